This is an optimization exercise on Yosys and OpenROAD, whose aim is small area, a short achievable clock period and few clock cycles, not a production implementation. Function was checked by simulation only, so behaviour that the tests miss may differ from the original. The runs stand in the order in which they began. Some may have run side by side, so a run need not build on the results above it, and the first need not be the original design. Not every run is shown, and edits may drop behaviour that the tests do not exercise. Power and IR drop assume default switching activity.

**flow/run.sh**
```bash
#!/bin/bash
# synth_recipe.tcl (not shown) runs the flow's synth.tcl, then flattens the netlist and writes it again
# the make line also repeats each setting of config.mk as NAME=value (left out here)
make -C /OpenROAD-flow-scripts/flow DESIGN_CONFIG=/design/flow/config.mk WORK_HOME=/design/flow/orfs CLKGATE_MAP_FILE= SYNTH_SCRIPT=/design/flow/synth_recipe.tcl finish
```
**flow/config.mk**
```make
export PLATFORM = sky130hd
export DESIGN_NAME = robo_math
export DESIGN_NICKNAME = robo_math
export VERILOG_FILES = /design/flow/design.v
export SDC_FILE = /design/flow/constraint.sdc
export NUM_CORES = 4
export LEC_CHECK = 0
export CAP_MARGIN = 20
export CORE_MARGIN = 2
export CORE_UTILIZATION = 40
export PLACE_DENSITY = 0.6
export SLEW_MARGIN = 20
```
**flow/constraint.sdc**
```tcl
create_clock -name core_clock -period 11.0 [get_ports {clk}]
set_input_delay 2.2000 -clock core_clock [delete_from_list [all_inputs] [get_ports {clk}]]
set_output_delay 2.2000 -clock core_clock [all_outputs]
set_load 0.01 [all_outputs]
```
**flow/design.v**
```verilog
module robo_math (
    input  wire        clk,
    input  wire        rst,           
    input  wire        cmd_valid,
    output wire        cmd_ready,
    input  wire [31:0] cmd_header,
    input  wire [31:0] cmd_arg0,
    input  wire [31:0] cmd_arg1,
    output wire        rsp_valid,
    input  wire        rsp_ready,
    output wire [7:0]  rsp_status,
    output wire [31:0] rsp_data0,
    output wire [31:0] rsp_data1
);
    localparam [7:0] OP_DIV_CALC  = 8'h02;
    localparam [7:0] OP_TO_MONO   = 8'h30;
    localparam [7:0] OP_TO_FLOAT  = 8'h31;
    localparam [7:0] OP_GET_PEAK  = 8'h32;
    localparam [7:0] ST_OK        = 8'h00;
    localparam [7:0] ST_E_ILLEGAL = 8'h21;
    localparam [7:0] ST_E_ARG     = 8'h23;
    localparam [2:0] S_IDLE  = 3'd0;
    localparam [2:0] S_NORM  = 3'd1;
    localparam [2:0] S_DIV   = 3'd2;
    localparam [2:0] S_ROUND = 3'd3;
    localparam [2:0] S_RESP  = 3'd4;
    reg  [2:0]  state;
    reg  [31:0] num_r;       
    reg  [55:0] den_r;       
    reg         sign_r;      
    reg  [56:0] rem_r;       
    reg  [55:0] dvs_r;       
    reg  [24:0] quo_r;       
    reg  [4:0]  cnt_r;       
    reg  signed [9:0] exp_r;  
    reg  [7:0]  status_r;
    reg  [31:0] data0_r;
    reg  [31:0] data1_r;
    assign cmd_ready  = (state == S_IDLE);
    assign rsp_valid  = (state == S_RESP);
    assign rsp_status = status_r;
    assign rsp_data0  = data0_r;
    assign rsp_data1  = data1_r;
    wire [7:0]  op  = cmd_header[31:24];
    wire [23:0] imm = cmd_header[23:0];
    wire signed [32:0] left_s  = {cmd_arg0[31], cmd_arg0};
    wire signed [32:0] right_s = {cmd_arg1[31], cmd_arg1};
    wire signed [32:0] lr_sum  = left_s + right_s;
    wire signed [32:0] lr_sum_adj = (lr_sum[32] && lr_sum[0]) ? lr_sum + 33'sd1 : lr_sum;
    wire [31:0] mono = lr_sum_adj[32:1];
    wire [31:0] abs_left  = cmd_arg0[31] ? (~cmd_arg0 + 32'd1) : cmd_arg0;
    wire [31:0] abs_right = cmd_arg1[31] ? (~cmd_arg1 + 32'd1) : cmd_arg1;
    wire [7:0]  width     = imm[7:0];
    wire        width_ok  = (width == 8'd16) || (width == 8'd24) || (width == 8'd32);
    wire [55:0] float_den = (width == 8'd16) ? 56'h7FFF :
                            (width == 8'd24) ? 56'h7FFFFF : 56'h7FFFFFFF;
    wire [55:0] div_den   = imm * cmd_arg1;
    reg [4:0] msb_num;
    reg [5:0] msb_den;
    integer i;
    always @(*) begin
        msb_num = 5'd0;
        for (i = 0; i < 32; i = i + 1)
            if (num_r[i]) msb_num = i[4:0];
        msb_den = 6'd0;
        for (i = 0; i < 56; i = i + 1)
            if (den_r[i]) msb_den = i[5:0];
    end
    wire [55:0] num_norm = {num_r, 24'd0} << (5'd31 - msb_num);
    wire [55:0] den_norm = den_r << (6'd55 - msb_den);
    wire        num_lt   = num_norm < den_norm;
    wire signed [9:0] exp_norm = $signed({5'd0, msb_num}) - $signed({4'd0, msb_den});
    wire        rem_ge   = rem_r >= {1'b0, dvs_r};
    wire [56:0] rem_diff = rem_ge ? (rem_r - {1'b0, dvs_r}) : rem_r;
    wire        guard    = quo_r[0];
    wire        sticky   = |rem_r;
    wire        round_up = guard && (sticky || quo_r[1]);
    wire [24:0] mant_rnd = {1'b0, quo_r[24:1]} + {24'd0, round_up};
    wire signed [9:0] exp_rnd = exp_r + (mant_rnd[24] ? 10'sd1 : 10'sd0);
    wire [9:0]  exp_bias = exp_rnd + 10'sd127;
    wire [22:0] frac_rnd = mant_rnd[24] ? 23'd0 : mant_rnd[22:0];
    wire [31:0] fp_result = {sign_r, exp_bias[7:0], frac_rnd};
    always @(posedge clk) begin
        if (rst) begin
            state    <= S_IDLE;
            status_r <= 8'd0;
            data0_r  <= 32'd0;
            data1_r  <= 32'd0;
            num_r    <= 32'd0;
            den_r    <= 56'd0;
            sign_r   <= 1'b0;
            rem_r    <= 57'd0;
            dvs_r    <= 56'd0;
            quo_r    <= 25'd0;
            cnt_r    <= 5'd0;
            exp_r    <= 10'sd0;
        end else begin
            case (state)
                S_IDLE: begin
                    if (cmd_valid) begin
                        data0_r <= 32'd0;
                        data1_r <= 32'd0;
                        state   <= S_RESP;
                        case (op)
                            OP_DIV_CALC: begin
                                status_r <= ST_OK;
                                if (imm != 24'd0 && cmd_arg0 != 32'd0 && cmd_arg1 != 32'd0) begin
                                    num_r  <= cmd_arg0;
                                    den_r  <= div_den;
                                    sign_r <= 1'b0;
                                    state  <= S_NORM;
                                end
                            end
                            OP_TO_MONO: begin
                                if (imm != 24'd0) begin
                                    status_r <= ST_E_ILLEGAL;
                                end else begin
                                    status_r <= ST_OK;
                                    data0_r  <= mono;
                                end
                            end
                            OP_TO_FLOAT: begin
                                if (imm[23:8] != 16'd0) begin
                                    status_r <= ST_E_ILLEGAL;
                                end else if (!width_ok) begin
                                    status_r <= ST_E_ARG;
                                end else begin
                                    status_r <= ST_OK;
                                    if (cmd_arg0 != 32'd0) begin
                                        num_r  <= abs_left;
                                        den_r  <= float_den;
                                        sign_r <= cmd_arg0[31];
                                        state  <= S_NORM;
                                    end
                                end
                            end
                            OP_GET_PEAK: begin
                                if (imm != 24'd0) begin
                                    status_r <= ST_E_ILLEGAL;
                                end else begin
                                    status_r <= ST_OK;
                                    data0_r  <= abs_left;
                                    data1_r  <= abs_right;
                                end
                            end
                            default: begin
                                status_r <= ST_E_ILLEGAL;
                            end
                        endcase
                    end
                end
                S_NORM: begin
                    dvs_r <= den_norm;
                    if (num_lt) begin
                        rem_r <= {num_norm, 1'b0};
                        exp_r <= exp_norm - 10'sd1;
                    end else begin
                        rem_r <= {1'b0, num_norm};
                        exp_r <= exp_norm;
                    end
                    quo_r <= 25'd0;
                    cnt_r <= 5'd24;
                    state <= S_DIV;
                end
                S_DIV: begin
                    quo_r <= {quo_r[23:0], rem_ge};
                    rem_r <= {rem_diff[55:0], 1'b0};
                    cnt_r <= cnt_r - 5'd1;
                    if (cnt_r == 5'd0)
                        state <= S_ROUND;
                end
                S_ROUND: begin
                    data0_r <= fp_result;
                    state   <= S_RESP;
                end
                S_RESP: begin
                    if (rsp_ready)
                        state <= S_IDLE;
                end
                default: state <= S_IDLE;
            endcase
        end
    end
endmodule
```
==> results of run 1 <==
==> metrics by stage <==
stage               area (um^2)  utilization [%]  worst slack (ns)  cells
finish                    55120            44.01            0.8512   7916
global route              55120            44.01            0.3558   7916
CTS                       55080            43.98            0.9633   7913
detailed placement        53830            42.98            0.3357   7852
global placement          53830            42.98            0.3769   7852
floorplan                 50370                -             1.343   6280
==> cell usage after synthesis, drive strengths merged (15+ instances only) <==
master | count | share of area, %
a2111oi | 16 | 0.30
a211oi | 95 | 1.4
a21o | 73 | 1.1
a21oi | 298 | 3.0
a221o | 23 | 0.46
a221oi | 23 | 0.40
a22oi | 105 | 1.6
a31oi | 26 | 0.32
and2 | 254 | 3.2
and3 | 34 | 0.42
buf | 63 | 0.66
clkbuf | 337 | 2.5
dfxtp | 308 | 12
fa | 661 | 26
ha | 317 | 7.9
inv | 778 | 5.8
mux2 | 22 | 0.50
mux2i | 254 | 5.1
nand2 | 882 | 6.6
nand2b | 51 | 0.63
nand3 | 82 | 0.81
nand4 | 30 | 0.37
nor2 | 475 | 3.5
nor2b | 38 | 0.47
nor3 | 117 | 1.2
nor4 | 68 | 0.88
o211ai | 27 | 0.40
o21a | 34 | 0.51
o21ai | 213 | 2.1
o21bai | 22 | 0.33
o22ai | 30 | 0.37
o31ai | 32 | 0.48
or3 | 37 | 0.47
or4 | 15 | 0.22
xnor2 | 175 | 3.0
xor2 | 91 | 1.6
==> worst paths after layout <==
kind	depth (start not counted)	endpoint	slack [ns]
max	30	den_r[55]	0.85
min	2	data1_r[0]	0.45
max reg2reg	29	rem_r[43]	2.36
min reg2reg	2	data1_r[0]	0.45
==> sequential cells by signal, summed over array words and instances (netlist names) <==
signal    count
exp_r         8
quo_r        25
status_r      2
dvs_r        56
rem_r        56
state         3
num_r        32
den_r        56
data0_r      32
data1_r      32
cnt_r         5
sign_r        1
==> logic make-up after synthesis <==
logic type               count (synthesis)  synth area share (%)
AND/OR/NAND/NOR                       2142                 19.68
XOR/XNOR                               266                 4.627
buffers and inverters                 1179                 8.975
flip-flops                             308                 12.24
AO/OA/AOI/OAI                         1125                 14.68
adder cells (fa/ha/maj)                978                 34.15
other                                    1              0.007447
multiplexers                           277                 5.630
==> per-layer routing <==
metal / share of wire, % / vias up / global-route usage [%] / wire, um
met3: 6.4 / 306 / 3.121 / 10960
met5: 0.0076 / - / 0 / 13
met2: 46 / 1562 / 43.43 / 79660
met4: 3.8 / 2 / 9.581 / 6555
li1: - / 20630 / - / -
met1: 43 / 22200 / 35.80 / 74580
==> layout make-up <==
type                       instances  share of cell area, %
sequential                       308                  11.19
clock inverter                    11                 0.3314
timing repair buffer             323                  5.243
inverter                         779                  5.305
multi-input combinational       4793                  72.25
antenna                            2               0.009080
tap                             1650                  3.745
clock buffer                      50                  1.934
==> cells in the final DEF, fill, tap and decap left out, drive strengths merged, types with 15 or more instances in the layout <==
| master | instances |
|---|---|
| nand2 | 882 |
| inv | 781 |
| fa | 661 |
| nor2 | 475 |
| ha | 317 |
| dfxtp | 308 |
| a21oi | 298 |
| and2 | 254 |
| mux2i | 254 |
| o21ai | 213 |
| xnor2 | 175 |
| clkdlybuf4s50 | 166 |
| buf | 157 |
| nor3 | 117 |
| a22oi | 105 |
| a211oi | 95 |
| xor2 | 91 |
| nand3 | 82 |
| a21o | 73 |
| nor4 | 68 |
| nand2b | 51 |
| clkbuf | 50 |
| nor2b | 38 |
| or3 | 37 |
| and3 | 34 |
| o21a | 34 |
| o31ai | 32 |
| nand4 | 30 |
| o22ai | 30 |
| o211ai | 27 |
| a31oi | 26 |
| a221o | 23 |
| a221oi | 23 |
| o21bai | 22 |
| mux2 | 22 |
| a2111oi | 16 |
| or4 | 15 |
==> critical path: cells and delay by family <==
kind                     cells  cell delay, ns
buffers and inverters        7            1.44
adder cells (fa/ha/maj)      8            3.98
AO/OA/AOI/OAI               11            2.64
XOR/XNOR                     1            0.14
AND/OR/NAND/NOR              3            0.25
==> impl_metrics.csv, run 1 <==
group,metric,value,unit
route,drtAntennaViolNets,0,
clock_tree,clk_latency,0.58,ns
outcome,run_status,"finished clean",
global_route,grt_max_degree,128,
yosys,synthArstFlopShare,0,%
die,die_w,358.8,um
cells_and_area,syn2layout_area_growth,9.464,%
clock_tree,clkSinkCount,308,
clock_tree,cts_buffers,36,
min_path,min_path_type,"flop to flop",
placement,hpwl,137.9,mm
timing,whs,0.4507,ns
cells_and_area,fin_nets,7319,
placement,place_congestion,0.9536,
clock_tree,clock_path_buffers,3,
route,via_count,44700,
setup_path,r2r_start,"den_r[49]",
setup_path,worstPathArrival,10.65,ns
global_route,grt_pass1_vias,44790,
timing,tightest_slew,1.056,ns
die,initial_core_util,40.21,%
setup_path,path_max_fanout,5,
setup_path,critPathRequiredTime,11.50,ns
route,drtIter0Drc,3856,
yosys,ys_seq_area_share,12.24,%
route,drc,0,
clock_tree,cts_tree,"done",
global_route,grt-ovfl-total,0,
die,design.die.area,128700,um^2
cells_and_area,multiInputGateArea,39820,um^2
min_path,hp-start,"data1_r[0]",
clock_tree,htree_levels,2,
die,coreArea,125200,um^2
clock_tree,clk_pin_slew_worst_paths,0.06,ns
setup_path,critical_path.startpoint,"cmd_header[14]",
setup_path,setup.worst_path.end_class,"flop",
timing,period_minus_slack,10.15,ns
clock_tree,cts_setup_buffers,0,
clock_tree,ctsHoldBuffers,0,
timing,fin_setup_tns,0,ns
timing,fmax,98.53,MHz
setup_path,cp_common_cell,"fa_1",
route,firstDrtPassIters,8,
yosys,synth-edff-count,0,
placement,io_buffers,168,
global_route,grt_use_total,26.44,%
die,die_h,358.8,um
yosys,synth-seq-cells,308,
timing,drv_slew,0,
yosys,dominantRegCellSynth,"dfxtp_1",
yosys,syn_area,50360,um^2
global_route,antenna_found_initial,8,
cells_and_area,fillerInstances,12590,
die,row_count,130,
timing,finalHoldViolCount,0,
timing,clock_skew,0.01507,ns
timing,finalCritPeriodShare,92.26,%
clock_tree,clockRootBuffer,"clkbuf_16",
timing,max_slew_margin,29.39,%
route,wl_per_cell,21.70,um
yosys,syn_area_per_cell,8.024,um^2
route,wl,171.8,mm
timing,setup_violations,0,
die,num_io_pins,174,
setup_path,cp_slowest_cell,"clkdlybuf4s50_1",
global_route,grt_pass1_wl,267.9,mm
yosys,yosysUniqueCellTypes,98,
yosys,synthCells,6276,
setup_path,start_kind,"input port",
cells_and_area,layout-drive-gt1-share,4.725,%
timing,rsz0062_at_grt,"false",
clock_tree,post_cts_resize_count,0,
route,via_per_inst,5.647,
yosys,yosys_warnings,1,
cells_and_area,layout.area.seq,6166,um^2
flow_run,drv_cap,0,
setup_path,max_stage_delay,0.88,ns
setup_path,crit_type,"input port to flop",
Testbench counts, summed over its fixed seeds: cycles 81,501.
Power of run 1 is not shown: the default activity estimate is doubtful for this run.
==> run 2, diff against run 1 <==
==> flow/design.v (replaced) <==
module robo_math (
    input  wire        clk,
    input  wire        rst,           
    input  wire        cmd_valid,
    output wire        cmd_ready,
    input  wire [31:0] cmd_header,
    input  wire [31:0] cmd_arg0,
    input  wire [31:0] cmd_arg1,
    output wire        rsp_valid,
    input  wire        rsp_ready,
    output wire [7:0]  rsp_status,
    output wire [31:0] rsp_data0,
    output wire [31:0] rsp_data1
);
    localparam [7:0] OP_DIV_CALC  = 8'h02;
    localparam [7:0] OP_TO_MONO   = 8'h30;
    localparam [7:0] OP_TO_FLOAT  = 8'h31;
    localparam [7:0] OP_GET_PEAK  = 8'h32;
    localparam [2:0] S_IDLE = 3'd0;
    localparam [2:0] S_FLT  = 3'd1;    
    localparam [2:0] S_NRMB = 3'd2;    
    localparam [2:0] S_MUL  = 3'd3;    
    localparam [2:0] S_DIV  = 3'd4;    
    localparam [2:0] S_RND  = 3'd5;    
    reg  [2:0]  state;
    reg         rsp_valid_r;
    reg         err_r;           
    reg         earg_r;          
    reg  [31:0] data0_r;
    reg  [31:0] data1_r;
    reg  [56:0] rem_r;           
    reg  [55:0] den_r;           
    reg  signed [7:0] exp_r;     
    reg         sign_r;
    reg  [1:0]  wsel_r;          
    reg         started_r;       
    wire idle = (state == S_IDLE);
    assign cmd_ready  = idle & (~rsp_valid_r | rsp_ready);
    assign rsp_valid  = rsp_valid_r;
    assign rsp_status = {2'b00, err_r, 3'b000, earg_r, err_r};
    assign rsp_data0  = data0_r;
    assign rsp_data1  = data1_r;
    wire fire = cmd_valid & cmd_ready;
    wire [7:0]  op  = cmd_header[31:24];
    wire [23:0] imm = cmd_header[23:0];
    wire        imm_zero = (imm == 24'd0);
    wire        is_div   = (op == OP_DIV_CALC);
    wire        is_mono  = (op == OP_TO_MONO)  & imm_zero;
    wire        is_peak  = (op == OP_GET_PEAK) & imm_zero;
    wire        is_flt   = (op == OP_TO_FLOAT) & (imm[23:8] == 16'd0);
    wire        w16      = (imm[7:0] == 8'd16);
    wire        w24      = (imm[7:0] == 8'd24);
    wire        w32      = (imm[7:0] == 8'd32);
    wire        w_ok     = w16 | w24 | w32;
    wire        arg0_nz  = (cmd_arg0 != 32'd0);
    wire        div_go   = is_div & ~imm_zero & arg0_nz & (cmd_arg1 != 32'd0);
    wire        flt_go   = is_flt & w_ok & arg0_nz;
    wire        c_err    = ~(is_div | is_mono | is_peak | (is_flt & w_ok));
    wire        c_earg   = is_flt & ~w_ok;
    wire [32:0] lr_sum  = {cmd_arg0[31], cmd_arg0} + {cmd_arg1[31], cmd_arg1};
    wire [32:0] lr_adj  = lr_sum + {32'd0, lr_sum[32] & lr_sum[0]};
    wire [31:0] mono    = lr_adj[32:1];
    wire [31:0] abs0 = cmd_arg0[31] ? (32'd0 - cmd_arg0) : cmd_arg0;
    wire [31:0] abs1 = cmd_arg1[31] ? (32'd0 - cmd_arg1) : cmd_arg1;
    wire [31:0] nrm_in = (state == S_NRMB) ? data1_r : (is_div ? cmd_arg0 : abs0);
    reg  [4:0]  nrm_lz;
    integer i;
    always @(*) begin
        nrm_lz = 5'd0;
        for (i = 0; i < 32; i = i + 1)
            if (nrm_in[i]) nrm_lz = 5'd31 - i[4:0];
    end
    wire [31:0] nrm_out = nrm_in << nrm_lz;
    wire [31:0] fn = rem_r[54:23];
    wire [17:0] f15_s1 = {1'b0, fn[31:15]} + {3'd0, fn[14:0]};
    wire [15:0] f15_s2 = {13'd0, f15_s1[17:15]} + {1'b0, f15_s1[14:0]};
    wire [16:0] f15_t  = {1'b0, f15_s2} + 17'd1;
    wire        f15_ge = f15_t[15];
    wire [14:0] f15_r  = f15_ge ? f15_t[14:0] : f15_s2[14:0];
    wire [17:0] f15_q  = {1'b0, fn[31:15]} + {15'd0, f15_s1[17:15]} + {17'd0, f15_ge};
    wire [32:0] f15_str = {f15_q, f15_r};
    wire [23:0] f23_s1 = {15'd0, fn[31:23]} + {1'b0, fn[22:0]};
    wire [23:0] f23_s2 = {23'd0, f23_s1[23]} + {1'b0, f23_s1[22:0]};
    wire [24:0] f23_t  = {1'b0, f23_s2} + 25'd1;
    wire        f23_ge = f23_t[23];
    wire [22:0] f23_r  = f23_ge ? f23_t[22:0] : f23_s2[22:0];
    wire [9:0]  f23_q  = {1'b0, fn[31:23]} + {9'd0, f23_s1[23]} + {9'd0, f23_ge};
    wire [32:0] f23_str = {f23_q, f23_r};
    wire [31:0] f31_s1 = {1'b0, fn[30:0]} + 32'd1;
    wire [31:0] f31_s2 = {31'd0, f31_s1[31]} + {1'b0, f31_s1[30:0]};
    wire [32:0] f31_t  = {1'b0, f31_s2} + 33'd1;
    wire        f31_ge = f31_t[31];
    wire [30:0] f31_r  = f31_ge ? f31_t[30:0] : f31_s2[30:0];
    wire [1:0]  f31_q  = 2'd1 + {1'b0, f31_s1[31]} + {1'b0, f31_ge};
    wire [32:0] f31_str = {f31_q, f31_r};
    wire [32:0] f_str = (wsel_r == 2'd0) ? f15_str : (wsel_r == 2'd1) ? f23_str : f31_str;
    wire        f_hi  = (wsel_r == 2'd0) ? f15_q[17] : (wsel_r == 2'd1) ? f23_q[9] : f31_q[1];
    wire [24:0] f_m25 = f_hi ? f_str[32:8] : f_str[31:7];
    wire [24:0] f_rnd = {1'b0, f_m25[24:1]} + {24'd0, f_m25[0]};
    wire [7:0]  f_ebase = (wsel_r == 2'd0) ? 8'd142 : (wsel_r == 2'd1) ? 8'd134 : 8'd126;
    wire [7:0]  f_bexp = f_ebase + exp_r + {7'd0, f_hi} + {7'd0, f_rnd[24]};
    wire [31:0] f_result = {sign_r, f_bexp, f_rnd[22:0]};
    wire [32:0] mul_sum  = {1'b0, den_r[55:24]} + {1'b0, data0_r[0] ? data1_r : 32'd0};
    wire        mul_last = (data0_r[23:1] == 23'd0);
    wire [57:0] div_diff = {1'b0, rem_r} - {2'b00, den_r};
    wire        div_bit  = ~div_diff[57];
    wire [56:0] div_rem  = div_bit ? div_diff[56:0] : rem_r;
    wire        div_shift = started_r | div_bit;
    wire        d_sticky = (rem_r != 57'd0);
    wire        d_up     = data0_r[0] & (d_sticky | data0_r[1]);
    wire [24:0] d_rnd    = {1'b0, data0_r[24:1]} + {24'd0, d_up};
    wire [7:0]  d_bexp   = exp_r + 8'd127 + {7'd0, d_rnd[24]};
    wire [31:0] d_result = {1'b0, d_bexp, d_rnd[22:0]};
    always @(posedge clk) begin
        if (rst) begin
            state       <= S_IDLE;
            rsp_valid_r <= 1'b0;
        end else begin
            if (rsp_valid_r & rsp_ready)
                rsp_valid_r <= 1'b0;
            case (state)
                S_IDLE: begin
                    if (fire) begin
                        err_r  <= c_err;
                        earg_r <= c_earg;
                        sign_r <= cmd_arg0[31];
                        wsel_r <= {w32, w24};
                        rem_r  <= {2'b00, nrm_out, 23'd0};
                        exp_r  <= 8'sd1 - $signed({3'd0, nrm_lz});
                        den_r  <= 56'd0;
                        data0_r <= is_mono ? mono : is_div ? {8'd0, imm} : flt_go ? 32'd0 : abs0;
                        data1_r <= is_div ? cmd_arg1 : abs1;
                        if (div_go) begin
                            state       <= S_NRMB;
                            rsp_valid_r <= 1'b0;
                        end else if (flt_go) begin
                            state       <= S_FLT;
                            rsp_valid_r <= 1'b0;
                        end else begin
                            rsp_valid_r <= 1'b1;
                        end
                    end
                end
                S_FLT: begin
                    data0_r     <= f_result;
                    rsp_valid_r <= 1'b1;
                    state       <= S_IDLE;
                end
                S_NRMB: begin
                    data1_r <= nrm_out;
                    exp_r   <= exp_r + $signed({3'd0, nrm_lz});
                    state   <= S_MUL;
                end
                S_MUL: begin
                    den_r   <= {mul_sum, den_r[23:1]};
                    data0_r <= {1'b0, data0_r[31:1]};
                    exp_r   <= exp_r - 8'sd1;
                    if (mul_last) begin
                        data0_r   <= 32'd1;
                        started_r <= 1'b0;
                        state     <= S_DIV;
                    end
                end
                S_DIV: begin
                    rem_r <= {div_rem[55:0], 1'b0};
                    if (div_shift) begin
                        started_r <= 1'b1;
                        data0_r   <= {data0_r[30:0], div_bit};
                        if (data0_r[24])
                            state <= S_RND;
                    end else begin
                        exp_r <= exp_r - 8'sd1;
                    end
                end
                S_RND: begin
                    data0_r     <= d_result;
                    rsp_valid_r <= 1'b1;
                    state       <= S_IDLE;
                end
                default: state <= S_IDLE;
            endcase
        end
    end
endmodule
==> impl_metrics.csv, run 2 <==
group,metric,value,unit
clock_tree,clk_pin_slew_worst_paths,0.09,ns
outcome,run_status,"finished clean",
die,coreArea,68830,um^2
pwr,swShare,49.23,%
placement,hpwl,88.03,mm
clock_tree,clkSinkCount,194,
cells_and_area,diodes,0,
clock_tree,clock_path_buffers,2,
yosys,syn_area_per_cell,7.596,um^2
timing,period_minus_slack,10.34,ns
setup_path,setup.worst_path.end_class,"flop",
yosys,yosys_warnings,1,
global_route,grt_pass1_wl,165.5,mm
yosys,netlist_top_cells_area,"edfxtp_1 20%, ha_1 7.9%, xnor2_1 6.8%, nor2_1 5.1%, o21ai_0 4.6%",
setup_path,r2r_start,"rem_r[25]",
global_route,grt_use_total,30.19,%
setup_path,r2r_setup_slack,0.66,ns
pwr,pwr-share-seq,23.3,%
yosys,dominantRegCellSynth,"edfxtp_1",
route,drc,0,
placement,io_buffers,168,
yosys,synth.cells.most_frequent,"383 x nor2_1, 322 x nand2_1, 257 x o21ai_0",
yosys,synth-seq-cells,194,
pwr,pwr-share-clk,15.7,%
pwr,p_comb_share,61.0,%
die,row_count,96,
min_path,holdPathStages,2,
placement,place_congestion,1.018,
route,via_count,29340,
placement,place_ws,0.2563,ns
die,die_h,268.3,um
min_path,hp-start,"den_r[15]",
route,via_per_inst,6.239,
setup_path,start_kind,"flop",
setup_path,critPathRequiredTime,11.26,ns
global_route,antenna_found_initial,3,
pwr,max-vdd-ir-drop,109.7,uV
yosys,synth_top_area_share,20.43,%
timing,drv_slew,0,
flow_run,drv_cap,0,
clock_tree,cts_tree,"done",
yosys,synth-edff-count,190,
timing,clock_skew,0.02208,ns
min_path,min_path_type,"flop to flop",
pwr,p_int,2264,uW
die,initial_core_util,40.58,%
setup_path,worstPathArrival,10.60,ns
pwr,cellPowerDensity,141.4,nW/um^2
die,design.die.area,71960,um^2
yosys,synthArstFlopShare,0,%
setup_path,path_max_fanout,8,
setup_path,rr_worst_depth,44,
yosys,synthCells,3677,
timing,setup_slack,0.6630,ns
yosys,yosysUniqueCellTypes,101,
route,firstDrtPassIters,6,
route,wl,111.3,mm
cells_and_area,reg_top3,"den_r (56), rem_r (56)",
cells_and_area,layout-drive-gt1-share,6.389,%
die,num_io_pins,174,
cells_and_area,multiInputGateArea,21020,um^2
setup_path,max_stage_delay,0.59,ns
cells_and_area,layout.area.seq,5787,um^2
timing,finalCritPeriodShare,93.97,%
pwr,p_switching,2195,uW
cells_and_area,final_common_cell,"nor2_1",
timing,finalHoldViolCount,0,
cells_and_area,fin_nets,4047,
global_route,grt_pass1_vias,26800,
clock_tree,clockRootBuffer,"clkbuf_16",
setup_path,cp_slowest_cell,"or4_4",
setup_path,worstReg2RegEnd,"data0_r[29]",
timing,fin_setup_tns,0,ns
clock_tree,cts_buffers,17,
route,wl_per_cell,23.67,um
clock_tree,ctsHoldBuffers,0,
cells_and_area,syn2layout_area_growth,12.89,%
yosys,syn_area,27930,um^2
timing,fmax,96.74,MHz
clock_tree,clk_latency,0.51,ns
min_path,hold-path-endpoint,"den_r[14]",
setup_path,crit_type,"flop to flop",
yosys,ys_seq_area_share,20.71,%
die,die_w,268.3,um
cells_and_area,fillerInstances,6966,
global_route,grt-ovfl-total,0,
timing,max_slew_margin,19.80,%
timing,tightest_slew,1.186,ns
timing,setup_violations,0,
yosys,yosysMostFrequentCell,"nor2_1",
clock_tree,htree_levels,4,
yosys,yosys.area.top_type,"edfxtp_1",
global_route,grt_max_degree,78,
cells_and_area,layout_common_cells,"381 x nor2_1, 321 x nand2_1, 255 x o21ai_0",
pwr,p_leak,0.01200,uW
route,drtAntennaViolNets,0,
route,drtIter0Drc,3171,
run 2: cell count changes in the layout (fill, tap and decap cells not counted), moves of 91 or more:
cell,delta
edfxtp_1,+190
fa_1,-651
and2_1,-192
ha_1,-142
dfxtp_1,-305
a22oi_1,-95
mux2i_1,-150
nor2_1,-91
nand2_1,-560
inv_1,-623
run 2: final cells by class:
cell class	instances	share of cell area [%]
multi-input cells	3137	66.68
flip-flops and latches	194	18.35
repair buffers	256	7.428
well taps	931	3.694
inverters	153	1.833
clock buffers	17	1.349
clock inverters	15	0.6666
run 2: how the worst max path moves through the flow:
| stage | from | to | slack (ns) | cells past startpoint |
|---|---|---|---|---|
| 6_report | rem_r[25] | data0_r[29] | 0.66 | 44 |
| 5_1_grt | rem_r[25] | data0_r[30] | -0.03 | 46 |
| 4_1_cts | rem_r[23] | data0_r[29] | 0.22 | 51 |
| 3_5_place_dp | rem_r[26] | data0_r[29] | 0.26 | 50 |
| 3_3_place_gp | rem_r[26] | data0_r[29] | 0.46 | 50 |
| 2_1_floorplan | rem_r[27] | data0_r[29] | 0.06 | 51 |
run 2: cells by family (layout without fill, tap and decap cells):
kind of cell    count (synthesis)  in the layout  share of synthesized area (%)
simple gates                 1410           1410                          25.19
compound gates               1051           1051                          24.57
mux                           119            119                          4.354
buf+inv                       350            441                          4.972
fa+ha+maj                     188            188                          8.717
other cells                     1              5                        0.01343
flops                         194            194                          20.71
xor+xnor                      364            364                          11.46
run 2: per-stage QoR:
stage	instance area [um^2]	utilization, %	total power [uW]	cells	hold WS (ns)
after floorplan	27950	-	2812	3681	0.5343
after global placement	30690	44.60	3666	4663	0.5456
after detailed placement	30700	44.60	3661	4663	0.5562
after CTS	31330	45.53	4365	4695	0.5760
after global routing	31530	45.81	4705	4703	0.6003
final	31530	45.81	4458	4703	0.5661
run 2: power by group through the flow:
stage	logic (uW)	registers [uW]	clock network (uW)
2_1_floorplan	1780	1030	0
3_3_place_gp	2620	1050	0
3_5_place_dp	2610	1050	0
4_1_cts	2620	1030	706
5_1_grt	2930	1050	728
6_report	2720	1040	698
run 2: critical path, delay by kind of cell, from the launching register on:
family	cells	cell delay (ns)
buffers and inverters	5	0.34
AOI/OAI and AO/OA	10	1.81
xor gates and xnor gates	1	0.13
adders and majority gates	7	2.08
muxes	1	0.17
and+or+nand+nor	20	5.13
DFF	1	0.44
run 2: what timing repair did:
item | CTS | global route
resized for setup | 0 | 28
setup endpoints to repair | 0 | 8
setup buffers | 0 | 8
run 2: routing by layer:
layer  vias to the layer above  GRT usage, %  share of wire, %  wire length, um
li1                      13770             -                 -                -
met1                     13990         41.78                44            48990
met2                      1341         46.69                44            48620
met3                       236         5.489               8.3             9261
met4                         6         11.16               3.9             4396
met5                         -             0             0.031               34
Testbench counts for the RTL of run 2, summed over its fixed seeds: cycles 41,313.
==> run 3, diff against run 2 <==
--- a/flow/config.mk
+++ b/flow/config.mk
@@ -11,2 +11,3 @@
 export PLACE_DENSITY = 0.6
+export SETUP_SLACK_MARGIN = 5
 export SLEW_MARGIN = 20
==> impl_metrics.csv, run 3 <==
group,metric,value,unit
outcome,run_status,"finished clean",
cells_and_area,utilization,54.03,%
yosys,syn_area_per_cell,7.596,um^2
die,num_io_pins,174,
placement,hpwl,89.21,mm
setup_path,critPathTopFamily,"simple AND/OR/NAND/NOR gates",
clock_tree,clkSinkCount,194,
die,die_h,268.3,um
cells_and_area,syn2layout_area_growth,33.13,%
flow_run,drv_cap,0,
setup_path,critPathRequiredTime,11.24,ns
timing,fmax,106.7,MHz
setup_path,setup.worst_path.end_class,"flop",
route,via_per_inst,6.341,
yosys,yosysMostFrequentCell,"nor2_1",
pwr,max-vdd-ir-drop,114.5,uV
timing,period_minus_slack,9.376,ns
route,drc,0,
clock_tree,clk_latency,0.51,ns
timing,max_slew_margin,20.88,%
clock_tree,htree_levels,4,
placement,io_buffers,168,
pwr,cellPowerDensity,143.3,nW/um^2
die,coreArea,68830,um^2
route,wl_per_cell,24.82,um
yosys,yosys.area.top_type,"edfxtp_1",
die,initial_core_util,40.58,%
cells_and_area,layout_common_cells,"352 x nor2_1, 333 x buf_4, 296 x nand2_1",
timing,fin_setup_tns,0,ns
cells_and_area,final_common_cell,"nor2_1",
yosys,synth.cells.most_frequent,"383 x nor2_1, 322 x nand2_1, 257 x o21ai_0",
yosys,yosys_warnings,1,
cells_and_area,layout-drive-gt1-share,23.75,%
yosys,syn_area,27930,um^2
clock_tree,clock_path_buffers,2,
yosys,dominantRegCellSynth,"edfxtp_1",
timing,drv_slew,0,
die,die_w,268.3,um
yosys,netlist_top_cells_area,"edfxtp_1 20%, ha_1 7.9%, xnor2_1 6.8%, nor2_1 5.1%, o21ai_0 4.6%",
cells_and_area,reg_top3,"den_r (56), rem_r (56)",
yosys,yosysUniqueCellTypes,101,
timing,finalHoldViolCount,0,
yosys,synth_top_area_share,20.43,%
setup_path,cp_slowest_cell,"edfxtp_1",
global_route,grt_use_total,32.66,%
route,drtAntennaViolNets,0,
cells_and_area,fin_nets,4368,
setup_path,crit_type,"flop to flop",
clock_tree,clockRootBuffer,"clkbuf_16",
yosys,synthCells,3677,
die,row_count,96,
clock_tree,cts_buffers,17,
setup_path,worstPathArrival,9.62,ns
yosys,ys_seq_area_share,20.71,%
setup_path,max_stage_delay,0.51,ns
timing,clock_skew,0.01948,ns
pwr,power.total,5330,uW
global_route,grt_pass1_vias,29290,
setup_path,start_kind,"flop",
global_route,grt-ovfl-total,0,
yosys,synth-seq-cells,194,
setup_path,path_max_fanout,5,
timing,finalCritPeriodShare,85.23,%
route,firstDrtPassIters,6,
yosys,synthArstFlopShare,0,%
global_route,grt_max_degree,78,
clock_tree,clk_pin_slew_worst_paths,0.09,ns
min_path,min_path_type,"flop to flop",
timing,setup_violations,0,
route,wl,124.7,mm
placement,place_congestion,1.009,
yosys,synth-edff-count,190,
clock_tree,cts_tree,"done",
route,via_count,31870,
route,drtIter0Drc,3577,
setup_path,path_buf_inv,10,
timing,tightest_slew,1.170,ns
global_route,antenna_found_initial,4,
die,design.die.area,71960,um^2
pwr,p_leak,0.01433,uW
global_route,grt_pass1_wl,179.3,mm
clock_tree,ctsHoldBuffers,0,
timing,rsz0062_at_grt,"true",
[run 3: cell counts after synthesis]
Identical to the previous run, type by type.
[run 3: worst min-delay path: stages, from the launching register on]
cell and delay, ns:
edfxtp_1 0.32, inv_1 0.05, nor2_1 0.09
[run 3: timing repair]
action	in CTS	in global routing
setup endpoints to repair	104	109
gates cloned	9	0
resized for setup	577	186
pin swaps	166	95
setup buffers	287	48
[run 3: layer usage]
metal / vias to the layer above / global-route usage [%] / part of all wire, %
li1: 14420 / - / -
met1: 15110 / 43.52 / 41
met2: 1890 / 50.73 / 44
met3: 447 / 6.112 / 9.4
met4: 4 / 15.84 / 5.9
met5: - / 0 / 0.018
[run 3: worst paths after layout]
kind | startpoint | endpoint | slack, ns | depth (start not counted)
setup / recovery | rem_r[29] | data0_r[29] | 1.62 | 47
hold / removal | den_r[5] | den_r[4] | 0.56 | 2
setup reg to reg | rem_r[29] | data0_r[29] | 1.62 | 47
hold reg to reg | den_r[5] | den_r[4] | 0.56 | 2
[run 3: power by group]
part | internal (uW) | switching, uW
logic | 1500 | 2080
clock network | 332 | 362
registers | 936 | 116
total | 2770 | 2560
[run 3: cells by family after synthesis]
group / after synthesis / share of synthesized area (%)
simple gates: 1410 / 25.19
buf+inv: 350 / 4.972
mux: 119 / 4.354
flops: 194 / 20.71
fa+ha+maj: 188 / 8.717
xor+xnor: 364 / 11.46
other cells: 1 / 0.01343
compound gates: 1051 / 24.57
[run 3: layout make-up]
cell class / count / area (um^2)
fill: 6285 / 31640
multi-input combinational: 3140 / 23820
sequential: 194 / 5787
timing repair buffer: 574 / 5184
tap: 931 / 1165
inverter: 153 / 590.6
clock buffer: 17 / 425.4
clock inverter: 15 / 209.0
antenna: 2 / 5.005
[run 3: stage by stage]
step / cell area, um^2 / worst slack, ns / instances / hold slack [ns]
3_5_place_dp: 31160 / 0.7068 / 4648 / 0.5535
5_1_grt: 37180 / 1.126 / 5025 / 0.5920
2_1_floorplan: 28790 / 1.076 / 3681 / 0.5343
4_1_cts: 36020 / 1.731 / 4976 / 0.5669
6_report: 37190 / 1.624 / 5026 / 0.5647
3_3_place_gp: 31160 / 0.8059 / 4648 / 0.5439
==> run 4, diff against run 3 <==
==> flow/design.v (replaced) <==
module robo_math (
    input  wire        clk,
    input  wire        rst,           
    input  wire        cmd_valid,
    output wire        cmd_ready,
    input  wire [31:0] cmd_header,
    input  wire [31:0] cmd_arg0,
    input  wire [31:0] cmd_arg1,
    output wire        rsp_valid,
    input  wire        rsp_ready,
    output wire [7:0]  rsp_status,
    output wire [31:0] rsp_data0,
    output wire [31:0] rsp_data1
);
    localparam integer DSTEP = 4;             
    localparam integer DCYC  = 28 / DSTEP;    
    localparam [7:0] OP_DIV_CALC  = 8'h02;
    localparam [7:0] OP_TO_MONO   = 8'h30;
    localparam [7:0] OP_TO_FLOAT  = 8'h31;
    localparam [7:0] OP_GET_PEAK  = 8'h32;
    localparam [2:0] S_IDLE = 3'd0;
    localparam [2:0] S_FLT  = 3'd1;    
    localparam [2:0] S_MUL  = 3'd2;    
    localparam [2:0] S_DIV  = 3'd3;    
    localparam [2:0] S_RND  = 3'd4;    
    reg  [2:0]  state;
    reg         rsp_valid_r;
    reg         err_r;           
    reg         earg_r;          
    reg  [31:0] data0_r;
    reg  [31:0] data1_r;
    reg         s0_v;
    reg         s0_mono, s0_flt, s0_div, s0_err, s0_earg;
    reg         sign_r;
    reg  [1:0]  wsel_r;          
    reg  [58:0] rem_r;           
    reg  [55:0] den_r;           
    reg  [58:0] car_r;           
    reg  signed [7:0] exp_r;     
    reg         first_r;         
    reg  [2:0]  cnt_r;
    wire out_free = ~rsp_valid_r | rsp_ready;
    wire idle     = (state == S_IDLE);
    wire s0_simple = ~s0_flt & ~s0_div;
    assign cmd_ready  = (idle & (~s0_v | (s0_simple & out_free))) |
                        ((state == S_FLT) & out_free) |
                        (state == S_RND);
    assign rsp_valid  = rsp_valid_r;
    assign rsp_status = {2'b00, err_r, 3'b000, earg_r, err_r};
    assign rsp_data0  = data0_r;
    assign rsp_data1  = data1_r;
    wire fire = cmd_valid & cmd_ready;
    wire [7:0]  op  = cmd_header[31:24];
    wire [23:0] imm = cmd_header[23:0];
    wire        imm_zero = (imm == 24'd0);
    wire        is_div   = (op == OP_DIV_CALC);
    wire        is_mono  = (op == OP_TO_MONO)  & imm_zero;
    wire        is_peak  = (op == OP_GET_PEAK) & imm_zero;
    wire        is_flt   = (op == OP_TO_FLOAT) & (imm[23:8] == 16'd0);
    wire        w16      = (imm[7:0] == 8'd16);
    wire        w24      = (imm[7:0] == 8'd24);
    wire        w32      = (imm[7:0] == 8'd32);
    wire        w_ok     = w16 | w24 | w32;
    wire        arg0_nz  = (cmd_arg0 != 32'd0);
    wire        div_go   = is_div & ~imm_zero & arg0_nz & (cmd_arg1 != 32'd0);
    wire        flt_go   = is_flt & w_ok & arg0_nz;
    wire [31:0] abs0   = cmd_arg0[31] ? (32'd0 - cmd_arg0) : cmd_arg0;
    wire [31:0] abs1   = cmd_arg1[31] ? (32'd0 - cmd_arg1) : cmd_arg1;
    wire [32:0] lr_sum = {cmd_arg0[31], cmd_arg0} + {cmd_arg1[31], cmd_arg1};
    wire [32:0] cap0   = is_mono ? lr_sum : is_div ? {1'b0, cmd_arg0} : {1'b0, abs0};
    wire [31:0] cap1   = is_peak ? abs1 : cmd_arg1;
    wire [32:0] mono_adj = rem_r[32:0] + {32'd0, rem_r[32] & rem_r[0]};
    wire [31:0] mono     = mono_adj[32:1];
    wire [31:0] nrm_in = (idle & s0_div) ? den_r[31:0] : rem_r[31:0];
    reg  [4:0]  nrm_lz;
    integer i;
    always @(*) begin
        nrm_lz = 5'd0;
        for (i = 0; i < 32; i = i + 1)
            if (nrm_in[i]) nrm_lz = 5'd31 - i[4:0];
    end
    wire [31:0] nrm_out = nrm_in << nrm_lz;
    wire [31:0] fn = rem_r[54:23];
    wire [17:0] f15_s1 = {1'b0, fn[31:15]} + {3'd0, fn[14:0]};
    wire [15:0] f15_t  = {1'b0, f15_s1[14:0]} + {13'd0, f15_s1[17:15]} + 16'd1;
    wire [2:0]  f15_d  = f15_s1[17:15] + {2'd0, f15_t[15]};
    wire [24:0] f23_t  = {16'd0, fn[31:23]} + {2'd0, fn[22:0]} + 25'd1;
    wire        f23_d  = f23_t[24] | f23_t[23];
    wire        f31_d  = &fn[30:1];
    wire [16:0] f_h = (wsel_r == 2'd0) ? fn[31:15] : (wsel_r == 2'd1) ? {8'd0, fn[31:23]} : 17'd1;
    wire [2:0]  f_d = (wsel_r == 2'd0) ? f15_d : (wsel_r == 2'd1) ? {2'd0, f23_d} : {2'd0, f31_d};
    wire [32:0] f_s = {1'b0, fn} + {16'd0, f_h} + {30'd0, f_d};
    wire        f_hi = f_s[32];
    wire [24:0] f_m25 = f_hi ? f_s[32:8] : f_s[31:7];
    wire [24:0] f_rnd = {1'b0, f_m25[24:1]} + {24'd0, f_m25[0]};
    wire [7:0]  f_ebase = (wsel_r == 2'd0) ? 8'd142 : (wsel_r == 2'd1) ? 8'd134 : 8'd126;
    wire [7:0]  f_bexp = f_ebase + exp_r + {7'd0, f_hi} + {7'd0, f_rnd[24]};
    wire [31:0] f_result = {sign_r, f_bexp, f_rnd[22:0]};
    wire [33:0] mul_sum  = {2'b00, den_r[55:24]} +
                           {2'b00, data0_r[0] ? data1_r : 32'd0} +
                           {1'b0, data0_r[1] ? {data1_r, 1'b0} : 33'd0};
    wire [55:0] mul_p    = {mul_sum, den_r[23:2]};
    wire        mul_last = (data0_r[23:2] == 22'd0);
    wire [55:0] mul_pn   = mul_p[55] ? mul_p : mul_p[54] ? {mul_p[54:0], 1'b0} : {mul_p[53:0], 2'b00};
    wire [1:0]  mul_sh   = mul_p[55] ? 2'd0 : mul_p[54] ? 2'd1 : 2'd2;
    wire [58:0] dext = {3'b000, den_r};
    reg  [58:0] ws [0:DSTEP];
    reg  [58:0] wc [0:DSTEP];
    reg  [27:0] qq [0:DSTEP];
    reg  [27:0] qm [0:DSTEP];
    reg  [58:0] ys, yc, ad, mj;
    reg  [3:0]  est;
    reg         qp, qn;           
    integer j;
    always @(*) begin
        ws[0] = rem_r;
        wc[0] = car_r;
        qq[0] = data0_r[27:0];
        qm[0] = data1_r[27:0];
        for (j = 0; j < DSTEP; j = j + 1) begin
            ys  = {ws[j][57:0], 1'b0};
            yc  = {wc[j][57:0], 1'b0};
            est = ys[58:55] + yc[58:55];
            qp  = ~est[3];
            qn  = est[3] & ~(est == 4'b1111);
            ad  = qp ? ~dext : qn ? dext : 59'd0;
            ws[j+1] = ys ^ yc ^ ad;
            mj  = (ys & yc) | (ys & ad) | (yc & ad);
            wc[j+1] = {mj[57:0], qp};
            qq[j+1] = qn ? {qm[j][26:0], 1'b1} : {qq[j][26:0], qp};
            qm[j+1] = qp ? {qq[j][26:0], 1'b0} : {qm[j][26:0], ~qn};
        end
    end
    wire [58:0] w_sum  = rem_r + car_r;
    wire        w_neg  = w_sum[58];
    wire [58:0] z0_x   = rem_r ^ car_r;
    wire [58:0] z0_o   = {(rem_r[57:0] | car_r[57:0]), 1'b0};
    wire        w_zero = (z0_x == z0_o);
    wire [58:0] z1_s   = rem_r ^ car_r ^ dext;
    wire [58:0] z1_c   = {((rem_r[57:0] & car_r[57:0]) | (rem_r[57:0] & dext[57:0]) | (car_r[57:0] & dext[57:0])), 1'b0};
    wire [58:0] z1_x   = z1_s ^ z1_c;
    wire [58:0] z1_o   = {(z1_s[57:0] | z1_c[57:0]), 1'b0};
    wire        w_zero_d = (z1_x == z1_o);
    wire        d_remnz = w_neg ? ~w_zero_d : ~w_zero;
    wire [27:0] d_q     = w_neg ? data1_r[27:0] : data0_r[27:0];
    wire        d_hi    = d_q[27];
    wire [23:0] d_mant  = d_hi ? d_q[27:4] : d_q[26:3];
    wire        d_g     = d_hi ? d_q[3] : d_q[2];
    wire        d_s     = (d_hi ? |d_q[2:0] : |d_q[1:0]) | d_remnz;
    wire        d_up    = d_g & (d_s | d_mant[0]);
    wire [24:0] d_rnd   = {1'b0, d_mant} + {24'd0, d_up};
    wire [7:0]  d_bexp  = exp_r + 8'd125 + {7'd0, d_hi} + {7'd0, d_rnd[24]};
    wire [31:0] d_result = {1'b0, d_bexp, d_rnd[22:0]};
    always @(posedge clk) begin
        if (rst) begin
            state       <= S_IDLE;
            rsp_valid_r <= 1'b0;
            s0_v        <= 1'b0;
        end else begin
            if (rsp_valid_r & rsp_ready)
                rsp_valid_r <= 1'b0;
            case (state)
                S_IDLE: begin
                    if (s0_v) begin
                        if (s0_flt) begin
                            rem_r <= {4'd0, nrm_out, 23'd0};
                            exp_r <= 8'sd1 - $signed({3'd0, nrm_lz});
                            state <= S_FLT;
                            s0_v  <= 1'b0;
                        end else if (s0_div) begin
                            if (out_free) begin
                                data0_r <= {8'd0, den_r[55:32]};
                                data1_r <= nrm_out;
                                exp_r   <= 8'sd1 + $signed({3'd0, nrm_lz});
                                den_r   <= 56'd0;
                                first_r <= 1'b1;
                                state   <= S_MUL;
                                s0_v    <= 1'b0;
                            end
                        end else if (out_free) begin
                            err_r       <= s0_err;
                            earg_r      <= s0_earg;
                            data0_r     <= s0_mono ? mono : rem_r[31:0];
                            data1_r     <= den_r[31:0];
                            rsp_valid_r <= 1'b1;
                            s0_v        <= 1'b0;
                        end
                    end
                end
                S_FLT: begin
                    if (out_free) begin
                        err_r       <= 1'b0;
                        earg_r      <= 1'b0;
                        data0_r     <= f_result;
                        rsp_valid_r <= 1'b1;
                        state       <= S_IDLE;
                    end
                end
                S_MUL: begin
                    den_r   <= mul_p;
                    data0_r <= {2'b00, data0_r[31:2]};
                    first_r <= 1'b0;
                    if (first_r)
                        rem_r <= {4'd0, nrm_out, 23'd0};
                    exp_r <= exp_r - 8'sd2 - (first_r ? $signed({3'd0, nrm_lz}) : 8'sd0)
                                           + (mul_last ? $signed({6'd0, mul_sh}) : 8'sd0);
                    if (mul_last) begin
                        den_r   <= mul_pn;
                        car_r   <= 59'd0;
                        data0_r <= 32'd0;
                        data1_r <= 32'hFFFFFFFF;
                        cnt_r   <= DCYC - 1;
                        state   <= S_DIV;
                    end
                end
                S_DIV: begin
                    rem_r   <= ws[DSTEP];
                    car_r   <= wc[DSTEP];
                    data0_r <= {4'd0, qq[DSTEP]};
                    data1_r <= {4'd0, qm[DSTEP]};
                    cnt_r   <= cnt_r - 3'd1;
                    if (cnt_r == 3'd0)
                        state <= S_RND;
                end
                S_RND: begin
                    err_r       <= 1'b0;
                    earg_r      <= 1'b0;
                    data0_r     <= d_result;
                    rsp_valid_r <= 1'b1;
                    state       <= S_IDLE;
                end
                default: state <= S_IDLE;
            endcase
            if (fire) begin
                s0_v    <= 1'b1;
                s0_mono <= is_mono;
                s0_flt  <= flt_go;
                s0_div  <= div_go;
                s0_err  <= ~(is_div | is_mono | is_peak | (is_flt & w_ok));
                s0_earg <= is_flt & ~w_ok;
                sign_r  <= cmd_arg0[31];
                wsel_r  <= {w32, w24};
                rem_r   <= {26'd0, cap0};
                den_r   <= {imm, cap1};
            end
        end
    end
endmodule
--- a/flow/config.mk
+++ b/flow/config.mk
@@ -11,3 +11,2 @@
 export PLACE_DENSITY = 0.6
-export SETUP_SLACK_MARGIN = 5
 export SLEW_MARGIN = 20
==> impl_metrics.csv, run 4 <==
group,metric,value,unit
outcome,run_status,"finished clean",
yosys,netlist_top_cells_area,"edfxtp_1 18%, fa_1 15%, ha_1 10%, a21oi_1 5.2%, inv_1 4.8%",
cells_and_area,fin_nets,5926,
clock_tree,cts_buffers,40,
placement,io_buffers,168,
timing,clock_skew,0.04668,ns
min_path,min_path_type,"flop to flop",
yosys,yosys.area.top_type,"edfxtp_1",
route,firstDrtPassIters,6,
cells_and_area,layout_common_cells,"545 x inv_1, 438 x a21oi_1, 413 x nor2_1",
clock_tree,clk_pin_slew_worst_paths,0.06,ns
cells_and_area,largest_reg_flops,59,
timing,finalHoldViolCount,0,
yosys,synthCells,5065,
timing,rsz0062_at_grt,"false",
route,drt-met1-wl,76.31,mm
route,via_count,40990,
setup_path,rr_worst_depth,40,
setup_path,start_kind,"flop",
clock_tree,clk_latency,0.63,ns
setup_path,worstPathArrival,10.72,ns
yosys,yosys_warnings,5,
die,initial_core_util,40.24,%
route,wl_per_cell,29.62,um
global_route,grt-ovfl-total,0,
yosys,synth_fa_ha_area_share,25.34,%
setup_path,r2r_setup_slack,0.58,ns
timing,period_minus_slack,10.42,ns
yosys,synth-seq-cells,264,
route,drtIter0Drc,5521,
min_path,hold-path-endpoint,"s0_v",
placement,hpwl,151.8,mm
global_route,grt_use_total,35.40,%
yosys,dominantRegCellSynth,"edfxtp_1",
route,route.met2.wl,82.17,mm
route,via_per_inst,6.223,
setup_path,critPathRequiredTime,11.30,ns
yosys,yosysUniqueCellTypes,100,
yosys,synthSimpleGateAreaFrac,16.24,%
clock_tree,clockRootBuffer,"clkbuf_16",
clock_tree,clkSinkCount,264,
setup_path,cp_slowest_cell,"a21o_1",
yosys,ys_seq_area_share,18.62,%
min_path,holdPathStages,2,
setup_path,critical_path.startpoint,"rem_r[55]",
setup_path,worstReg2RegEnd,"data1_r[10]",
timing,max_slew_margin,15.41,%
yosys,synth.cells.most_frequent,"545 x inv_1, 440 x a21oi_1, 418 x nor2_1",
setup_path,r2r_start,"rem_r[55]",
timing,fmax,95.99,MHz
die,die_h,329.2,um
setup_path,path_max_fanout,12,
setup_path,cp_common_cell,"a21oi_1",
flow_run,drv_cap,0,
die,coreArea,105100,um^2
route,wl,195.1,mm
yosys,synthArstFlopShare,0,%
timing,drv_slew,0,
setup_path,setup.worst_path.end_class,"flop",
setup_path,max_stage_delay,0.67,ns
yosys,synth-compound-area-share,19.78,%
clock_tree,ctsHoldBuffers,0,
cells_and_area,reg_top3,"rem_r (59), car_r (58), den_r (56)",
yosys,synth_xor_area_share,6.850,%
cells_and_area,fillerInstances,10560,
yosys,syn_area_per_cell,8.352,um^2
setup_path,crit_type,"flop to flop",
cells_and_area,instances_no_fill,6587,
cells_and_area,final_common_cell,"inv_1",
global_route,grt_max_degree,83,
yosys,yosysMostFrequentCell,"inv_1",
yosys,synth-edff-count,259,
timing,fin_setup_tns,0,ns
yosys,syn_area,42300,um^2
die,die_w,329.2,um
timing,tightest_slew,1.256,ns
route,topRoutingLayerUsed,"met5",
clock_tree,clock_path_buffers,3,
placement,place_congestion,1.049,
global_route,antenna_found_initial,9,
clock_tree,htree_levels,2,
cells_and_area,top_register,"rem_r",
global_route,grt_pass1_wl,278.7,mm
route,dr_wl_met3,22.39,mm
placement,dpl.cell_count,6497,
clock_tree,cts_tree,"done",
min_path,hp-start,"s0_v",
timing,setup_violations,0,
die,num_io_pins,174,
global_route,grt_pass1_vias,38760,
route,drc,0,
die,design.die.area,108400,um^2
yosys,synth_top_area_share,18.38,%
cells_and_area,layout-drive-gt1-share,7.265,%
die,row_count,119,
yosys,synthMuxAreaShare,5.347,%
cells_and_area,syn2layout_area_growth,12.26,%
timing,finalCritPeriodShare,94.70,%
route,drtAntennaViolNets,0,
yosys,synth_comb_area_leader,"adder cells",
timing,whs,0.5212,ns
run 4: changes by cell type after synthesis, moves of 68 or more:
cell,before,now
edfxtp_1,190,259
inv_1,153,545
fa_1,11,318
a21oi_1,251,440
clkbuf_1,143,239
ha_1,177,348
and2_1,60,145
mux2i_1,99,177
o21ai_0,257,325
run 4: cell families after synthesis:
family                     Yosys count
AOI/OAI and AO/OA                 1313
xor gates and xnor gates           330
adders and majority gates          666
buffers and inverters              857
DFF                                264
muxes                              219
other                                1
and+or+nand+nor                   1415
run 4: worst max-delay path by stage:
stage	endpoint	slack, ns	cells after the start
2_1_floorplan	rem_r[28]	0.06	50
5_1_grt	data1_r[15]	0.01	42
3_5_place_dp	rem_r[32]	0.32	42
4_1_cts	rem_r[32]	0.22	42
6_report	data1_r[10]	0.58	40
3_3_place_gp	rem_r[32]	0.45	41
run 4: area by class of cell:
class	count	area [um^2]	share of cell area [%]
well taps	1391	1740	3.665
repair buffers	357	3141	6.613
multi-input cells	3948	31370	66.05
clock buffers	50	1081	2.276
diodes	7	17.52	0.03688
clock inverters	21	205.2	0.4321
inverters	549	2061	4.339
flip-flops and latches	264	7878	16.59
run 4: metrics by stage:
step / utilization [%] / setup slack, ns / instance area [um^2]
floorplan: - / 0.05838 / 42340
global placement: 43.76 / 0.4453 / 46000
detailed placement: 43.76 / 0.3183 / 46000
CTS: 44.98 / 0.2237 / 47280
global route: 45.17 / 0.01239 / 47480
finish: 45.18 / 0.5827 / 47490
run 4: timing repair:
action                     in CTS  in global routing
setup endpoints to repair       0                 64
setup buffers                   0                 12
resized for setup               0                 23
run 4: per-layer routing:
metal / vias to the layer above / track usage (%)
li1: 17980 / -
met1: 19820 / 46.61
met2: 2617 / 52.26
met3: 565 / 8.485
met4: 6 / 22.04
met5: - / 0
run 4: critical path, delay by kind of cell (launching register included):
kind	cells	cell delay, ns
flip-flops	1	0.50
AO/OA/AOI/OAI	13	2.81
XOR/XNOR	6	1.27
AND/OR/NAND/NOR	9	1.60
adder cells (fa/ha/maj)	7	3.00
multiplexers	1	0.35
buffers and inverters	4	0.58
Testbench counts for the RTL of run 4, summed over its fixed seeds: cycles 17,894.
Power of run 4 is not shown: default switching activity piles up to over one toggle a cycle in this logic, so the estimate is an artifact.
==> run 5, diff against run 4 <==
--- a/flow/config.mk
+++ b/flow/config.mk
@@ -11,2 +11,3 @@
 export PLACE_DENSITY = 0.6
+export SETUP_SLACK_MARGIN = 5
 export SLEW_MARGIN = 20
==> impl_metrics.csv, run 5 <==
group,metric,value,unit
outcome,run_status,"finished clean",
die,row_count,119,
global_route,grt_pass1_vias,40140,
timing,finalHoldViolCount,0,
cells_and_area,fin_nets,6113,
timing,rsz0062_at_grt,"true",
yosys,synthArstFlopShare,0,%
placement,io_buffers,168,
cells_and_area,top_register,"rem_r",
route,via_count,42960,
setup_path,critPathRequiredTime,11.35,ns
global_route,grt_use_total,38.02,%
cells_and_area,layout.area.seq,7878,um^2
cells_and_area,fillerInstances,10090,
clock_tree,clk_pin_slew_worst_paths,0.07,ns
yosys,yosys_warnings,5,
route,via_per_inst,6.342,
timing,tightest_slew,1.248,ns
yosys,syn_area,42300,um^2
placement,place_area,46160,um^2
yosys,yosys.area.top_type,"edfxtp_1",
placement,hpwl,155.9,mm
global_route,grt_max_degree,70,
clock_tree,clock_path_buffers,3,
setup_path,cp_slowest_cell,"fa_1",
timing,max_slew_margin,14.68,%
yosys,yosysMostFrequentCell,"inv_1",
clock_tree,clk_latency,0.63,ns
setup_path,crit_type,"flop to flop",
setup_path,path_buf_inv,3,
die,design.die.area,108400,um^2
yosys,synth-seq-cells,264,
timing,period_minus_slack,9.780,ns
route,wl,211.5,mm
route,wl_per_cell,31.22,um
yosys,yosysUniqueCellTypes,100,
route,drc,0,
global_route,grt_pass1_wl,295.9,mm
route,drtAntennaViolNets,0,
min_path,min_path_type,"flop to flop",
cells_and_area,largest_reg_flops,59,
cells_and_area,layout_common_cells,"527 x inv_1, 405 x a21oi_1, 397 x nor2_1",
die,initial_core_util,40.24,%
flow_run,drv_cap,0,
cells_and_area,reg_top3,"rem_r (59), car_r (58), den_r (56)",
setup_path,setup.worst_path.end_class,"flop",
clock_tree,htree_levels,2,
die,num_io_pins,174,
timing,fmax,102.3,MHz
setup_path,worstPathArrival,10.13,ns
timing,clock_skew,0.03338,ns
setup_path,start_kind,"flop",
route,drtIter0Drc,5625,
yosys,dominantRegCellSynth,"edfxtp_1",
cells_and_area,multiInputGateArea,33770,um^2
setup_path,critPathTopFamily,"compound AO/OA/AOI/OAI gates",
yosys,synth-edff-count,259,
timing,setup_violations,0,
timing,finalCritPeriodShare,88.91,%
yosys,ys_seq_area_share,18.62,%
cells_and_area,layout-drive-gt1-share,18.49,%
cells_and_area,final_common_cell,"inv_1",
global_route,antenna_found_initial,18,
setup_path,max_stage_delay,0.49,ns
timing,drv_slew,0,
yosys,synthCells,5065,
die,die_w,329.2,um
clock_tree,clockRootBuffer,"clkbuf_16",
clock_tree,cts_tree,"done",
timing,fin_setup_tns,0,ns
clock_tree,ctsHoldBuffers,0,
yosys,synth_top_area_share,18.38,%
global_route,grt-ovfl-total,0,
route,firstDrtPassIters,9,
clock_tree,cts_buffers,39,
placement,place_congestion,1.076,
yosys,synth.cells.most_frequent,"545 x inv_1, 440 x a21oi_1, 418 x nor2_1",
cells_and_area,final_area,52160,um^2
die,coreArea,105100,um^2
clock_tree,clkSinkCount,264,
die,die_h,329.2,um
cells_and_area,syn2layout_area_growth,23.29,%
yosys,netlist_top_cells_area,"edfxtp_1 18%, fa_1 15%, ha_1 10%, a21oi_1 5.2%, inv_1 4.8%",
yosys,syn_area_per_cell,8.352,um^2
setup_path,path_max_fanout,3,
-- run 5: cell counts after synthesis --
No cell type changed its count.
-- run 5: path summary, 6_finish.rpt --
path              from           to  slack (ns)  cells after the start
max          rem_r[38]  data0_r[30]        1.22                     56
min               s0_v         s0_v        0.53                      2
max reg2reg  rem_r[38]  data0_r[30]        1.22                     56
min reg2reg       s0_v         s0_v        0.53                      2
-- run 5: layer usage --
layer	GRT usage (%)	vias to the layer above	routed length [um]
met2	54.33	2916	85900
met1	47.34	20850	77270
met5	0	-	273
li1	-	18410	-
met4	27.64	22	19220
met3	13.35	772	28840
-- run 5: worst register-to-register path: cells and delay by family (launching register included) --
family | cells | cell delay (ns)
adders and majority gates | 10 | 2.41
AOI/OAI and AO/OA | 25 | 3.58
DFF | 1 | 0.41
and+or+nand+nor | 15 | 2.24
muxes | 1 | 0.34
buffers and inverters | 3 | 0.24
xor gates and xnor gates | 2 | 0.29
-- run 5: layout make-up --
class,instances,share of cell area (%)
Sequential cell,264,15.10
Clock buffer,47,2.049
Antenna cell,6,0.02879
Timing Repair Buffer,542,10.19
Clock inverter,24,0.5566
Multi-Input combinational cell,3949,64.75
Inverter,549,3.970
Timing Repair inverter,2,0.01919
Tap cell,1391,3.337
-- run 5: per-stage QoR --
stage	utilization (%)	cells	hold slack (ns)	worst slack [ns]
2_1_floorplan	-	5069	0.4689	1.445
3_3_place_gp	43.91	6463	0.5070	0.6945
3_5_place_dp	43.92	6463	0.5124	0.5634
4_1_cts	48.25	6705	0.5188	1.300
5_1_grt	49.60	6769	0.5442	0.5684
6_report	49.62	6774	0.5267	1.220
-- run 5: kinds of logic (layout without fill, tap and decap cells) --
kind of cell / count (synthesis) / after routing / synth area share [%]
and+or+nand+nor: 1415 / 1415 / 16.24
AOI/OAI and AO/OA: 1313 / 1314 / 19.78
buffers and inverters: 857 / 1164 / 7.811
adders and majority gates: 666 / 666 / 25.34
xor gates and xnor gates: 330 / 330 / 6.850
DFF: 264 / 264 / 18.62
muxes: 219 / 219 / 5.347
other: 1 / 11 / 0.008864
-- run 5: timing repair --
| action | in CTS | in global routing |
|---|---|---|
| resized for setup | 446 | 211 |
| pin swaps | 193 | 141 |
| hold endpoints to repair | 0 | 0 |
| gates cloned | 13 | 0 |
| setup buffers | 158 | 63 |
| setup endpoints to repair | 264 | 209 |
Power of run 5 is left out for the same reason.
==> run 6, diff against run 5 <==
--- a/flow/design.v
+++ b/flow/design.v
@@ -14,4 +14,5 @@
 );
-    localparam integer DSTEP = 4;             
-    localparam integer DCYC  = 28 / DSTEP;    
+    localparam integer DSTEP = 3;               
+    localparam integer DCYC  = 9;               
+    localparam integer NDIG  = DSTEP * DCYC;    
     localparam [7:0] OP_DIV_CALC  = 8'h02;
@@ -33,3 +34,2 @@
     reg         s0_mono, s0_flt, s0_div, s0_err, s0_earg;
-    reg         sign_r;
     reg  [1:0]  wsel_r;          
@@ -38,7 +38,10 @@
     reg  [58:0] car_r;           
-    reg  signed [7:0] exp_r;     
+    reg  [7:0]  exp_r;           
+    reg  [1:0]  sh_r;            
     reg         first_r;         
-    reg  [2:0]  cnt_r;
-    wire out_free = ~rsp_valid_r | rsp_ready;
-    wire idle     = (state == S_IDLE);
+    reg  [3:0]  cnt_r;
+    reg  [1:0]  qf_r;            
+    wire [2:0]  fd_r;            
+    wire out_free  = ~rsp_valid_r | rsp_ready;
+    wire idle      = (state == S_IDLE);
     wire s0_simple = ~s0_flt & ~s0_div;
@@ -66,10 +69,10 @@
     wire        flt_go   = is_flt & w_ok & arg0_nz;
-    wire [31:0] abs0   = cmd_arg0[31] ? (32'd0 - cmd_arg0) : cmd_arg0;
-    wire [31:0] abs1   = cmd_arg1[31] ? (32'd0 - cmd_arg1) : cmd_arg1;
-    wire [32:0] lr_sum = {cmd_arg0[31], cmd_arg0} + {cmd_arg1[31], cmd_arg1};
-    wire [32:0] cap0   = is_mono ? lr_sum : is_div ? {1'b0, cmd_arg0} : {1'b0, abs0};
-    wire [31:0] cap1   = is_peak ? abs1 : cmd_arg1;
-    wire [32:0] mono_adj = rem_r[32:0] + {32'd0, rem_r[32] & rem_r[0]};
-    wire [31:0] mono     = mono_adj[32:1];
-    wire [31:0] nrm_in = (idle & s0_div) ? den_r[31:0] : rem_r[31:0];
+    wire [31:0] c_a0 = rem_r[31:0];
+    wire [31:0] c_a1 = den_r[31:0];
+    wire [32:0] lr_sum  = {c_a0[31], c_a0} + {c_a1[31], c_a1};
+    wire [32:0] lr_adj  = lr_sum + {32'd0, lr_sum[32] & lr_sum[0]};
+    wire [31:0] mono    = lr_adj[32:1];
+    wire [31:0] abs0    = c_a0[31] ? (32'd0 - c_a0) : c_a0;
+    wire [31:0] abs1    = c_a1[31] ? (32'd0 - c_a1) : c_a1;
+    wire [31:0] nrm_in = (idle & s0_div) ? c_a1 : (idle ? abs0 : c_a0);
     reg  [4:0]  nrm_lz;
@@ -82,18 +85,28 @@
     wire [31:0] nrm_out = nrm_in << nrm_lz;
-    wire [31:0] fn = rem_r[54:23];
-    wire [17:0] f15_s1 = {1'b0, fn[31:15]} + {3'd0, fn[14:0]};
-    wire [15:0] f15_t  = {1'b0, f15_s1[14:0]} + {13'd0, f15_s1[17:15]} + 16'd1;
-    wire [2:0]  f15_d  = f15_s1[17:15] + {2'd0, f15_t[15]};
-    wire [24:0] f23_t  = {16'd0, fn[31:23]} + {2'd0, fn[22:0]} + 25'd1;
-    wire        f23_d  = f23_t[24] | f23_t[23];
-    wire        f31_d  = &fn[30:1];
+    wire [31:0] gn = rem_r[54:23];
+    wire [17:0] g15_s1 = {1'b0, gn[31:15]} + {3'd0, gn[14:0]};
+    wire [3:0]  g15_lo = {1'b0, g15_s1[2:0]} + {1'b0, g15_s1[17:15]};
+    wire        g15_c  = (&g15_s1[14:3]) & (g15_lo >= 4'd7);
+    wire [2:0]  g15_d  = g15_s1[17:15] + {2'd0, g15_c};
+    wire [23:0] g23_t  = {15'd0, gn[31:23]} + {1'b0, gn[22:0]} + 24'd1;
+    wire        g23_d  = g23_t[23];
+    wire        g31_d  = &gn[30:1];
+    assign fd_r = (wsel_r == 2'd0) ? g15_d : (wsel_r == 2'd1) ? {2'd0, g23_d} : {2'd0, g31_d};
+    wire [31:0] fn  = rem_r[54:23];
     wire [16:0] f_h = (wsel_r == 2'd0) ? fn[31:15] : (wsel_r == 2'd1) ? {8'd0, fn[31:23]} : 17'd1;
-    wire [2:0]  f_d = (wsel_r == 2'd0) ? f15_d : (wsel_r == 2'd1) ? {2'd0, f23_d} : {2'd0, f31_d};
-    wire [32:0] f_s = {1'b0, fn} + {16'd0, f_h} + {30'd0, f_d};
-    wire        f_hi = f_s[32];
-    wire [24:0] f_m25 = f_hi ? f_s[32:8] : f_s[31:7];
-    wire [24:0] f_rnd = {1'b0, f_m25[24:1]} + {24'd0, f_m25[0]};
-    wire [7:0]  f_ebase = (wsel_r == 2'd0) ? 8'd142 : (wsel_r == 2'd1) ? 8'd134 : 8'd126;
-    wire [7:0]  f_bexp = f_ebase + exp_r + {7'd0, f_hi} + {7'd0, f_rnd[24]};
-    wire [31:0] f_result = {sign_r, f_bexp, f_rnd[22:0]};
+    wire [32:0] f_a = {1'b0, fn} + {16'd0, f_h};
+    wire [23:0] f_u0 = f_a[32:9];
+    wire [23:0] f_u1 = f_a[32:9] + 24'd1;
+    wire [9:0]  f_ls = {1'b0, f_a[8:0]} + {7'd0, fd_r};             
+    wire [9:0]  f_l0 = {1'b0, f_a[8:0]} + {7'd0, fd_r} + 10'd128;   
+    wire [9:0]  f_l1 = {1'b0, f_a[8:0]} + {7'd0, fd_r} + 10'd256;   
+    wire [23:0] f_s_hi  = f_ls[9] ? f_u1 : f_u0;                    
+    wire [23:0] f_r0_hi = f_l0[9] ? f_u1 : f_u0;                    
+    wire [23:0] f_r1_hi = f_l1[9] ? f_u1 : f_u0;                    
+    wire        f_hi = f_s_hi[23];
+    wire [22:0] f_frac = f_hi ? f_r1_hi[22:0] : {f_r0_hi[21:0], f_l0[8]};
+    wire        f_inc  = f_hi | f_r0_hi[23];
+    wire [7:0]  f_exp1 = exp_r + 8'd1;
+    wire [31:0] f_result = {sign_r, f_inc ? f_exp1 : exp_r, f_frac};
+    reg         sign_r;
     wire [33:0] mul_sum  = {2'b00, den_r[55:24]} +
@@ -103,12 +116,28 @@
     wire        mul_last = (data0_r[23:2] == 22'd0);
-    wire [55:0] mul_pn   = mul_p[55] ? mul_p : mul_p[54] ? {mul_p[54:0], 1'b0} : {mul_p[53:0], 2'b00};
     wire [1:0]  mul_sh   = mul_p[55] ? 2'd0 : mul_p[54] ? 2'd1 : 2'd2;
-    wire [58:0] dext = {3'b000, den_r};
+    wire [55:0] den_n = (sh_r == 2'd0) ? den_r : (sh_r == 2'd1) ? {den_r[54:0], 1'b0} : {den_r[53:0], 2'b00};
+    wire [58:0] dext = {3'b000, den_n};
+    wire [58:0] dinv = ~dext;
+    function [1:0] qsel;             
+        input [3:0] e;
+        qsel = {~e[3], e[3] & ~(&e)};
+    endfunction
+    function [3:0] nest;
+        input [4:0] s;    
+        input [4:0] c;    
+        input [4:0] a;    
+        reg   [3:0] x, m;
+        begin
+            x = s[4:1] ^ c[4:1] ^ a[4:1];
+            m = (s[3:0] & c[3:0]) | (s[3:0] & a[3:0]) | (c[3:0] & a[3:0]);
+            nest = x + m;
+        end
+    endfunction
     reg  [58:0] ws [0:DSTEP];
     reg  [58:0] wc [0:DSTEP];
-    reg  [27:0] qq [0:DSTEP];
-    reg  [27:0] qm [0:DSTEP];
+    reg  [NDIG-1:0] qq [0:DSTEP];
+    reg  [NDIG-1:0] qm [0:DSTEP];
+    reg  [1:0]  qd [0:DSTEP];
+    reg  [1:0]  cp, c0, cn;
     reg  [58:0] ys, yc, ad, mj;
-    reg  [3:0]  est;
-    reg         qp, qn;           
     integer j;
@@ -117,16 +146,18 @@
         wc[0] = car_r;
-        qq[0] = data0_r[27:0];
-        qm[0] = data1_r[27:0];
+        qq[0] = data0_r[NDIG-1:0];
+        qm[0] = data1_r[NDIG-1:0];
+        qd[0] = qf_r;
         for (j = 0; j < DSTEP; j = j + 1) begin
-            ys  = {ws[j][57:0], 1'b0};
-            yc  = {wc[j][57:0], 1'b0};
-            est = ys[58:55] + yc[58:55];
-            qp  = ~est[3];
-            qn  = est[3] & ~(est == 4'b1111);
-            ad  = qp ? ~dext : qn ? dext : 59'd0;
+            ys = {ws[j][57:0], 1'b0};
+            yc = {wc[j][57:0], 1'b0};
+            ad = qd[j][1] ? dinv : qd[j][0] ? dext : 59'd0;
+            mj = (ys & yc) | (ys & ad) | (yc & ad);
             ws[j+1] = ys ^ yc ^ ad;
-            mj  = (ys & yc) | (ys & ad) | (yc & ad);
-            wc[j+1] = {mj[57:0], qp};
-            qq[j+1] = qn ? {qm[j][26:0], 1'b1} : {qq[j][26:0], qp};
-            qm[j+1] = qp ? {qq[j][26:0], 1'b0} : {qm[j][26:0], ~qn};
+            wc[j+1] = {mj[57:0], qd[j][1]};
+            qq[j+1] = qd[j][0] ? {qm[j][NDIG-2:0], 1'b1} : {qq[j][NDIG-2:0], qd[j][1]};
+            qm[j+1] = qd[j][1] ? {qq[j][NDIG-2:0], 1'b0} : {qm[j][NDIG-2:0], ~qd[j][0]};
+            cp = qsel(nest(ws[j][56:52], wc[j][56:52], dinv[57:53]));
+            c0 = qsel(nest(ws[j][56:52], wc[j][56:52], 5'd0));
+            cn = qsel(nest(ws[j][56:52], wc[j][56:52], dext[57:53]));
+            qd[j+1] = qd[j][1] ? cp : qd[j][0] ? cn : c0;
         end
@@ -143,12 +174,22 @@
     wire        w_zero_d = (z1_x == z1_o);
-    wire        d_remnz = w_neg ? ~w_zero_d : ~w_zero;
-    wire [27:0] d_q     = w_neg ? data1_r[27:0] : data0_r[27:0];
-    wire        d_hi    = d_q[27];
-    wire [23:0] d_mant  = d_hi ? d_q[27:4] : d_q[26:3];
-    wire        d_g     = d_hi ? d_q[3] : d_q[2];
-    wire        d_s     = (d_hi ? |d_q[2:0] : |d_q[1:0]) | d_remnz;
-    wire        d_up    = d_g & (d_s | d_mant[0]);
-    wire [24:0] d_rnd   = {1'b0, d_mant} + {24'd0, d_up};
-    wire [7:0]  d_bexp  = exp_r + 8'd125 + {7'd0, d_hi} + {7'd0, d_rnd[24]};
-    wire [31:0] d_result = {1'b0, d_bexp, d_rnd[22:0]};
+    wire [NDIG-1:0] dq_p = data0_r[NDIG-1:0];
+    wire [NDIG-1:0] dq_m = data1_r[NDIG-1:0];
+    wire        dp_hi   = dq_p[NDIG-1];
+    wire [23:0] dp_mant = dp_hi ? dq_p[NDIG-1:NDIG-24] : dq_p[NDIG-2:NDIG-25];
+    wire        dp_g    = dp_hi ? dq_p[NDIG-25] : dq_p[NDIG-26];
+    wire        dp_s    = (dp_hi ? |dq_p[NDIG-26:0] : |dq_p[NDIG-27:0]) | ~w_zero;
+    wire [24:0] dp_rnd  = {1'b0, dp_mant} + {24'd0, dp_g & (dp_s | dp_mant[0])};
+    wire        dm_hi   = dq_m[NDIG-1];
+    wire [23:0] dm_mant = dm_hi ? dq_m[NDIG-1:NDIG-24] : dq_m[NDIG-2:NDIG-25];
+    wire        dm_g    = dm_hi ? dq_m[NDIG-25] : dq_m[NDIG-26];
+    wire        dm_s    = (dm_hi ? |dq_m[NDIG-26:0] : |dq_m[NDIG-27:0]) | ~w_zero_d;
+    wire [24:0] dm_rnd  = {1'b0, dm_mant} + {24'd0, dm_g & (dm_s | dm_mant[0])};
+    wire [7:0]  d_e0    = exp_r;
+    wire [7:0]  d_e1    = exp_r + 8'd1;
+    wire [7:0]  d_e2    = exp_r + 8'd2;
+    wire [1:0]  dp_inc  = {1'b0, dp_hi} + {1'b0, dp_rnd[24]};
+    wire [1:0]  dm_inc  = {1'b0, dm_hi} + {1'b0, dm_rnd[24]};
+    wire [31:0] dp_res  = {1'b0, dp_inc[1] ? d_e2 : dp_inc[0] ? d_e1 : d_e0, dp_rnd[22:0]};
+    wire [31:0] dm_res  = {1'b0, dm_inc[1] ? d_e2 : dm_inc[0] ? d_e1 : d_e0, dm_rnd[22:0]};
+    wire [31:0] d_result = w_neg ? dm_res : dp_res;
     always @(posedge clk) begin
@@ -165,6 +206,6 @@
                         if (s0_flt) begin
-                            rem_r <= {4'd0, nrm_out, 23'd0};
-                            exp_r <= 8'sd1 - $signed({3'd0, nrm_lz});
-                            state <= S_FLT;
-                            s0_v  <= 1'b0;
+                            rem_r  <= {4'd0, nrm_out, 23'd0};
+                            exp_r  <= ((wsel_r == 2'd0) ? 8'd143 : (wsel_r == 2'd1) ? 8'd135 : 8'd127) - {3'd0, nrm_lz};
+                            state  <= S_FLT;
+                            s0_v   <= 1'b0;
                         end else if (s0_div) begin
@@ -173,3 +214,3 @@
                                 data1_r <= nrm_out;
-                                exp_r   <= 8'sd1 + $signed({3'd0, nrm_lz});
+                                exp_r   <= 8'd126 + {3'd0, nrm_lz};
                                 den_r   <= 56'd0;
@@ -182,4 +223,4 @@
                             earg_r      <= s0_earg;
-                            data0_r     <= s0_mono ? mono : rem_r[31:0];
-                            data1_r     <= den_r[31:0];
+                            data0_r     <= s0_mono ? mono : abs0;
+                            data1_r     <= abs1;
                             rsp_valid_r <= 1'b1;
@@ -204,7 +245,7 @@
                         rem_r <= {4'd0, nrm_out, 23'd0};
-                    exp_r <= exp_r - 8'sd2 - (first_r ? $signed({3'd0, nrm_lz}) : 8'sd0)
-                                           + (mul_last ? $signed({6'd0, mul_sh}) : 8'sd0);
+                    exp_r <= exp_r - 8'd2 - (first_r ? {3'd0, nrm_lz} : 8'd0);
                     if (mul_last) begin
-                        den_r   <= mul_pn;
+                        sh_r    <= mul_sh;
                         car_r   <= 59'd0;
+                        qf_r    <= 2'b10;    
                         data0_r <= 32'd0;
@@ -218,6 +259,9 @@
                     car_r   <= wc[DSTEP];
-                    data0_r <= {4'd0, qq[DSTEP]};
-                    data1_r <= {4'd0, qm[DSTEP]};
-                    cnt_r   <= cnt_r - 3'd1;
-                    if (cnt_r == 3'd0)
+                    qf_r    <= qd[DSTEP];
+                    data0_r <= {{(32-NDIG){1'b0}}, qq[DSTEP]};
+                    data1_r <= {{(32-NDIG){1'b0}}, qm[DSTEP]};
+                    cnt_r   <= cnt_r - 4'd1;
+                    if (cnt_r == DCYC - 1)
+                        exp_r <= exp_r + {6'd0, sh_r};
+                    if (cnt_r == 4'd0)
                         state <= S_RND;
@@ -240,6 +284,6 @@
                 s0_earg <= is_flt & ~w_ok;
+                wsel_r  <= {w32, w24};
                 sign_r  <= cmd_arg0[31];
-                wsel_r  <= {w32, w24};
-                rem_r   <= {26'd0, cap0};
-                den_r   <= {imm, cap1};
+                rem_r   <= {27'd0, cmd_arg0};
+                den_r   <= {imm, cmd_arg1};
             end
--- a/flow/config.mk
+++ b/flow/config.mk
@@ -11,3 +11,2 @@
 export PLACE_DENSITY = 0.6
-export SETUP_SLACK_MARGIN = 5
 export SLEW_MARGIN = 20
==> impl_metrics.csv, run 6 <==
group,metric,value,unit
setup_path,worstPathArrival,10.54,ns
cells_and_area,final_area,48240,um^2
timing,fin_setup_tns,0,ns
timing,drv_slew,0,
cells_and_area,top_register,"rem_r",
timing,clock_skew,0.03364,ns
yosys,netlist_top_cells_area,"edfxtp_1 18%, fa_1 13%, ha_1 10%, a21oi_1 5.7%, xnor2_1 4.5%",
clock_tree,clockRootBuffer,"clkbuf_16",
timing,fmax,98.44,MHz
cells_and_area,instances_no_fill,6744,
clock_tree,clkSinkCount,269,
global_route,grt_use_total,37.01,%
cells_and_area,largest_reg_flops,59,
cells_and_area,final_common_cell,"a21oi_1",
setup_path,cp_slowest_cell,"a2111oi_0",
clock_tree,cts_setup_buffers,0,
yosys,yosysUniqueCellTypes,101,
timing,finalHoldViolCount,0,
die,die_w,334.8,um
clock_tree,cts_tree,"done",
clock_tree,clk_pin_slew_worst_paths,0.06,ns
global_route,grt_pass1_wl,301.1,mm
global_route,grt_pass1_vias,41060,
clock_tree,clock_path_buffers,3,
route,drtAntennaViolNets,0,
clock_tree,htree_levels,2,
cells_and_area,fillerInstances,10930,
flow_run,drv_cap,0,
setup_path,crit_type,"flop to flop",
yosys,yosysMostFrequentCell,"a21oi_1",
cells_and_area,layout_common_cells,"496 x a21oi_1, 453 x inv_1, 372 x nand2_1",
yosys,yosys_warnings,6,
route,via_count,44030,
setup_path,rr_worst_depth,43,
clock_tree,clk_latency,0.66,ns
die,design.die.area,112100,um^2
die,coreArea,108700,um^2
route,firstDrtPassIters,10,
outcome,run_status,"finished clean",
setup_path,critPathRequiredTime,11.38,ns
setup_path,setup.worst_path.end_class,"flop",
die,die_h,334.8,um
yosys,synth.cells.most_frequent,"497 x a21oi_1, 455 x inv_1, 372 x nand2_1",
route,via_per_inst,6.528,
cells_and_area,syn2layout_area_growth,10.22,%
route,drc,0,
yosys,dominantRegCellSynth,"edfxtp_1",
die,initial_core_util,40.26,%
die,row_count,121,
placement,place_congestion,1.049,
timing,tightest_slew,1.292,ns
min_path,min_path_type,"flop to flop",
global_route,grt_max_degree,77,
route,wl,211.3,mm
die,num_io_pins,174,
timing,max_slew_margin,13.55,%
cells_and_area,fin_nets,6022,
timing,rsz0062_at_grt,"false",
cells_and_area,layout-drive-gt1-share,5.378,%
yosys,yosys.area.top_type,"edfxtp_1",
yosys,synthArstFlopShare,0,%
placement,place_area,46970,um^2
yosys,syn_area,43770,um^2
timing,period_minus_slack,10.16,ns
yosys,synthCells,5295,
min_path,holdPathStages,2,
yosys,ys_seq_area_share,18.34,%
yosys,synth_top_area_share,18.11,%
yosys,syn_area_per_cell,8.266,um^2
clock_tree,ctsHoldBuffers,0,
setup_path,start_kind,"flop",
timing,finalCritPeriodShare,92.35,%
clock_tree,cts_buffers,41,
cells_and_area,reg_top3,"rem_r (59), car_r (58), den_r (56)",
global_route,antenna_found_initial,22,
timing,setup_violations,0,
yosys,synth-seq-cells,269,
placement,dpl.cell_count,6658,
route,wl_per_cell,31.34,um
placement,hpwl,164.1,mm
setup_path,path_max_fanout,6,
global_route,grt-ovfl-total,0,
placement,io_buffers,168,
setup_path,max_stage_delay,0.56,ns
yosys,synth-edff-count,264,
route,drtIter0Drc,5877,
clock_tree,post_cts_resize_count,0,
run 6: cell types whose count changed after synthesis, moves of 43 or more:
| cell | previous run | this run |
|---|---|---|
| inv_1 | 545 | 455 |
| xnor2_1 | 152 | 227 |
| and3_1 | 33 | 96 |
| nor2_1 | 418 | 360 |
| a21oi_1 | 440 | 497 |
| and2_1 | 145 | 97 |
| xor2_1 | 177 | 131 |
| a211oi_1 | 32 | 75 |
| a22o_1 | 15 | 58 |
run 6: final timing paths:
check        startpoint          end  slack [ns]
max reg2reg   rem_r[38]  data0_r[21]        0.84
min                s0_v         s0_v        0.53
max           rem_r[38]  data0_r[21]        0.84
min reg2reg        s0_v         s0_v        0.53
run 6: worst max-delay path: cells and delay by family, from the launching register on:
family,cells,cell delay [ns]
AOI/OAI and AO/OA,17,3.75
xor gates and xnor gates,5,1.14
adders and majority gates,7,2.04
buffers and inverters,2,0.42
DFF,1,0.36
and+or+nand+nor,12,2.16
run 6: layout make-up:
cell class,count,area (um^2),area share [%]
Timing Repair Buffer,292,2645,5.483
Tap cell,1414,1769,3.668
Clock inverter,21,145.1,0.3009
Clock buffer,53,1092,2.264
Antenna cell,12,30.03,0.06225
Multi-Input combinational cell,4223,32800,68.00
Sequential cell,269,8029,16.64
Inverter,460,1727,3.579
run 6: per-layer routing:
layer	GRT usage, %	up-vias	part of all wire [%]
li1	-	19100	-
met2	53.38	2766	41
met1	49.09	21530	40
met5	0	-	0.064
met3	10.74	619	12
met4	21.42	18	7.0
run 6: per-stage QoR:
step / hold WS [ns] / util [%] / setup slack (ns)
after floorplan: 0.4757 / - / 2.640
after global placement: 0.5074 / 43.18 / 1.010
after detailed placement: 0.5088 / 43.21 / 0.9148
after CTS: 0.5193 / 44.34 / 0.8833
after global routing: 0.5552 / 44.35 / 0.07188
final: 0.5348 / 44.38 / 0.8420
run 6: cells by family after synthesis:
kind of cell | Yosys count | share of synthesized area, %
other | 1 | 0.008568
flip-flops | 269 | 18.34
adder cells (fa/ha/maj) | 635 | 22.97
AO/OA/AOI/OAI | 1498 | 21.98
AND/OR/NAND/NOR | 1514 | 17.39
buffers and inverters | 807 | 7.144
multiplexers | 213 | 5.003
XOR/XNOR | 358 | 7.164
Testbench counts for the RTL of run 6, summed over its fixed seeds: cycles 19,974.
Power of run 6 is not shown: the default activity estimate is doubtful for this run.
==> run 7, diff against run 6 <==
--- a/flow/config.mk
+++ b/flow/config.mk
@@ -11,2 +11,3 @@
 export PLACE_DENSITY = 0.6
+export SETUP_SLACK_MARGIN = 3
 export SLEW_MARGIN = 20
==> impl_metrics.csv, run 7 <==
group,metric,value,unit
outcome,run_status,"finished clean",
setup_path,r2r_setup_slack,2.99,ns
setup_path,path_max_fanout,12,
clock_tree,htree_levels,2,
global_route,grt_use_total,36.61,%
yosys,synth.cells.most_frequent,"497 x a21oi_1, 455 x inv_1, 372 x nand2_1",
cells_and_area,fin_nets,6072,
clock_tree,clk_pin_slew_worst_paths,0.06,ns
timing,drv_slew,0,
route,drtAntennaViolNets,0,
route,via_count,44030,
yosys,syn_area,43770,um^2
timing,fmax,124.9,MHz
die,coreArea,108700,um^2
setup_path,max_stage_delay,0.56,ns
setup_path,r2r_start,"rem_r[26]",
min_path,min_path_type,"flop to flop",
cells_and_area,final_common_cell,"a21oi_1",
timing,finalCritPeriodShare,72.81,%
route,drtIter0Drc,5977,
yosys,dominantRegCellSynth,"edfxtp_1",
global_route,grt_pass1_vias,41290,
cells_and_area,syn2layout_area_growth,12.19,%
setup_path,critical_path.startpoint,"rem_r[26]",
cells_and_area,layout-drive-gt1-share,7.449,%
yosys,yosys.area.top_type,"edfxtp_1",
yosys,synthCells,5295,
setup_path,cp_slowest_cell,"fa_2",
yosys,synth-edff-count,264,
setup_path,crit_end,"data0_r[28]",
route,drc,0,
yosys,synthArstFlopShare,0,%
yosys,ys_seq_area_share,18.34,%
yosys,synth_top_area_share,18.11,%
global_route,grt-ovfl-total,0,
die,initial_core_util,40.26,%
setup_path,rr_worst_depth,43,
setup_path,worstReg2RegEnd,"data0_r[28]",
cells_and_area,layout_common_cells,"484 x a21oi_1, 452 x inv_1, 369 x nand2_1",
clock_tree,cts_tree,"done",
setup_path,start_kind,"flop",
die,die_h,334.8,um
cells_and_area,top_register,"rem_r",
global_route,antenna_found_initial,18,
timing,tightest_slew,1.370,ns
placement,io_buffers,168,
placement,place_congestion,1.058,
clock_tree,ctsHoldBuffers,0,
timing,max_slew_margin,7.729,%
setup_path,worstPathArrival,8.42,ns
clock_tree,clock_path_buffers,3,
setup_path,crit_type,"flop to flop",
yosys,syn_area_per_cell,8.266,um^2
route,wl_per_cell,30.96,um
flow_run,drv_cap,0,
die,row_count,121,
placement,dpl.cell_count,6658,
cells_and_area,largest_reg_flops,59,
timing,rsz0062_at_grt,"true",
die,num_io_pins,174,
yosys,netlist_top_cells_area,"edfxtp_1 18%, fa_1 13%, ha_1 10%, a21oi_1 5.7%, xnor2_1 4.5%",
yosys,yosysUniqueCellTypes,101,
clock_tree,clkSinkCount,269,
timing,finalHoldViolCount,0,
cells_and_area,reg_top3,"rem_r (59), car_r (58), den_r (56)",
clock_tree,cts_buffers,41,
die,die_w,334.8,um
yosys,yosysMostFrequentCell,"a21oi_1",
cells_and_area,instances_no_fill,6787,
clock_tree,clockRootBuffer,"clkbuf_16",
setup_path,critPathRequiredTime,11.41,ns
route,wl,210.1,mm
die,design.die.area,112100,um^2
timing,fin_setup_tns,0,ns
timing,setup_violations,0,
yosys,synth-seq-cells,269,
clock_tree,clk_latency,0.66,ns
timing,clock_skew,0.02821,ns
global_route,grt_pass1_wl,298.5,mm
setup_path,setup.worst_path.end_class,"flop",
timing,period_minus_slack,8.009,ns
yosys,yosys_warnings,6,
placement,hpwl,162.5,mm
route,firstDrtPassIters,8,
route,via_per_inst,6.487,
global_route,grt_max_degree,86,
## run 7: cell type report
cell class	instances	area [um^2]
flip-flops and latches	269	8029
inverters	460	1727
repair buffers	342	3068
fillers	10810	59600
clock buffers	49	1076
well taps	1414	1769
diodes	3	7.507
multi-input cells	4223	33160
clock inverters	27	269.0
## run 7: per-stage QoR
step | hold WS, ns | instance area, um^2 | setup slack (ns) | utilization, %
floorplan | 0.4757 | 43800 | 3.003 | -
global placement | 0.5162 | 46960 | 1.590 | 43.20
detailed placement | 0.5183 | 46990 | 1.498 | 43.23
CTS | 0.5273 | 48690 | 3.017 | 44.79
global route | 0.5661 | 49090 | 2.563 | 45.16
finish | 0.5326 | 49100 | 2.991 | 45.17
## run 7: what timing repair did
action | 4_1_cts | 5_1_grt
pin swaps | 29 | 16
gates resized for setup | 38 | 46
setup endpoints to repair | 31 | 31
setup buffers | 31 | 18
## run 7: kinds of logic (layout without fill, tap and decap cells)
group,after synthesis,count (layout),synth area share (%)
other,1,8,0.008568
AOI/OAI and AO/OA,1498,1498,21.98
and+or+nand+nor,1514,1514,17.39
muxes,213,213,5.003
adders and majority gates,635,635,22.97
buffers and inverters,807,878,7.144
xor gates and xnor gates,358,358,7.164
DFF,269,269,18.34
## run 7: worst min-delay path by stage
stage,cells after the start,to,slack (ns),from
floorplan,2,s0_v,0.48,s0_v
detailed placement,2,s0_v,0.52,s0_v
global route,2,s0_v,0.57,s0_v
global placement,2,s0_v,0.52,s0_v
finish,2,s0_v,0.53,s0_v
CTS,2,s0_v,0.53,s0_v
## run 7: routing by layer
layer / up-vias / global-route usage [%] / part of all wire, %
li1: 19190 / - / -
met1: 21460 / 49.02 / 40
met2: 2766 / 53.36 / 41
met3: 596 / 8.842 / 11
met4: 18 / 21.66 / 7.2
met5: - / 0.3474 / 0.077
## run 7: critical path: cells and delay by family (launching register included)
family	cells	cell delay, ns
simple gates	13	1.36
fa+ha+maj	7	2.13
mux	1	0.33
xor+xnor	3	0.40
compound gates	15	2.48
buf+inv	4	0.69
flops	1	0.36
Power of run 7 is not shown: the default activity estimate is doubtful for this run.
==> run 8, diff against run 7 <==
--- a/flow/design.v
+++ b/flow/design.v
@@ -23,2 +23,3 @@
     localparam [2:0] S_FLT  = 3'd1;    
+    localparam [2:0] S_FLT2 = 3'd5;    
     localparam [2:0] S_MUL  = 3'd2;    
@@ -43,3 +44,5 @@
     reg  [1:0]  qf_r;            
-    wire [2:0]  fd_r;            
+    wire [2:0]  f_d;             
+    reg  [2:0]  fd_r;
+    reg         fsign_r;
     wire out_free  = ~rsp_valid_r | rsp_ready;
@@ -48,3 +51,3 @@
     assign cmd_ready  = (idle & (~s0_v | (s0_simple & out_free))) |
-                        ((state == S_FLT) & out_free) |
+                        (((state == S_FLT) | (state == S_FLT2)) & ~s0_v) |
                         (state == S_RND);
@@ -93,6 +96,7 @@
     wire        g31_d  = &gn[30:1];
-    assign fd_r = (wsel_r == 2'd0) ? g15_d : (wsel_r == 2'd1) ? {2'd0, g23_d} : {2'd0, g31_d};
+    assign f_d = (wsel_r == 2'd0) ? g15_d : (wsel_r == 2'd1) ? {2'd0, g23_d} : {2'd0, g31_d};
     wire [31:0] fn  = rem_r[54:23];
     wire [16:0] f_h = (wsel_r == 2'd0) ? fn[31:15] : (wsel_r == 2'd1) ? {8'd0, fn[31:23]} : 17'd1;
-    wire [32:0] f_a = {1'b0, fn} + {16'd0, f_h};
+    wire [32:0] f_a0 = {1'b0, fn} + {16'd0, f_h};
+    wire [32:0] f_a = car_r[32:0];
     wire [23:0] f_u0 = f_a[32:9];
@@ -109,3 +113,3 @@
     wire [7:0]  f_exp1 = exp_r + 8'd1;
-    wire [31:0] f_result = {sign_r, f_inc ? f_exp1 : exp_r, f_frac};
+    wire [31:0] f_result = {fsign_r, f_inc ? f_exp1 : exp_r, f_frac};
     reg         sign_r;
@@ -116,5 +120,5 @@
     wire        mul_last = (data0_r[23:2] == 22'd0);
+    wire [55:0] mul_pn   = mul_p[55] ? mul_p : mul_p[54] ? {mul_p[54:0], 1'b0} : {mul_p[53:0], 2'b00};
     wire [1:0]  mul_sh   = mul_p[55] ? 2'd0 : mul_p[54] ? 2'd1 : 2'd2;
-    wire [55:0] den_n = (sh_r == 2'd0) ? den_r : (sh_r == 2'd1) ? {den_r[54:0], 1'b0} : {den_r[53:0], 2'b00};
-    wire [58:0] dext = {3'b000, den_n};
+    wire [58:0] dext = {3'b000, den_r};
     wire [58:0] dinv = ~dext;
@@ -231,2 +235,8 @@
                 S_FLT: begin
+                    car_r   <= {26'd0, f_a0};
+                    fd_r    <= f_d;
+                    fsign_r <= sign_r;
+                    state   <= S_FLT2;
+                end
+                S_FLT2: begin
                     if (out_free) begin
@@ -248,2 +258,3 @@
                         sh_r    <= mul_sh;
+                        den_r   <= mul_pn;
                         car_r   <= 59'd0;
--- a/flow/config.mk
+++ b/flow/config.mk
@@ -11,3 +11,3 @@
 export PLACE_DENSITY = 0.6
-export SETUP_SLACK_MARGIN = 3
+export SETUP_SLACK_MARGIN = 5
 export SLEW_MARGIN = 20
==> impl_metrics.csv, run 8 <==
group,metric,value,unit
setup_path,max_stage_delay,0.82,ns
setup_path,start_kind,"flop",
die,die_h,334.0,um
timing,tightest_slew,1.278,ns
setup_path,critPathTopFamily,"compound AO/OA/AOI/OAI gates",
setup_path,path_cells,"buf_4, or4b_1, o211ai_1, nand4_1, o311ai_1, nand3_4, clkinvlp_4, buf_4, nor4_1, o31ai_1, o31a_1, a221o_1, a222oi_1",
yosys,syn_area,43550,um^2
route,wl,221.0,mm
min_path,min_path_type,"flop to flop",
cells_and_area,layout.area.seq,8179,um^2
setup_path,path_depth,13,
cells_and_area,reg_top3,"car_r (59), rem_r (59), den_r (56)",
route,firstDrtPassIters,7,
flow_run,drv_cap,0,
clock_tree,clk_latency,0.68,ns
global_route,grt_pass1_vias,41460,
die,design.die.area,111500,um^2
yosys,synth_top_area_share,18.55,%
clock_tree,htree_levels,2,
clock_tree,cts_tree,"done",
die,die_w,334.0,um
timing,max_slew_margin,14.02,%
timing,rsz0062_at_grt,"true",
setup_path,r2r_setup_slack,4.84,ns
die,num_io_pins,174,
yosys,netlist_top_cells_area,"edfxtp_1 19%, fa_1 13%, ha_1 10%, xnor2_1 6.6%, o21ai_0 4.4%",
cells_and_area,fin_nets,6095,
yosys,yosysMostFrequentCell,"inv_1",
global_route,grt-ovfl-total,0,
setup_path,crit_end,"data1_r[24]",
timing,period_minus_slack,6.155,ns
clock_tree,clock_path_buffers,3,
route,via_per_inst,6.528,
yosys,synth-seq-cells,274,
yosys,synth.cells.most_frequent,"492 x inv_1, 478 x nand2_1, 381 x o21ai_0",
setup_path,cp_slowest_cell,"or4b_1",
clock_tree,clk_pin_slew_worst_paths,0.08,ns
yosys,yosys_warnings,6,
yosys,synthArstFlopShare,0,%
cells_and_area,fillerInstances,10620,
route,wl_per_cell,32.45,um
yosys,yosysUniqueCellTypes,115,
timing,drv_slew,0,
setup_path,path_max_fanout,31,
cells_and_area,syn2layout_area_growth,14.29,%
yosys,syn_area_per_cell,8.331,um^2
setup_path,path_buf_inv,3,
route,via_count,44460,
placement,io_buffers,168,
setup_path,worstReg2RegEnd,"data1_r[24]",
timing,finalCritPeriodShare,55.96,%
yosys,yosys.area.top_type,"edfxtp_1",
placement,dpl.cell_count,6637,
cells_and_area,layout_common_cells,"484 x inv_1, 476 x nand2_1, 369 x o21ai_0",
outcome,run_status,"finished clean",
setup_path,cp_common_cell,"buf_4",
clock_tree,cts_buffers,39,
die,initial_core_util,40.17,%
placement,place_ws,3.319,ns
cells_and_area,instances_no_fill,6811,
cells_and_area,utilization,45.91,%
setup_path,rr_worst_depth,13,
setup_path,worstPathArrival,6.46,ns
route,drtIter0Drc,6405,
min_path,hp-start,"sign_r",
global_route,grt_max_degree,70,
yosys,synthCells,5227,
die,coreArea,108400,um^2
cells_and_area,layout-drive-gt1-share,9.339,%
timing,setup_slack,4.845,ns
route,drtAntennaViolNets,0,
setup_path,r2r_start,"s0_div",
route,drc,0,
yosys,dominantRegCellSynth,"edfxtp_1",
cells_and_area,final_common_cell,"inv_1",
global_route,grt_pass1_wl,307.4,mm
timing,finalHoldViolCount,0,
timing,fmax,162.5,MHz
die,row_count,121,
clock_tree,clkSinkCount,274,
placement,hpwl,167.5,mm
global_route,antenna_found_initial,19,
yosys,ys_seq_area_share,18.78,%
cells_and_area,multiInputGateArea,32810,um^2
timing,fin_setup_tns,0,ns
timing,setup_violations,0,
setup_path,critical_path.startpoint,"s0_div",
yosys,synth-edff-count,269,
global_route,grt_use_total,38.18,%
setup_path,critPathRequiredTime,11.31,ns
timing,clock_skew,0.08126,ns
clock_tree,clockRootBuffer,"clkbuf_16",
setup_path,crit_type,"flop to flop",
setup_path,setup.worst_path.end_class,"flop",
placement,place_congestion,1.097,
## run 8: kinds of logic (layout without fill, tap and decap cells)
logic type      after synthesis  after routing  synth area share, %
xor+xnor                    454            454                9.131
simple gates               1533           1534                17.20
buf+inv                     833            986                7.493
flops                       274            274                18.78
mux                         130            130                3.140
compound gates             1364           1365                21.04
fa+ha+maj                   638            638                23.21
other cells                   1             16             0.008611
## run 8: layer usage
layer | up-vias | share of wire, % | wire [um] | global-route usage [%]
met5 | - | 0.046 | 101 | 0
met1 | 21640 | 38 | 83470 | 47.97
met4 | 16 | 8.0 | 17640 | 24.87
met3 | 775 | 14 | 30240 | 13.75
li1 | 18920 | - | - | -
met2 | 3109 | 41 | 89540 | 55.00
## run 8: repair_timing
item,4_1_cts,5_1_grt
setup buffers,22,61
gates cloned,2,8
endpoints found under the setup margin,250,177
hold buffers,0,0
pin swaps,8,27
gates resized for setup,69,71
## run 8: cell type report
class / count / share of cell area, %
clock inverter: 19 / 0.4198
tap: 1414 / 3.555
antenna: 11 / 0.05531
sequential: 274 / 16.43
multi-input combinational: 4126 / 65.93
clock buffer: 51 / 2.092
timing repair buffer: 416 / 7.653
timing repair inverter: 1 / 0.02263
inverter: 499 / 3.841
## run 8: per-stage QoR
step                cell area [um^2]  hold slack [ns]
detailed placement             47070           0.4560
finish                         49770           0.5304
global placement               47060           0.4474
CTS                            48830           0.5239
global route                   49740           0.5090
floorplan                      43600           0.4003
## run 8: worst min path at each step
stage / end / depth (start not counted)
after floorplan: fsign_r / 0
after global placement: fsign_r / 0
after detailed placement: fsign_r / 0
after CTS: fsign_r / 0
after global routing: fsign_r / 0
final: fsign_r / 0
Testbench counts for the RTL of run 8, summed over its fixed seeds: cycles 21,597.
Power of run 8 is not shown: default switching activity piles up to over one toggle a cycle in this logic, so the estimate is an artifact.
==> run 9, diff against run 8 <==
--- a/flow/design.v
+++ b/flow/design.v
@@ -23,3 +23,2 @@
     localparam [2:0] S_FLT  = 3'd1;    
-    localparam [2:0] S_FLT2 = 3'd5;    
     localparam [2:0] S_MUL  = 3'd2;    
@@ -45,3 +44,3 @@
     wire [2:0]  f_d;             
-    reg  [2:0]  fd_r;
+    wire [2:0]  fd_r = f_d;
     reg         fsign_r;
@@ -50,5 +49,6 @@
     wire s0_simple = ~s0_flt & ~s0_div;
-    assign cmd_ready  = (idle & (~s0_v | (s0_simple & out_free))) |
-                        (((state == S_FLT) | (state == S_FLT2)) & ~s0_v) |
-                        (state == S_RND);
+    wire flt  = (state == S_FLT);
+    assign cmd_ready  = (~s0_v & (idle | flt | (state == S_RND))) |
+                        (s0_v & idle & (s0_flt | (s0_simple & out_free))) |
+                        (s0_v & flt & s0_flt & out_free);
     assign rsp_valid  = rsp_valid_r;
@@ -72,2 +72,4 @@
     wire        flt_go   = is_flt & w_ok & arg0_nz;
+    wire [31:0] i_abs0   = cmd_arg0[31] ? (32'd0 - cmd_arg0) : cmd_arg0;
+    wire [31:0] i_abs1   = cmd_arg1[31] ? (32'd0 - cmd_arg1) : cmd_arg1;
     wire [31:0] c_a0 = rem_r[31:0];
@@ -77,5 +79,3 @@
     wire [31:0] mono    = lr_adj[32:1];
-    wire [31:0] abs0    = c_a0[31] ? (32'd0 - c_a0) : c_a0;
-    wire [31:0] abs1    = c_a1[31] ? (32'd0 - c_a1) : c_a1;
-    wire [31:0] nrm_in = (idle & s0_div) ? c_a1 : (idle ? abs0 : c_a0);
+    wire [31:0] nrm_in = c_a0;
     reg  [4:0]  nrm_lz;
@@ -88,7 +88,5 @@
     wire [31:0] nrm_out = nrm_in << nrm_lz;
-    wire [31:0] gn = rem_r[54:23];
+    wire [31:0] gn = nrm_out;
     wire [17:0] g15_s1 = {1'b0, gn[31:15]} + {3'd0, gn[14:0]};
-    wire [3:0]  g15_lo = {1'b0, g15_s1[2:0]} + {1'b0, g15_s1[17:15]};
-    wire        g15_c  = (&g15_s1[14:3]) & (g15_lo >= 4'd7);
-    wire [2:0]  g15_d  = g15_s1[17:15] + {2'd0, g15_c};
+    wire        g15_a  = &g15_s1[14:3];
     wire [23:0] g23_t  = {15'd0, gn[31:23]} + {1'b0, gn[22:0]} + 24'd1;
@@ -96,4 +94,8 @@
     wire        g31_d  = &gn[30:1];
-    assign f_d = (wsel_r == 2'd0) ? g15_d : (wsel_r == 2'd1) ? {2'd0, g23_d} : {2'd0, g31_d};
-    wire [31:0] fn  = rem_r[54:23];
+    reg         fk15_r, fa15_r, fd1_r;
+    reg  [2:0]  fh2_r, fs1_r;
+    wire [3:0]  f15_lo = {1'b0, fs1_r} + {1'b0, fh2_r};
+    wire        f15_c  = fa15_r & (f15_lo >= 4'd7);
+    assign f_d = fk15_r ? (fh2_r + {2'd0, f15_c}) : {2'd0, fd1_r};
+    wire [31:0] fn  = nrm_out;
     wire [16:0] f_h = (wsel_r == 2'd0) ? fn[31:15] : (wsel_r == 2'd1) ? {8'd0, fn[31:23]} : 17'd1;
@@ -114,2 +116,3 @@
     wire [31:0] f_result = {fsign_r, f_inc ? f_exp1 : exp_r, f_frac};
+    wire [7:0]  f_exp0   = ((wsel_r == 2'd0) ? 8'd143 : (wsel_r == 2'd1) ? 8'd135 : 8'd127) - {3'd0, nrm_lz};
     reg         sign_r;
@@ -180,12 +183,8 @@
     wire [NDIG-1:0] dq_m = data1_r[NDIG-1:0];
-    wire        dp_hi   = dq_p[NDIG-1];
-    wire [23:0] dp_mant = dp_hi ? dq_p[NDIG-1:NDIG-24] : dq_p[NDIG-2:NDIG-25];
-    wire        dp_g    = dp_hi ? dq_p[NDIG-25] : dq_p[NDIG-26];
-    wire        dp_s    = (dp_hi ? |dq_p[NDIG-26:0] : |dq_p[NDIG-27:0]) | ~w_zero;
-    wire [24:0] dp_rnd  = {1'b0, dp_mant} + {24'd0, dp_g & (dp_s | dp_mant[0])};
-    wire        dm_hi   = dq_m[NDIG-1];
-    wire [23:0] dm_mant = dm_hi ? dq_m[NDIG-1:NDIG-24] : dq_m[NDIG-2:NDIG-25];
-    wire        dm_g    = dm_hi ? dq_m[NDIG-25] : dq_m[NDIG-26];
-    wire        dm_s    = (dm_hi ? |dq_m[NDIG-26:0] : |dq_m[NDIG-27:0]) | ~w_zero_d;
-    wire [24:0] dm_rnd  = {1'b0, dm_mant} + {24'd0, dm_g & (dm_s | dm_mant[0])};
+    wire [NDIG-1:0] dq  = w_neg ? dq_m : dq_p;
+    wire        d_hi    = dq[NDIG-1];
+    wire [23:0] d_mant  = d_hi ? dq[NDIG-1:NDIG-24] : dq[NDIG-2:NDIG-25];
+    wire        d_g     = d_hi ? dq[NDIG-25] : dq[NDIG-26];
+    wire        d_s     = (d_hi ? |dq[NDIG-26:0] : |dq[NDIG-27:0]) | ~(w_neg ? w_zero_d : w_zero);
+    wire [24:0] d_rnd   = {1'b0, d_mant} + {24'd0, d_g & (d_s | d_mant[0])};
     wire [7:0]  d_e0    = exp_r;
@@ -193,7 +192,4 @@
     wire [7:0]  d_e2    = exp_r + 8'd2;
-    wire [1:0]  dp_inc  = {1'b0, dp_hi} + {1'b0, dp_rnd[24]};
-    wire [1:0]  dm_inc  = {1'b0, dm_hi} + {1'b0, dm_rnd[24]};
-    wire [31:0] dp_res  = {1'b0, dp_inc[1] ? d_e2 : dp_inc[0] ? d_e1 : d_e0, dp_rnd[22:0]};
-    wire [31:0] dm_res  = {1'b0, dm_inc[1] ? d_e2 : dm_inc[0] ? d_e1 : d_e0, dm_rnd[22:0]};
-    wire [31:0] d_result = w_neg ? dm_res : dp_res;
+    wire [1:0]  d_inc   = {1'b0, d_hi} + {1'b0, d_rnd[24]};
+    wire [31:0] d_result = {1'b0, d_inc[1] ? d_e2 : d_inc[0] ? d_e1 : d_e0, d_rnd[22:0]};
     always @(posedge clk) begin
@@ -210,6 +206,12 @@
                         if (s0_flt) begin
-                            rem_r  <= {4'd0, nrm_out, 23'd0};
-                            exp_r  <= ((wsel_r == 2'd0) ? 8'd143 : (wsel_r == 2'd1) ? 8'd135 : 8'd127) - {3'd0, nrm_lz};
-                            state  <= S_FLT;
-                            s0_v   <= 1'b0;
+                            car_r   <= {26'd0, f_a0};
+                            fk15_r  <= (wsel_r == 2'd0);
+                            fa15_r  <= g15_a;
+                            fh2_r   <= g15_s1[17:15];
+                            fs1_r   <= g15_s1[2:0];
+                            fd1_r   <= (wsel_r == 2'd1) ? g23_d : g31_d;
+                            fsign_r <= sign_r;
+                            exp_r   <= f_exp0;
+                            state   <= S_FLT;
+                            s0_v    <= 1'b0;
                         end else if (s0_div) begin
@@ -218,2 +220,3 @@
                                 data1_r <= nrm_out;
+                                rem_r   <= {27'd0, c_a1};
                                 exp_r   <= 8'd126 + {3'd0, nrm_lz};
@@ -227,4 +230,4 @@
                             earg_r      <= s0_earg;
-                            data0_r     <= s0_mono ? mono : abs0;
-                            data1_r     <= abs1;
+                            data0_r     <= s0_mono ? mono : c_a0;
+                            data1_r     <= c_a1;
                             rsp_valid_r <= 1'b1;
@@ -235,8 +238,2 @@
                 S_FLT: begin
-                    car_r   <= {26'd0, f_a0};
-                    fd_r    <= f_d;
-                    fsign_r <= sign_r;
-                    state   <= S_FLT2;
-                end
-                S_FLT2: begin
                     if (out_free) begin
@@ -246,3 +243,15 @@
                         rsp_valid_r <= 1'b1;
-                        state       <= S_IDLE;
+                        if (s0_v & s0_flt) begin
+                            car_r   <= {26'd0, f_a0};
+                            fk15_r  <= (wsel_r == 2'd0);
+                            fa15_r  <= g15_a;
+                            fh2_r   <= g15_s1[17:15];
+                            fs1_r   <= g15_s1[2:0];
+                            fd1_r   <= (wsel_r == 2'd1) ? g23_d : g31_d;
+                            fsign_r <= sign_r;
+                            exp_r   <= f_exp0;
+                            s0_v    <= 1'b0;
+                        end else begin
+                            state   <= S_IDLE;
+                        end
                     end
@@ -297,4 +306,4 @@
                 sign_r  <= cmd_arg0[31];
-                rem_r   <= {27'd0, cmd_arg0};
-                den_r   <= {imm, cmd_arg1};
+                rem_r   <= {27'd0, (is_flt | is_peak) ? i_abs0 : is_div ? cmd_arg1 : cmd_arg0};
+                den_r   <= {imm, is_peak ? i_abs1 : is_div ? cmd_arg0 : cmd_arg1};
             end
==> impl_metrics.csv, run 9 <==
group,metric,value,unit
outcome,run_status,"finished clean",
setup_path,start_kind,"flop",
global_route,grt_use_total,39.85,%
route,drc,0,
route,wl,229.7,mm
yosys,synth_fa_ha_area_share,23.30,%
route,drtAntennaViolNets,0,
yosys,synthMuxAreaShare,4.456,%
die,die_w,332.9,um
setup_path,setup.worst_path.end_class,"flop",
yosys,dominantRegCellSynth,"edfxtp_1",
timing,clock_skew,0.04216,ns
timing,finalHoldViolCount,0,
timing,finalCritPeriodShare,55.20,%
global_route,grt-ovfl-total,0,
placement,hpwl,174.3,mm
setup_path,r2r_start,"rem_r[30]",
cells_and_area,reg_top3,"car_r (59), rem_r (59), den_r (56)",
flow_run,drv_cap,0,
clock_tree,clkSinkCount,280,
cells_and_area,fin_nets,6232,
yosys,yosys.area.top_type,"edfxtp_1",
setup_path,critPathRequiredTime,11.35,ns
yosys,yosys_warnings,6,
yosys,ys_seq_area_share,19.32,%
min_path,hp-start,"s0_earg",
clock_tree,cts_buffers,39,
global_route,antenna_found_initial,22,
clock_tree,clk_latency,0.61,ns
cells_and_area,fillerInstances,10550,
global_route,grt_max_degree,60,
setup_path,worstPathArrival,6.42,ns
die,num_io_pins,174,
yosys,synthSimpleGateAreaFrac,16.80,%
timing,rsz0062_at_grt,"true",
yosys,yosysMostFrequentCell,"inv_1",
die,coreArea,107200,um^2
timing,fin_setup_tns,0,ns
die,die_h,332.9,um
setup_path,critical_path.startpoint,"rem_r[30]",
min_path,min_path_type,"flop to flop",
timing,drv_slew,0,
route,via_count,45360,
setup_path,path_max_fanout,11,
yosys,synth-seq-cells,280,
cells_and_area,syn2layout_area_growth,19.30,%
clock_tree,clockRootBuffer,"clkbuf_16",
die,row_count,120,
yosys,synth_comb_area_leader,"adder cells",
die,initial_core_util,40.36,%
yosys,synth_top_area_share,19.09,%
clock_tree,htree_levels,2,
yosys,synthCells,5210,
yosys,synth_xor_area_share,6.882,%
cells_and_area,final_common_cell,"inv_1",
yosys,synth.cells.most_frequent,"481 x inv_1, 402 x a21oi_1, 397 x nand2_1",
yosys,netlist_top_cells_area,"edfxtp_1 19%, fa_1 13%, ha_1 10%, a21oi_1 4.6%, inv_1 4.2%",
route,wl_per_cell,33.11,um
yosys,yosysUniqueCellTypes,106,
die,design.die.area,110800,um^2
placement,place_ws,3.131,ns
timing,setup_violations,0,
setup_path,crit_type,"flop to flop",
route,via_per_inst,6.539,
cells_and_area,layout_common_cells,"465 x inv_1, 383 x nand2_1, 381 x nor2_1",
cells_and_area,layout-drive-gt1-share,14.20,%
route,firstDrtPassIters,7,
clock_tree,clock_path_buffers,3,
route,drtIter0Drc,6706,
global_route,grt_pass1_vias,41810,
clock_tree,clk_pin_slew_worst_paths,0.06,ns
yosys,synthArstFlopShare,0,%
placement,place_congestion,1.083,
yosys,synth-edff-count,275,
timing,period_minus_slack,6.072,ns
clock_tree,cts_tree,"done",
yosys,syn_area_per_cell,8.305,um^2
timing,setup_slack,4.928,ns
clock_tree,ctsHoldBuffers,0,
timing,fmax,164.7,MHz
timing,max_slew_margin,18.48,%
yosys,synth-compound-area-share,22.04,%
global_route,grt_pass1_wl,318.3,mm
timing,tightest_slew,1.223,ns
placement,io_buffers,168,
yosys,syn_area,43270,um^2
==> run 9: cell types whose count changed after synthesis, moves of 20 or more <==
cell	before	now
a21o_1	94	62
a21oi_1	281	402
a22o_1	73	10
a22oi_1	27	85
a31oi_1	32	53
mux2_2	30	65
mux2i_1	97	118
nand2_1	478	397
nand4_1	79	59
nor2_1	308	394
nor3_1	139	109
o21ai_0	381	344
xnor2_1	328	205
==> run 9: timing repair <==
action	in CTS	in global routing
gates resized for setup	154	174
setup buffers	107	105
setup endpoints to repair	127	125
pin swaps	25	58
gates cloned	6	7
==> run 9: metal layers <==
metal | share of wire, % | track usage [%] | routed length, um
met5 | 0.017 | 0 | 40
met2 | 40 | 56.12 | 92490
met1 | 38 | 52.90 | 87960
met4 | 8.9 | 28.02 | 20440
met3 | 13 | 10.28 | 28790
==> run 9: logic make-up (layout without fill, tap and decap cells) <==
logic type / Yosys count / after routing
other cells: 1 / 18
xor+xnor: 340 / 340
compound gates: 1466 / 1470
buf+inv: 803 / 1105
simple gates: 1500 / 1501
flops: 280 / 280
fa+ha+maj: 636 / 636
mux: 184 / 184
==> run 9: worst paths after layout <==
path               end  slack (ns)  cells past startpoint
max          car_r[28]        4.93                     26
min             earg_r        0.54                      1
max reg2reg  car_r[28]        4.93                     26
min reg2reg     earg_r        0.54                      1
==> run 9: layout make-up <==
type	instances	area, um^2	share of cell area (%)
flip-flops and latches	280	8362	16.20
diodes	13	32.53	0.06302
multi-input cells	4136	33320	64.55
repair buffers	550	4999	9.683
clock inverters	22	266.5	0.5163
well taps	1403	1755	3.401
inverters	489	1889	3.660
clock buffers	44	994.7	1.927
==> run 9: stage by stage <==
stage / util [%] / cells / instance area [um^2] / hold slack (ns)
floorplan: - / 5214 / 43350 / 0.4003
global placement: 43.71 / 6630 / 46850 / 0.5282
detailed placement: 43.72 / 6630 / 46870 / 0.5277
CTS: 46.37 / 6809 / 49710 / 0.5414
global route: 48.15 / 6935 / 51620 / 0.5635
finish: 48.15 / 6937 / 51620 / 0.5410
==> run 9: worst max-delay path, cell delays in order, from the launching register on <==
cell and delay (ns):
edfxtp_1 0.48, nor2b_4 0.18, or3_4 0.35, buf_4 0.15, a211oi_4 0.30, nor2_4 0.14, buf_4 0.18, a21oi_2 0.18
or2_2 0.19, o21a_1 0.18, a21boi_2 0.11, mux2_4 0.33, o311ai_4 0.25, ha_2 0.25, inv_1 0.06, fa_2 0.41
nor2b_2 0.16, o21ai_2 0.09, a21boi_2 0.18, o211ai_1 0.12, a31oi_1 0.21, o31a_1 0.16, o21ai_1 0.06, nand2b_1 0.17
a21oi_2 0.14, or4_1 0.49, a32o_1 0.26
Testbench counts for the RTL of run 9, summed over its fixed seeds: cycles 19,396.
Power of run 9 is left out for the same reason.
==> run 10, diff against run 9 <==
--- a/flow/design.v
+++ b/flow/design.v
@@ -14,5 +14,5 @@
 );
-    localparam integer DSTEP = 3;               
-    localparam integer DCYC  = 9;               
-    localparam integer NDIG  = DSTEP * DCYC;    
+    localparam integer DSTEP = 2;               
+    localparam integer DCYC  = 7;               
+    localparam integer NDIG  = 2 * DSTEP * DCYC;    
     localparam [7:0] OP_DIV_CALC  = 8'h02;
@@ -42,3 +42,2 @@
     reg  [3:0]  cnt_r;
-    reg  [1:0]  qf_r;            
     wire [2:0]  f_d;             
@@ -125,17 +124,40 @@
     wire [1:0]  mul_sh   = mul_p[55] ? 2'd0 : mul_p[54] ? 2'd1 : 2'd2;
-    wire [58:0] dext = {3'b000, den_r};
-    wire [58:0] dinv = ~dext;
-    function [1:0] qsel;             
-        input [3:0] e;
-        qsel = {~e[3], e[3] & ~(&e)};
+    wire [58:0] dx1 = {3'b000, den_r};
+    wire [58:0] dx2 = {2'b00, den_r, 1'b0};
+    reg  signed [7:0] m2, m1, m0, mn1;    
+    always @(*) begin
+        case (den_r[54:52])
+            3'd0: begin m2 = 8'sd12; m1 = 8'sd3; m0 = -8'sd4; mn1 = -8'sd13; end
+            3'd1: begin m2 = 8'sd14; m1 = 8'sd4; m0 = -8'sd5; mn1 = -8'sd15; end
+            3'd2: begin m2 = 8'sd15; m1 = 8'sd4; m0 = -8'sd5; mn1 = -8'sd16; end
+            3'd3: begin m2 = 8'sd16; m1 = 8'sd4; m0 = -8'sd5; mn1 = -8'sd17; end
+            3'd4: begin m2 = 8'sd18; m1 = 8'sd5; m0 = -8'sd6; mn1 = -8'sd19; end
+            3'd5: begin m2 = 8'sd19; m1 = 8'sd5; m0 = -8'sd6; mn1 = -8'sd20; end
+            3'd6: begin m2 = 8'sd20; m1 = 8'sd5; m0 = -8'sd6; mn1 = -8'sd21; end
+            default: begin m2 = 8'sd22; m1 = 8'sd6; m0 = -8'sd7; mn1 = -8'sd23; end
+        endcase
+    end
+    function [3:0] qsel4;
+        input [6:0] yh;
+        input signed [7:0] t2, t1, t0, tn1;
+        reg signed [7:0] ye;
+        reg p2, p1, n1, n2;
+        begin
+            ye = {yh[6], yh};
+            p2 = (ye >= t2);
+            p1 = ~p2 & (ye >= t1);
+            n2 = (ye < tn1);
+            n1 = ~n2 & (ye < t0);
+            qsel4 = {p2, p1, n1, n2};
+        end
     endfunction
-    function [3:0] nest;
-        input [4:0] s;    
-        input [4:0] c;    
-        input [4:0] a;    
-        reg   [3:0] x, m;
+    function [6:0] nest4;
+        input [7:0] s;    
+        input [7:0] c;    
+        input [7:0] a;    
+        reg   [6:0] x, m;
         begin
-            x = s[4:1] ^ c[4:1] ^ a[4:1];
-            m = (s[3:0] & c[3:0]) | (s[3:0] & a[3:0]) | (c[3:0] & a[3:0]);
-            nest = x + m;
+            x = s[7:1] ^ c[7:1] ^ a[7:1];
+            m = (s[6:0] & c[6:0]) | (s[6:0] & a[6:0]) | (c[6:0] & a[6:0]);
+            nest4 = x + m;
         end
@@ -146,5 +168,6 @@
     reg  [NDIG-1:0] qm [0:DSTEP];
-    reg  [1:0]  qd [0:DSTEP];
-    reg  [1:0]  cp, c0, cn;
     reg  [58:0] ys, yc, ad, mj;
+    reg  [3:0]  qd [0:DSTEP];
+    reg  [3:0]  c_p2, c_p1, c_z, c_n1, c_n2;
+    reg         p2, p1, n1, n2, z0;
     integer j;
@@ -155,16 +178,24 @@
         qm[0] = data1_r[NDIG-1:0];
-        qd[0] = qf_r;
+        qd[0] = qsel4(rem_r[56:50] + car_r[56:50], m2, m1, m0, mn1);
         for (j = 0; j < DSTEP; j = j + 1) begin
-            ys = {ws[j][57:0], 1'b0};
-            yc = {wc[j][57:0], 1'b0};
-            ad = qd[j][1] ? dinv : qd[j][0] ? dext : 59'd0;
+            ys = {ws[j][56:0], 2'b00};
+            yc = {wc[j][56:0], 2'b00};
+            {p2, p1, n1, n2} = qd[j];
+            z0 = ~p2 & ~p1 & ~n1 & ~n2;
+            c_p2 = qsel4(nest4(ws[j][54:47], wc[j][54:47], ~dx2[56:49]), m2, m1, m0, mn1);
+            c_p1 = qsel4(nest4(ws[j][54:47], wc[j][54:47], ~dx1[56:49]), m2, m1, m0, mn1);
+            c_z  = qsel4(nest4(ws[j][54:47], wc[j][54:47], 8'd0), m2, m1, m0, mn1);
+            c_n1 = qsel4(nest4(ws[j][54:47], wc[j][54:47], dx1[56:49]), m2, m1, m0, mn1);
+            c_n2 = qsel4(nest4(ws[j][54:47], wc[j][54:47], dx2[56:49]), m2, m1, m0, mn1);
+            qd[j+1] = p2 ? c_p2 : p1 ? c_p1 : n1 ? c_n1 : n2 ? c_n2 : c_z;
+            ad = p2 ? ~dx2 : p1 ? ~dx1 : n1 ? dx1 : n2 ? dx2 : 59'd0;
             mj = (ys & yc) | (ys & ad) | (yc & ad);
             ws[j+1] = ys ^ yc ^ ad;
-            wc[j+1] = {mj[57:0], qd[j][1]};
-            qq[j+1] = qd[j][0] ? {qm[j][NDIG-2:0], 1'b1} : {qq[j][NDIG-2:0], qd[j][1]};
-            qm[j+1] = qd[j][1] ? {qq[j][NDIG-2:0], 1'b0} : {qm[j][NDIG-2:0], ~qd[j][0]};
-            cp = qsel(nest(ws[j][56:52], wc[j][56:52], dinv[57:53]));
-            c0 = qsel(nest(ws[j][56:52], wc[j][56:52], 5'd0));
-            cn = qsel(nest(ws[j][56:52], wc[j][56:52], dext[57:53]));
-            qd[j+1] = qd[j][1] ? cp : qd[j][0] ? cn : c0;
+            wc[j+1] = {mj[57:0], p2 | p1};
+            qq[j+1] = p2 ? {qq[j][NDIG-3:0], 2'b10} : p1 ? {qq[j][NDIG-3:0], 2'b01} :
+                      z0 ? {qq[j][NDIG-3:0], 2'b00} : n1 ? {qm[j][NDIG-3:0], 2'b11} :
+                           {qm[j][NDIG-3:0], 2'b10};
+            qm[j+1] = p2 ? {qq[j][NDIG-3:0], 2'b01} : p1 ? {qq[j][NDIG-3:0], 2'b00} :
+                      z0 ? {qm[j][NDIG-3:0], 2'b11} : n1 ? {qm[j][NDIG-3:0], 2'b10} :
+                           {qm[j][NDIG-3:0], 2'b01};
         end
@@ -176,15 +207,13 @@
     wire        w_zero = (z0_x == z0_o);
-    wire [58:0] z1_s   = rem_r ^ car_r ^ dext;
-    wire [58:0] z1_c   = {((rem_r[57:0] & car_r[57:0]) | (rem_r[57:0] & dext[57:0]) | (car_r[57:0] & dext[57:0])), 1'b0};
-    wire [58:0] z1_x   = z1_s ^ z1_c;
-    wire [58:0] z1_o   = {(z1_s[57:0] | z1_c[57:0]), 1'b0};
-    wire        w_zero_d = (z1_x == z1_o);
     wire [NDIG-1:0] dq_p = data0_r[NDIG-1:0];
     wire [NDIG-1:0] dq_m = data1_r[NDIG-1:0];
-    wire [NDIG-1:0] dq  = w_neg ? dq_m : dq_p;
-    wire        d_hi    = dq[NDIG-1];
-    wire [23:0] d_mant  = d_hi ? dq[NDIG-1:NDIG-24] : dq[NDIG-2:NDIG-25];
-    wire        d_g     = d_hi ? dq[NDIG-25] : dq[NDIG-26];
-    wire        d_s     = (d_hi ? |dq[NDIG-26:0] : |dq[NDIG-27:0]) | ~(w_neg ? w_zero_d : w_zero);
-    wire [24:0] d_rnd   = {1'b0, d_mant} + {24'd0, d_g & (d_s | d_mant[0])};
+    wire        dp_hi   = dq_p[26];
+    wire [23:0] dp_mant = dp_hi ? dq_p[26:3] : dq_p[25:2];
+    wire        dp_g    = dp_hi ? dq_p[2] : dq_p[1];
+    wire        dp_s    = (dp_hi ? |dq_p[1:0] : dq_p[0]) | ~w_zero;
+    wire [24:0] dp_rnd  = {1'b0, dp_mant} + {24'd0, dp_g & (dp_s | dp_mant[0])};
+    wire        dm_hi   = dq_m[26];
+    wire [23:0] dm_mant = dm_hi ? dq_m[26:3] : dq_m[25:2];
+    wire        dm_g    = dm_hi ? dq_m[2] : dq_m[1];
+    wire [24:0] dm_rnd  = {1'b0, dm_mant} + {24'd0, dm_g};
     wire [7:0]  d_e0    = exp_r;
@@ -192,4 +221,7 @@
     wire [7:0]  d_e2    = exp_r + 8'd2;
-    wire [1:0]  d_inc   = {1'b0, d_hi} + {1'b0, d_rnd[24]};
-    wire [31:0] d_result = {1'b0, d_inc[1] ? d_e2 : d_inc[0] ? d_e1 : d_e0, d_rnd[22:0]};
+    wire [1:0]  dp_inc  = {1'b0, dp_hi} + {1'b0, dp_rnd[24]};
+    wire [1:0]  dm_inc  = {1'b0, dm_hi} + {1'b0, dm_rnd[24]};
+    wire [31:0] dp_res  = {1'b0, dp_inc[1] ? d_e2 : dp_inc[0] ? d_e1 : d_e0, dp_rnd[22:0]};
+    wire [31:0] dm_res  = {1'b0, dm_inc[1] ? d_e2 : dm_inc[0] ? d_e1 : d_e0, dm_rnd[22:0]};
+    wire [31:0] d_result = w_neg ? dm_res : dp_res;
     always @(posedge clk) begin
@@ -263,3 +295,3 @@
                     if (first_r)
-                        rem_r <= {4'd0, nrm_out, 23'd0};
+                        rem_r <= {5'd0, nrm_out, 22'd0};    
                     exp_r <= exp_r - 8'd2 - (first_r ? {3'd0, nrm_lz} : 8'd0);
@@ -269,3 +301,2 @@
                         car_r   <= 59'd0;
-                        qf_r    <= 2'b10;    
                         data0_r <= 32'd0;
@@ -279,3 +310,2 @@
                     car_r   <= wc[DSTEP];
-                    qf_r    <= qd[DSTEP];
                     data0_r <= {{(32-NDIG){1'b0}}, qq[DSTEP]};
==> impl_metrics.csv, run 10 <==
group,metric,value,unit
global_route,grt_max_degree,115,
yosys,yosys_warnings,6,
yosys,synth-edff-count,273,
clock_tree,clock_path_buffers,3,
setup_path,critPathRequiredTime,11.36,ns
setup_path,crit_type,"flop to flop",
route,firstDrtPassIters,9,
yosys,synth_top_area_share,18.81,%
global_route,antenna_found_initial,8,
yosys,synth-seq-cells,278,
cells_and_area,final_common_cell,"nand2_1",
clock_tree,clk_latency,0.64,ns
setup_path,worstPathArrival,6.41,ns
clock_tree,cts_buffers,40,
route,drc,0,
die,row_count,121,
route,via_count,47500,
yosys,netlist_top_cells_area,"edfxtp_1 19%, ha_1 11%, fa_1 8.3%, a21oi_1 4.4%, xnor2_1 4.4%",
global_route,grt_use_total,41.01,%
setup_path,path_cells,"or4_4, or3_4, a31oi_4, o21ai_4, buf_12, clkinv_8, buf_12, buf_4, nand3_1, o21ai_2, a221oi_2, a221oi_4, nor2_1, ha_1, and3_1, o21ai_0, a21boi_0, o21ai_0, nand2b_1, o21ai_2, nor2_4, nor4b_4, a211oi_1, or3_1",
clock_tree,cts_tree,"done",
timing,period_minus_slack,6.049,ns
die,die_w,334.1,um
setup_path,max_stage_delay,0.61,ns
setup_path,start_kind,"flop",
yosys,synthArstFlopShare,0,%
yosys,synth.cells.most_frequent,"442 x nand2_1, 383 x a21oi_1, 375 x ha_1",
timing,fmax,165.3,MHz
cells_and_area,instances_no_fill,7000,
clock_tree,clockRootBuffer,"clkbuf_16",
setup_path,path_max_fanout,6,
yosys,yosysMostFrequentCell,"nand2_1",
placement,io_buffers,168,
timing,finalHoldViolCount,0,
yosys,dominantRegCellSynth,"edfxtp_1",
timing,whs,0.4541,ns
die,initial_core_util,40.16,%
die,design.die.area,111600,um^2
timing,setup_violations,0,
route,wl,238.1,mm
timing,drv_slew,0,
yosys,syn_area,43590,um^2
timing,finalCritPeriodShare,54.99,%
placement,hpwl,177.7,mm
placement,dpl.cell_count,6707,
cells_and_area,reg_top3,"car_r (59), rem_r (59), den_r (56)",
outcome,run_status,"finished clean",
timing,rsz0062_at_grt,"true",
timing,fin_setup_tns,0,ns
yosys,ys_seq_area_share,19.04,%
flow_run,drv_cap,0,
route,drtAntennaViolNets,0,
timing,tightest_slew,1.272,ns
setup_path,setup.worst_path.end_class,"flop",
yosys,yosysUniqueCellTypes,112,
clock_tree,htree_levels,2,
yosys,yosys.area.top_type,"edfxtp_1",
placement,place_congestion,1.063,
route,drtIter0Drc,7142,
route,via_per_inst,6.786,
die,coreArea,108600,um^2
timing,max_slew_margin,14.28,%
global_route,grt-ovfl-total,0,
min_path,min_path_type,"flop to flop",
global_route,grt_pass1_wl,331.3,mm
setup_path,path_buf_inv,4,
setup_path,cp_slowest_cell,"a221oi_4",
cells_and_area,syn2layout_area_growth,18.09,%
die,num_io_pins,174,
global_route,grt_pass1_vias,43590,
route,wl_per_cell,34.01,um
timing,clock_skew,0.03728,ns
die,die_h,334.1,um
setup_path,critPathTopFamily,"simple AND/OR/NAND/NOR gates",
cells_and_area,layout_common_cells,"424 x nand2_1, 369 x ha_1, 357 x a21oi_1",
yosys,synthCells,5407,
clock_tree,clkSinkCount,278,
clock_tree,clk_pin_slew_worst_paths,0.06,ns
cells_and_area,layout-drive-gt1-share,14.02,%
cells_and_area,fin_nets,6210,
yosys,syn_area_per_cell,8.062,um^2
-- run 10: area by class of cell --
type	count	area [um^2]
Sequential cell	278	8302
Multi-Input combinational cell	4335	33720
Fill cell	10640	57070
Tap cell	1414	1769
Timing Repair Buffer	530	4928
Clock inverter	20	217.7
Clock buffer	51	1062
Antenna cell	3	7.507
Inverter	369	1475
-- run 10: metal layers --
layer	share of wire [%]	track usage [%]
met2	42	61.39
met1	37	51.51
met5	0.026	0
met4	9.1	28.74
met3	12	10.44
-- run 10: timing repair --
action                     4_1_cts  5_1_grt
gates cloned                     8        6
pin swaps                       27       61
setup buffers                  127       78
setup endpoints to repair      226      154
gates resized for setup        203      190
hold buffers                     0        0
-- run 10: path summary, 6_finish.rpt --
| kind | startpoint | endpoint | slack (ns) | cells past startpoint |
|---|---|---|---|---|
| worst max-delay path | rem_r[17] | car_r[27] | 4.95 | 24 |
| worst min-delay path | sign_r | fsign_r | 0.45 | 0 |
| worst max register to register | rem_r[17] | car_r[27] | 4.95 | 24 |
| worst min register to register | sign_r | fsign_r | 0.45 | 0 |
-- run 10: logic make-up (layout without fill, tap and decap cells) --
kind of cell / Yosys count / count (layout) / synth area share (%)
AOI/OAI and AO/OA: 1738 / 1740 / 27.40
xor gates and xnor gates: 323 / 323 / 6.490
adders and majority gates: 556 / 556 / 19.08
buffers and inverters: 801 / 970 / 7.253
DFF: 278 / 278 / 19.04
muxes: 114 / 114 / 2.695
other: 1 / 8 / 0.008603
and+or+nand+nor: 1596 / 1597 / 18.04
-- run 10: per-stage QoR --
| stage | util (%) | cell area [um^2] | setup WS, ns |
|---|---|---|---|
| after global routing | 47.42 | 51470 | 4.834 |
| after CTS | 46.04 | 49970 | 4.865 |
| after global placement | 42.97 | 46640 | 3.567 |
| final | 47.42 | 51480 | 4.951 |
| after detailed placement | 42.97 | 46640 | 3.503 |
| after floorplan | - | 43640 | 5.013 |
Testbench counts for the RTL of run 10, summed over its fixed seeds: cycles 17,316.
Power of run 10 is left out for the same reason.
==> run 11, diff against run 10 <==
--- a/flow/design.v
+++ b/flow/design.v
@@ -208,12 +208,9 @@
     wire [NDIG-1:0] dq_p = data0_r[NDIG-1:0];
-    wire [NDIG-1:0] dq_m = data1_r[NDIG-1:0];
-    wire        dp_hi   = dq_p[26];
-    wire [23:0] dp_mant = dp_hi ? dq_p[26:3] : dq_p[25:2];
-    wire        dp_g    = dp_hi ? dq_p[2] : dq_p[1];
-    wire        dp_s    = (dp_hi ? |dq_p[1:0] : dq_p[0]) | ~w_zero;
-    wire [24:0] dp_rnd  = {1'b0, dp_mant} + {24'd0, dp_g & (dp_s | dp_mant[0])};
-    wire        dm_hi   = dq_m[26];
-    wire [23:0] dm_mant = dm_hi ? dq_m[26:3] : dq_m[25:2];
-    wire        dm_g    = dm_hi ? dq_m[2] : dq_m[1];
-    wire [24:0] dm_rnd  = {1'b0, dm_mant} + {24'd0, dm_g};
+    wire        d_h2    = dq_p[27];
+    wire        d_hi    = dq_p[26];
+    wire [23:0] d_mant  = d_h2 ? dq_p[27:4] : d_hi ? dq_p[26:3] : dq_p[25:2];
+    wire        d_g     = d_h2 ? dq_p[3] : d_hi ? dq_p[2] : dq_p[1];
+    wire        d_low   = d_h2 ? |dq_p[2:0] : d_hi ? |dq_p[1:0] : dq_p[0];
+    wire        d_up    = d_g & (d_low | ~w_zero | d_mant[0]) & ~(w_neg & ~d_low);
+    wire [24:0] d_rnd   = {1'b0, d_mant} + {24'd0, d_up};
     wire [7:0]  d_e0    = exp_r;
@@ -221,7 +218,4 @@
     wire [7:0]  d_e2    = exp_r + 8'd2;
-    wire [1:0]  dp_inc  = {1'b0, dp_hi} + {1'b0, dp_rnd[24]};
-    wire [1:0]  dm_inc  = {1'b0, dm_hi} + {1'b0, dm_rnd[24]};
-    wire [31:0] dp_res  = {1'b0, dp_inc[1] ? d_e2 : dp_inc[0] ? d_e1 : d_e0, dp_rnd[22:0]};
-    wire [31:0] dm_res  = {1'b0, dm_inc[1] ? d_e2 : dm_inc[0] ? d_e1 : d_e0, dm_rnd[22:0]};
-    wire [31:0] d_result = w_neg ? dm_res : dp_res;
+    wire [1:0]  d_inc   = d_h2 ? 2'd2 : {1'b0, d_hi} + {1'b0, d_rnd[24]};
+    wire [31:0] d_result = {1'b0, d_inc[1] ? d_e2 : d_inc[0] ? d_e1 : d_e0, d_rnd[22:0]};
     always @(posedge clk) begin
==> impl_metrics.csv, run 11 <==
group,metric,value,unit
outcome,run_status,"finished clean",
placement,io_buffers,168,
cells_and_area,final_area,50500,um^2
setup_path,r2r_setup_slack,4.74,ns
global_route,grt_pass1_vias,41620,
timing,drv_slew,0,
global_route,grt_use_total,39.65,%
placement,place_area,44990,um^2
placement,place_congestion,1.038,
global_route,antenna_found_initial,19,
clock_tree,clockRootBuffer,"clkbuf_16",
yosys,synth-compound-area-share,26.79,%
yosys,yosysUniqueCellTypes,127,
yosys,synth_fa_ha_area_share,19.80,%
timing,finalCritPeriodShare,56.93,%
yosys,netlist_top_cells_area,"edfxtp_1 20%, ha_1 11%, fa_1 8.7%, o21ai_0 4.7%, a21oi_1 4.4%",
route,drc,0,
clock_tree,cts_buffers,40,
setup_path,rr_worst_depth,27,
timing,rsz0062_at_grt,"true",
route,drtIter0Drc,6114,
yosys,dominantRegCellSynth,"edfxtp_1",
global_route,grt_max_degree,83,
yosys,syn_area,41870,um^2
die,num_io_pins,174,
clock_tree,htree_levels,2,
min_path,hp-start,"cnt_r[0]",
yosys,synth_xor_area_share,5.774,%
timing,tightest_slew,1.194,ns
setup_path,critical_path.startpoint,"car_r[1]",
yosys,synth-edff-count,273,
route,wl_per_cell,33.07,um
yosys,synthMuxAreaShare,5.332,%
die,row_count,118,
cells_and_area,fin_nets,5954,
clock_tree,clk_pin_slew_worst_paths,0.06,ns
cells_and_area,reg_top3,"car_r (59), rem_r (59), den_r (56)",
cells_and_area,layout-drive-gt1-share,16.64,%
setup_path,crit_end,"data0_r[28]",
cells_and_area,final_common_cell,"o21ai_0",
die,coreArea,103600,um^2
clock_tree,clk_latency,0.62,ns
clock_tree,clock_path_buffers,3,
clock_tree,cts_tree,"done",
die,design.die.area,107300,um^2
die,die_w,327.5,um
setup_path,start_kind,"flop",
timing,period_minus_slack,6.263,ns
yosys,synth_top_area_share,19.58,%
yosys,yosysMostFrequentCell,"o21ai_0",
timing,finalHoldViolCount,0,
cells_and_area,utilization,48.73,%
yosys,synth.cells.most_frequent,"391 x o21ai_0, 373 x ha_1, 368 x a21oi_1",
yosys,syn_area_per_cell,8.328,um^2
yosys,ys_seq_area_share,19.82,%
die,initial_core_util,40.39,%
timing,setup_violations,0,
placement,place_ws,2.822,ns
placement,hpwl,164.9,mm
yosys,yosys.area.top_type,"edfxtp_1",
setup_path,worstPathArrival,6.59,ns
yosys,yosys_warnings,6,
die,die_h,327.5,um
setup_path,r2r_start,"car_r[1]",
clock_tree,clkSinkCount,278,
setup_path,worstReg2RegEnd,"data0_r[28]",
yosys,synth-seq-cells,278,
global_route,grt-ovfl-total,0,
flow_run,drv_cap,0,
route,drtAntennaViolNets,0,
setup_path,setup.worst_path.end_class,"flop",
setup_path,path_max_fanout,4,
yosys,synthSimpleGateAreaFrac,15.85,%
timing,fin_setup_tns,0,ns
setup_path,critPathRequiredTime,11.33,ns
yosys,synthArstFlopShare,0,%
route,via_per_inst,6.682,
timing,fmax,159.7,MHz
route,via_count,44870,
route,firstDrtPassIters,9,
route,wl,222.1,mm
yosys,synthCells,5027,
cells_and_area,syn2layout_area_growth,20.63,%
global_route,grt_pass1_wl,308.2,mm
cells_and_area,layout_common_cells,"369 x o21ai_0, 366 x buf_4, 359 x ha_1",
timing,setup_slack,4.737,ns
yosys,synth_comb_area_leader,"compound AO/OA/AOI/OAI gates",
clock_tree,ctsHoldBuffers,0,
timing,clock_skew,0.02804,ns
timing,max_slew_margin,20.43,%
min_path,min_path_type,"flop to flop",
setup_path,crit_type,"flop to flop",
-- run 11: cell count changes in the layout (fill, tap and decap cells not counted), sizes merged, moves of 23 or more --
cell	previous run	this run
a211oi	102	57
a221o	82	30
a221oi	107	83
a22oi	42	112
buf	353	407
inv	351	326
mux2	27	53
mux2i	87	156
nand2	445	360
nand3	152	85
nor3	132	101
o211ai	75	52
o21ai	380	410
xnor2	217	154
-- run 11: cell type report --
class,instances,area [um^2]
Antenna cell,11,27.53
Clock buffer,49,1045
Inverter,345,1400
Tap cell,1380,1727
Fill cell,10080,53140
Clock inverter,17,148.9
Timing Repair Buffer,581,5199
Sequential cell,278,8299
Multi-Input combinational cell,4054,32660
-- run 11: cell families (layout without fill, tap and decap cells) --
kind of cell,after synthesis,in the layout
AOI/OAI and AO/OA,1661,1663
muxes,211,211
and+or+nand+nor,1344,1345
xor gates and xnor gates,276,276
DFF,278,278
buffers and inverters,702,992
adders and majority gates,554,554
other,1,16
-- run 11: worst min path at each step --
stage	end	slack [ns]	cells past startpoint
floorplan	fsign_r	0.40	0
global placement	cnt_r[0]	0.58	1
detailed placement	data0_r[29]	0.58	2
CTS	cnt_r[0]	0.59	1
global route	cnt_r[0]	0.62	1
finish	cnt_r[0]	0.59	1
-- run 11: what timing repair did --
action,4_1_cts,5_1_grt
setup buffers,175,96
cloned,5,3
gates resized for setup,258,193
endpoints found under the setup margin,183,184
pin swaps,64,62
-- run 11: worst max-delay path, cell delays in order (launching register included) --
cell	delay, ns
edfxtp_1	0.46
inv_2	0.13
ha_4	0.20
a21o_1	0.17
a21o_1	0.16
a21o_1	0.15
a21o_1	0.16
a21oi_2	0.11
o211ai_1	0.17
a31oi_2	0.32
o31ai_2	0.12
a31oi_1	0.18
o211ai_1	0.12
xnor2_1	0.18
a21oi_2	0.37
ha_2	0.30
ha_4	0.13
nand4_1	0.10
or3_4	0.40
or4_4	0.46
nor3_4	0.18
ha_4	0.25
a211oi_4	0.25
buf_4	0.17
nor2b_1	0.05
xor2_1	0.14
a222oi_1	0.34
o221ai_1	0.18
-- run 11: per-layer routing --
layer  part of all wire (%)  up-vias  GRT usage [%]
met2                     43     2974          60.11
met3                     11      745          9.380
met5                  0.035        -              0
met4                    8.1       12          25.85
li1                       -    19170              -
met1                     38    21970          50.39
-- run 11: through the flow --
stage / hold WS [ns] / cells
final: 0.5896 / 6715
after global routing: 0.6184 / 6708
after CTS: 0.5937 / 6605
after detailed placement: 0.5832 / 6359
after global placement: 0.5775 / 6358
after floorplan: 0.4003 / 5031
Testbench counts for the RTL of run 11, summed over its fixed seeds: cycles 17,316.
Power of run 11 is left out for the same reason.
==> run 12, diff against run 11 <==
--- a/flow/design.v
+++ b/flow/design.v
@@ -75,3 +75,3 @@
     wire [31:0] c_a1 = den_r[31:0];
-    wire [32:0] lr_sum  = {c_a0[31], c_a0} + {c_a1[31], c_a1};
+    wire [32:0] lr_sum  = mul_sum[32:0];    
     wire [32:0] lr_adj  = lr_sum + {32'd0, lr_sum[32] & lr_sum[0]};
@@ -117,5 +117,6 @@
     reg         sign_r;
-    wire [33:0] mul_sum  = {2'b00, den_r[55:24]} +
-                           {2'b00, data0_r[0] ? data1_r : 32'd0} +
-                           {1'b0, data0_r[1] ? {data1_r, 1'b0} : 33'd0};
+    reg         mul_on;           
+    wire [33:0] mul_sum  = (mul_on ? {2'b00, den_r[55:24]} : {{2{c_a0[31]}}, c_a0}) +
+                           (mul_on ? {2'b00, data0_r[0] ? data1_r : 32'd0} : {{2{c_a1[31]}}, c_a1}) +
+                           {1'b0, (mul_on & data0_r[1]) ? {data1_r, 1'b0} : 33'd0};
     wire [55:0] mul_p    = {mul_sum, den_r[23:2]};
@@ -225,2 +226,3 @@
             s0_v        <= 1'b0;
+            mul_on      <= 1'b0;
         end else begin
@@ -250,2 +252,3 @@
                                 first_r <= 1'b1;
+                                mul_on  <= 1'b1;
                                 state   <= S_MUL;
@@ -298,2 +301,3 @@
                         cnt_r   <= DCYC - 1;
+                        mul_on  <= 1'b0;
                         state   <= S_DIV;
==> impl_metrics.csv, run 12 <==
group,metric,value,unit
yosys,syn_area,41930,um^2
die,design.die.area,107400,um^2
setup_path,worstPathArrival,6.80,ns
outcome,run_status,"finished clean",
route,wl,254.7,mm
pwr,p_comb_share,82.0,%
cells_and_area,fin_nets,6278,
yosys,yosys.area.top_type,"edfxtp_1",
clock_tree,clock_path_buffers,3,
clock_tree,clk_latency,0.61,ns
yosys,yosysMostFrequentCell,"nand2_1",
pwr,cellPowerDensity,296.8,nW/um^2
cells_and_area,instances_no_fill,7075,
yosys,yosys_warnings,6,
die,num_io_pins,174,
setup_path,r2r_start,"rem_r[4]",
route,firstDrtPassIters,13,
cells_and_area,final_common_cell,"buf_4",
cells_and_area,final_area,55070,um^2
clock_tree,htree_levels,2,
clock_tree,cts_tree,"done",
setup_path,start_kind,"flop",
yosys,yosysUniqueCellTypes,111,
timing,max_slew_margin,7.807,%
route,via_per_inst,6.962,
route,via_count,49250,
clock_tree,ctsHoldBuffers,0,
timing,finalHoldViolCount,0,
route,drc,0,
timing,finalCritPeriodShare,58.77,%
yosys,synth.cells.most_frequent,"474 x nand2_1, 432 x a21oi_1, 388 x nor2_1",
clock_tree,clk_pin_slew_worst_paths,0.06,ns
cells_and_area,layout_common_cells,"467 x buf_4, 460 x nand2_1, 365 x a21oi_1",
pwr,p_int,7371,uW
global_route,antenna_found_initial,20,
min_path,min_path_type,"flop to flop",
cells_and_area,syn2layout_area_growth,31.33,%
clock_tree,cts_buffers,39,
timing,period_minus_slack,6.465,ns
timing,tightest_slew,1.381,ns
die,die_w,327.8,um
global_route,grt_pass1_wl,341.4,mm
global_route,grt-ovfl-total,0,
timing,fin_setup_tns,0,ns
pwr,pwr-share-seq,9.9,%
placement,io_buffers,168,
setup_path,cp_slowest_cell,"or4_4",
yosys,dominantRegCellSynth,"edfxtp_1",
flow_run,drv_cap,0,
yosys,netlist_top_cells_area,"edfxtp_1 20%, ha_1 10%, fa_1 8.7%, a21oi_1 5.2%, o21ai_0 4.4%",
pwr,pwr-share-clk,8.1,%
setup_path,critPathRequiredTime,11.33,ns
setup_path,setup.worst_path.end_class,"flop",
cells_and_area,reg_top3,"car_r (59), rem_r (59), den_r (56)",
timing,clock_skew,0.02242,ns
route,drtIter0Drc,7277,
pwr,max-vdd-ir-drop,210.3,uV
pwr,swShare,54.90,%
global_route,grt_max_degree,97,
die,row_count,118,
clock_tree,clkSinkCount,279,
timing,setup_violations,0,
setup_path,crit_type,"flop to flop",
placement,hpwl,182.5,mm
global_route,grt_pass1_vias,44920,
die,initial_core_util,40.40,%
pwr,p_switching,8971,uW
route,drtAntennaViolNets,0,
timing,rsz0062_at_grt,"true",
pwr,p_leak,0.02129,uW
yosys,synth_top_area_share,19.55,%
yosys,ys_seq_area_share,19.84,%
die,coreArea,103800,um^2
placement,dpl.cell_count,6533,
clock_tree,clockRootBuffer,"clkbuf_16",
timing,drv_slew,0,
setup_path,r2r_setup_slack,4.54,ns
route,wl_per_cell,36.01,um
yosys,synthArstFlopShare,0,%
placement,place_congestion,1.146,
setup_path,path_max_fanout,7,
setup_path,worstReg2RegEnd,"car_r[20]",
cells_and_area,fillerInstances,9645,
yosys,synth-edff-count,273,
global_route,grt_use_total,44.59,%
setup_path,cp_common_cell,"buf_6",
yosys,synth-seq-cells,279,
yosys,synthCells,5242,
die,die_h,327.8,um
setup_path,crit_end,"car_r[20]",
min_path,holdPathStages,0,
yosys,syn_area_per_cell,7.999,um^2
cells_and_area,layout-drive-gt1-share,23.51,%
setup_path,rr_worst_depth,29,
setup_path,critical_path.startpoint,"rem_r[4]",
placement,place_area,45080,um^2
setup_path,max_stage_delay,0.54,ns
timing,fmax,154.7,MHz
run 12: cell count changes after synthesis, sizes merged, moves of 27 or more:
cell / change
and2: -69
nor3: +49
a21oi: +66
and3: +31
nor2: +40
a211oi: +55
ha: -31
clkbuf: +27
a22oi: -83
mux2i: -31
nand2: +116
run 12: power by group through the flow:
stage | clock network (uW) | logic (uW) | registers (uW)
global route | 1350 | 13700 | 1610
finish | 1320 | 13400 | 1610
CTS | 1310 | 10300 | 1590
floorplan | 0 | 5590 | 1490
detailed placement | 0 | 8880 | 1700
global placement | 0 | 8880 | 1700
run 12: what timing repair did:
item                       CTS  global route
pin swaps                  127           193
gates resized for setup    490           537
hold endpoints to repair     0             0
gates cloned                13            15
setup buffers              278           154
setup endpoints to repair  262           217
run 12: area by class of cell:
| class | count | area, um^2 | share of cell area, % |
|---|---|---|---|
| clock inverters | 21 | 201.4 | 0.3658 |
| well taps | 1380 | 1727 | 3.136 |
| clock buffers | 49 | 1035 | 1.879 |
| repair buffers | 762 | 7413 | 13.46 |
| flip-flops and latches | 279 | 8323 | 15.11 |
| inverters | 371 | 1539 | 2.795 |
| multi-input cells | 4197 | 34770 | 63.14 |
| diodes | 12 | 30.03 | 0.05453 |
| repair inverters | 4 | 31.28 | 0.05680 |
run 12: cell families after synthesis:
group | Yosys count | synth area share, %
AO/OA/AOI/OAI | 1717 | 27.12
AND/OR/NAND/NOR | 1549 | 17.88
buffers and inverters | 772 | 7.272
adder cells (fa/ha/maj) | 525 | 18.92
flip-flops | 279 | 19.84
XOR/XNOR | 245 | 5.117
multiplexers | 154 | 3.846
other | 1 | 0.008943
run 12: worst min path at each step:
stage | start | end | slack, ns
2_1_floorplan | sign_r | fsign_r | 0.40
3_3_place_gp | sign_r | fsign_r | 0.44
3_5_place_dp | sign_r | fsign_r | 0.47
4_1_cts | sign_r | fsign_r | 0.48
5_1_grt | sign_r | fsign_r | 0.51
6_report | sign_r | fsign_r | 0.49
run 12: worst max-delay path: cells and delay by family, from the launching register on:
kind	cells	cell delay [ns]
multiplexers	2	0.58
flip-flops	1	0.41
AND/OR/NAND/NOR	7	1.59
adder cells (fa/ha/maj)	1	0.25
AO/OA/AOI/OAI	13	2.51
buffers and inverters	5	0.63
XOR/XNOR	1	0.23
run 12: per-layer routing:
metal	track usage [%]	routed length [um]
met1	50.82	86020
met2	64.94	103500
met3	15.95	34200
met4	41.27	30590
met5	0.7986	395
run 12: per-stage QoR:
step / utilization [%] / setup slack (ns) / total power (uW) / hold WS [ns]
final: 53.05 / 4.535 / 16340 / 0.4928
after global routing: 53.03 / 4.443 / 16690 / 0.5096
after CTS: 49.15 / 4.735 / 13180 / 0.4824
after detailed placement: 43.43 / 2.265 / 10590 / 0.4730
after global placement: 43.42 / 2.307 / 10570 / 0.4352
after floorplan: - / 4.795 / 7083 / 0.4003
Testbench counts for the RTL of run 12, summed over its fixed seeds: cycles 17,316.
==> run 13, diff against run 12 <==
--- a/flow/config.mk
+++ b/flow/config.mk
@@ -13 +13,2 @@
 export SLEW_MARGIN = 20
+export TNS_END_PERCENT = 5
==> impl_metrics.csv, run 13 <==
group,metric,value,unit
outcome,run_status,"finished clean",
setup_path,cp_common_cell,"buf_4",
setup_path,crit_type,"flop to flop",
timing,drv_slew,0,
placement,io_buffers,168,
placement,dpl.cell_count,6535,
cells_and_area,layout-drive-gt1-share,17.94,%
setup_path,path_max_fanout,13,
global_route,grt-ovfl-total,0,
cells_and_area,instances_no_fill,6948,
yosys,dominantRegCellSynth,"edfxtp_1",
setup_path,path_buf_inv,7,
die,design.die.area,107400,um^2
die,num_io_pins,174,
setup_path,critPathTopFamily,"compound AO/OA/AOI/OAI gates",
pwr,p_comb_share,78.6,%
clock_tree,clock_path_buffers,3,
timing,period_minus_slack,6.440,ns
yosys,netlist_top_cells_area,"edfxtp_1 20%, ha_1 10%, fa_1 8.7%, a21oi_1 5.2%, o21ai_0 4.4%",
yosys,yosys.area.top_type,"edfxtp_1",
pwr,p_int,6020,uW
global_route,grt_pass1_wl,340.9,mm
yosys,ys_seq_area_share,19.84,%
setup_path,setup.worst_path.end_class,"flop",
global_route,grt_pass1_vias,44330,
clock_tree,clk_latency,0.62,ns
route,wl,247.5,mm
min_path,min_path_type,"flop to flop",
pwr,p_switching,7912,uW
route,via_per_inst,6.927,
route,drtIter0Drc,7667,
timing,fmax,155.3,MHz
global_route,grt_max_degree,84,
yosys,synth_top_area_share,19.55,%
clock_tree,cts_tree,"done",
setup_path,start_kind,"flop",
timing,rsz0062_at_grt,"true",
pwr,swShare,56.79,%
die,die_w,327.8,um
die,coreArea,103800,um^2
route,drtAntennaViolNets,0,
yosys,yosysUniqueCellTypes,111,
timing,max_slew_margin,16.84,%
timing,fin_setup_tns,0,ns
clock_tree,htree_levels,2,
yosys,syn_area_per_cell,7.999,um^2
clock_tree,cts_buffers,40,
pwr,cellPowerDensity,269.9,nW/um^2
timing,tightest_slew,1.238,ns
cells_and_area,syn2layout_area_growth,23.10,%
clock_tree,clockRootBuffer,"clkbuf_16",
cells_and_area,fin_nets,6146,
timing,finalHoldViolCount,0,
yosys,synth-seq-cells,279,
route,wl_per_cell,35.63,um
die,initial_core_util,40.40,%
pwr,p_leak,0.02022,uW
cells_and_area,final_common_cell,"nand2_1",
yosys,syn_area,41930,um^2
yosys,synthCells,5242,
cells_and_area,reg_top3,"car_r (59), rem_r (59), den_r (56)",
cells_and_area,fillerInstances,9991,
setup_path,critPathRequiredTime,11.35,ns
timing,finalCritPeriodShare,58.55,%
timing,clock_skew,0.02644,ns
setup_path,cp_slowest_cell,"and2_1",
pwr,max-vdd-ir-drop,238.3,uV
placement,hpwl,184.7,mm
yosys,synth-edff-count,273,
route,via_count,48130,
pwr,pwr-share-clk,9.8,%
route,drc,0,
die,die_h,327.8,um
clock_tree,clkSinkCount,279,
setup_path,max_stage_delay,0.79,ns
cells_and_area,layout_common_cells,"462 x nand2_1, 400 x buf_4, 392 x a21oi_1",
global_route,antenna_found_initial,23,
yosys,synth.cells.most_frequent,"474 x nand2_1, 432 x a21oi_1, 388 x nor2_1",
timing,setup_violations,0,
placement,place_congestion,1.137,
die,row_count,118,
global_route,grt_use_total,44.44,%
clock_tree,clk_pin_slew_worst_paths,0.06,ns
setup_path,worstPathArrival,6.79,ns
route,firstDrtPassIters,10,
yosys,synthArstFlopShare,0,%
yosys,yosysMostFrequentCell,"nand2_1",
flow_run,drv_cap,0,
clock_tree,ctsHoldBuffers,0,
pwr,pwr-share-seq,11.6,%
yosys,yosys_warnings,6,
-- run 13: cell count changes in the layout (fill, tap and decap cells not counted), sizes merged --
| cell | change |
|---|---|
| and2 | -1 |
| dlygate4sd2 | -1 |
| diode | +3 |
| clkinv | +4 |
| inv | +8 |
| clkdlybuf4s50 | +4 |
| clkinvlp | -12 |
| clkbuf | -7 |
| dlymetal6s2s | -3 |
| buf | -122 |
-- run 13: cell families (layout without fill, tap and decap cells) --
family | count (synthesis) | count (layout) | synth area share [%]
AOI/OAI and AO/OA | 1717 | 1717 | 27.12
other | 1 | 20 | 0.008943
adders and majority gates | 525 | 525 | 18.92
muxes | 154 | 154 | 3.846
xor gates and xnor gates | 245 | 245 | 5.117
buffers and inverters | 772 | 1078 | 7.272
DFF | 279 | 279 | 19.84
and+or+nand+nor | 1549 | 1550 | 17.88
-- run 13: repair_timing --
action | 4_1_cts | 5_1_grt
pin swaps | 113 | 84
setup endpoints to repair | 262 | 249
setup buffers | 212 | 100
gates resized for setup | 397 | 176
cloned | 8 | 5
-- run 13: area by class of cell --
type | instances | area (um^2) | area share [%]
Clock inverter | 23 | 197.7 | 0.3830
Clock buffer | 50 | 1111 | 2.152
Inverter | 371 | 1510 | 2.926
Antenna cell | 15 | 37.54 | 0.07272
Timing Repair Buffer | 632 | 5802 | 11.24
Tap cell | 1380 | 1727 | 3.345
Multi-Input combinational cell | 4196 | 32900 | 63.73
Timing Repair inverter | 2 | 13.76 | 0.02666
Sequential cell | 279 | 8323 | 16.12
-- run 13: final timing paths --
path | start | to | slack [ns] | cells past startpoint
worst max-delay path | rem_r[3] | car_r[20] | 4.56 | 28
worst min-delay path | cnt_r[0] | cnt_r[0] | 0.58 | 1
worst max register to register | rem_r[3] | car_r[20] | 4.56 | 28
worst min register to register | cnt_r[0] | cnt_r[0] | 0.58 | 1
-- run 13: layer usage --
layer / global-route usage [%] / routed length (um) / vias to the layer above
met5: 0 / 316 / -
met4: 40.98 / 29510 / 34
met3: 14.98 / 31320 / 1266
met1: 51.12 / 84480 / 22870
li1: - / - / 19890
met2: 64.97 / 101900 / 4062
-- run 13: worst reg2reg max path: cells and delay by family (launching register included) --
kind	cells	cell delay (ns)
compound gates	11	2.09
simple gates	7	1.56
buf+inv	7	1.07
fa+ha+maj	1	0.43
flops	1	0.39
mux	1	0.33
xor+xnor	1	0.30
-- run 13: power groups by stage --
| stage | Combinational (uW) | Sequential [uW] | Clock, uW |
|---|---|---|---|
| CTS | 9770 | 1590 | 1370 |
| global route | 11400 | 1610 | 1390 |
| floorplan | 5580 | 1490 | 0 |
| global placement | 8930 | 1710 | 0 |
| detailed placement | 8940 | 1700 | 0 |
| finish | 10900 | 1610 | 1370 |
-- run 13: per-stage QoR --
stage | worst slack, ns | utilization (%) | power [uW] | hold slack (ns) | area [um^2]
final | 4.560 | 49.73 | 13930 | 0.5808 | 51620
after global routing | 4.335 | 49.70 | 14370 | 0.6366 | 51580
after CTS | 4.591 | 48.06 | 12730 | 0.5855 | 49890
after detailed placement | 2.781 | 43.41 | 10640 | 0.5775 | 45050
after global placement | 2.426 | 43.36 | 10640 | 0.5728 | 45010
after floorplan | 4.240 | - | 7071 | 0.4003 | 41950
==> run 14, diff against run 13 <==
--- a/flow/design.v
+++ b/flow/design.v
@@ -75,3 +75,3 @@
     wire [31:0] c_a1 = den_r[31:0];
-    wire [32:0] lr_sum  = mul_sum[32:0];    
+    wire [32:0] lr_sum  = {c_a0[31], c_a0} + {c_a1[31], c_a1};
     wire [32:0] lr_adj  = lr_sum + {32'd0, lr_sum[32] & lr_sum[0]};
@@ -117,6 +117,5 @@
     reg         sign_r;
-    reg         mul_on;           
-    wire [33:0] mul_sum  = (mul_on ? {2'b00, den_r[55:24]} : {{2{c_a0[31]}}, c_a0}) +
-                           (mul_on ? {2'b00, data0_r[0] ? data1_r : 32'd0} : {{2{c_a1[31]}}, c_a1}) +
-                           {1'b0, (mul_on & data0_r[1]) ? {data1_r, 1'b0} : 33'd0};
+    wire [33:0] mul_sum  = {2'b00, den_r[55:24]} +
+                           {2'b00, data0_r[0] ? data1_r : 32'd0} +
+                           {1'b0, data0_r[1] ? {data1_r, 1'b0} : 33'd0};
     wire [55:0] mul_p    = {mul_sum, den_r[23:2]};
@@ -226,3 +225,2 @@
             s0_v        <= 1'b0;
-            mul_on      <= 1'b0;
         end else begin
@@ -252,3 +250,2 @@
                                 first_r <= 1'b1;
-                                mul_on  <= 1'b1;
                                 state   <= S_MUL;
@@ -301,3 +298,2 @@
                         cnt_r   <= DCYC - 1;
-                        mul_on  <= 1'b0;
                         state   <= S_DIV;
==> impl_metrics.csv, run 14 <==
group,metric,value,unit
outcome,run_status,"finished clean",
yosys,yosys.area.top_type,"edfxtp_1",
timing,drv_slew,0,
clock_tree,cts_buffers,40,
cells_and_area,fillerInstances,10180,
timing,max_slew_margin,17.01,%
timing,fmax,156.9,MHz
timing,finalHoldViolCount,0,
clock_tree,clk_latency,0.62,ns
global_route,grt_use_total,39.38,%
global_route,grt_pass1_wl,306.0,mm
clock_tree,clock_path_buffers,3,
route,drtAntennaViolNets,0,
yosys,ys_seq_area_share,19.82,%
flow_run,drv_cap,0,
die,coreArea,103600,um^2
yosys,yosysMostFrequentCell,"o21ai_0",
die,initial_core_util,40.39,%
cells_and_area,reg_top3,"car_r (59), rem_r (59), den_r (56)",
yosys,synth-edff-count,273,
yosys,syn_area_per_cell,8.328,um^2
setup_path,worstPathArrival,6.71,ns
route,drtIter0Drc,6002,
cells_and_area,syn2layout_area_growth,18.17,%
route,via_per_inst,6.662,
global_route,antenna_found_initial,22,
placement,hpwl,164.9,mm
min_path,min_path_type,"flop to flop",
yosys,yosysUniqueCellTypes,127,
die,num_io_pins,174,
yosys,synthCells,5027,
cells_and_area,utilization,47.74,%
yosys,synth-seq-cells,278,
clock_tree,htree_levels,2,
die,design.die.area,107300,um^2
yosys,synthArstFlopShare,0,%
clock_tree,cts_tree,"done",
setup_path,critPathRequiredTime,11.34,ns
route,drc,0,
timing,finalCritPeriodShare,57.94,%
clock_tree,clk_pin_slew_worst_paths,0.06,ns
setup_path,cp_common_cell,"a21o_1",
setup_path,start_kind,"flop",
timing,period_minus_slack,6.373,ns
yosys,dominantRegCellSynth,"edfxtp_1",
die,row_count,118,
setup_path,setup.worst_path.end_class,"flop",
yosys,synth.cells.most_frequent,"391 x o21ai_0, 373 x ha_1, 368 x a21oi_1",
die,die_w,327.5,um
route,wl,219.7,mm
setup_path,crit_type,"flop to flop",
clock_tree,ctsHoldBuffers,0,
yosys,synth_top_area_share,19.58,%
global_route,grt_max_degree,83,
placement,place_congestion,1.038,
setup_path,path_max_fanout,5,
placement,io_buffers,168,
cells_and_area,layout-drive-gt1-share,14.25,%
cells_and_area,fin_nets,5901,
route,via_count,44440,
route,wl_per_cell,32.94,um
yosys,syn_area,41870,um^2
global_route,grt-ovfl-total,0,
die,die_h,327.5,um
timing,rsz0062_at_grt,"true",
global_route,grt_pass1_vias,41230,
yosys,netlist_top_cells_area,"edfxtp_1 20%, ha_1 11%, fa_1 8.7%, o21ai_0 4.7%, a21oi_1 4.4%",
cells_and_area,layout_common_cells,"379 x o21ai_0, 363 x ha_1, 351 x nand2_1",
clock_tree,clkSinkCount,278,
timing,clock_skew,0.03118,ns
route,firstDrtPassIters,7,
timing,fin_setup_tns,0,ns
timing,setup_violations,0,
timing,whs,0.5878,ns
setup_path,max_stage_delay,0.51,ns
clock_tree,clockRootBuffer,"clkbuf_16",
timing,tightest_slew,1.235,ns
setup_path,cp_slowest_cell,"edfxtp_1",
cells_and_area,instances_no_fill,6670,
cells_and_area,final_common_cell,"o21ai_0",
yosys,yosys_warnings,6,
placement,dpl.cell_count,6359,
## run 14: cell count changes after synthesis, sizes merged, moves of 27 or more
cell	before	now
a22oi	29	112
a211oi	112	57
mux2i	125	156
ha	342	373
nor2	391	351
clkbuf	306	279
and2	33	102
nor3	150	101
and3	72	41
nand2	476	360
a21oi	435	369
## run 14: area by class of cell
type                       count  area, um^2  area share [%]
clock inverter                17       148.9          0.3009
timing repair buffer         527        4636           9.370
clock buffer                  49        1045           2.112
antenna                       19       47.55         0.09610
timing repair inverter         1       11.26         0.02276
sequential                   278        8299           16.77
inverter                     345        1388           2.805
multi-input combinational   4054       32170           65.03
tap                         1380        1727           3.490
## run 14: worst max-delay path: cells and delay by family, from the launching register on
family	cells	cell delay [ns]
AOI/OAI and AO/OA	14	2.32
xor gates and xnor gates	2	0.28
adders and majority gates	4	0.99
buffers and inverters	1	0.39
DFF	1	0.51
and+or+nand+nor	7	1.59
## run 14: what timing repair did
item | CTS | global route
pin swaps | 30 | 57
endpoints found under the setup margin | 183 | 191
cloned | 4 | 3
setup buffers | 123 | 96
resized for setup | 181 | 132
## run 14: cells by family (layout without fill, tap and decap cells)
kind of cell,after synthesis,in the layout,share of synthesized area (%)
buffers and inverters,702,939,6.629
flip-flops,278,278,19.82
multiplexers,211,211,5.332
AO/OA/AOI/OAI,1661,1663,26.79
AND/OR/NAND/NOR,1344,1345,15.85
other,1,24,0.008957
adder cells (fa/ha/maj),554,554,19.80
XOR/XNOR,276,276,5.774
## run 14: through the flow
stage	worst slack, ns	cell area, um^2
2_1_floorplan	5.075	41890
3_3_place_gp	2.600	44980
3_5_place_dp	2.822	44990
4_1_cts	4.726	48000
5_1_grt	4.483	49450
6_report	4.627	49480
## run 14: routing by layer
layer  up-vias  global-route usage (%)  wire length, um
met5         -                       0               91
met4        12                   25.52            17220
met3       708                   8.532            23690
met2      2898                   59.66            94430
met1     21720                   50.61            84240
li1      19100                       -                -
## run 14: path summary, 6_finish.rpt
kind | from | end | slack (ns) | cells after the start
hold reg to reg | cnt_r[0] | cnt_r[0] | 0.59 | 1
setup reg to reg | car_r[21] | data0_r[27] | 4.63 | 28
hold / removal | cnt_r[0] | cnt_r[0] | 0.59 | 1
setup / recovery | car_r[21] | data0_r[27] | 4.63 | 28
Testbench counts for the RTL of run 14, summed over its fixed seeds: cycles 17,316.
Power of run 14 is left out: the tool's default activity adds up to more than one toggle a clock period on the data nets, which glitch-free logic cannot reach.
==> run 15, diff against run 14 <==
--- a/flow/design.v
+++ b/flow/design.v
@@ -117,9 +117,20 @@
     reg         sign_r;
-    wire [33:0] mul_sum  = {2'b00, den_r[55:24]} +
-                           {2'b00, data0_r[0] ? data1_r : 32'd0} +
-                           {1'b0, data0_r[1] ? {data1_r, 1'b0} : 33'd0};
-    wire [55:0] mul_p    = {mul_sum, den_r[23:2]};
-    wire        mul_last = (data0_r[23:2] == 22'd0);
-    wire [55:0] mul_pn   = mul_p[55] ? mul_p : mul_p[54] ? {mul_p[54:0], 1'b0} : {mul_p[53:0], 2'b00};
-    wire [1:0]  mul_sh   = mul_p[55] ? 2'd0 : mul_p[54] ? 2'd1 : 2'd2;
+    wire [35:0] mul_sum  = {4'd0, den_r[55:24]} +
+                           {4'd0, data0_r[0] ? data1_r : 32'd0} +
+                           {3'd0, data0_r[1] ? {data1_r, 1'b0} : 33'd0} +
+                           {2'd0, data0_r[2] ? {data1_r, 2'b0} : 34'd0} +
+                           {1'd0, data0_r[3] ? {data1_r, 3'b0} : 35'd0};
+    wire [55:0] mul_p    = {mul_sum, den_r[23:4]};
+    wire        mul_last = (data0_r[23:4] == 20'd0);
+    wire [55:0] mul_pn   = mul_p[55] ? mul_p : {mul_p[54:0], 1'b0};
+    wire [1:0]  mul_sh   = {1'b0, ~mul_p[55]};
+    wire [23:0] a_in = den_r[55:32];
+    reg  [1:0]  a_t;
+    integer ia;
+    always @(*) begin
+        a_t = 2'd0;
+        for (ia = 0; ia < 24; ia = ia + 1)
+            if (a_in[ia]) a_t = 2'd3 - ia[1:0];
+    end
+    wire [23:0] a_sh = a_in << a_t;
     wire [58:0] dx1 = {3'b000, den_r};
@@ -244,6 +255,6 @@
                             if (out_free) begin
-                                data0_r <= {8'd0, den_r[55:32]};
+                                data0_r <= {8'd0, a_sh};
                                 data1_r <= nrm_out;
                                 rem_r   <= {27'd0, c_a1};
-                                exp_r   <= 8'd126 + {3'd0, nrm_lz};
+                                exp_r   <= 8'd126 + {3'd0, nrm_lz} + {6'd0, a_t};
                                 den_r   <= 56'd0;
@@ -286,3 +297,3 @@
                     den_r   <= mul_p;
-                    data0_r <= {2'b00, data0_r[31:2]};
+                    data0_r <= {4'd0, data0_r[31:4]};
                     first_r <= 1'b0;
@@ -290,3 +301,3 @@
                         rem_r <= {5'd0, nrm_out, 22'd0};    
-                    exp_r <= exp_r - 8'd2 - (first_r ? {3'd0, nrm_lz} : 8'd0);
+                    exp_r <= exp_r - 8'd4 - (first_r ? {3'd0, nrm_lz} : 8'd0);
                     if (mul_last) begin
==> impl_metrics.csv, run 15 <==
group,metric,value,unit
outcome,run_status,"finished clean",
die,row_count,121,
cells_and_area,layout-drive-gt1-share,14.35,%
yosys,synth-edff-count,272,
global_route,grt-ovfl-total,0,
setup_path,crit_type,"input port to flop",
timing,drv_slew,0,
setup_path,path_depth,12,
placement,place_congestion,1.090,
flow_run,drv_cap,0,
global_route,grt_pass1_vias,44320,
min_path,min_path_type,"flop to flop",
yosys,synth.cells.most_frequent,"447 x nor2_1, 422 x a21oi_1, 398 x nand2_1",
die,initial_core_util,40.41,%
cells_and_area,syn2layout_area_growth,18.59,%
yosys,ys_seq_area_share,18.77,%
cells_and_area,fin_nets,6329,
setup_path,path_buf_inv,3,
die,die_h,335.8,um
setup_path,worstPathArrival,6.76,ns
min_path,holdPathStages,0,
clock_tree,cts_tree,"done",
placement,hpwl,177.2,mm
global_route,antenna_found_initial,19,
global_route,grt_pass1_wl,333.8,mm
yosys,synthArstFlopShare,0,%
route,drtAntennaViolNets,0,
setup_path,setup.worst_path.end_class,"flop",
die,die_w,335.8,um
cells_and_area,fillerInstances,10690,
clock_tree,clk_latency,0.61,ns
timing,max_slew_margin,12.13,%
clock_tree,clkSinkCount,277,
setup_path,critPathRequiredTime,11.26,ns
timing,fmax,153.7,MHz
clock_tree,clk_pin_slew_worst_paths,0.06,ns
route,via_per_inst,6.783,
yosys,syn_area_per_cell,8.175,um^2
route,wl,238.6,mm
yosys,yosysMostFrequentCell,"nor2_1",
yosys,yosys.area.top_type,"edfxtp_1",
clock_tree,clock_path_buffers,3,
die,num_io_pins,174,
cells_and_area,layout.area.seq,8269,um^2
global_route,grt_max_degree,72,
timing,clock_skew,0.02873,ns
yosys,yosys_warnings,6,
global_route,grt_use_total,41.22,%
timing,whs,0.4100,ns
clock_tree,htree_levels,2,
timing,fin_setup_tns,0,ns
timing,tightest_slew,1.310,ns
route,drc,0,
yosys,synth_top_area_share,18.54,%
timing,period_minus_slack,6.508,ns
die,coreArea,109000,um^2
setup_path,critPathTopFamily,"simple AND/OR/NAND/NOR gates",
yosys,syn_area,44050,um^2
timing,finalCritPeriodShare,59.16,%
clock_tree,cts_buffers,39,
route,wl_per_cell,33.80,um
yosys,netlist_top_cells_area,"edfxtp_1 19%, fa_1 11%, ha_1 11%, a21oi_1 4.8%, nor2_1 3.8%",
timing,setup_violations,0,
setup_path,path_cells,"clkdlybuf4s50_1, nor4_1, and4_1, and4b_1, nand3_1, nand2_1, buf_4, nor2_1, buf_4, a21oi_1, nor2_1, o21ai_0",
yosys,synth-seq-cells,277,
timing,finalHoldViolCount,0,
cells_and_area,final_common_cell,"nor2_1",
cells_and_area,multiInputGateArea,34480,um^2
cells_and_area,layout_common_cells,"429 x nor2_1, 401 x a21oi_1, 388 x nand2_1",
route,drtIter0Drc,7111,
route,firstDrtPassIters,8,
setup_path,rr_worst_depth,31,
die,design.die.area,112800,um^2
setup_path,path_max_fanout,48,
timing,rsz0062_at_grt,"true",
setup_path,max_stage_delay,0.87,ns
yosys,synthCells,5388,
placement,io_buffers,168,
route,via_count,47880,
clock_tree,clockRootBuffer,"clkbuf_16",
yosys,dominantRegCellSynth,"edfxtp_1",
cells_and_area,reg_top3,"car_r (59), rem_r (59), den_r (56)",
yosys,yosysUniqueCellTypes,107,
setup_path,start_kind,"input port",
clock_tree,ctsHoldBuffers,0,
setup_path,cp_slowest_cell,"o21ai_0",
[run 15: cell count changes in the layout (fill, tap and decap cells not counted), moves of 27 or more]
| cell | delta |
|---|---|
| o21ai_0 | -74 |
| o22ai_1 | +33 |
| a21oi_1 | +51 |
| and2_1 | +85 |
| a221oi_1 | +47 |
| mux2_2 | -30 |
| a31oi_1 | +27 |
| fa_1 | +59 |
| nor2_1 | +96 |
| a22oi_1 | -67 |
| nor3_1 | +29 |
| a211oi_1 | +41 |
| nand2_1 | +37 |
[run 15: kinds of logic after synthesis]
group | count (synthesis) | synth area share, %
AOI/OAI and AO/OA | 1689 | 25.56
and+or+nand+nor | 1609 | 17.80
buffers and inverters | 750 | 6.656
adders and majority gates | 628 | 21.96
DFF | 277 | 18.77
xor gates and xnor gates | 264 | 5.249
muxes | 170 | 3.988
other | 1 | 0.008514
[run 15: metal layers]
metal  wire length [um]  track usage [%]  vias up
met5                 95                0        -
met4              19010            26.35       14
met3              29740            11.83      792
met2             100200            61.18     3461
met1              89530            52.38    23400
li1                   -                -    20210
[run 15: layout make-up]
cell class | instances | area share (%)
timing repair inverter | 1 | 0.01198
clock inverter | 26 | 0.3713
sequential | 277 | 15.83
multi-input combinational | 4368 | 66.01
clock buffer | 43 | 1.897
tap | 1414 | 3.387
inverter | 354 | 2.767
timing repair buffer | 560 | 9.644
antenna | 16 | 0.07665
[run 15: metrics by stage]
stage | instance area, um^2 | cells | utilization, % | setup slack, ns
floorplan | 44070 | 5392 | - | 4.219
global placement | 47260 | 6733 | 43.36 | 2.491
detailed placement | 47270 | 6733 | 43.37 | 2.464
CTS | 51110 | 6971 | 46.89 | 4.659
global route | 52190 | 7043 | 47.88 | 4.411
finish | 52230 | 7059 | 47.92 | 4.492
[run 15: worst register-to-register path: cells and delay by family (launching register included)]
| kind | cells | cell delay (ns) |
|---|---|---|
| simple gates | 12 | 1.84 |
| xor+xnor | 2 | 0.34 |
| flops | 1 | 0.56 |
| buf+inv | 2 | 0.37 |
| fa+ha+maj | 4 | 0.83 |
| compound gates | 11 | 2.22 |
[run 15: final timing paths]
path / startpoint / end / slack, ns
worst max register to register: car_r[19] / data0_r[30] / 4.55
worst min register to register: sign_r / fsign_r / 0.41
worst min-delay path: sign_r / fsign_r / 0.41
worst max-delay path: cmd_header[8] / rem_r[18] / 4.49
[run 15: timing repair]
item                                   4_1_cts  5_1_grt
setup buffers                              160       71
pin swaps                                   81       40
gates cloned                                 9        0
endpoints found under the hold margin        0        0
setup endpoints to repair                  236      182
resized for setup                          277      114
Testbench counts for the RTL of run 15, summed over its fixed seeds: cycles 16,037.
Power of run 15 is left out for the same reason.
==> run 16, diff against run 15 <==
--- a/flow/design.v
+++ b/flow/design.v
@@ -104,10 +104,14 @@
     wire [23:0] f_u1 = f_a[32:9] + 24'd1;
-    wire [9:0]  f_ls = {1'b0, f_a[8:0]} + {7'd0, fd_r};             
-    wire [9:0]  f_l0 = {1'b0, f_a[8:0]} + {7'd0, fd_r} + 10'd128;   
-    wire [9:0]  f_l1 = {1'b0, f_a[8:0]} + {7'd0, fd_r} + 10'd256;   
-    wire [23:0] f_s_hi  = f_ls[9] ? f_u1 : f_u0;                    
-    wire [23:0] f_r0_hi = f_l0[9] ? f_u1 : f_u0;                    
-    wire [23:0] f_r1_hi = f_l1[9] ? f_u1 : f_u0;                    
+    wire [3:0]  f_lo3 = {1'b0, f_a[2:0]} + {1'b0, fd_r};
+    wire        f_c7  = (&f_a[6:3]) & f_lo3[3];
+    wire [1:0]  f_t   = f_a[8:7];
+    wire        f_cs  = (f_t == 2'd3) & f_c7;
+    wire        f_c0  = (f_t == 2'd3) | ((f_t == 2'd2) & f_c7);
+    wire        f_c1  = f_t[1] | (f_t[0] & f_c7);
+    wire [1:0]  f_t0  = f_t + {1'b0, f_c7} + 2'd1;                  
+    wire [23:0] f_s_hi  = f_cs ? f_u1 : f_u0;                       
+    wire [23:0] f_r0_hi = f_c0 ? f_u1 : f_u0;                       
+    wire [23:0] f_r1_hi = f_c1 ? f_u1 : f_u0;                       
     wire        f_hi = f_s_hi[23];
-    wire [22:0] f_frac = f_hi ? f_r1_hi[22:0] : {f_r0_hi[21:0], f_l0[8]};
+    wire [22:0] f_frac = f_hi ? f_r1_hi[22:0] : {f_r0_hi[21:0], f_t0[1]};
     wire        f_inc  = f_hi | f_r0_hi[23];
@@ -117,20 +121,9 @@
     reg         sign_r;
-    wire [35:0] mul_sum  = {4'd0, den_r[55:24]} +
-                           {4'd0, data0_r[0] ? data1_r : 32'd0} +
-                           {3'd0, data0_r[1] ? {data1_r, 1'b0} : 33'd0} +
-                           {2'd0, data0_r[2] ? {data1_r, 2'b0} : 34'd0} +
-                           {1'd0, data0_r[3] ? {data1_r, 3'b0} : 35'd0};
-    wire [55:0] mul_p    = {mul_sum, den_r[23:4]};
-    wire        mul_last = (data0_r[23:4] == 20'd0);
-    wire [55:0] mul_pn   = mul_p[55] ? mul_p : {mul_p[54:0], 1'b0};
-    wire [1:0]  mul_sh   = {1'b0, ~mul_p[55]};
-    wire [23:0] a_in = den_r[55:32];
-    reg  [1:0]  a_t;
-    integer ia;
-    always @(*) begin
-        a_t = 2'd0;
-        for (ia = 0; ia < 24; ia = ia + 1)
-            if (a_in[ia]) a_t = 2'd3 - ia[1:0];
-    end
-    wire [23:0] a_sh = a_in << a_t;
+    wire [33:0] mul_sum  = {2'b00, den_r[55:24]} +
+                           {2'b00, data0_r[0] ? data1_r : 32'd0} +
+                           {1'b0, data0_r[1] ? {data1_r, 1'b0} : 33'd0};
+    wire [55:0] mul_p    = {mul_sum, den_r[23:2]};
+    wire        mul_last = (data0_r[23:2] == 22'd0);
+    wire [55:0] mul_pn   = mul_p[55] ? mul_p : mul_p[54] ? {mul_p[54:0], 1'b0} : {mul_p[53:0], 2'b00};
+    wire [1:0]  mul_sh   = mul_p[55] ? 2'd0 : mul_p[54] ? 2'd1 : 2'd2;
     wire [58:0] dx1 = {3'b000, den_r};
@@ -255,6 +248,6 @@
                             if (out_free) begin
-                                data0_r <= {8'd0, a_sh};
+                                data0_r <= {8'd0, den_r[55:32]};
                                 data1_r <= nrm_out;
                                 rem_r   <= {27'd0, c_a1};
-                                exp_r   <= 8'd126 + {3'd0, nrm_lz} + {6'd0, a_t};
+                                exp_r   <= 8'd126 + {3'd0, nrm_lz};
                                 den_r   <= 56'd0;
@@ -297,3 +290,3 @@
                     den_r   <= mul_p;
-                    data0_r <= {4'd0, data0_r[31:4]};
+                    data0_r <= {2'b00, data0_r[31:2]};
                     first_r <= 1'b0;
@@ -301,3 +294,3 @@
                         rem_r <= {5'd0, nrm_out, 22'd0};    
-                    exp_r <= exp_r - 8'd4 - (first_r ? {3'd0, nrm_lz} : 8'd0);
+                    exp_r <= exp_r - 8'd2 - (first_r ? {3'd0, nrm_lz} : 8'd0);
                     if (mul_last) begin
--- a/flow/config.mk
+++ b/flow/config.mk
@@ -13,2 +13 @@
 export SLEW_MARGIN = 20
-export TNS_END_PERCENT = 5
==> impl_metrics.csv, run 16 <==
group,metric,value,unit
global_route,grt-ovfl-total,0,
setup_path,cp_common_cell,"buf_4",
route,wl,245.6,mm
cells_and_area,fillerInstances,10010,
setup_path,max_stage_delay,0.49,ns
die,design.die.area,107100,um^2
global_route,grtUsageMet3,16.33,%
global_route,grt_use_total,44.13,%
setup_path,r2r_start,"rem_r[23]",
min_path,min_path_type,"flop to flop",
route,drtIter0Drc,6527,
setup_path,path_buf_inv,7,
global_route,grtUsageMet1,53.95,%
setup_path,critPathTopFamily,"compound AO/OA/AOI/OAI gates",
yosys,ys_seq_area_share,19.85,%
global_route,grt_pass1_vias,43790,
clock_tree,clk_latency,0.68,ns
setup_path,critPathRequiredTime,11.37,ns
die,die_h,327.3,um
yosys,syn_area_per_cell,8.080,um^2
clock_tree,clkSinkCount,278,
cells_and_area,layout_common_cells,"434 x nand2_1, 434 x buf_4, 355 x ha_1",
die,num_io_pins,174,
timing,max_slew_margin,13.46,%
flow_run,drv_cap,0,
setup_path,r2r_setup_slack,4.75,ns
route,wl_per_cell,35.33,um
yosys,yosysMostFrequentCell,"nand2_1",
placement,place_congestion,1.138,
route,via_count,47280,
global_route,grt_use_met2,62.38,%
yosys,synthCells,5174,
cells_and_area,reg_top3,"car_r (59), rem_r (59), den_r (56)",
clock_tree,ctsHoldBuffers,0,
clock_tree,clk_pin_slew_worst_paths,0.07,ns
route,via_per_inst,6.800,
min_path,holdPathStages,0,
yosys,yosys.area.top_type,"edfxtp_1",
setup_path,crit_type,"flop to flop",
outcome,run_status,"finished clean",
setup_path,rr_worst_depth,30,
yosys,syn_area,41810,um^2
yosys,netlist_top_cells_area,"edfxtp_1 20%, ha_1 11%, fa_1 8.7%, o21ai_0 4.8%, a21oi_1 4.5%",
clock_tree,clock_path_buffers,3,
global_route,grt_pass1_wl,336.9,mm
timing,rsz0062_at_grt,"true",
setup_path,worstReg2RegEnd,"car_r[27]",
die,coreArea,103600,um^2
global_route,top_usage_layer,"met2",
cells_and_area,fin_nets,6183,
cells_and_area,syn2layout_area_growth,25.44,%
yosys,yosys_warnings,6,
timing,period_minus_slack,6.253,ns
timing,clock_skew,0.04841,ns
setup_path,worstPathArrival,6.62,ns
route,drc,0,
yosys,synthArstFlopShare,0,%
yosys,synth_top_area_share,19.61,%
global_route,antenna_found_initial,26,
clock_tree,htree_levels,2,
yosys,synth-seq-cells,278,
die,die_w,327.3,um
timing,setup_violations,0,
die,row_count,118,
cells_and_area,layout-drive-gt1-share,19.06,%
clock_tree,clockRootBuffer,"clkbuf_16",
route,drtAntennaViolNets,0,
placement,hpwl,182.3,mm
setup_path,start_kind,"flop",
die,initial_core_util,40.34,%
yosys,synth.cells.most_frequent,"452 x nand2_1, 401 x o21ai_0, 372 x a21oi_1, 372 x ha_1, 349 x inv_1",
timing,finalHoldViolCount,0,
route,firstDrtPassIters,7,
clock_tree,cts_tree,"done",
setup_path,cp_slowest_cell,"mux4_2",
yosys,dominantRegCellSynth,"edfxtp_1",
placement,io_buffers,168,
setup_path,path_max_fanout,8,
min_path,hp-start,"sign_r",
global_route,grt_max_degree,63,
timing,fin_setup_tns,0,ns
timing,finalCritPeriodShare,56.84,%
timing,drv_slew,0,
setup_path,setup.worst_path.end_class,"flop",
yosys,synth-edff-count,273,
yosys,yosysUniqueCellTypes,96,
clock_tree,cts_buffers,42,
timing,fmax,159.9,MHz
timing,tightest_slew,1.284,ns
min_path,hold-path-endpoint,"fsign_r",
==> run 16: cell types whose count changed after synthesis, sizes merged, moves of 30 or more <==
cell    previous run  this run
nand2            398       452
buf               77        47
nor2             448       342
a21oi            426       372
fa               242       181
and2             186        93
o21ai            344       410
a211oi           102        70
a21o              89       133
==> run 16: routing by layer <==
layer / vias up / part of all wire (%) / wire length, um
met3: 979 / 14 / 33970
met1: 22900 / 36 / 88780
met4: 14 / 10 / 24670
met5: - / 0.037 / 90
li1: 19830 / - / -
met2: 3558 / 40 / 98140
==> run 16: how the worst max path moves through the flow <==
stage	from	end	slack, ns	cells past startpoint
floorplan	rsp_ready	rem_r[0]	4.75	8
global placement	rem_r[22]	car_r[27]	1.78	25
detailed placement	rem_r[22]	car_r[27]	2.13	25
CTS	rem_r[15]	car_r[27]	4.79	29
global route	rem_r[19]	car_r[30]	4.59	32
finish	rem_r[23]	car_r[27]	4.75	30
==> run 16: layout make-up <==
class | count | area (um^2) | share of cell area [%]
Multi-Input combinational cell | 4172 | 33350 | 63.59
Sequential cell | 278 | 8302 | 15.83
Timing Repair Buffer | 683 | 6223 | 11.87
Tap cell | 1380 | 1727 | 3.293
Inverter | 353 | 1421 | 2.710
Clock buffer | 51 | 1105 | 2.107
Clock inverter | 24 | 286.5 | 0.5464
Antenna cell | 12 | 30.03 | 0.05726
==> run 16: cell families after synthesis <==
| logic type | Yosys count | share of synthesized area (%) |
|---|---|---|
| compound gates | 1677 | 26.57 |
| simple gates | 1508 | 17.46 |
| buf+inv | 731 | 6.761 |
| fa+ha+maj | 553 | 19.80 |
| flops | 278 | 19.85 |
| xor+xnor | 277 | 5.803 |
| mux | 149 | 3.753 |
| other cells | 1 | 0.008970 |
==> run 16: timing repair <==
action	CTS	global route
hold endpoints to repair	0	0
setup endpoints to repair	188	185
gates resized for setup	406	272
cloned	7	6
setup buffers	255	89
pin swaps	108	98
==> run 16: metrics by stage <==
step,hold slack [ns],cell area (um^2),setup slack [ns],utilization [%],std cells
global placement,0.4104,45190,1.776,43.60,6508
global route,0.4497,52410,4.589,50.57,6942
CTS,0.4242,50430,4.787,48.66,6846
finish,0.4177,52440,4.747,50.60,6953
detailed placement,0.4155,45230,2.129,43.64,6509
floorplan,0.4003,41830,4.755,-,5178
Testbench counts for the RTL of run 16, summed over its fixed seeds: cycles 17,316.
Power of run 16 is left out for the same reason.
==> run 17, diff against run 16 <==
--- a/flow/design.v
+++ b/flow/design.v
@@ -121,9 +121,20 @@
     reg         sign_r;
-    wire [33:0] mul_sum  = {2'b00, den_r[55:24]} +
-                           {2'b00, data0_r[0] ? data1_r : 32'd0} +
-                           {1'b0, data0_r[1] ? {data1_r, 1'b0} : 33'd0};
-    wire [55:0] mul_p    = {mul_sum, den_r[23:2]};
-    wire        mul_last = (data0_r[23:2] == 22'd0);
-    wire [55:0] mul_pn   = mul_p[55] ? mul_p : mul_p[54] ? {mul_p[54:0], 1'b0} : {mul_p[53:0], 2'b00};
-    wire [1:0]  mul_sh   = mul_p[55] ? 2'd0 : mul_p[54] ? 2'd1 : 2'd2;
+    wire [35:0] mul_sum  = {4'd0, den_r[55:24]} +
+                           {4'd0, data0_r[0] ? data1_r : 32'd0} +
+                           {3'd0, data0_r[1] ? {data1_r, 1'b0} : 33'd0} +
+                           {2'd0, data0_r[2] ? {data1_r, 2'b0} : 34'd0} +
+                           {1'd0, data0_r[3] ? {data1_r, 3'b0} : 35'd0};
+    wire [55:0] mul_p    = {mul_sum, den_r[23:4]};
+    wire        mul_last = (data0_r[23:4] == 20'd0);
+    wire [55:0] mul_pn   = mul_p[55] ? mul_p : {mul_p[54:0], 1'b0};
+    wire [1:0]  mul_sh   = {1'b0, ~mul_p[55]};
+    wire [23:0] a_in = den_r[55:32];
+    reg  [1:0]  a_t;
+    integer ia;
+    always @(*) begin
+        a_t = 2'd0;
+        for (ia = 0; ia < 24; ia = ia + 1)
+            if (a_in[ia]) a_t = 2'd3 - ia[1:0];
+    end
+    wire [23:0] a_sh = a_in << a_t;
     wire [58:0] dx1 = {3'b000, den_r};
@@ -248,6 +259,6 @@
                             if (out_free) begin
-                                data0_r <= {8'd0, den_r[55:32]};
+                                data0_r <= {8'd0, a_sh};
                                 data1_r <= nrm_out;
                                 rem_r   <= {27'd0, c_a1};
-                                exp_r   <= 8'd126 + {3'd0, nrm_lz};
+                                exp_r   <= 8'd126 + {3'd0, nrm_lz} + {6'd0, a_t};
                                 den_r   <= 56'd0;
@@ -290,3 +301,3 @@
                     den_r   <= mul_p;
-                    data0_r <= {2'b00, data0_r[31:2]};
+                    data0_r <= {4'd0, data0_r[31:4]};
                     first_r <= 1'b0;
@@ -294,3 +305,3 @@
                         rem_r <= {5'd0, nrm_out, 22'd0};    
-                    exp_r <= exp_r - 8'd2 - (first_r ? {3'd0, nrm_lz} : 8'd0);
+                    exp_r <= exp_r - 8'd4 - (first_r ? {3'd0, nrm_lz} : 8'd0);
                     if (mul_last) begin
--- a/flow/config.mk
+++ b/flow/config.mk
@@ -13 +13,2 @@
 export SLEW_MARGIN = 20
+export TNS_END_PERCENT = 5
==> impl_metrics.csv, run 17 <==
group,metric,value,unit
placement,hpwl,178.8,mm
yosys,synth_fa_ha_area_share,21.91,%
yosys,yosys_warnings,6,
route,firstDrtPassIters,8,
die,die_w,336,um
timing,finalCritPeriodShare,58.76,%
timing,drv_slew,0,
clock_tree,clock_path_buffers,3,
clock_tree,clkSinkCount,277,
cells_and_area,syn2layout_area_growth,21.43,%
global_route,grt_pass1_vias,43980,
cells_and_area,fillerInstances,10480,
global_route,grt-ovfl-total,0,
yosys,syn_area_per_cell,8.338,um^2
flow_run,drv_cap,0,
yosys,dominantRegCellSynth,"edfxtp_1",
route,drtIter0Drc,7150,
route,drc,0,
cells_and_area,layout_common_cells,"419 x nand2_1, 387 x nor2_1, 375 x buf_4",
cells_and_area,final_area,53540,um^2
timing,setup_violations,0,
yosys,synth_top_area_share,18.53,%
route,via_per_inst,6.721,
clock_tree,clockRootBuffer,"clkbuf_16",
global_route,grt_pass1_wl,330.8,mm
yosys,synth-compound-area-share,24.93,%
setup_path,setup.worst_path.end_class,"flop",
setup_path,start_kind,"flop",
yosys,synthArstFlopShare,0,%
yosys,yosys.area.top_type,"edfxtp_1",
cells_and_area,fin_nets,6281,
die,design.die.area,112900,um^2
clock_tree,cts_tree,"done",
cells_and_area,layout.area.seq,8269,um^2
yosys,synth_comb_area_leader,"compound AO/OA/AOI/OAI gates",
timing,whs,0.4436,ns
placement,place_area,47460,um^2
timing,clock_skew,0.03527,ns
yosys,syn_area,44090,um^2
timing,fin_setup_tns,0,ns
yosys,synth-seq-cells,277,
clock_tree,htree_levels,2,
global_route,grt_max_degree,94,
timing,finalHoldViolCount,0,
placement,place_congestion,1.109,
die,num_io_pins,174,
yosys,synth-edff-count,272,
setup_path,path_max_fanout,8,
cells_and_area,final_common_cell,"nand2_1",
yosys,synth_xor_area_share,5.642,%
route,drtAntennaViolNets,0,
die,row_count,121,
placement,io_buffers,168,
cells_and_area,layout-drive-gt1-share,15.95,%
clock_tree,cts_buffers,40,
route,wl_per_cell,34.08,um
yosys,ys_seq_area_share,18.75,%
yosys,synthCells,5288,
yosys,yosysMostFrequentCell,"nand2_1",
die,die_h,336,um
yosys,netlist_top_cells_area,"edfxtp_1 19%, fa_1 11%, ha_1 11%, mux2i_1 4.5%, a21oi_1 4.0%",
route,via_count,47520,
yosys,synthMuxAreaShare,5.256,%
die,initial_core_util,40.39,%
timing,rsz0062_at_grt,"true",
timing,tightest_slew,1.375,ns
setup_path,crit_type,"flop to flop",
yosys,synth.cells.most_frequent,"428 x nand2_1, 399 x nor2_1, 385 x ha_1",
cells_and_area,reg_top3,"car_r (59), rem_r (59), den_r (56)",
clock_tree,clk_latency,0.64,ns
min_path,min_path_type,"flop to flop",
setup_path,critPathRequiredTime,11.33,ns
clock_tree,ctsHoldBuffers,0,
route,wl,240.9,mm
timing,fmax,154.7,MHz
clock_tree,clk_pin_slew_worst_paths,0.07,ns
timing,period_minus_slack,6.464,ns
setup_path,worstPathArrival,6.80,ns
die,coreArea,109200,um^2
global_route,grt_use_total,40.93,%
yosys,synthSimpleGateAreaFrac,17.24,%
outcome,run_status,"finished clean",
yosys,yosysUniqueCellTypes,115,
global_route,antenna_found_initial,18,
cells_and_area,multiInputGateArea,35250,um^2
timing,max_slew_margin,7.784,%
## run 17: worst paths after layout
kind	slack [ns]	start	depth (start not counted)	to
worst max-delay path	4.54	car_r[15]	26	data0_r[27]
worst max register to register	4.54	car_r[15]	26	data0_r[27]
worst min register to register	0.44	sign_r	0	fsign_r
worst min-delay path	0.44	sign_r	0	fsign_r
## run 17: metrics by stage
stage	util [%]	setup WS (ns)	std cells
3_5_place_dp	43.48	2.314	6700
5_1_grt	49.03	4.342	7063
6_report	49.05	4.536	7070
2_1_floorplan	-	4.484	5292
4_1_cts	46.92	4.731	6939
3_3_place_gp	43.48	2.449	6700
## run 17: cell type report
cell class / count / area share, %
Tap cell: 1476 / 3.449
Antenna cell: 8 / 0.03739
Clock buffer: 46 / 1.930
Multi-Input combinational cell: 4318 / 65.84
Timing Repair Buffer: 598 / 10.25
Clock inverter: 28 / 0.5702
Timing Repair inverter: 4 / 0.06543
Inverter: 315 / 2.421
Sequential cell: 277 / 15.44
## run 17: timing repair
action / in CTS / in global routing
endpoints found under the setup margin: 234 / 213
pin swaps: 61 / 97
gates cloned: 6 / 7
setup buffers: 159 / 114
gates resized for setup: 247 / 229
## run 17: kinds of logic after synthesis
| family | after synthesis |
|---|---|
| adders and majority gates | 627 |
| buffers and inverters | 698 |
| muxes | 221 |
| other | 1 |
| DFF | 277 |
| AOI/OAI and AO/OA | 1620 |
| and+or+nand+nor | 1560 |
| xor gates and xnor gates | 284 |
## run 17: layer usage
metal / track usage [%] / part of all wire (%) / vias to the layer above
met4: 26.82 / 8.2 / 20
met5: 0 / 0.094 / -
met3: 14.04 / 14 / 854
met2: 58.99 / 41 / 3613
li1: - / - / 20030
met1: 51.83 / 37 / 23000
## run 17: worst max-delay path, stage by stage, from the launching register on
cell	delay (ns)
edfxtp_1	0.70
inv_1	0.47
ha_1	0.46
nor2b_1	0.14
o21ai_0	0.16
nand2b_1	0.12
a221oi_4	0.38
o21ai_2	0.11
a21oi_2	0.22
xnor2_2	0.15
a211oi_2	0.36
ha_2	0.29
ha_4	0.16
nand2_4	0.06
nor4_4	0.34
nand4b_1	0.20
or3_4	0.40
nor3_4	0.18
ha_4	0.17
nor2_4	0.06
nor2b_1	0.18
a31oi_1	0.08
nor2_1	0.15
xnor2_1	0.13
o21ai_1	0.08
a221oi_1	0.25
o221ai_1	0.17
Testbench counts for the RTL of run 17, summed over its fixed seeds: cycles 16,037.
Power of run 17 is left out for the same reason.
==> run 18, diff against run 17 <==
--- a/flow/design.v
+++ b/flow/design.v
@@ -71,2 +71,4 @@
     wire        flt_go   = is_flt & w_ok & arg0_nz;
+    wire        op_abs0  = (op == OP_TO_FLOAT) | (op == OP_GET_PEAK);
+    wire        op_abs1  = (op == OP_GET_PEAK);
     wire [31:0] i_abs0   = cmd_arg0[31] ? (32'd0 - cmd_arg0) : cmd_arg0;
@@ -104,14 +106,10 @@
     wire [23:0] f_u1 = f_a[32:9] + 24'd1;
-    wire [3:0]  f_lo3 = {1'b0, f_a[2:0]} + {1'b0, fd_r};
-    wire        f_c7  = (&f_a[6:3]) & f_lo3[3];
-    wire [1:0]  f_t   = f_a[8:7];
-    wire        f_cs  = (f_t == 2'd3) & f_c7;
-    wire        f_c0  = (f_t == 2'd3) | ((f_t == 2'd2) & f_c7);
-    wire        f_c1  = f_t[1] | (f_t[0] & f_c7);
-    wire [1:0]  f_t0  = f_t + {1'b0, f_c7} + 2'd1;                  
-    wire [23:0] f_s_hi  = f_cs ? f_u1 : f_u0;                       
-    wire [23:0] f_r0_hi = f_c0 ? f_u1 : f_u0;                       
-    wire [23:0] f_r1_hi = f_c1 ? f_u1 : f_u0;                       
+    wire [9:0]  f_ls = {1'b0, f_a[8:0]} + {7'd0, fd_r};             
+    wire [9:0]  f_l0 = {1'b0, f_a[8:0]} + {7'd0, fd_r} + 10'd128;   
+    wire [9:0]  f_l1 = {1'b0, f_a[8:0]} + {7'd0, fd_r} + 10'd256;   
+    wire [23:0] f_s_hi  = f_ls[9] ? f_u1 : f_u0;                    
+    wire [23:0] f_r0_hi = f_l0[9] ? f_u1 : f_u0;                    
+    wire [23:0] f_r1_hi = f_l1[9] ? f_u1 : f_u0;                    
     wire        f_hi = f_s_hi[23];
-    wire [22:0] f_frac = f_hi ? f_r1_hi[22:0] : {f_r0_hi[21:0], f_t0[1]};
+    wire [22:0] f_frac = f_hi ? f_r1_hi[22:0] : {f_r0_hi[21:0], f_l0[8]};
     wire        f_inc  = f_hi | f_r0_hi[23];
@@ -345,4 +343,4 @@
                 sign_r  <= cmd_arg0[31];
-                rem_r   <= {27'd0, (is_flt | is_peak) ? i_abs0 : is_div ? cmd_arg1 : cmd_arg0};
-                den_r   <= {imm, is_peak ? i_abs1 : is_div ? cmd_arg0 : cmd_arg1};
+                rem_r   <= {27'd0, op_abs0 ? i_abs0 : is_div ? cmd_arg1 : cmd_arg0};
+                den_r   <= {imm, op_abs1 ? i_abs1 : is_div ? cmd_arg0 : cmd_arg1};
             end
==> impl_metrics.csv, run 18 <==
group,metric,value,unit
route,wl,250.9,mm
yosys,ys_seq_area_share,18.51,%
placement,io_buffers,168,
placement,place_ws,2.775,ns
route,wl_per_cell,34.58,um
die,initial_core_util,40.37,%
setup_path,rr_worst_depth,20,
global_route,grt_use_total,41.95,%
timing,setup_slack,4.437,ns
setup_path,critPathTopFamily,"compound AO/OA/AOI/OAI gates",
global_route,grt_pass1_wl,345.6,mm
yosys,synth-edff-count,272,
setup_path,r2r_setup_slack,4.44,ns
global_route,antenna_found_initial,34,
yosys,yosys_warnings,6,
setup_path,max_stage_delay,0.70,ns
route,via_count,49080,
clock_tree,clkSinkCount,277,
yosys,dominantRegCellSynth,"edfxtp_1",
yosys,synth-seq-cells,277,
global_route,grt-ovfl-total,0,
yosys,synthArstFlopShare,0,%
timing,drv_slew,0,
die,num_io_pins,174,
yosys,synth.cells.most_frequent,"425 x nand2_1, 425 x nor2_1, 413 x a21oi_1",
die,die_h,338.2,um
global_route,grt_pass1_vias,44680,
setup_path,start_kind,"flop",
yosys,yosys.area.top_type,"edfxtp_1",
clock_tree,htree_levels,2,
die,coreArea,110700,um^2
clock_tree,cts_buffers,42,
outcome,run_status,"finished clean",
yosys,syn_area_per_cell,8.141,um^2
setup_path,path_depth,20,
route,drc,0,
route,via_per_inst,6.765,
cells_and_area,final_common_cell,"nand2_1",
cells_and_area,layout_common_cells,"413 x nand2_1, 409 x nor2_1, 383 x a21oi_1",
timing,fin_setup_tns,0,ns
clock_tree,clockRootBuffer,"clkbuf_16",
min_path,min_path_type,"flop to flop",
clock_tree,clock_path_buffers,3,
setup_path,path_buf_inv,3,
timing,fmax,152.4,MHz
route,drtIter0Drc,7457,
route,drtAntennaViolNets,0,
global_route,grt_max_degree,88,
clock_tree,clk_pin_slew_worst_paths,0.06,ns
min_path,holdPathStages,0,
clock_tree,clk_latency,0.64,ns
setup_path,r2r_start,"rem_r[49]",
setup_path,crit_type,"flop to flop",
cells_and_area,reg_top3,"car_r (59), rem_r (59), den_r (56)",
timing,rsz0062_at_grt,"true",
die,design.die.area,114400,um^2
min_path,hp-start,"sign_r",
setup_path,setup.worst_path.end_class,"flop",
setup_path,path_cells,"clkinvlp_4, fa_1, inv_1, fa_1, a21o_1, a21oi_1, xnor2_1, ha_1, o21a_1, a21oi_1, a2111oi_0, a311oi_1, a2111o_1, and3_2, buf_8, o22ai_2, fa_1, and3_1, a221oi_1, a21oi_1",
timing,whs,0.4516,ns
route,firstDrtPassIters,10,
cells_and_area,syn2layout_area_growth,18.86,%
clock_tree,ctsHoldBuffers,0,
cells_and_area,fin_nets,6445,
cells_and_area,fillerInstances,10850,
timing,max_slew_margin,18.50,%
flow_run,drv_cap,0,
yosys,netlist_top_cells_area,"edfxtp_1 18%, ha_1 11%, fa_1 11%, a21oi_1 4.6%, xnor2_1 4.0%",
die,row_count,122,
cells_and_area,layout-drive-gt1-share,14.18,%
setup_path,worstPathArrival,6.87,ns
timing,period_minus_slack,6.563,ns
die,die_w,338.2,um
yosys,yosysUniqueCellTypes,111,
clock_tree,cts_tree,"done",
setup_path,worstReg2RegEnd,"rem_r[23]",
yosys,syn_area,44680,um^2
setup_path,cp_slowest_cell,"fa_1",
timing,clock_skew,0.04359,ns
yosys,synth_top_area_share,18.28,%
placement,hpwl,186.5,mm
timing,tightest_slew,1.189,ns
placement,place_congestion,1.159,
min_path,hold-path-endpoint,"fsign_r",
setup_path,path_max_fanout,51,
timing,finalCritPeriodShare,59.67,%
setup_path,critPathRequiredTime,11.31,ns
timing,setup_violations,0,
timing,finalHoldViolCount,0,
yosys,synthCells,5488,
==> run 18: cell count changes after synthesis, sizes merged, moves of 34 or more <==
cell,previous run,this run
o21ai,303,337
xnor2,168,204
xor2,116,65
a22oi,111,44
a221oi,47,121
a21oi,355,415
mux2i,204,126
inv,310,374
==> run 18: metal layers <==
layer / global-route usage [%] / wire length [um] / up-vias
li1: - / - / 20610
met1: 51.42 / 92880 / 23570
met2: 58.48 / 99200 / 3812
met3: 16.47 / 34660 / 1052
met4: 32.57 / 23920 / 32
met5: 0 / 215 / -
==> run 18: stage by stage <==
| stage | cells | utilization (%) | instance area (um^2) |
|---|---|---|---|
| after floorplan | 5492 | - | 44710 |
| after global placement | 6875 | 43.24 | 47850 |
| after detailed placement | 6875 | 43.25 | 47860 |
| after CTS | 7186 | 47.15 | 52180 |
| after global routing | 7236 | 47.94 | 53060 |
| final | 7255 | 47.98 | 53100 |
==> run 18: layout make-up <==
class                           instances  area, um^2  area share (%)
Inverter                              378        1498           2.820
Timing Repair inverter                  4       31.28         0.05890
Timing Repair Buffer                  577        5137           9.674
Clock buffer                           57        1201           2.262
Multi-Input combinational cell       4435       34860           65.65
Clock inverter                         20       192.7          0.3628
Tap cell                             1488        1862           3.506
Sequential cell                       277        8269           15.57
Antenna cell                           19       47.55         0.08953
==> run 18: what timing repair did <==
item                                    4_1_cts  5_1_grt
endpoints found under the setup margin      239      221
pin swaps                                    65       53
endpoints found under the hold margin         0        0
gates resized for setup                     236       92
setup buffers                               221       47
cloned                                       13        2
==> run 18: worst max path at each step <==
stage              start        end  slack (ns)
2_1_floorplan  rem_r[12]  car_r[27]        4.43
3_3_place_gp   rem_r[14]     fa15_r        2.45
3_5_place_dp    rem_r[9]  car_r[31]        2.77
4_1_cts        den_r[54]  rem_r[29]        4.60
5_1_grt        rem_r[24]  car_r[26]        4.29
6_report       rem_r[49]  rem_r[23]        4.44
==> run 18: kinds of logic (layout without fill, tap and decap cells) <==
kind of cell,after synthesis,after routing,synth area share [%]
AND/OR/NAND/NOR,1679,1682,18.45
AO/OA/AOI/OAI,1677,1680,25.11
buffers and inverters,786,1036,6.897
adder cells (fa/ha/maj),630,630,21.71
flip-flops,277,277,18.51
XOR/XNOR,269,269,5.273
multiplexers,169,169,4.044
other,1,24,0.008393
==> run 18: worst reg2reg max path: cells and delay by family, from the launching register on <==
| family | cells | cell delay, ns |
|---|---|---|
| simple gates | 2 | 0.51 |
| flops | 1 | 0.48 |
| fa+ha+maj | 4 | 1.97 |
| xor+xnor | 1 | 0.18 |
| buf+inv | 3 | 0.59 |
| compound gates | 10 | 2.50 |
Testbench counts for the RTL of run 18, summed over its fixed seeds: cycles 16,037.
Power of run 18 is left out for the same reason.
==> run 19, diff against run 18 <==
--- a/flow/design.v
+++ b/flow/design.v
@@ -119,20 +119,9 @@
     reg         sign_r;
-    wire [35:0] mul_sum  = {4'd0, den_r[55:24]} +
-                           {4'd0, data0_r[0] ? data1_r : 32'd0} +
-                           {3'd0, data0_r[1] ? {data1_r, 1'b0} : 33'd0} +
-                           {2'd0, data0_r[2] ? {data1_r, 2'b0} : 34'd0} +
-                           {1'd0, data0_r[3] ? {data1_r, 3'b0} : 35'd0};
-    wire [55:0] mul_p    = {mul_sum, den_r[23:4]};
-    wire        mul_last = (data0_r[23:4] == 20'd0);
-    wire [55:0] mul_pn   = mul_p[55] ? mul_p : {mul_p[54:0], 1'b0};
-    wire [1:0]  mul_sh   = {1'b0, ~mul_p[55]};
-    wire [23:0] a_in = den_r[55:32];
-    reg  [1:0]  a_t;
-    integer ia;
-    always @(*) begin
-        a_t = 2'd0;
-        for (ia = 0; ia < 24; ia = ia + 1)
-            if (a_in[ia]) a_t = 2'd3 - ia[1:0];
-    end
-    wire [23:0] a_sh = a_in << a_t;
+    wire [33:0] mul_sum  = {2'b00, den_r[55:24]} +
+                           {2'b00, data0_r[0] ? data1_r : 32'd0} +
+                           {1'b0, data0_r[1] ? {data1_r, 1'b0} : 33'd0};
+    wire [55:0] mul_p    = {mul_sum, den_r[23:2]};
+    wire        mul_last = (data0_r[23:2] == 22'd0);
+    wire [55:0] mul_pn   = mul_p[55] ? mul_p : mul_p[54] ? {mul_p[54:0], 1'b0} : {mul_p[53:0], 2'b00};
+    wire [1:0]  mul_sh   = mul_p[55] ? 2'd0 : mul_p[54] ? 2'd1 : 2'd2;
     wire [58:0] dx1 = {3'b000, den_r};
@@ -257,6 +246,6 @@
                             if (out_free) begin
-                                data0_r <= {8'd0, a_sh};
+                                data0_r <= {8'd0, den_r[55:32]};
                                 data1_r <= nrm_out;
                                 rem_r   <= {27'd0, c_a1};
-                                exp_r   <= 8'd126 + {3'd0, nrm_lz} + {6'd0, a_t};
+                                exp_r   <= 8'd126 + {3'd0, nrm_lz};
                                 den_r   <= 56'd0;
@@ -299,3 +288,3 @@
                     den_r   <= mul_p;
-                    data0_r <= {4'd0, data0_r[31:4]};
+                    data0_r <= {2'b00, data0_r[31:2]};
                     first_r <= 1'b0;
@@ -303,3 +292,3 @@
                         rem_r <= {5'd0, nrm_out, 22'd0};    
-                    exp_r <= exp_r - 8'd4 - (first_r ? {3'd0, nrm_lz} : 8'd0);
+                    exp_r <= exp_r - 8'd2 - (first_r ? {3'd0, nrm_lz} : 8'd0);
                     if (mul_last) begin
==> impl_metrics.csv, run 19 <==
group,metric,value,unit
yosys,synthSimpleGateAreaFrac,17.62,%
cells_and_area,layout-drive-gt1-share,13.90,%
timing,drv_slew,0,
yosys,yosysMostFrequentCell,"a21oi_1",
clock_tree,clockRootBuffer,"clkbuf_16",
timing,finalCritPeriodShare,56.84,%
yosys,ys_seq_area_share,19.93,%
cells_and_area,final_common_cell,"nand2_1",
setup_path,cp_slowest_cell,"or4_1",
placement,hpwl,169.6,mm
die,coreArea,103300,um^2
clock_tree,clk_pin_slew_worst_paths,0.06,ns
setup_path,start_kind,"flop",
die,num_io_pins,174,
clock_tree,clk_latency,0.61,ns
yosys,synth-edff-count,273,
setup_path,path_max_fanout,9,
yosys,yosysUniqueCellTypes,116,
route,wl_per_cell,33.98,um
timing,tightest_slew,1.146,ns
route,via_per_inst,6.771,
die,design.die.area,106700,um^2
yosys,synth_fa_ha_area_share,19.94,%
cells_and_area,reg_top3,"car_r (59), rem_r (59), den_r (56)",
setup_path,path_buf_inv,3,
timing,period_minus_slack,6.252,ns
route,wl,229.0,mm
route,drtAntennaViolNets,0,
clock_tree,clock_path_buffers,3,
global_route,antenna_found_initial,21,
global_route,grt_pass1_wl,319.7,mm
route,firstDrtPassIters,9,
cells_and_area,fin_nets,5968,
setup_path,critPathTopFamily,"simple AND/OR/NAND/NOR gates",
clock_tree,clkSinkCount,278,
global_route,grt_use_total,41.35,%
yosys,synth_top_area_share,19.69,%
route,drc,0,
global_route,grt-ovfl-total,0,
global_route,grt_pass1_vias,42040,
min_path,min_path_type,"flop to flop",
die,row_count,118,
timing,fmax,160.0,MHz
timing,clock_skew,0.04894,ns
cells_and_area,multiInputGateArea,31960,um^2
clock_tree,htree_levels,2,
setup_path,worstPathArrival,6.70,ns
die,initial_core_util,40.29,%
setup_path,crit_type,"flop to flop",
yosys,syn_area,41640,um^2
clock_tree,cts_buffers,40,
yosys,dominantRegCellSynth,"edfxtp_1",
yosys,syn_area_per_cell,8.172,um^2
yosys,yosys.area.top_type,"edfxtp_1",
timing,setup_violations,0,
die,die_w,326.6,um
global_route,grt_max_degree,70,
yosys,synth.cells.most_frequent,"419 x a21oi_1, 417 x nand2_1, 392 x nor2_1",
setup_path,path_cells,"buf_4, or4_1, or3_4, a211oi_4, nor2_4, buf_12, a211oi_1, a211oi_2, mux2i_1, mux2i_1, a21oi_1, buf_4, and2_1, ha_1, nor2_1, a21oi_1, a31oi_4, nor2_4, and4_4, or4b_1, a31oi_1",
yosys,netlist_top_cells_area,"edfxtp_1 20%, ha_1 11%, fa_1 8.7%, a21oi_1 5.0%, o21ai_0 4.1%",
setup_path,critPathRequiredTime,11.45,ns
yosys,yosys_warnings,6,
clock_tree,cts_tree,"done",
timing,finalHoldViolCount,0,
yosys,synthCells,5095,
timing,rsz0062_at_grt,"true",
cells_and_area,syn2layout_area_growth,19.80,%
yosys,synthArstFlopShare,0,%
die,die_h,326.6,um
placement,io_buffers,168,
flow_run,drv_cap,0,
yosys,synthMuxAreaShare,3.597,%
cells_and_area,layout.area.seq,8299,um^2
route,drtIter0Drc,6866,
setup_path,max_stage_delay,0.56,ns
cells_and_area,layout_common_cells,"406 x nand2_1, 397 x a21oi_1, 376 x nor2_1",
yosys,synth_xor_area_share,5.595,%
setup_path,setup.worst_path.end_class,"flop",
placement,place_congestion,1.092,
yosys,synth_comb_area_leader,"compound AO/OA/AOI/OAI gates",
outcome,run_status,"finished clean",
yosys,synth-seq-cells,278,
route,via_count,45620,
cells_and_area,utilization,48.27,%
yosys,synth-compound-area-share,26.64,%
cells_and_area,fillerInstances,10140,
timing,fin_setup_tns,0,ns
timing,max_slew_margin,23.57,%
==> run 19: through the flow <==
step | worst slack [ns] | cells | hold slack (ns) | cell area [um^2]
CTS | 4.833 | 6655 | 0.5339 | 48710
global route | 4.645 | 6724 | 0.5715 | 49850
finish | 4.748 | 6738 | 0.5258 | 49880
detailed placement | 3.088 | 6426 | 0.5307 | 44900
floorplan | 3.878 | 5099 | 0.4003 | 41660
global placement | 3.186 | 6426 | 0.5143 | 44890
==> run 19: final cells by class <==
class	count	share of cell area (%)
sequential	278	16.64
antenna	14	0.07023
inverter	328	2.674
timing repair inverter	2	0.04013
clock inverter	20	0.4666
clock buffer	53	2.167
tap	1380	3.462
timing repair buffer	540	10.41
multi-input combinational	4123	64.07
==> run 19: worst paths after layout <==
kind | start | to | slack (ns) | cells after the start
worst max-delay path | rem_r[16] | car_r[30] | 4.75 | 21
worst min-delay path | s0_earg | earg_r | 0.53 | 1
worst max register to register | rem_r[16] | car_r[30] | 4.75 | 21
worst min register to register | s0_earg | earg_r | 0.53 | 1
==> run 19: cell families (layout without fill, tap and decap cells) <==
kind of cell	count (synthesis)	in the layout
and+or+nand+nor	1515	1515
DFF	278	278
buffers and inverters	698	943
AOI/OAI and AO/OA	1644	1644
other	1	19
adders and majority gates	555	555
muxes	138	138
xor gates and xnor gates	266	266
==> run 19: repair_timing <==
item,in CTS,in global routing
endpoints found under the hold margin,0,0
gates cloned,7,5
pin swaps,60,42
setup buffers,149,64
endpoints found under the setup margin,223,165
hold buffers,0,0
gates resized for setup,257,109
==> run 19: layer usage <==
layer  vias to the layer above  share of wire [%]  track usage, %
met5                         -              0.036               0
met4                        10                9.1           29.52
met3                       863                 14           12.99
met2                      3502                 40           59.38
met1                     21980                 37           52.31
li1                      19270                  -               -
Testbench counts for the RTL of run 19, summed over its fixed seeds: cycles 17,316.
Power of run 19 is not shown: the default activity estimate is doubtful for this run.
==> run 20, diff against run 19 <==
--- a/flow/design.v
+++ b/flow/design.v
@@ -71,4 +71,2 @@
     wire        flt_go   = is_flt & w_ok & arg0_nz;
-    wire        op_abs0  = (op == OP_TO_FLOAT) | (op == OP_GET_PEAK);
-    wire        op_abs1  = (op == OP_GET_PEAK);
     wire [31:0] i_abs0   = cmd_arg0[31] ? (32'd0 - cmd_arg0) : cmd_arg0;
@@ -210,9 +208,12 @@
     wire [NDIG-1:0] dq_p = data0_r[NDIG-1:0];
-    wire        d_h2    = dq_p[27];
-    wire        d_hi    = dq_p[26];
-    wire [23:0] d_mant  = d_h2 ? dq_p[27:4] : d_hi ? dq_p[26:3] : dq_p[25:2];
-    wire        d_g     = d_h2 ? dq_p[3] : d_hi ? dq_p[2] : dq_p[1];
-    wire        d_low   = d_h2 ? |dq_p[2:0] : d_hi ? |dq_p[1:0] : dq_p[0];
-    wire        d_up    = d_g & (d_low | ~w_zero | d_mant[0]) & ~(w_neg & ~d_low);
-    wire [24:0] d_rnd   = {1'b0, d_mant} + {24'd0, d_up};
+    wire [NDIG-1:0] dq_m = data1_r[NDIG-1:0];
+    wire        dp_hi   = dq_p[26];
+    wire [23:0] dp_mant = dp_hi ? dq_p[26:3] : dq_p[25:2];
+    wire        dp_g    = dp_hi ? dq_p[2] : dq_p[1];
+    wire        dp_s    = (dp_hi ? |dq_p[1:0] : dq_p[0]) | ~w_zero;
+    wire [24:0] dp_rnd  = {1'b0, dp_mant} + {24'd0, dp_g & (dp_s | dp_mant[0])};
+    wire        dm_hi   = dq_m[26];
+    wire [23:0] dm_mant = dm_hi ? dq_m[26:3] : dq_m[25:2];
+    wire        dm_g    = dm_hi ? dq_m[2] : dq_m[1];
+    wire [24:0] dm_rnd  = {1'b0, dm_mant} + {24'd0, dm_g};
     wire [7:0]  d_e0    = exp_r;
@@ -220,4 +221,7 @@
     wire [7:0]  d_e2    = exp_r + 8'd2;
-    wire [1:0]  d_inc   = d_h2 ? 2'd2 : {1'b0, d_hi} + {1'b0, d_rnd[24]};
-    wire [31:0] d_result = {1'b0, d_inc[1] ? d_e2 : d_inc[0] ? d_e1 : d_e0, d_rnd[22:0]};
+    wire [1:0]  dp_inc  = {1'b0, dp_hi} + {1'b0, dp_rnd[24]};
+    wire [1:0]  dm_inc  = {1'b0, dm_hi} + {1'b0, dm_rnd[24]};
+    wire [31:0] dp_res  = {1'b0, dp_inc[1] ? d_e2 : dp_inc[0] ? d_e1 : d_e0, dp_rnd[22:0]};
+    wire [31:0] dm_res  = {1'b0, dm_inc[1] ? d_e2 : dm_inc[0] ? d_e1 : d_e0, dm_rnd[22:0]};
+    wire [31:0] d_result = w_neg ? dm_res : dp_res;
     always @(posedge clk) begin
@@ -332,4 +336,4 @@
                 sign_r  <= cmd_arg0[31];
-                rem_r   <= {27'd0, op_abs0 ? i_abs0 : is_div ? cmd_arg1 : cmd_arg0};
-                den_r   <= {imm, op_abs1 ? i_abs1 : is_div ? cmd_arg0 : cmd_arg1};
+                rem_r   <= {27'd0, (is_flt | is_peak) ? i_abs0 : is_div ? cmd_arg1 : cmd_arg0};
+                den_r   <= {imm, is_peak ? i_abs1 : is_div ? cmd_arg0 : cmd_arg1};
             end
==> impl_metrics.csv, run 20 <==
group,metric,value,unit
die,num_io_pins,174,
clock_tree,cts_tree,"done",
yosys,netlist_top_cells_area,"edfxtp_1 19%, ha_1 11%, fa_1 8.3%, a21oi_1 4.4%, xnor2_1 4.4%",
die,row_count,121,
placement,place_congestion,1.092,
global_route,grtUsageMet3,12.07,%
flow_run,drv_cap,0,
placement,place_area,46590,um^2
setup_path,cp_slowest_cell,"or4b_2",
clock_tree,clkSinkCount,278,
yosys,yosysMostFrequentCell,"nand2_1",
die,die_w,334.1,um
setup_path,max_stage_delay,0.77,ns
yosys,synthCells,5407,
yosys,synth_top_area_share,18.81,%
global_route,top_usage_layer,"met2",
setup_path,setup.worst_path.end_class,"flop",
yosys,synthArstFlopShare,0,%
clock_tree,clk_pin_slew_worst_paths,0.07,ns
cells_and_area,syn2layout_area_growth,15.13,%
cells_and_area,layout-drive-gt1-share,10.86,%
cells_and_area,fin_nets,6143,
route,drtIter0Drc,6908,
die,die_h,334.1,um
route,firstDrtPassIters,9,
clock_tree,clock_path_buffers,3,
timing,period_minus_slack,6.281,ns
cells_and_area,multiInputGateArea,33060,um^2
cells_and_area,reg_top3,"car_r (59), rem_r (59), den_r (56)",
yosys,yosys_warnings,6,
placement,dpl.cell_count,6705,
yosys,dominantRegCellSynth,"edfxtp_1",
timing,fin_setup_tns,0,ns
clock_tree,clockRootBuffer,"clkbuf_16",
yosys,syn_area_per_cell,8.062,um^2
cells_and_area,layout_common_cells,"433 x nand2_1, 374 x ha_1, 369 x a21oi_1",
global_route,grt_pass1_wl,321.7,mm
timing,clock_skew,0.01830,ns
setup_path,path_max_fanout,29,
cells_and_area,final_common_cell,"nand2_1",
setup_path,critPathTopFamily,"simple AND/OR/NAND/NOR gates",
timing,fmax,159.2,MHz
cells_and_area,instances_no_fill,6938,
timing,drv_slew,0,
route,drtAntennaViolNets,0,
setup_path,critPathRequiredTime,11.25,ns
min_path,min_path_type,"flop to flop",
timing,finalHoldViolCount,0,
die,initial_core_util,40.16,%
placement,io_buffers,168,
timing,rsz0062_at_grt,"true",
cells_and_area,fillerInstances,10690,
setup_path,crit_type,"input port to flop",
cells_and_area,final_area,50190,um^2
route,via_count,47080,
global_route,grt-ovfl-total,0,
setup_path,worstPathArrival,6.53,ns
die,coreArea,108600,um^2
yosys,syn_area,43590,um^2
timing,max_slew_margin,22.10,%
global_route,antenna_found_initial,15,
cells_and_area,layout.area.seq,8302,um^2
global_route,grt_use_met2,58.25,%
timing,setup_violations,0,
yosys,ys_seq_area_share,19.04,%
setup_path,cp_common_cell,"buf_4",
global_route,grt_pass1_vias,43910,
setup_path,path_cells,"clkdlybuf4s50_1, nor4_1, nand4_1, buf_4, or4b_2, or3_1, buf_4, nand2_1, buf_4, nand2_1, o22ai_1, nor3_1, a31oi_2, o21ai_1",
route,drc,0,
timing,finalCritPeriodShare,57.10,%
timing,tightest_slew,1.169,ns
clock_tree,clk_latency,0.62,ns
placement,hpwl,167.9,mm
route,wl,227.9,mm
setup_path,start_kind,"input port",
global_route,grt_use_total,39.57,%
die,design.die.area,111600,um^2
yosys,synth.cells.most_frequent,"442 x nand2_1, 383 x a21oi_1, 375 x ha_1",
route,wl_per_cell,32.84,um
clock_tree,cts_buffers,40,
yosys,synth-edff-count,273,
clock_tree,htree_levels,2,
yosys,yosys.area.top_type,"edfxtp_1",
yosys,synth-seq-cells,278,
global_route,grt_max_degree,89,
outcome,run_status,"finished clean",
setup_path,path_buf_inv,4,
yosys,yosysUniqueCellTypes,112,
global_route,grtUsageMet1,48.83,%
route,via_per_inst,6.786,
run 20: area by class of cell:
cell class | count | area share, %
diodes | 6 | 0.02992
repair buffers | 460 | 8.272
well taps | 1414 | 3.525
inverters | 369 | 2.952
flip-flops and latches | 278 | 16.54
clock buffers | 49 | 2.144
multi-input cells | 4336 | 65.87
repair inverters | 2 | 0.04986
clock inverters | 24 | 0.6133
run 20: metal layers:
metal | up-vias | share of wire [%]
met5 | - | 0.016
met2 | 3442 | 41
met4 | 6 | 9.5
met1 | 22590 | 37
met3 | 869 | 13
li1 | 20170 | -
run 20: repair_timing:
action                                  in CTS  in global routing
pin swaps                                   22                  7
setup buffers                              131                 10
gates resized for setup                    146                 51
endpoints found under the setup margin     201                192
gates cloned                                10                  1
hold buffers                                 0                  0
run 20: path summary, 6_finish.rpt:
path                      start         to  slack (ns)  cells past startpoint
setup / recovery  cmd_header[8]   rem_r[1]        4.72                     14
hold / removal           sign_r    fsign_r        0.47                      0
setup reg to reg      rem_r[20]  car_r[27]        4.79                     27
hold reg to reg          sign_r    fsign_r        0.47                      0
run 20: logic make-up (layout without fill, tap and decap cells):
kind of cell / Yosys count / after routing / share of synthesized area (%)
mux: 114 / 114 / 2.695
flops: 278 / 278 / 19.04
xor+xnor: 323 / 323 / 6.490
simple gates: 1596 / 1598 / 18.04
other cells: 1 / 11 / 0.008603
fa+ha+maj: 556 / 556 / 19.08
compound gates: 1738 / 1740 / 27.40
buf+inv: 801 / 904 / 7.253
run 20: stage by stage:
stage                     utilization, %  hold slack, ns  worst slack (ns)
after floorplan                        -          0.4003             3.689
after global placement             42.92          0.4586             3.303
after detailed placement           42.92          0.4546             3.358
after CTS                          45.91          0.4696             4.719
after global routing               46.22          0.4934             4.633
final                              46.23          0.4719             4.719
Testbench counts for the RTL of run 20, summed over its fixed seeds: cycles 17,316.
Power of run 20 is not shown: the default activity estimate is doubtful for this run.

## static timing again, ports no longer ideal
The flow's constraints put no driver on any port. The routed layouts listed below were extracted and timed again, unchanged, in two steps. Step 1, drivers: a clkbuf_16 drives clk and a buf_2 each remaining input, both assumed. Step 2 also shifts input and output timing later by t, the mid clock arrival at the registers, as if the neighbouring blocks saw the same clock. a / b / c = ideal ports / drivers / drivers and shift; a / b = the first two.
run | t, ns | setup WS [ns] | clock arrival spread, ns | worst register clock-pin slew, ns | worst data-port slew with drivers (ns)
run 1 | 0.642 | 0.851 / 0.822 / 0.180 | 0.015 / 0.016 | 0.06 / 0.06 | 0.19
run 2 | 0.556 | 0.663 / 0.663 / 0.663 | 0.022 / 0.022 | 0.10 / 0.10 | 0.06
run 3 | 0.566 | 1.624 / 1.624 / 1.624 | 0.019 / 0.019 | 0.09 / 0.09 | 0.06
run 4 | 0.677 | 0.583 / 0.583 / 0.583 | 0.047 / 0.048 | 0.07 / 0.07 | 0.08
run 5 | 0.674 | 1.220 / 1.220 / 1.220 | 0.033 / 0.033 | 0.07 / 0.07 | 0.07
run 6 | 0.720 | 0.842 / 0.842 / 0.842 | 0.034 / 0.033 | 0.07 / 0.07 | 0.05
run 7 | 0.714 | 2.991 / 2.991 / 2.991 | 0.029 / 0.029 | 0.07 / 0.07 | 0.06
run 8 | 0.703 | 4.845 / 4.845 / 4.822 | 0.081 / 0.081 | 0.08 / 0.08 | 0.04
run 9 | 0.667 | 4.928 / 4.928 / 4.339 | 0.043 / 0.042 | 0.06 / 0.06 | 0.15
run 10 | 0.695 | 4.951 / 4.951 / 4.475 | 0.037 / 0.037 | 0.07 / 0.07 | 0.09
run 11 | 0.675 | 4.737 / 4.737 / 4.486 | 0.029 / 0.029 | 0.07 / 0.07 | 0.07
run 12 | 0.686 | 4.535 / 4.535 / 4.288 | 0.023 / 0.023 | 0.07 / 0.07 | 0.08
run 13 | 0.691 | 4.560 / 4.560 / 4.047 | 0.027 / 0.027 | 0.08 / 0.08 | 0.08
run 14 | 0.675 | 4.627 / 4.627 / 4.043 | 0.031 / 0.031 | 0.07 / 0.07 | 0.06
run 15 | 0.664 | 4.492 / 4.536 / 3.872 | 0.029 / 0.030 | 0.07 / 0.07 | 0.07
run 16 | 0.732 | 4.747 / 4.747 / 4.311 | 0.049 / 0.049 | 0.07 / 0.07 | 0.08
run 17 | 0.706 | 4.536 / 4.536 / 3.884 | 0.035 / 0.036 | 0.07 / 0.07 | 0.06
run 18 | 0.698 | 4.437 / 4.437 / 3.947 | 0.044 / 0.043 | 0.07 / 0.07 | 0.06
run 19 | 0.663 | 4.748 / 4.748 / 4.183 | 0.049 / 0.049 | 0.08 / 0.08 | 0.06
run 20 | 0.683 | 4.719 / 4.772 / 4.089 | 0.018 / 0.018 | 0.07 / 0.07 | 0.07
After both steps every run listed still meets setup and hold. For run 1, which loses most, drivers alone change the setup slack by -0.029 ns; drivers and shift together by -0.671 ns.
